This is an optimization exercise on Yosys and OpenROAD, whose aim is small area, not a production implementation.
RTL that was checked went through simulation tests only; none was proved equivalent to the original.
Runs are listed by start time; runs that overlapped did not see each other's results, and the first one shown may already differ from the original design.
Not every run is shown, and edits may drop behaviour that the tests do not exercise.
Function not checked in runs 3 and 4: the RTL went through the layout flow alone.
No driver is modelled on the clock port, so clocking that relies on it looks cheaper here than on a real chip.

[design/flow/design.v]
module servoscale #(
    parameter integer CLKS_PER_US = 10,
    parameter integer FWDFULL     = 300,
    parameter integer MAXBURST    = 15,
    parameter integer REV_NUM     = 2,
    parameter integer REV_DEN     = 3
) (
    input  wire        clk,
    input  wire        rst,
    input  wire        ppm_in,
    output reg         ppm_out,
    output reg  [1:0]  ind,
    output reg         rear_en,
    output reg  [15:0] raw_us,
    output reg         raw_strobe
);
    localparam integer CENTER     = 1500;
    localparam integer MARGIN     = 40;
    localparam integer DEBOUNCE   = 4;
    localparam integer CAL_WINDOW = 1500;
    localparam integer CAL_START  = 10;
    localparam integer CAL_END    = 20;
    localparam integer CAL_DIV    = 10;
    localparam integer DUR_MAX    = 255;
    localparam [2:0] ST_CENTERING = 3'd0;
    localparam [2:0] ST_IDLE      = 3'd1;
    localparam [2:0] ST_REVERSE   = 3'd2;
    localparam [2:0] ST_FORWARD   = 3'd3;
    localparam [2:0] ST_STOPPED   = 3'd4;
    localparam [2:0] ST_BRAKING   = 3'd5;
    localparam [1:0] IND_OFF     = 2'd0;
    localparam [1:0] IND_LIMITED = 2'd1;
    localparam [1:0] IND_SYNCING = 2'd2;
    localparam [2:0] PH_ALIGN   = 3'd0;
    localparam [2:0] PH_ARM     = 3'd1;
    localparam [2:0] PH_MEASURE = 3'd2;
    localparam [2:0] PH_COMPUTE = 3'd3;
    localparam [2:0] PH_EMIT    = 3'd4;
    reg        [2:0]  st;         
    reg        [7:0]  dur;        
    reg signed [15:0] off;        
    reg        [7:0]  burst;      
    reg        [2:0]  phase;
    reg        [17:0] ncnt;       
    reg        [15:0] ecnt;       
    reg        [3:0]  qcnt;       
    localparam [17:0] CPU = CLKS_PER_US;
    wire [17:0] raw_conv = ncnt / CPU;
    wire signed [17:0] raw_s = $signed({2'b00, raw_us});
    wire signed [17:0] off_s = off;
    wire signed [17:0] w = (st == ST_CENTERING) ? raw_s - CENTER
                                                : raw_s - CENTER - off_s;
    wire w_neg = (w <= -MARGIN);
    wire w_pos = (w >= MARGIN);
    wire w_mid = !w_neg && !w_pos;
    wire dwell = (dur >= DEBOUNCE);
    wire plaus = (w >= -CAL_WINDOW) && (w <= CAL_WINDOW);
    reg        [2:0]  st_n;
    reg        [7:0]  dur_n;
    reg signed [15:0] off_n;
    wire signed [15:0] off_avg = off / 16'sd10;             
    always @(*) begin
        st_n  = st;
        dur_n = dur;
        off_n = off;
        if (st == ST_CENTERING) begin
            if (!plaus) begin
                dur_n = (dur != 0) ? dur - 8'd1 : 8'd0;         
            end else if (dur >= CAL_END) begin
                off_n = off_avg;                                
                st_n  = ST_IDLE;
                dur_n = 8'd0;
            end else if (dur >= CAL_START) begin
                off_n = off + w[15:0];                          
            end
        end else begin
            case (st)
                ST_IDLE: begin
                    if (w_neg)      st_n = ST_REVERSE;
                    else if (w_pos) st_n = ST_FORWARD;
                end
                ST_REVERSE: begin
                    if (w_pos)               st_n = ST_FORWARD;
                    else if (w_mid && dwell) st_n = ST_IDLE;
                end
                ST_FORWARD: begin
                    if (w_neg)               st_n = ST_BRAKING;
                    else if (w_mid && dwell) st_n = ST_STOPPED;
                end
                ST_STOPPED: begin
                    if (w_pos)      st_n = ST_FORWARD;
                    else if (w_neg) st_n = ST_BRAKING;
                end
                ST_BRAKING: begin
                    if (w_pos)               st_n = ST_FORWARD;
                    else if (w_mid && dwell) st_n = ST_IDLE;
                end
                default: ;
            endcase
            if (st_n != st) dur_n = 8'd0;
        end
    end
    localparam signed [17:0] RNUM = REV_NUM;
    localparam signed [17:0] RDEN = REV_DEN;
    wire signed [17:0] v_fwd = (w * 18'sd2) / 18'sd5;          
    wire signed [17:0] v_rev = (w * RNUM) / RDEN;              
    wire        avail   = (burst < MAXBURST);
    wire        full    = (w >= FWDFULL);
    wire [7:0]  burst_inc = (burst + 8'd1 >= MAXBURST) ? 2 * MAXBURST : burst + 8'd1;
    wire [7:0]  burst_dec = (burst != 0) ? burst - 8'd1 : 8'd0;
    reg signed [17:0] v;
    reg        [7:0]  burst_n;
    reg        [1:0]  ind_n;
    always @(*) begin
        v       = w;
        burst_n = burst_dec;
        ind_n   = IND_OFF;
        case (st_n)
            ST_FORWARD: begin
                if (full && avail) begin
                    v     = w;                                  
                    ind_n = IND_OFF;
                end else begin
                    v     = v_fwd;                              
                    ind_n = IND_LIMITED;
                end
                burst_n = burst_inc;
            end
            ST_REVERSE: begin
                v     = v_rev;                                  
                ind_n = IND_LIMITED;
            end
            ST_CENTERING: begin
                v       = w;                                    
                burst_n = burst;
                ind_n   = IND_SYNCING;
            end
            default: ;                                          
        endcase
    end
    wire signed [17:0] out_us = v + CENTER;
    wire               rear_n = (st_n == ST_BRAKING) || (st_n == ST_REVERSE);
    always @(posedge clk) begin
        if (rst) begin
            st         <= ST_CENTERING;
            dur        <= 8'd0;
            off        <= 16'sd0;
            burst      <= 8'd0;
            phase      <= PH_ALIGN;
            ncnt       <= 18'd0;
            ecnt       <= 16'd0;
            qcnt       <= 4'd0;
            ppm_out    <= 1'b0;
            ind        <= IND_SYNCING;
            rear_en    <= 1'b0;
            raw_us     <= 16'd0;
            raw_strobe <= 1'b0;
        end else begin
            raw_strobe <= 1'b0;
            case (phase)
                PH_ALIGN: begin
                    if (!ppm_in) phase <= PH_ARM;
                end
                PH_ARM: begin
                    if (ppm_in) begin
                        ncnt  <= 18'd1;
                        phase <= PH_MEASURE;
                    end
                end
                PH_MEASURE: begin
                    if (ppm_in) begin
                        ncnt <= ncnt + 18'd1;
                    end else begin
                        raw_us     <= raw_conv[15:0];
                        raw_strobe <= 1'b1;
                        phase      <= PH_COMPUTE;
                    end
                end
                PH_COMPUTE: begin
                    st      <= st_n;
                    dur     <= dur_n;
                    off     <= off_n;
                    burst   <= burst_n;
                    ind     <= ind_n;
                    rear_en <= rear_n;
                    ecnt    <= out_us[15:0] + 16'd1;
                    qcnt    <= 4'd0;
                    ppm_out <= 1'b1;
                    phase   <= PH_EMIT;
                end
                PH_EMIT: begin
                    if (qcnt == CLKS_PER_US - 1) begin
                        qcnt <= 4'd0;
                        if (ecnt == 16'd1) begin
                            ecnt    <= 16'd0;
                            ppm_out <= 1'b0;
                            dur     <= (dur == DUR_MAX) ? dur : dur + 8'd1;   
                            phase   <= PH_ALIGN;
                        end else begin
                            ecnt <= ecnt - 16'd1;
                        end
                    end else begin
                        qcnt <= qcnt + 4'd1;
                    end
                end
                default: phase <= PH_ALIGN;
            endcase
        end
    end
endmodule
[design/flow/run.sh]
#!/bin/bash
# synth_recipe.tcl (not shown) runs the flow's synth.tcl, then flattens the netlist and writes it again
# the make line also repeats each setting of config.mk as NAME=value (left out here)
make -C /OpenROAD-flow-scripts/flow DESIGN_CONFIG=/design/flow/config.mk WORK_HOME=/design/flow/orfs CLKGATE_MAP_FILE= SYNTH_SCRIPT=/design/flow/synth_recipe.tcl finish
[design/flow/config.mk]
export PLATFORM = sky130hd
export DESIGN_NAME = servoscale
export DESIGN_NICKNAME = servoscale
export VERILOG_FILES = /design/flow/design.v
export SDC_FILE = /design/flow/constraint.sdc
export NUM_CORES = 4
export LEC_CHECK = 0
export CAP_MARGIN = 20
export CORE_MARGIN = 2
export CORE_UTILIZATION = 40
export PLACE_DENSITY = 0.6
export SLEW_MARGIN = 20
[design/flow/constraint.sdc]
create_clock -name core_clock -period 100.0 [get_ports {clk}]
set_input_delay 20.0000 -clock core_clock [delete_from_list [all_inputs] [get_ports {clk}]]
set_output_delay 20.0000 -clock core_clock [all_outputs]
set_load 0.01 [all_outputs]
==> results of run 1 <==
[cells by family after synthesis]
group	count (synthesis)	synth area share, %
AOI/OAI and AO/OA	931	38.24
xor gates and xnor gates	139	7.461
adders and majority gates	68	5.034
buffers and inverters	248	5.860
DFF	96	11.44
muxes	22	1.407
other	1	0.02232
and+or+nand+nor	1073	30.54
[synthesized netlist by cell type (18+ instances only)]
master,count,area [um^2]
a21o_1,26,195.2
nand2b_1,27,168.9
inv_1,73,274.0
o211ai_1,51,382.9
o221ai_1,21,183.9
or3_1,25,156.4
a221oi_1,21,183.9
nand2_1,262,983.4
a211oi_1,58,435.4
dfxtp_1,96,1922
xor2_1,21,183.9
o21ai_0,174,870.8
o31ai_1,21,157.7
nor4_1,34,212.7
a211o_1,22,192.7
a21oi_1,206,1031
nor2_1,331,1242
and3_1,39,244.0
a31oi_1,40,250.2
xnor2_1,114,998.5
o22ai_1,33,206.5
nand4_1,29,181.4
nand3_1,94,470.5
nor2b_1,21,131.4
a22oi_1,30,225.2
clkbuf_1,134,503.0
ha_1,58,725.7
and2_1,19,118.9
nor3_1,104,520.5
or2_2,18,112.6
[sequential cells by signal (all words and copies together), names as in the netlist, 3 cells and up]
name,flops
ncnt,18
ecnt,16
off,16
raw_us,15
burst,8
dur,8
qcnt,4
phase,3
st,3
[tightest hold or removal path: stages, from the launching register on]
cell	delay, ns
dfxtp_1	0.31
nand2_1	0.05
o22ai_1	0.06
[per-stage QoR]
step / utilization [%] / instances / hold WS, ns
3_5_place_dp: 41.72 / 3013 / 0.4567
6_report: 42.52 / 3029 / 0.4737
2_1_floorplan: - / 2578 / 0.4367
3_3_place_gp: 41.72 / 3013 / 0.4527
4_1_cts: 42.47 / 3029 / 0.4694
5_1_grt: 42.52 / 3029 / 0.5030
[area by class of cell]
type                    instances  share of cell area, %
clock buffers                  10                  1.349
flip-flops and latches         96                  10.85
repair buffers                 63                  2.967
inverters                      81                  1.716
well taps                     539                  3.807
clock inverters                 6                 0.4097
multi-input cells            2234                  78.90
[routing by layer]
metal	GRT usage [%]	up-vias	wire length, um
li1	-	9525	-
met1	35.66	9450	26410
met2	41.95	863	26490
met3	3.336	86	4190
met4	6.207	0	1112
met5	0	-	0
[worst paths after layout]
| check | startpoint | depth (start not counted) | slack, ns | end |
|---|---|---|---|---|
| setup reg to reg | raw_us[2] | 40 | 86.34 | ecnt[9] |
| setup / recovery | ppm_in | 6 | 78.49 | ncnt[16] |
| hold reg to reg | ecnt[5] | 2 | 0.47 | ecnt[5] |
| hold / removal | ecnt[5] | 2 | 0.47 | ecnt[5] |
==> run_summary.xml, run 1 <==
<?xml version="1.0" encoding="UTF-8"?>
<metrics>
  <group name="setup_path">
    <metric name="required" unit="ns">100.28</metric>
    <metric name="cp_max_fo" unit="">23</metric>
    <metric name="worst_setup_path_start_kind" unit="">input pin</metric>
    <metric name="slowest_stage" unit="">clkdlybuf4s50_1</metric>
    <metric name="path_delay_family" unit="">simple AND/OR/NAND/NOR gates</metric>
    <metric name="worstPathArrival" unit="ns">21.79</metric>
    <metric name="worst_setup_path_type" unit="">in -&gt; reg</metric>
    <metric name="path_cells" unit="">clkdlybuf4s50_1 -&gt; nand2b_1 -&gt; or2_1 -&gt; nor2_1 -&gt; a31oi_1 -&gt; a311oi_1</metric>
    <metric name="cp_buf_inv_count" unit="">1</metric>
    <metric name="critPathCaptureType" unit="">register</metric>
    <metric name="crit_path_max_incr_delay" unit="ns">0.58</metric>
  </group>
  <group name="cts">
    <metric name="clock_tree.buffer_depth" unit="">2</metric>
    <metric name="worst_skew_pair.late_latency" unit="ns">0.38</metric>
    <metric name="h_tree_level_count" unit="">3</metric>
    <metric name="cts_root_buf" unit="">clkbuf_16</metric>
    <metric name="clk_pin_slew_worst_paths" unit="ns">0.07</metric>
    <metric name="tritoncts_clock_tree" unit="">built</metric>
    <metric name="number_of_buffers_inserted_to_repair_setup_after_cts" unit="">0</metric>
    <metric name="ctsHoldBuffers" unit="">0</metric>
    <metric name="cts_num_sinks" unit="">96</metric>
    <metric name="post_cts_resize_count" unit="">0</metric>
    <metric name="cts-buffers-inserted" unit="">9</metric>
  </group>
  <group name="final_layout">
    <metric name="highest_count_cells_in_the_layout_ignoring_fill_and_taps" unit="">nor2_1, nand2_1, a21oi_1</metric>
    <metric name="total_area_of_sequential_cells" unit="mm^2">0.001922</metric>
    <metric name="final_layout_size_suffix_gt1_share" unit="%">6.426</metric>
    <metric name="multiInputGateArea" unit="mm^2">0.01398</metric>
    <metric name="layout.cells.most_common" unit="">nor2_1</metric>
    <metric name="layout_stage_area_growth_over_the_synthesis_result" unit="%">5.421</metric>
    <metric name="finalNetCount" unit="">2548</metric>
    <metric name="final_area" unit="mm^2">0.01771</metric>
    <metric name="final.fill_count" unit="">4490</metric>
    <metric name="antennaDiodeCount" unit="">0</metric>
  </group>
  <group name="routing">
    <metric name="post_drt_via_cell_ratio" unit="">6.578</metric>
    <metric name="drtAntennaViolNets" unit="">0</metric>
    <metric name="wl_per_cell" unit="um">19.21</metric>
    <metric name="first_pass_iters" unit="">5</metric>
    <metric name="detail_route.wirelength" unit="um">58200</metric>
    <metric name="initialDrtViolationCount" unit="">2305</metric>
    <metric name="detailroute.via_count" unit="">19920</metric>
    <metric name="detail_route.drc_violations" unit="">0</metric>
  </group>
  <group name="synth">
    <metric name="synth_async_sr_flop_share" unit="%">0</metric>
    <metric name="syn-cell-area" unit="mm^2">0.01680</metric>
    <metric name="synth.lib_cells_used.distinct" unit="">109</metric>
    <metric name="synth.avg_cell_area" unit="um^2">6.518</metric>
    <metric name="synth.ff_latch_count" unit="">96</metric>
    <metric name="synth_sequential_area_ratio" unit="%">11.44</metric>
    <metric name="synthesis.instances" unit="">2578</metric>
    <metric name="synth_edf_count" unit="">0</metric>
    <metric name="synth-main-ff-cell" unit="">dfxtp_1</metric>
    <metric name="synthesis.yosys.warnings" unit="">1</metric>
  </group>
  <group name="floorplan">
    <metric name="placeableCoreArea" unit="mm^2">0.04167</metric>
    <metric name="fp.dieH" unit="um">209.0</metric>
    <metric name="floorplan.initialDensity" unit="%">40.33</metric>
    <metric name="placement_rows" unit="">75</metric>
    <metric name="die_w" unit="um">209.0</metric>
    <metric name="area_of_the_die" unit="mm^2">0.04366</metric>
    <metric name="io_pins" unit="">24</metric>
  </group>
  <group name="sta">
    <metric name="achievable-frequency" unit="MHz">46.50</metric>
    <metric name="worstMarginPinSlew" unit="ns">1.136</metric>
    <metric name="fin_setup_tns" unit="ns">0</metric>
    <metric name="final.setup.worst_slack" unit="ns">78.49</metric>
    <metric name="final.min_clock_period" unit="ns">21.51</metric>
    <metric name="setup_repair_after_global_routing_missed_its_margin" unit="">false</metric>
    <metric name="final-setup-viol-count" unit="">0</metric>
    <metric name="final_count_of_pins_violating_max_slew" unit="">0</metric>
    <metric name="min_period_over_period" unit="%">21.51</metric>
    <metric name="rel_slew_slack" unit="%">24.13</metric>
    <metric name="hold_viol_final" unit="">0</metric>
    <metric name="worst_clock_skew" unit="ns">0.01278</metric>
  </group>
  <group name="placed_design">
    <metric name="gp_congestion" unit="">0.9508</metric>
    <metric name="port_buffers" unit="">22</metric>
    <metric name="detailedPlacementHpwl" unit="um">43120</metric>
    <metric name="place_worst_setup_slack" unit="ns">77.71</metric>
    <metric name="post_dp_cell_area" unit="mm^2">0.01738</metric>
  </group>
  <group name="grt">
    <metric name="initial_antenna_violation_count" unit="">0</metric>
    <metric name="first_global_vias" unit="">17940</metric>
    <metric name="grt_first_pass_wirelength" unit="um">94330</metric>
    <metric name="grt_start_max_net_pins" unit="">85</metric>
    <metric name="overflow" unit="">0</metric>
    <metric name="grt_use_total" unit="%">25.65</metric>
  </group>
  <group name="status">
    <metric name="status" unit="">finished clean</metric>
  </group>
  <group name="flow_run">
    <metric name="cap_violations" unit="">0</metric>
  </group>
  <group name="min_path">
    <metric name="worstHoldPathType" unit="">reg -&gt; reg</metric>
  </group>
</metrics>
Power of run 1 is not shown: the default activity estimate is doubtful for this run.
==> inputs of run 2 (changes only) <==
==> design/flow/design.v (replaced) <==
module servoscale (
    input  wire        clk,
    input  wire        rst,
    input  wire        ppm_in,
    output wire        ppm_out,
    output wire [1:0]  ind,
    output wire        rear_en,
    output wire [15:0] raw_us,
    output wire        raw_strobe
);
    localparam [2:0] S_IDLE  = 3'b000;
    localparam [2:0] S_FWDL  = 3'b001;
    localparam [2:0] S_BRAKE = 3'b010;
    localparam [2:0] S_REV   = 3'b011;
    localparam [2:0] S_STOP  = 3'b100;
    localparam [2:0] S_FWDF  = 3'b101;
    localparam [2:0] S_CENT  = 3'b110;
    localparam [2:0] P_ALIGN = 3'd0;
    localparam [2:0] P_WAIT  = 3'd1;
    localparam [2:0] P_MEAS  = 3'd2;
    localparam [2:0] P_C1    = 3'd3;
    localparam [2:0] P_PRE   = 3'd4;
    localparam [2:0] P_DIV   = 3'd5;
    localparam [2:0] P_FIN   = 3'd6;
    localparam [2:0] P_EMIT  = 3'd7;
    reg  [2:0]  ph;
    reg  [15:0] A;
    reg  [14:0] K;
    reg  [13:0] R;
    reg  [3:0]  pc;
    reg  [3:0]  r;
    reg  [2:0]  S;
    reg  [4:0]  D;
    reg  [4:0]  B;
    assign ppm_out    = (ph == P_EMIT);
    assign raw_strobe = (ph == P_C1);
    assign raw_us     = {2'b00, R};
    assign ind        = {S[2] & S[1], S[0] & ~S[2]};
    assign rear_en    = S[1] & ~S[2];
    wire cent  = (S == S_CENT);
    wire fwd   = S[0] & ~S[1];
    wire sdone = (S == S_IDLE);          
    wire tick  = (pc == 4'd9);
    reg         sK, sC, inv, cin;
    wire [15:0] Ksx = {K[14], K};
    wire [15:0] Y   = (({16{sK}} & Ksx) | ({16{sC}} & 16'd1500)) ^ {16{inv}};
    wire [16:0] add = {1'b0, A} + {1'b0, Y} + {16'd0, cin};
    wire [15:0] sum = add[15:0];
    wire        co  = add[16];
    wire signed [15:0] ssum = sum;
    wire signed [15:0] sA   = A;
    wire neg   = (ssum >= -16'sd1461);       
    wire pos   = (ssum <= -16'sd1541);       
    wire full  = (ssum <= -16'sd1801);       
    wire mid   = ~neg & ~pos;
    wire dwell = D[2];                       
    wire plaus = (R <= 14'd3000);            
    wire avail = (B < 5'd15);
    reg  [2:0] N;         
    always @(*) begin
        N = fwd ? S_FWDL : S;
        case (S)
            S_IDLE:          if (neg) N = S_REV;   else if (pos) N = S_FWDL;
            S_REV:           if (pos) N = S_FWDL;  else if (mid & dwell) N = S_IDLE;
            S_FWDL, S_FWDF:  if (neg) N = S_BRAKE; else if (mid & dwell) N = S_STOP;
            S_STOP:          if (pos) N = S_FWDL;  else if (neg) N = S_BRAKE;
            S_BRAKE:         if (pos) N = S_FWDL;  else if (mid & dwell) N = S_IDLE;
            default: ;
        endcase
    end
    wire       n_fwd  = (N == S_FWDL);
    wire       change = n_fwd ? ~fwd : (N != S);
    wire [2:0] S_new  = (n_fwd & full & avail) ? S_FWDF : N;
    wire       divide = (S_new == S_FWDL) | (S_new == S_REV);
    wire       sg  = A[15];
    wire [4:0] t   = {r, A[14] ^ sg};
    wire [4:0] dv  = sdone ? 5'd10 : (S[1] ? 5'd3 : 5'd5);
    wire       qb  = (t >= dv);
    wire [4:0] tr  = qb ? t - dv : t;
    reg        ld, selR, sh, wrK;
    reg [2:0]  ph_n;
    reg [3:0]  pc_n;
    always @(*) begin
        sK = 1'b0; sC = 1'b0; inv = 1'b0; cin = 1'b0;
        ld = 1'b0; selR = 1'b0; sh = 1'b0; wrK = 1'b0;
        ph_n = ph;
        pc_n = pc + 4'd1;
        case (ph)
            P_ALIGN: begin
                ld   = 1'b1;
                pc_n = 4'd0;
                if (!ppm_in) ph_n = P_WAIT;
            end
            P_WAIT: begin
                if (ppm_in) ph_n = P_MEAS;
                else        pc_n = 4'd0;
            end
            P_MEAS: begin
                if (ppm_in) begin
                    inv = tick;
                    if (tick) pc_n = 4'd0;
                end else begin
                    ph_n = P_C1;
                end
            end
            P_C1: begin
                sK   = 1'b1;
                pc_n = 4'd0;
                if (cent) begin
                    ld = 1'b1;
                    if (plaus && D >= 5'd20) begin
                        ph_n = P_PRE;
                    end else begin
                        selR = 1'b1;
                        wrK  = plaus && D >= 5'd10;
                        ph_n = P_EMIT;
                    end
                end else begin
                    ph_n = divide ? P_PRE : P_EMIT;
                end
            end
            P_PRE: begin
                pc_n = 4'd0;
                if (sdone) begin
                    sK = 1'b1; inv = 1'b1; cin = 1'b1;
                end else begin
                    sC = 1'b1; cin = (sA >= -16'sd1500);
                end
                ph_n = P_DIV;
            end
            P_DIV: begin
                sh = 1'b1;
                if (pc == 4'd15 || (sdone && pc == 4'd14)) ph_n = P_FIN;
            end
            P_FIN: begin
                pc_n = 4'd0;
                if (sdone) begin
                    cin  = sg | (r == 4'd9);
                    wrK  = 1'b1;
                    ld   = 1'b1;
                    selR = 1'b1;
                end else begin
                    sC = 1'b1; inv = 1'b1; cin = sg;
                end
                ph_n = P_EMIT;
            end
            default: begin   
                cin = tick;
                if (tick) begin
                    pc_n = 4'd0;
                    if (co) ph_n = P_ALIGN;
                end
            end
        endcase
    end
    wire [15:0] ldval = ~({2'b00, R} & {16{selR}});
    always @(posedge clk) begin
        pc <= pc_n;
        r  <= (ph == P_DIV) ? tr[3:0] : 4'd0;
        if (ld)      A <= ldval;
        else if (sh) A <= {sg, A[13:0], qb ^ sg};
        else         A <= sum;
        if (rst) begin
            ph <= P_ALIGN;
            K  <= 15'd15010;
            R  <= 14'd0;
            S  <= S_CENT;
            D  <= 5'd0;
            B  <= 5'd0;
        end else begin
            ph <= ph_n;
            if (wrK) K <= sum[14:0];
            if (ph == P_MEAS && !ppm_in) R <= ~A[13:0];
            if (ph == P_C1) begin
                if (cent) begin
                    if (!plaus) begin
                        if (D == 5'd0) D <= 5'd1;
                    end else if (D >= 5'd20) begin
                        S <= S_IDLE;
                        D <= 5'd1;
                    end else begin
                        D <= D + 5'd1;
                    end
                end else begin
                    S <= S_new;
                    if (change)     D <= 5'd1;
                    else if (!dwell) D <= D + 5'd1;
                    if (n_fwd) B <= (B >= 5'd14) ? 5'd30 : B + 5'd1;
                    else if (B != 5'd0) B <= B - 5'd1;
                end
            end
        end
    end
endmodule
==> run 2 against run 1 <==
Net effect: synthesized area shrank 70%; still clean on timing, DRC and antenna; die area decreased by 69%; worst setup slack worse by 3.1 ns; critical endpoint is now ph[0]; first-iteration DRC count shrank 87%; largest cell class unchanged; register-to-register slack gained 7.6 ns; cell area fell by 68%; final cell count decreased by 74%; non-clock buffer count fell by 37; flip-flop and latch count is 27 lower.
==> run_summary.xml, run 2 <==
<?xml version="1.0" encoding="UTF-8"?>
<metrics>
  <group name="synth">
    <metric name="synth.ff_latch_count" unit="">69</metric>
    <metric name="synthesis.yosys.warnings" unit="">1</metric>
    <metric name="synth_top_area_cell" unit="">dfxtp_1</metric>
    <metric name="synthesis.instances" unit="">611</metric>
    <metric name="synth-main-ff-cell" unit="">dfxtp_1</metric>
    <metric name="synth_async_sr_flop_share" unit="%">0</metric>
    <metric name="post-synth-top-count-cell" unit="">nor2_1</metric>
    <metric name="synth.lib_cells_used.distinct" unit="">77</metric>
    <metric name="ys_top_cells_by_area" unit="">dfxtp_1, ha_1, nor2_1</metric>
    <metric name="synth_edf_count" unit="">1</metric>
    <metric name="synth_largest_type_area_fraction" unit="%">27.30</metric>
    <metric name="ys_top_cells_by_count" unit="">nor2_1, dfxtp_1, nand2_1, a21oi_1, ha_1</metric>
    <metric name="syn-cell-area" unit="mm^2">0.004987</metric>
    <metric name="synth.avg_cell_area" unit="um^2">8.162</metric>
    <metric name="synth_sequential_area_ratio" unit="%">27.90</metric>
  </group>
  <group name="final_layout">
    <metric name="highest_count_cells_in_the_layout_ignoring_fill_and_taps" unit="">nor2_1, dfxtp_1, nand2_1</metric>
    <metric name="top_regs" unit="">A x16, K x15, R x14</metric>
    <metric name="registers.top_by_ff_count" unit="">A</metric>
    <metric name="finalNetCount" unit="">650</metric>
    <metric name="layout_stage_area_growth_over_the_synthesis_result" unit="%">12.52</metric>
    <metric name="postLayoutCoreUtil" unit="%">46.33</metric>
    <metric name="layout.cells.most_common" unit="">nor2_1</metric>
    <metric name="antennaDiodeCount" unit="">0</metric>
    <metric name="final.fill_count" unit="">1235</metric>
    <metric name="final_layout_size_suffix_gt1_share" unit="%">7.605</metric>
    <metric name="flip_flop_count_of_the_largest_register_after_layout" unit="">16</metric>
  </group>
  <group name="cts">
    <metric name="post_cts_resize_count" unit="">0</metric>
    <metric name="worst_skew_pair.late_latency" unit="ns">0.34</metric>
    <metric name="tritoncts_clock_tree" unit="">built</metric>
    <metric name="cts_num_sinks" unit="">69</metric>
    <metric name="clk_pin_slew_worst_paths" unit="ns">0.06</metric>
    <metric name="cts-buffers-inserted" unit="">9</metric>
    <metric name="cts_root_buf" unit="">clkbuf_16</metric>
    <metric name="clock_tree.buffer_depth" unit="">2</metric>
    <metric name="number_of_buffers_inserted_to_repair_setup_after_cts" unit="">0</metric>
    <metric name="h_tree_level_count" unit="">3</metric>
    <metric name="ctsHoldBuffers" unit="">0</metric>
  </group>
  <group name="setup_path">
    <metric name="path_cells" unit="">clkdlybuf4s50_1 -&gt; nand2_1 -&gt; nor3b_1 -&gt; a21oi_1 -&gt; nor2_1 -&gt; buf_4 -&gt; xnor2_1 -&gt; fa_1 -&gt; inv_1 -&gt; fa_1 -&gt; nand2b_1 -&gt; a211oi_2 -&gt; o211a_1 -&gt; o211ai_1 -&gt; nor3_2 -&gt; o311ai_4 -&gt; o211ai_4 -&gt; o221ai_1 -&gt; a21oi_1 -&gt; o31ai_1</metric>
    <metric name="slowest_stage" unit="">clkdlybuf4s50_1</metric>
    <metric name="r2r_end" unit="">ph[0]</metric>
    <metric name="cp_max_fo" unit="">15</metric>
    <metric name="crit_path_max_incr_delay" unit="ns">0.54</metric>
    <metric name="critPathCaptureType" unit="">register</metric>
    <metric name="worst_setup_path_type" unit="">in -&gt; reg</metric>
    <metric name="required" unit="ns">100.21</metric>
    <metric name="timing.critical_path.from" unit="">ppm_in</metric>
    <metric name="worstSetupEndpoint" unit="">ph[0]</metric>
    <metric name="critical_path_cell_count" unit="">20</metric>
    <metric name="path_delay_family" unit="">compound AO/OA/AOI/OAI gates</metric>
    <metric name="regToRegStartpoint" unit="">S[0]</metric>
    <metric name="worstPathArrival" unit="ns">24.77</metric>
    <metric name="worst_setup_path_start_kind" unit="">input pin</metric>
    <metric name="r2r.worst_path.cells" unit="">20</metric>
    <metric name="cp_buf_inv_count" unit="">3</metric>
    <metric name="reg2reg_slack" unit="ns">93.98</metric>
  </group>
  <group name="routing">
    <metric name="detail_route.wirelength" unit="um">12820</metric>
    <metric name="wl_per_cell" unit="um">16.31</metric>
    <metric name="drtAntennaViolNets" unit="">0</metric>
    <metric name="detailroute.via_count" unit="">4518</metric>
    <metric name="first_pass_iters" unit="">5</metric>
    <metric name="post_drt_via_cell_ratio" unit="">5.748</metric>
    <metric name="initialDrtViolationCount" unit="">306</metric>
    <metric name="detail_route.drc_violations" unit="">0</metric>
  </group>
  <group name="floorplan">
    <metric name="placement_rows" unit="">40</metric>
    <metric name="area_of_the_die" unit="mm^2">0.01338</metric>
    <metric name="floorplan.initialDensity" unit="%">41.18</metric>
    <metric name="placeableCoreArea" unit="mm^2">0.01211</metric>
    <metric name="io_pins" unit="">24</metric>
    <metric name="fp.dieH" unit="um">115.7</metric>
    <metric name="die_w" unit="um">115.7</metric>
  </group>
  <group name="sta">
    <metric name="rel_slew_slack" unit="%">32.97</metric>
    <metric name="hold_viol_final" unit="">0</metric>
    <metric name="min_period_over_period" unit="%">24.57</metric>
    <metric name="final-setup-viol-count" unit="">0</metric>
    <metric name="worstMarginPinSlew" unit="ns">1.005</metric>
    <metric name="fin_setup_tns" unit="ns">0</metric>
    <metric name="final_count_of_pins_violating_max_slew" unit="">0</metric>
    <metric name="achievable-frequency" unit="MHz">40.70</metric>
    <metric name="worst_clock_skew" unit="ns">0.006583</metric>
    <metric name="setup_repair_after_global_routing_missed_its_margin" unit="">false</metric>
    <metric name="final.min_clock_period" unit="ns">24.57</metric>
  </group>
  <group name="grt">
    <metric name="initial_antenna_violation_count" unit="">0</metric>
    <metric name="grt_start_max_net_pins" unit="">48</metric>
    <metric name="overflow" unit="">0</metric>
    <metric name="grt_use_total" unit="%">19.61</metric>
    <metric name="grtUsageMet3" unit="%">3.033</metric>
    <metric name="grt.busiest_layer" unit="">met2</metric>
    <metric name="grt_util_met2" unit="%">30.33</metric>
    <metric name="grt_first_pass_wirelength" unit="um">20760</metric>
    <metric name="grt_util_met1" unit="%">28.27</metric>
    <metric name="first_global_vias" unit="">4085</metric>
  </group>
  <group name="min_path">
    <metric name="worstHoldPathType" unit="">reg -&gt; reg</metric>
  </group>
  <group name="flow_run">
    <metric name="cap_violations" unit="">0</metric>
  </group>
  <group name="status">
    <metric name="status" unit="">finished clean</metric>
  </group>
  <group name="placed_design">
    <metric name="port_buffers" unit="">21</metric>
    <metric name="detailedPlacementHpwl" unit="um">9291</metric>
    <metric name="gp_congestion" unit="">0.9059</metric>
  </group>
</metrics>
==> run 2: cell types whose count changed after synthesis, moves of 87 or more <==
cell	before	now
a21oi_1	206	39
nand2_1	262	58
clkbuf_1	134	25
o21ai_0	174	26
nand3_1	94	7
nor3_1	104	11
nor2_1	331	74
xnor2_1	114	22
==> run 2: stage by stage <==
step                      hold WS (ns)  std cells  area (um^2)  worst slack, ns
after detailed placement        0.4529        770         5299            75.14
after floorplan                 0.4353        612         4991            75.73
final                           0.4700        786         5612            75.43
after CTS                       0.4688        786         5612            75.48
after global placement          0.4469        770         5299            75.28
after global routing            0.4857        786         5612            75.02
==> run 2: area by class of cell <==
class                           count  area (um^2)  area share, %
Inverter                           25        93.84          1.672
Multi-Input combinational cell    482         3356          59.80
Sequential cell                    69         1391          24.79
Clock inverter                      7        87.58          1.561
Timing Repair Buffer               26        247.7          4.415
Clock buffer                        9        225.2          4.013
Tap cell                          168        210.2          3.746
==> run 2: how the worst min path moves through the flow <==
stage | start | end | slack (ns) | depth (start not counted)
floorplan | K[5] | K[5] | 0.44 | 1
global placement | K[12] | K[12] | 0.45 | 1
detailed placement | K[11] | K[11] | 0.45 | 1
CTS | K[11] | K[11] | 0.47 | 1
global route | K[12] | K[12] | 0.49 | 1
finish | K[12] | K[12] | 0.47 | 1
==> run 2: worst reg2reg max path: cells and delay by family, from the launching register on <==
family / cells / cell delay [ns]
adder cells (fa/ha/maj): 2 / 0.67
buffers and inverters: 2 / 0.38
flip-flops: 1 / 0.44
AND/OR/NAND/NOR: 7 / 2.19
XOR/XNOR: 1 / 0.21
AO/OA/AOI/OAI: 8 / 2.01
==> run 2: cells by family (layout without fill, tap and decap cells) <==
family / count (synthesis) / in the layout / synth area share, %
AND/OR/NAND/NOR: 210 / 210 / 20.27
multiplexers: 20 / 20 / 4.039
adder cells (fa/ha/maj): 34 / 34 / 8.981
XOR/XNOR: 33 / 33 / 6.623
other: 1 / 2 / 0.07519
buffers and inverters: 61 / 67 / 5.017
AO/OA/AOI/OAI: 183 / 183 / 27.10
flip-flops: 69 / 69 / 27.90
==> run 2: per-layer routing <==
layer | wire length [um] | part of all wire (%) | vias to the layer above
li1 | - | - | 2242
met1 | 6517 | 51 | 2168
met2 | 5685 | 44 | 91
met3 | 443 | 3.5 | 17
met4 | 174 | 1.4 | 0
met5 | 0 | 0 | -
Power of run 2 is not shown: the default activity estimate is doubtful for this run.
==> inputs of run 3 (changes only) <==
--- a/design/flow/design.v
+++ b/design/flow/design.v
@@ -43,16 +43,37 @@
     wire tick  = (pc == 4'd9);
-    reg         sK, sC, inv, cin;
+    function automatic uge(input [15:0] x, input [15:0] c);    
+        integer i;
+        reg g;
+        begin
+            g = 1'b1;
+            for (i = 0; i < 16; i = i + 1)
+                g = c[i] ? (x[i] & g) : (x[i] | g);
+            uge = g;
+        end
+    endfunction
+    function automatic sge(input [15:0] x, input [15:0] c);    
+        sge = uge(x ^ 16'h8000, c ^ 16'h8000);
+    endfunction
+    localparam [15:0] C1500 = 16'd1500;    
+    reg         sK, sC1, sC2, dec, cin;
     wire [15:0] Ksx = {K[14], K};
-    wire [15:0] Y   = (({16{sK}} & Ksx) | ({16{sC}} & 16'd1500)) ^ {16{inv}};
-    wire [16:0] add = {1'b0, A} + {1'b0, Y} + {16'd0, cin};
-    wire [15:0] sum = add[15:0];
-    wire        co  = add[16];
-    wire signed [15:0] ssum = sum;
-    wire signed [15:0] sA   = A;
-    wire neg   = (ssum >= -16'sd1461);       
-    wire pos   = (ssum <= -16'sd1541);       
-    wire full  = (ssum <= -16'sd1801);       
+    wire [15:0] Y   = ({16{sK}} & Ksx) | ({16{sC1}} & C1500) | ({16{sC2}} & ~C1500)
+                    | {16{dec}};
+    wire [16:0] cy;
+    wire [15:0] sum;
+    assign cy[0] = cin;
+    genvar gi;
+    generate
+        for (gi = 0; gi < 16; gi = gi + 1) begin : g_add
+            assign sum[gi]  = A[gi] ^ Y[gi] ^ cy[gi];
+            assign cy[gi+1] = (A[gi] & Y[gi]) | (cy[gi] & (A[gi] ^ Y[gi]));
+        end
+    endgenerate
+    wire        co  = cy[16];
+    wire neg   = ~sge(sum, 16'd1461);        
+    wire pos   = sge(sum, 16'd1540);         
+    wire full  = sge(sum, 16'd1800);         
     wire mid   = ~neg & ~pos;
     wire dwell = D[2];                       
-    wire plaus = (R <= 14'd3000);            
+    wire plaus = ~uge({2'b00, R}, 16'd3001);  
     wire avail = (B < 5'd15);
@@ -74,8 +95,26 @@
     wire       divide = (S_new == S_FWDL) | (S_new == S_REV);
-    wire       sg  = A[15];
-    wire [4:0] t   = {r, A[14] ^ sg};
-    wire [4:0] dv  = sdone ? 5'd10 : (S[1] ? 5'd3 : 5'd5);
-    wire       qb  = (t >= dv);
-    wire [4:0] tr  = qb ? t - dv : t;
-    reg        ld, selR, sh, wrK;
+    wire       sg = A[15];
+    wire       b  = A[14] ^ sg;
+    reg        qb;
+    reg  [3:0] rn;
+    always @(*) begin
+        if (sdone) begin                       
+            qb = (r >= 4'd5);
+            rn = {(qb ? r[2:0] - 3'd5 : r[2:0]), b};
+        end else if (S[1]) begin               
+            qb = r[1] | (r[0] & b);
+            rn = {2'b00, qb ? (r[1] ? {b, ~b} : 2'b00) : {r[0], b}};
+        end else begin                         
+            qb = r[2] | (r[1] & (r[0] | b));
+            case ({r[2:0], b})
+                4'b0000: rn = 4'd0;  4'b0001: rn = 4'd1;
+                4'b0010: rn = 4'd2;  4'b0011: rn = 4'd3;
+                4'b0100: rn = 4'd4;  4'b0101: rn = 4'd0;
+                4'b0110: rn = 4'd1;  4'b0111: rn = 4'd2;
+                4'b1000: rn = 4'd3;  4'b1001: rn = 4'd4;
+                default: rn = 4'd0;
+            endcase
+        end
+    end
+    reg        ld, selR, selK, sh, wrK;
     reg [2:0]  ph_n;
@@ -83,4 +122,4 @@
     always @(*) begin
-        sK = 1'b0; sC = 1'b0; inv = 1'b0; cin = 1'b0;
-        ld = 1'b0; selR = 1'b0; sh = 1'b0; wrK = 1'b0;
+        sK = 1'b0; sC1 = 1'b0; sC2 = 1'b0; dec = 1'b0; cin = 1'b0;
+        ld = 1'b0; selR = 1'b0; selK = 1'b0; sh = 1'b0; wrK = 1'b0;
         ph_n = ph;
@@ -99,3 +138,3 @@
                 if (ppm_in) begin
-                    inv = tick;
+                    cin = tick;
                     if (tick) pc_n = 4'd0;
@@ -111,3 +150,4 @@
                     if (plaus && D >= 5'd20) begin
-                        ph_n = P_PRE;
+                        selK = 1'b1;
+                        ph_n = P_DIV;
                     end else begin
@@ -123,7 +163,4 @@
                 pc_n = 4'd0;
-                if (sdone) begin
-                    sK = 1'b1; inv = 1'b1; cin = 1'b1;
-                end else begin
-                    sC = 1'b1; cin = (sA >= -16'sd1500);
-                end
+                sC2  = 1'b1;
+                cin  = sge(A, 16'd1500);
                 ph_n = P_DIV;
@@ -142,3 +179,4 @@
                 end else begin
-                    sC = 1'b1; inv = 1'b1; cin = sg;
+                    sC1 = 1'b1;
+                    cin = sg;
                 end
@@ -147,6 +185,6 @@
             default: begin   
-                cin = tick;
+                dec = tick;
                 if (tick) begin
                     pc_n = 4'd0;
-                    if (co) ph_n = P_ALIGN;
+                    if (!co) ph_n = P_ALIGN;
                 end
@@ -155,6 +193,6 @@
     end
-    wire [15:0] ldval = ~({2'b00, R} & {16{selR}});
+    wire [15:0] ldval = ({2'b00, R} & {16{selR}}) | (~Ksx & {16{selK}});
     always @(posedge clk) begin
         pc <= pc_n;
-        r  <= (ph == P_DIV) ? tr[3:0] : 4'd0;
+        r  <= (ph == P_DIV) ? rn : 4'd0;
         if (ld)      A <= ldval;
@@ -164,3 +202,3 @@
             ph <= P_ALIGN;
-            K  <= 15'd15010;
+            K  <= -15'sd15000;
             R  <= 14'd0;
@@ -172,3 +210,3 @@
             if (wrK) K <= sum[14:0];
-            if (ph == P_MEAS && !ppm_in) R <= ~A[13:0];
+            if (ph == P_MEAS && !ppm_in) R <= A[13:0];
             if (ph == P_C1) begin
@@ -185,3 +223,3 @@
                     S <= S_new;
-                    if (change)     D <= 5'd1;
+                    if (change)      D <= 5'd1;
                     else if (!dwell) D <= D + 5'd1;
==> design/flow/flow/run.sh (new file) <==
#!/bin/bash
# Standard ORFS layout (standard.sh), with two placement/CTS options changed:
#  - port buffers use the smallest buffer cell instead of the default choice;
#  - clock tree built from clkbuf_8 cells, without dummy loads.
set -euo pipefail
export BUFFER_PORTS_ARGS="-buffer_cell sky130_fd_sc_hd__buf_1"
export CTS_ARGS="-sink_clustering_enable -repair_clock_nets -buf_list sky130_fd_sc_hd__clkbuf_8 -root_buf sky130_fd_sc_hd__clkbuf_8 -dont_use_dummy_load -sink_clustering_size 25"
bash standard.sh finish > make_finish.log 2>&1
==> design/flow/standard.sh (new file) <==
#!/bin/bash
# synth_recipe.tcl (not shown) runs the flow's synth.tcl, then flattens the netlist and writes it again
# the make line also repeats each setting of config.mk as NAME=value (left out here)
make -C /OpenROAD-flow-scripts/flow DESIGN_CONFIG=/design/flow/config.mk WORK_HOME=/design/flow/orfs CLKGATE_MAP_FILE= SYNTH_SCRIPT=/design/flow/synth_recipe.tcl "${@:-finish}"
removed: design/flow/run.sh
==> run 3 against run 2 <==
Net effect: still clean on timing, DRC and antenna; non-clock buffer count fell by 2; worst hold slack better by 0.0059 ns; global-route usage up 1.0 points; synthesized area shrank 13%; count of clock-buffer cells in the layout did not move; fmax fell by 14%; wire length down 9.8%; clock skew rose by 0.012 ns; worst setup slack worse by 3.9 ns; via count down 10%; sequential share of layout area up 5.3 points; flip-flop and latch count is the same; largest cell class unchanged; highest routed layer unchanged.
==> run_summary.xml, run 3 <==
<?xml version="1.0" encoding="UTF-8"?>
<metrics>
  <group name="final_layout">
    <metric name="registers.top_by_ff_count" unit="">A</metric>
    <metric name="final_area" unit="mm^2">0.004626</metric>
    <metric name="final.fill_count" unit="">1144</metric>
    <metric name="layout.cells.most_common" unit="">nand2_1</metric>
    <metric name="highest_count_cells_in_the_layout_ignoring_fill_and_taps" unit="">nand2_1, a21oi_1, dfxtp_1</metric>
    <metric name="top_regs" unit="">A x16, K x15, R x14</metric>
    <metric name="multiInputGateArea" unit="mm^2">0.002679</metric>
    <metric name="finalNetCount" unit="">598</metric>
    <metric name="total_area_of_sequential_cells" unit="mm^2">0.001391</metric>
    <metric name="final_layout_size_suffix_gt1_share" unit="%">4.433</metric>
    <metric name="layout_stage_area_growth_over_the_synthesis_result" unit="%">6.297</metric>
    <metric name="antennaDiodeCount" unit="">0</metric>
    <metric name="flip_flop_count_of_the_largest_register_after_layout" unit="">16</metric>
  </group>
  <group name="setup_path">
    <metric name="crit_path_max_incr_delay" unit="ns">0.63</metric>
    <metric name="timing.critical_path.mode_cell" unit="">fa_1</metric>
    <metric name="slowest_stage" unit="">nor3_4</metric>
    <metric name="worstPathArrival" unit="ns">28.70</metric>
    <metric name="r2r.worst_path.cells" unit="">32</metric>
    <metric name="r2r_end" unit="">B[0]</metric>
    <metric name="path_delay_family" unit="">adder cells</metric>
    <metric name="worst_setup_path_type" unit="">in -&gt; reg</metric>
    <metric name="cp_max_fo" unit="">16</metric>
    <metric name="regToRegStartpoint" unit="">ph[1]</metric>
    <metric name="cp_buf_inv_count" unit="">6</metric>
    <metric name="required" unit="ns">100.27</metric>
    <metric name="worst_setup_path_start_kind" unit="">input pin</metric>
    <metric name="critPathCaptureType" unit="">register</metric>
    <metric name="reg2reg_slack" unit="ns">89.80</metric>
  </group>
  <group name="cts">
    <metric name="post_cts_resize_count" unit="">0</metric>
    <metric name="number_of_buffers_inserted_to_repair_setup_after_cts" unit="">0</metric>
    <metric name="tritoncts_clock_tree" unit="">built</metric>
    <metric name="cts_root_buf" unit="">clkbuf_8</metric>
    <metric name="ctsHoldBuffers" unit="">0</metric>
    <metric name="cts-buffers-inserted" unit="">9</metric>
    <metric name="clk_pin_slew_worst_paths" unit="ns">0.07</metric>
    <metric name="clock_tree.buffer_depth" unit="">2</metric>
    <metric name="h_tree_level_count" unit="">3</metric>
    <metric name="cts_num_sinks" unit="">69</metric>
    <metric name="worst_skew_pair.late_latency" unit="ns">0.36</metric>
  </group>
  <group name="sta">
    <metric name="final.min_clock_period" unit="ns">28.43</metric>
    <metric name="hold_viol_final" unit="">0</metric>
    <metric name="worstMarginPinSlew" unit="ns">0.9176</metric>
    <metric name="final_count_of_pins_violating_max_slew" unit="">0</metric>
    <metric name="final-setup-viol-count" unit="">0</metric>
    <metric name="rel_slew_slack" unit="%">38.83</metric>
    <metric name="timing.hold.ws" unit="ns">0.4758</metric>
    <metric name="worst_clock_skew" unit="ns">0.01829</metric>
    <metric name="fin_setup_tns" unit="ns">0</metric>
    <metric name="setup_repair_after_global_routing_missed_its_margin" unit="">false</metric>
    <metric name="min_period_over_period" unit="%">28.43</metric>
    <metric name="achievable-frequency" unit="MHz">35.17</metric>
    <metric name="final.setup.worst_slack" unit="ns">71.57</metric>
  </group>
  <group name="grt">
    <metric name="initial_antenna_violation_count" unit="">0</metric>
    <metric name="grt_first_pass_wirelength" unit="um">18950</metric>
    <metric name="grt_util_met2" unit="%">34.68</metric>
    <metric name="overflow" unit="">0</metric>
    <metric name="grt.busiest_layer" unit="">met2</metric>
    <metric name="grt_util_met1" unit="%">25.61</metric>
    <metric name="grtUsageMet3" unit="%">4.581</metric>
    <metric name="first_global_vias" unit="">3918</metric>
    <metric name="grt_use_total" unit="%">20.66</metric>
    <metric name="grt_start_max_net_pins" unit="">39</metric>
  </group>
  <group name="synth">
    <metric name="synth.ff_latch_count" unit="">69</metric>
    <metric name="synth_sequential_area_ratio" unit="%">31.97</metric>
    <metric name="syn-cell-area" unit="mm^2">0.004352</metric>
    <metric name="ys_top_cells_by_count" unit="">nand2_1, a21oi_1, dfxtp_1, nor2_1, inv_1</metric>
    <metric name="ys_top_cells_by_area" unit="">dfxtp_1, a21oi_1, fa_1</metric>
    <metric name="synth-compound-area-share" unit="%">26.42</metric>
    <metric name="synth_top_area_cell" unit="">dfxtp_1</metric>
    <metric name="largest_family_of_logic_cells_by_synthesized_area" unit="">compound AO/OA/AOI/OAI gates</metric>
    <metric name="synth_simple_gate_area_share" unit="%">21.39</metric>
    <metric name="synth_largest_type_area_fraction" unit="%">31.28</metric>
    <metric name="synthesis.yosys.warnings" unit="">1</metric>
    <metric name="synth_edf_count" unit="">1</metric>
    <metric name="synth.lib_cells_used.distinct" unit="">64</metric>
    <metric name="post_synth_xor_area_fraction" unit="%">1.409</metric>
    <metric name="synth-main-ff-cell" unit="">dfxtp_1</metric>
    <metric name="post-synth-top-count-cell" unit="">nand2_1</metric>
    <metric name="synth_async_sr_flop_share" unit="%">0</metric>
    <metric name="synthesis.instances" unit="">560</metric>
    <metric name="synth.avg_cell_area" unit="um^2">7.771</metric>
    <metric name="synthMuxAreaShare" unit="%">0.9201</metric>
    <metric name="synthAdderAreaFrac" unit="%">11.10</metric>
  </group>
  <group name="floorplan">
    <metric name="fp.dieH" unit="um">108.3</metric>
    <metric name="io_pins" unit="">24</metric>
    <metric name="die_w" unit="um">108.3</metric>
    <metric name="placement_rows" unit="">38</metric>
    <metric name="floorplan.initialDensity" unit="%">40.50</metric>
    <metric name="placeableCoreArea" unit="mm^2">0.01075</metric>
    <metric name="area_of_the_die" unit="mm^2">0.01173</metric>
  </group>
  <group name="min_path">
    <metric name="min_from" unit="">R[0]</metric>
    <metric name="worst_hold_path.endpoint" unit="">A[0]</metric>
    <metric name="worstHoldPathType" unit="">reg -&gt; reg</metric>
    <metric name="hold_path_depth" unit="">2</metric>
  </group>
  <group name="routing">
    <metric name="detailroute.via_count" unit="">4052</metric>
    <metric name="initialDrtViolationCount" unit="">270</metric>
    <metric name="first_pass_iters" unit="">5</metric>
    <metric name="post_drt_via_cell_ratio" unit="">5.756</metric>
    <metric name="detail_route.wirelength" unit="um">11560</metric>
    <metric name="detail_route.drc_violations" unit="">0</metric>
    <metric name="wl_per_cell" unit="um">16.42</metric>
    <metric name="drtAntennaViolNets" unit="">0</metric>
  </group>
  <group name="placed_design">
    <metric name="gp_congestion" unit="">0.9936</metric>
    <metric name="port_buffers" unit="">21</metric>
    <metric name="detailedPlacementHpwl" unit="um">8144</metric>
    <metric name="post_dp_cell_area" unit="mm^2">0.004502</metric>
    <metric name="place_worst_setup_slack" unit="ns">71.30</metric>
  </group>
  <group name="flow_run">
    <metric name="cap_violations" unit="">0</metric>
  </group>
  <group name="status">
    <metric name="status" unit="">finished clean</metric>
  </group>
</metrics>
==> run 3: changes by cell type after synthesis, moves of 9 or more <==
cell	delta
nand2_1	+26
o211ai_1	+11
xnor2_1	-17
mux2i_1	-15
fa_1	+13
nor2_1	-20
and2_1	-10
inv_1	+15
ha_1	-18
a21oi_1	+35
a22oi_1	-13
a211oi_1	-9
==> run 3: logic make-up (layout without fill, tap and decap cells) <==
group,after synthesis,count (layout)
DFF,69,69
other,1,2
muxes,4,4
xor gates and xnor gates,7,7
adders and majority gates,29,29
AOI/OAI and AO/OA,179,179
buffers and inverters,71,74
and+or+nand+nor,200,200
==> run 3: final cells by class <==
| class | count | area share, % |
|---|---|---|
| Clock buffer | 9 | 2.678 |
| Inverter | 41 | 3.327 |
| Sequential cell | 69 | 30.08 |
| Multi-Input combinational cell | 421 | 57.91 |
| Tap cell | 140 | 3.787 |
| Timing Repair Buffer | 24 | 2.218 |
==> run 3: layer usage <==
layer,wire (um),share of wire [%]
met3,544,4.7
met4,298,2.6
met1,5242,45
met5,0,0
met2,5475,47
==> run 3: worst register-to-register path, delay by kind of cell, from the launching register on <==
family | cells | cell delay (ns)
adders and majority gates | 16 | 5.71
DFF | 1 | 0.64
AOI/OAI and AO/OA | 6 | 1.29
and+or+nand+nor | 4 | 1.61
buffers and inverters | 6 | 0.87
==> run 3: per-stage QoR <==
| step | cells | utilization (%) |
|---|---|---|
| 2_1_floorplan | 561 | - |
| 3_3_place_gp | 695 | 41.90 |
| 3_5_place_dp | 695 | 41.90 |
| 4_1_cts | 704 | 43.05 |
| 5_1_grt | 704 | 43.05 |
| 6_report | 704 | 43.05 |
==> run 3: how the worst max path moves through the flow <==
stage | from | endpoint | slack, ns | depth (start not counted)
2_1_floorplan | ppm_in | B[4] | 72.16 | 33
3_3_place_gp | ppm_in | B[0] | 71.47 | 32
3_5_place_dp | ppm_in | B[0] | 71.30 | 32
4_1_cts | ppm_in | B[0] | 71.62 | 32
5_1_grt | ppm_in | B[0] | 71.16 | 32
6_report | ppm_in | B[0] | 71.57 | 32
Power of run 3 is not shown: the default activity estimate is doubtful for this run.
==> inputs of run 4 (changes only) <==
==> design/flow/flow/run.sh (replaced) <==
#!/bin/bash
# Standard ORFS layout (standard.sh), with two placement/CTS options changed:
#  - port buffers use the smallest buffer cell instead of the default choice;
#  - clock tree built from clkbuf_8 cells, without dummy loads.
set -euo pipefail
export BUFFER_PORTS_ARGS="-buffer_cell sky130_fd_sc_hd__buf_1"
export CTS_ARGS="-sink_clustering_enable -repair_clock_nets -buf_list sky130_fd_sc_hd__clkbuf_8 -root_buf sky130_fd_sc_hd__clkbuf_8 -dont_use_dummy_load"
bash standard.sh finish > make_finish.log 2>&1
==> run 4 against run 3 <==
Net effect: utilization unchanged; largest cell class unchanged; non-clock buffer count unchanged; global-route usage unchanged; flip-flop and latch count unchanged; register-to-register slack about the same; first-iteration DRC count unchanged; clock skew unchanged; synthesized area unchanged; wire length unchanged; final cell count unchanged.
==> run_summary.xml, run 4 <==
<?xml version="1.0" encoding="UTF-8"?>
<metrics>
  <group name="status">
    <metric name="status" unit="">finished clean</metric>
  </group>
  <group name="routing">
    <metric name="drtAntennaViolNets" unit="">0</metric>
    <metric name="detailroute.via_count" unit="">4052</metric>
    <metric name="wl_per_cell" unit="um">16.42</metric>
    <metric name="detail_route.drc_violations" unit="">0</metric>
    <metric name="initialDrtViolationCount" unit="">270</metric>
    <metric name="first_pass_iters" unit="">5</metric>
    <metric name="post_drt_via_cell_ratio" unit="">5.756</metric>
    <metric name="detail_route.wirelength" unit="um">11560</metric>
  </group>
  <group name="sta">
    <metric name="hold_viol_final" unit="">0</metric>
    <metric name="setup_repair_after_global_routing_missed_its_margin" unit="">false</metric>
    <metric name="achievable-frequency" unit="MHz">35.17</metric>
    <metric name="worst_clock_skew" unit="ns">0.01829</metric>
    <metric name="timing.hold.ws" unit="ns">0.4758</metric>
    <metric name="fin_setup_tns" unit="ns">0</metric>
    <metric name="worstMarginPinSlew" unit="ns">0.9176</metric>
    <metric name="rel_slew_slack" unit="%">38.83</metric>
    <metric name="final_count_of_pins_violating_max_slew" unit="">0</metric>
    <metric name="final-setup-viol-count" unit="">0</metric>
    <metric name="final.setup.worst_slack" unit="ns">71.57</metric>
    <metric name="final.min_clock_period" unit="ns">28.43</metric>
    <metric name="min_period_over_period" unit="%">28.43</metric>
  </group>
  <group name="cts">
    <metric name="post_cts_resize_count" unit="">0</metric>
    <metric name="clk_pin_slew_worst_paths" unit="ns">0.07</metric>
    <metric name="clock_tree.buffer_depth" unit="">2</metric>
    <metric name="number_of_buffers_inserted_to_repair_setup_after_cts" unit="">0</metric>
    <metric name="tritoncts_clock_tree" unit="">built</metric>
    <metric name="cts_num_sinks" unit="">69</metric>
    <metric name="cts-buffers-inserted" unit="">9</metric>
    <metric name="ctsHoldBuffers" unit="">0</metric>
    <metric name="cts_root_buf" unit="">clkbuf_8</metric>
    <metric name="worst_skew_pair.late_latency" unit="ns">0.36</metric>
    <metric name="h_tree_level_count" unit="">3</metric>
  </group>
  <group name="synth">
    <metric name="synth_simple_gate_area_share" unit="%">21.39</metric>
    <metric name="synthesis.yosys.warnings" unit="">1</metric>
    <metric name="synthAdderAreaFrac" unit="%">11.10</metric>
    <metric name="post-synth-top-count-cell" unit="">nand2_1</metric>
    <metric name="synth_async_sr_flop_share" unit="%">0</metric>
    <metric name="ys_top_cells_by_count" unit="">nand2_1, a21oi_1, dfxtp_1, nor2_1, inv_1</metric>
    <metric name="synthMuxAreaShare" unit="%">0.9201</metric>
    <metric name="synthesis.instances" unit="">560</metric>
    <metric name="synth_sequential_area_ratio" unit="%">31.97</metric>
    <metric name="synth_edf_count" unit="">1</metric>
    <metric name="synth_largest_type_area_fraction" unit="%">31.28</metric>
    <metric name="synth_top_area_cell" unit="">dfxtp_1</metric>
    <metric name="syn-cell-area" unit="mm^2">0.004352</metric>
    <metric name="synth-compound-area-share" unit="%">26.42</metric>
    <metric name="synth.avg_cell_area" unit="um^2">7.771</metric>
    <metric name="post_synth_xor_area_fraction" unit="%">1.409</metric>
    <metric name="synth.lib_cells_used.distinct" unit="">64</metric>
    <metric name="synth-main-ff-cell" unit="">dfxtp_1</metric>
    <metric name="ys_top_cells_by_area" unit="">dfxtp_1, a21oi_1, fa_1</metric>
    <metric name="synth.ff_latch_count" unit="">69</metric>
    <metric name="largest_family_of_logic_cells_by_synthesized_area" unit="">compound AO/OA/AOI/OAI gates</metric>
  </group>
  <group name="floorplan">
    <metric name="die_w" unit="um">108.3</metric>
    <metric name="fp.dieH" unit="um">108.3</metric>
    <metric name="placement_rows" unit="">38</metric>
    <metric name="area_of_the_die" unit="mm^2">0.01173</metric>
    <metric name="floorplan.initialDensity" unit="%">40.50</metric>
    <metric name="placeableCoreArea" unit="mm^2">0.01075</metric>
    <metric name="io_pins" unit="">24</metric>
  </group>
  <group name="placed_design">
    <metric name="gp_congestion" unit="">0.9936</metric>
    <metric name="post_dp_cell_area" unit="mm^2">0.004502</metric>
    <metric name="place_worst_setup_slack" unit="ns">71.30</metric>
    <metric name="port_buffers" unit="">21</metric>
    <metric name="detailedPlacementHpwl" unit="um">8144</metric>
  </group>
  <group name="final_layout">
    <metric name="antennaDiodeCount" unit="">0</metric>
    <metric name="layout.cells.most_common" unit="">nand2_1</metric>
    <metric name="final_layout_size_suffix_gt1_share" unit="%">4.433</metric>
    <metric name="top_regs" unit="">A x16, K x15, R x14</metric>
    <metric name="finalNetCount" unit="">598</metric>
    <metric name="flip_flop_count_of_the_largest_register_after_layout" unit="">16</metric>
    <metric name="layout_stage_area_growth_over_the_synthesis_result" unit="%">6.297</metric>
    <metric name="final_area" unit="mm^2">0.004626</metric>
    <metric name="highest_count_cells_in_the_layout_ignoring_fill_and_taps" unit="">nand2_1, a21oi_1, dfxtp_1</metric>
    <metric name="registers.top_by_ff_count" unit="">A</metric>
  </group>
  <group name="setup_path">
    <metric name="cp_max_fo" unit="">16</metric>
    <metric name="timing.critical_path.mode_cell" unit="">fa_1</metric>
    <metric name="worstPathArrival" unit="ns">28.70</metric>
    <metric name="slowest_stage" unit="">nor3_4</metric>
    <metric name="worst_setup_path_type" unit="">in -&gt; reg</metric>
    <metric name="required" unit="ns">100.27</metric>
    <metric name="path_delay_family" unit="">adder cells</metric>
    <metric name="crit_path_max_incr_delay" unit="ns">0.63</metric>
    <metric name="cp_buf_inv_count" unit="">6</metric>
    <metric name="worst_setup_path_start_kind" unit="">input pin</metric>
    <metric name="critPathCaptureType" unit="">register</metric>
    <metric name="reg2reg_slack" unit="ns">89.80</metric>
  </group>
  <group name="min_path">
    <metric name="worstHoldPathType" unit="">reg -&gt; reg</metric>
  </group>
  <group name="grt">
    <metric name="grt_use_total" unit="%">20.66</metric>
    <metric name="grt_first_pass_wirelength" unit="um">18950</metric>
    <metric name="overflow" unit="">0</metric>
    <metric name="initial_antenna_violation_count" unit="">0</metric>
    <metric name="first_global_vias" unit="">3918</metric>
    <metric name="grt_start_max_net_pins" unit="">39</metric>
  </group>
  <group name="flow_run">
    <metric name="cap_violations" unit="">0</metric>
  </group>
</metrics>
-- run 4: cell counts in the layout (fill, tap and decap cells not counted) --
Identical to the previous run, type by type.
-- run 4: area by class of cell --
class	instances	area (um^2)
Clock buffer	9	123.9
Timing Repair Buffer	24	102.6
Inverter	41	153.9
Fill cell	1144	6120
Multi-Input combinational cell	421	2679
Tap cell	140	175.2
Sequential cell	69	1391
-- run 4: cells by family (layout without fill, tap and decap cells) --
group / after synthesis / in the layout
adders and majority gates: 29 / 29
other: 1 / 2
AOI/OAI and AO/OA: 179 / 179
DFF: 69 / 69
muxes: 4 / 4
xor gates and xnor gates: 7 / 7
buffers and inverters: 71 / 74
and+or+nand+nor: 200 / 200
-- run 4: worst paths after layout --
kind | startpoint | depth (start not counted) | end
hold / removal | R[0] | 2 | A[0]
hold reg to reg | R[0] | 2 | A[0]
setup / recovery | ppm_in | 32 | B[0]
setup reg to reg | ph[1] | 32 | B[0]
-- run 4: per-layer routing --
metal / part of all wire, % / GRT usage [%] / vias up
li1: - / - / 1978
met1: 45 / 25.61 / 1948
met2: 47 / 34.68 / 104
met3: 4.7 / 4.581 / 22
met4: 2.6 / 8.608 / 0
met5: 0 / 0 / -
-- run 4: metrics by stage --
step / instances / utilization, %
floorplan: 561 / -
global placement: 695 / 41.90
detailed placement: 695 / 41.90
CTS: 704 / 43.05
global route: 704 / 43.05
finish: 704 / 43.05
-- run 4: worst reg2reg max path, delay by kind of cell (launching register included) --
family,cells,cell delay (ns)
flops,1,0.64
simple gates,4,1.61
compound gates,6,1.29
buf+inv,6,0.87
fa+ha+maj,16,5.71
Power of run 4 is not shown: the default activity estimate is doubtful for this run.
==> inputs of run 5 (changes only) <==
--- a/design/flow/design.v
+++ b/design/flow/design.v
@@ -32,3 +32,3 @@
     reg  [2:0]  S;
-    reg  [4:0]  D;
+    reg  [1:0]  Dw;
     reg  [4:0]  B;
@@ -76,3 +76,3 @@
     wire mid   = ~neg & ~pos;
-    wire dwell = D[2];                       
+    wire dwell = &Dw;                        
     wire plaus = ~uge({2'b00, R}, 16'd3001);  
@@ -118,3 +118,3 @@
     end
-    reg        ld, selR, selK, sh, wrK;
+    reg        ld, selR, sh, wrK;
     reg [2:0]  ph_n;
@@ -123,3 +123,3 @@
         sK = 1'b0; sC1 = 1'b0; sC2 = 1'b0; dec = 1'b0; cin = 1'b0;
-        ld = 1'b0; selR = 1'b0; selK = 1'b0; sh = 1'b0; wrK = 1'b0;
+        ld = 1'b0; selR = 1'b0; sh = 1'b0; wrK = 1'b0;
         ph_n = ph;
@@ -149,8 +149,7 @@
                     ld = 1'b1;
-                    if (plaus && D >= 5'd20) begin
-                        selK = 1'b1;
-                        ph_n = P_DIV;
+                    if (plaus && B >= 5'd20) begin
+                        ph_n = P_PRE;
                     end else begin
                         selR = 1'b1;
-                        wrK  = plaus && D >= 5'd10;
+                        wrK  = plaus && B >= 5'd10;
                         ph_n = P_EMIT;
@@ -163,4 +162,8 @@
                 pc_n = 4'd0;
-                sC2  = 1'b1;
-                cin  = sge(A, 16'd1500);
+                if (sdone) begin
+                    sK  = 1'b1;
+                end else begin
+                    sC2 = 1'b1;
+                    cin = sge(A, 16'd1500);
+                end
                 ph_n = P_DIV;
@@ -174,3 +177,3 @@
                 if (sdone) begin
-                    cin  = sg | (r == 4'd9);
+                    cin  = ~sg | (r == 4'd9);
                     wrK  = 1'b1;
@@ -193,3 +196,3 @@
     end
-    wire [15:0] ldval = ({2'b00, R} & {16{selR}}) | (~Ksx & {16{selK}});
+    wire [15:0] ldval = {2'b00, R} & {16{selR}};
     always @(posedge clk) begin
@@ -198,3 +201,3 @@
         if (ld)      A <= ldval;
-        else if (sh) A <= {sg, A[13:0], qb ^ sg};
+        else if (sh) A <= {sg, A[13:0], qb ^ sg ^ sdone};
         else         A <= sum;
@@ -205,3 +208,3 @@
             S  <= S_CENT;
-            D  <= 5'd0;
+            Dw <= 2'd0;
             B  <= 5'd0;
@@ -214,8 +217,9 @@
                     if (!plaus) begin
-                        if (D == 5'd0) D <= 5'd1;
-                    end else if (D >= 5'd20) begin
-                        S <= S_IDLE;
-                        D <= 5'd1;
+                        if (B == 5'd0) B <= 5'd1;
+                    end else if (B >= 5'd20) begin
+                        S  <= S_IDLE;
+                        B  <= 5'd0;
+                        Dw <= 2'd0;
                     end else begin
-                        D <= D + 5'd1;
+                        B <= B + 5'd1;
                     end
@@ -223,4 +227,4 @@
                     S <= S_new;
-                    if (change)      D <= 5'd1;
-                    else if (!dwell) D <= D + 5'd1;
+                    if (change)      Dw <= 2'd0;
+                    else if (!dwell) Dw <= Dw + 2'd1;
                     if (n_fwd) B <= (B >= 5'd14) ? 5'd30 : B + 5'd1;
==> design/flow/flow/run.sh (replaced) <==
#!/bin/bash
# Standard ORFS layout (standard.sh), with two placement/CTS options changed:
#  - port buffers use the smallest buffer cell instead of the default choice;
#  - clock tree built from clkbuf_16 cells, without dummy loads.
set -euo pipefail
export BUFFER_PORTS_ARGS="-buffer_cell sky130_fd_sc_hd__buf_1"
export CTS_ARGS="-sink_clustering_enable -repair_clock_nets -buf_list sky130_fd_sc_hd__clkbuf_16 -root_buf sky130_fd_sc_hd__clkbuf_16 -dont_use_dummy_load -sink_clustering_size 70 -sink_clustering_max_diameter 500"
bash standard.sh finish > make_finish.log 2>&1
==> run 5 against run 4 <==
Net effect: still clean; die area decreased by 2.0%; critical path depth unchanged; sequential share of layout area decreased by 1.5 points; critical path type unchanged; highest routed layer unchanged.
==> run_summary.xml, run 5 <==
<?xml version="1.0" encoding="UTF-8"?>
<metrics>
  <group name="status">
    <metric name="status" unit="">finished clean</metric>
  </group>
  <group name="final_layout">
    <metric name="final.fill_count" unit="">1049</metric>
    <metric name="layout_stage_area_growth_over_the_synthesis_result" unit="%">9.398</metric>
    <metric name="highest_count_cells_in_the_layout_ignoring_fill_and_taps" unit="">nand2_1, dfxtp_1, a21oi_1</metric>
    <metric name="finalNetCount" unit="">595</metric>
    <metric name="top_regs" unit="">A x16, K x15, R x14</metric>
    <metric name="final_layout_size_suffix_gt1_share" unit="%">5.319</metric>
    <metric name="registers.top_by_ff_count" unit="">A</metric>
    <metric name="flip_flop_count_of_the_largest_register_after_layout" unit="">16</metric>
    <metric name="antennaDiodeCount" unit="">0</metric>
    <metric name="layout.cells.most_common" unit="">nand2_1</metric>
  </group>
  <group name="grt">
    <metric name="grt_use_total" unit="%">20.99</metric>
    <metric name="grt_start_max_net_pins" unit="">33</metric>
    <metric name="initial_antenna_violation_count" unit="">0</metric>
    <metric name="overflow" unit="">0</metric>
    <metric name="grt_first_pass_wirelength" unit="um">19130</metric>
    <metric name="first_global_vias" unit="">3786</metric>
  </group>
  <group name="setup_path">
    <metric name="timing.critical_path.mode_cell" unit="">fa_1</metric>
    <metric name="cp_max_fo" unit="">5</metric>
    <metric name="worstPathArrival" unit="ns">28.82</metric>
    <metric name="slowest_stage" unit="">fa_1</metric>
    <metric name="worst_setup_path_type" unit="">in -&gt; reg</metric>
    <metric name="crit_path_max_incr_delay" unit="ns">0.58</metric>
    <metric name="critPathCaptureType" unit="">register</metric>
    <metric name="worst_setup_path_start_kind" unit="">input pin</metric>
    <metric name="required" unit="ns">100.23</metric>
  </group>
  <group name="cts">
    <metric name="worst_skew_pair.late_latency" unit="ns">0.33</metric>
    <metric name="cts_num_sinks" unit="">66</metric>
    <metric name="number_of_buffers_inserted_to_repair_setup_after_cts" unit="">0</metric>
    <metric name="cts_root_buf" unit="">clkbuf_16</metric>
    <metric name="cts-buffers-inserted" unit="">9</metric>
    <metric name="clk_pin_slew_worst_paths" unit="ns">0.05</metric>
    <metric name="h_tree_level_count" unit="">3</metric>
    <metric name="clock_tree.buffer_depth" unit="">2</metric>
    <metric name="ctsHoldBuffers" unit="">0</metric>
    <metric name="tritoncts_clock_tree" unit="">built</metric>
    <metric name="post_cts_resize_count" unit="">0</metric>
  </group>
  <group name="synth">
    <metric name="ys_top_cells_by_count" unit="">nand2_1, dfxtp_1, a21oi_1, o21ai_0, nor2_1</metric>
    <metric name="synth_sequential_area_ratio" unit="%">31.25</metric>
    <metric name="synth.avg_cell_area" unit="um^2">7.621</metric>
    <metric name="synth_async_sr_flop_share" unit="%">0</metric>
    <metric name="synthesis.instances" unit="">559</metric>
    <metric name="synth_edf_count" unit="">1</metric>
    <metric name="synth.lib_cells_used.distinct" unit="">64</metric>
    <metric name="synthesis.yosys.warnings" unit="">1</metric>
    <metric name="synth-main-ff-cell" unit="">dfxtp_1</metric>
    <metric name="synth_largest_type_area_fraction" unit="%">30.54</metric>
    <metric name="synth_top_area_cell" unit="">dfxtp_1</metric>
    <metric name="post-synth-top-count-cell" unit="">nand2_1</metric>
    <metric name="syn-cell-area" unit="mm^2">0.004260</metric>
    <metric name="ys_top_cells_by_area" unit="">dfxtp_1, nand2_1, fa_1</metric>
    <metric name="synth.ff_latch_count" unit="">66</metric>
  </group>
  <group name="placed_design">
    <metric name="port_buffers" unit="">21</metric>
    <metric name="detailedPlacementHpwl" unit="um">8192</metric>
    <metric name="gp_congestion" unit="">0.9277</metric>
  </group>
  <group name="floorplan">
    <metric name="floorplan.initialDensity" unit="%">41.27</metric>
    <metric name="area_of_the_die" unit="mm^2">0.01149</metric>
    <metric name="die_w" unit="um">107.2</metric>
    <metric name="placement_rows" unit="">37</metric>
    <metric name="fp.dieH" unit="um">107.2</metric>
    <metric name="io_pins" unit="">24</metric>
    <metric name="placeableCoreArea" unit="mm^2">0.01032</metric>
  </group>
  <group name="routing">
    <metric name="detail_route.wirelength" unit="um">11430</metric>
    <metric name="wl_per_cell" unit="um">16.33</metric>
    <metric name="initialDrtViolationCount" unit="">233</metric>
    <metric name="drtAntennaViolNets" unit="">0</metric>
    <metric name="detailroute.via_count" unit="">4011</metric>
    <metric name="first_pass_iters" unit="">5</metric>
    <metric name="post_drt_via_cell_ratio" unit="">5.730</metric>
    <metric name="detail_route.drc_violations" unit="">0</metric>
  </group>
  <group name="sta">
    <metric name="fin_setup_tns" unit="ns">0</metric>
    <metric name="achievable-frequency" unit="MHz">34.98</metric>
    <metric name="rel_slew_slack" unit="%">52.49</metric>
    <metric name="hold_viol_final" unit="">0</metric>
    <metric name="final.min_clock_period" unit="ns">28.58</metric>
    <metric name="worstMarginPinSlew" unit="ns">0.7127</metric>
    <metric name="final_count_of_pins_violating_max_slew" unit="">0</metric>
    <metric name="worst_clock_skew" unit="ns">0.02137</metric>
    <metric name="setup_repair_after_global_routing_missed_its_margin" unit="">false</metric>
    <metric name="min_period_over_period" unit="%">28.58</metric>
    <metric name="final-setup-viol-count" unit="">0</metric>
  </group>
  <group name="flow_run">
    <metric name="cap_violations" unit="">0</metric>
  </group>
  <group name="min_path">
    <metric name="worstHoldPathType" unit="">reg -&gt; reg</metric>
  </group>
</metrics>
## run 5: changes by cell type after synthesis, moves of 4 or more
cell | previous run | this run
o21ai_0 | 22 | 46
nor2_1 | 54 | 43
nand2_1 | 84 | 95
a21oi_1 | 74 | 53
o211ai_1 | 20 | 7
clkbuf_1 | 20 | 28
a211oi_1 | 11 | 17
and2_1 | 0 | 4
inv_1 | 40 | 36
o21ai_1 | 0 | 6
## run 5: stage by stage
stage / hold WS, ns / cell area [um^2] / std cells / setup WS [ns] / util [%]
after floorplan: 0.4280 / 4264 / 560 / 72.02 / -
after detailed placement: 0.4518 / 4436 / 691 / 71.25 / 42.96
final: 0.4577 / 4661 / 700 / 71.42 / 45.15
after global placement: 0.4378 / 4432 / 691 / 71.36 / 42.93
after global routing: 0.4825 / 4661 / 700 / 71.00 / 45.15
after CTS: 0.4626 / 4661 / 700 / 71.51 / 45.15
## run 5: worst max-delay path, delay by kind of cell
| family | cells | cell delay (ns) |
|---|---|---|
| adders and majority gates | 15 | 5.41 |
| AOI/OAI and AO/OA | 7 | 1.46 |
| and+or+nand+nor | 4 | 1.45 |
| buffers and inverters | 6 | 0.51 |
## run 5: cell families after synthesis
| kind of cell | count (synthesis) | synth area share [%] |
|---|---|---|
| other | 1 | 0.08802 |
| adders and majority gates | 26 | 10.46 |
| buffers and inverters | 69 | 6.314 |
| DFF | 66 | 31.25 |
| AOI/OAI and AO/OA | 177 | 26.11 |
| and+or+nand+nor | 209 | 23.47 |
| xor gates and xnor gates | 9 | 1.850 |
| muxes | 2 | 0.4699 |
## run 5: path summary, 6_finish.rpt
path	slack, ns	startpoint	cells past startpoint	to
worst max-delay path	71.42	ppm_in	32	B[2]
worst min-delay path	0.46	Dw[0]	1	Dw[0]
worst max register to register	90.17	S[1]	32	B[2]
worst min register to register	0.46	Dw[0]	1	Dw[0]
## run 5: per-layer routing
| layer | part of all wire, % | wire length (um) | vias up | global-route usage, % |
|---|---|---|---|---|
| met5 | 0 | 0 | - | 0 |
| met4 | 1.4 | 158 | 0 | 6.308 |
| met3 | 4.7 | 534 | 14 | 4.073 |
| met2 | 45 | 5196 | 108 | 32.28 |
| met1 | 48 | 5542 | 1922 | 29.70 |
| li1 | - | - | 1967 | - |
## run 5: layout make-up
type | instances | area, um^2 | area share [%]
sequential | 66 | 1331 | 28.56
inverter | 36 | 135.1 | 2.899
clock buffer | 9 | 225.2 | 4.832
multi-input combinational | 425 | 2668 | 57.23
tap | 136 | 170.2 | 3.651
timing repair buffer | 28 | 131.4 | 2.819
Power of run 5 is not shown: the default activity estimate is doubtful for this run.
==> inputs of run 6 (changes only) <==
==> design/flow/flow/run.sh (replaced) <==
#!/bin/bash
# Standard ORFS layout (standard.sh), with two placement/CTS options changed:
#  - port buffers use the smallest buffer cell instead of the default choice;
#  - clock tree built from clkbuf_8 cells, without dummy loads.
set -euo pipefail
export BUFFER_PORTS_ARGS="-buffer_cell sky130_fd_sc_hd__buf_1"
export CTS_ARGS="-sink_clustering_enable -repair_clock_nets -buf_list sky130_fd_sc_hd__clkbuf_8 -root_buf sky130_fd_sc_hd__clkbuf_8 -dont_use_dummy_load -sink_clustering_size 30 -sink_clustering_max_diameter 200"
bash standard.sh finish > make_finish.log 2>&1
==> run 6 against run 5 <==
Net effect: still clean; sequential share of layout area rose by 0.63 points; clock skew is 0.0046 ns higher; synthesized area unchanged; wire length down 0.16%; die area is the same; global-route usage shrank 0.087 points; critical path depth increased by 1; highest routed layer unchanged.
==> run_summary.xml, run 6 <==
<?xml version="1.0" encoding="UTF-8"?>
<metrics>
  <group name="status">
    <metric name="status" unit="">finished clean</metric>
  </group>
  <group name="synth">
    <metric name="synth_top_area_cell" unit="">dfxtp_1</metric>
    <metric name="ys_top_cells_by_area" unit="">dfxtp_1, nand2_1, fa_1</metric>
    <metric name="synthesis.instances" unit="">559</metric>
    <metric name="synthesis.yosys.warnings" unit="">1</metric>
    <metric name="synth_async_sr_flop_share" unit="%">0</metric>
    <metric name="synth_sequential_area_ratio" unit="%">31.25</metric>
    <metric name="synth_largest_type_area_fraction" unit="%">30.54</metric>
    <metric name="synth.lib_cells_used.distinct" unit="">64</metric>
    <metric name="post-synth-top-count-cell" unit="">nand2_1</metric>
    <metric name="synth_edf_count" unit="">1</metric>
    <metric name="synth.ff_latch_count" unit="">66</metric>
    <metric name="ys_top_cells_by_count" unit="">nand2_1, dfxtp_1, a21oi_1, o21ai_0, nor2_1</metric>
    <metric name="synth.avg_cell_area" unit="um^2">7.621</metric>
    <metric name="synth-main-ff-cell" unit="">dfxtp_1</metric>
    <metric name="syn-cell-area" unit="mm^2">0.004260</metric>
  </group>
  <group name="sta">
    <metric name="worst_clock_skew" unit="ns">0.02602</metric>
    <metric name="final_count_of_pins_violating_max_slew" unit="">0</metric>
    <metric name="setup_repair_after_global_routing_missed_its_margin" unit="">false</metric>
    <metric name="worstMarginPinSlew" unit="ns">0.7362</metric>
    <metric name="final-setup-viol-count" unit="">0</metric>
    <metric name="achievable-frequency" unit="MHz">35.05</metric>
    <metric name="hold_viol_final" unit="">0</metric>
    <metric name="rel_slew_slack" unit="%">50.92</metric>
    <metric name="fin_setup_tns" unit="ns">0</metric>
    <metric name="final.min_clock_period" unit="ns">28.53</metric>
    <metric name="min_period_over_period" unit="%">28.53</metric>
    <metric name="final.setup.worst_slack" unit="ns">71.47</metric>
  </group>
  <group name="placed_design">
    <metric name="gp_congestion" unit="">0.9277</metric>
    <metric name="port_buffers" unit="">21</metric>
    <metric name="place_worst_setup_slack" unit="ns">71.25</metric>
    <metric name="detailedPlacementHpwl" unit="um">8192</metric>
    <metric name="place.detailed.instances" unit="">691</metric>
  </group>
  <group name="cts">
    <metric name="cts-buffers-inserted" unit="">9</metric>
    <metric name="worst_skew_pair.late_latency" unit="ns">0.35</metric>
    <metric name="clock_tree.buffer_depth" unit="">2</metric>
    <metric name="tritoncts_clock_tree" unit="">built</metric>
    <metric name="h_tree_level_count" unit="">3</metric>
    <metric name="number_of_buffers_inserted_to_repair_setup_after_cts" unit="">0</metric>
    <metric name="clk_pin_slew_worst_paths" unit="ns">0.07</metric>
    <metric name="ctsHoldBuffers" unit="">0</metric>
    <metric name="cts_root_buf" unit="">clkbuf_8</metric>
    <metric name="post_cts_resize_count" unit="">0</metric>
    <metric name="cts_num_sinks" unit="">66</metric>
  </group>
  <group name="setup_path">
    <metric name="required" unit="ns">100.22</metric>
    <metric name="worstPathArrival" unit="ns">28.75</metric>
    <metric name="regToRegStartpoint" unit="">S[1]</metric>
    <metric name="critPathCaptureType" unit="">register</metric>
    <metric name="crit_path_max_incr_delay" unit="ns">0.53</metric>
    <metric name="worstSetupEndpoint" unit="">B[0]</metric>
    <metric name="timing.critical_path.from" unit="">ppm_in</metric>
    <metric name="worst_setup_path_start_kind" unit="">input pin</metric>
    <metric name="r2r.worst_path.cells" unit="">33</metric>
    <metric name="timing.critical_path.mode_cell" unit="">fa_1</metric>
    <metric name="slowest_stage" unit="">fa_1</metric>
    <metric name="reg2reg_slack" unit="ns">90.20</metric>
    <metric name="worst_setup_path_type" unit="">in -&gt; reg</metric>
    <metric name="cp_max_fo" unit="">8</metric>
    <metric name="r2r_end" unit="">B[0]</metric>
  </group>
  <group name="routing">
    <metric name="initialDrtViolationCount" unit="">299</metric>
    <metric name="drtAntennaViolNets" unit="">0</metric>
    <metric name="wl_per_cell" unit="um">16.30</metric>
    <metric name="first_pass_iters" unit="">6</metric>
    <metric name="detailroute.via_count" unit="">4003</metric>
    <metric name="detail_route.wirelength" unit="um">11410</metric>
    <metric name="detail_route.drc_violations" unit="">0</metric>
    <metric name="post_drt_via_cell_ratio" unit="">5.719</metric>
  </group>
  <group name="final_layout">
    <metric name="flip_flop_count_of_the_largest_register_after_layout" unit="">16</metric>
    <metric name="layout.cells.most_common" unit="">nand2_1</metric>
    <metric name="top_regs" unit="">A x16, K x15, R x14</metric>
    <metric name="final.fill_count" unit="">1058</metric>
    <metric name="layout_stage_area_growth_over_the_synthesis_result" unit="%">7.019</metric>
    <metric name="highest_count_cells_in_the_layout_ignoring_fill_and_taps" unit="">nand2_1, dfxtp_1, a21oi_1</metric>
    <metric name="antennaDiodeCount" unit="">0</metric>
    <metric name="layout_cells_excl_fill" unit="">700</metric>
    <metric name="multiInputGateArea" unit="mm^2">0.002668</metric>
    <metric name="final_layout_size_suffix_gt1_share" unit="%">5.319</metric>
    <metric name="total_area_of_sequential_cells" unit="mm^2">0.001331</metric>
    <metric name="finalNetCount" unit="">595</metric>
    <metric name="registers.top_by_ff_count" unit="">A</metric>
  </group>
  <group name="floorplan">
    <metric name="placeableCoreArea" unit="mm^2">0.01032</metric>
    <metric name="fp.dieH" unit="um">107.2</metric>
    <metric name="io_pins" unit="">24</metric>
    <metric name="die_w" unit="um">107.2</metric>
    <metric name="floorplan.initialDensity" unit="%">41.27</metric>
    <metric name="placement_rows" unit="">37</metric>
    <metric name="area_of_the_die" unit="mm^2">0.01149</metric>
  </group>
  <group name="grt">
    <metric name="initial_antenna_violation_count" unit="">0</metric>
    <metric name="grt_start_max_net_pins" unit="">33</metric>
    <metric name="first_global_vias" unit="">3746</metric>
    <metric name="overflow" unit="">0</metric>
    <metric name="grt_use_total" unit="%">20.91</metric>
    <metric name="grt_first_pass_wirelength" unit="um">19030</metric>
  </group>
  <group name="flow_run">
    <metric name="cap_violations" unit="">0</metric>
  </group>
  <group name="min_path">
    <metric name="worstHoldPathType" unit="">reg -&gt; reg</metric>
  </group>
</metrics>
==> run 6: cell types whose count changed in the layout (fill, tap and decap cells not counted) <==
| cell | previous run | this run |
|---|---|---|
| clkbuf_16 | 9 | 0 |
| clkbuf_8 | 0 | 9 |
==> run 6: area by class of cell <==
class	count	share of cell area (%)
flip-flops and latches	66	29.20
multi-input cells	425	58.51
repair buffers	28	2.881
inverters	36	2.964
clock buffers	9	2.717
well taps	136	3.732
==> run 6: worst min path at each step <==
stage / from / to / slack, ns / cells past startpoint
finish: A[8] / R[8] / 0.46 / 2
global placement: Dw[0] / Dw[0] / 0.44 / 1
CTS: A[8] / R[8] / 0.47 / 2
global route: K[9] / K[9] / 0.49 / 2
detailed placement: Dw[0] / Dw[0] / 0.45 / 1
floorplan: Dw[0] / Dw[0] / 0.43 / 1
==> run 6: stage by stage <==
stage | instance area [um^2] | hold slack, ns | util [%]
4_1_cts | 4559 | 0.4651 | 44.16
6_report | 4559 | 0.4594 | 44.16
5_1_grt | 4559 | 0.4856 | 44.16
2_1_floorplan | 4264 | 0.4280 | -
3_3_place_gp | 4432 | 0.4378 | 42.93
3_5_place_dp | 4436 | 0.4518 | 42.96
==> run 6: routing by layer <==
layer | up-vias | GRT usage [%] | wire (um)
met5 | - | 0 | 0
met4 | 0 | 6.122 | 185
met3 | 19 | 4.316 | 568
met2 | 127 | 31.74 | 5123
met1 | 1892 | 29.83 | 5535
li1 | 1965 | - | -
==> run 6: cells by family (layout without fill, tap and decap cells) <==
group,count (synthesis),after routing,share of synthesized area (%)
AND/OR/NAND/NOR,209,209,23.47
AO/OA/AOI/OAI,177,177,26.11
buffers and inverters,69,73,6.314
flip-flops,66,66,31.25
adder cells (fa/ha/maj),26,26,10.46
XOR/XNOR,9,9,1.850
multiplexers,2,2,0.4699
other,1,2,0.08802
==> run 6: worst max-delay path, delay by kind of cell <==
kind | cells | cell delay [ns]
fa+ha+maj | 16 | 5.68
compound gates | 6 | 1.53
simple gates | 4 | 0.95
buf+inv | 7 | 0.59
Power of run 6 is not shown: the default activity estimate is doubtful for this run.
==> inputs of run 7 (changes only) <==
==> design/flow/flow/run.sh (replaced) <==
#!/bin/bash
# Standard ORFS layout (standard.sh), with two placement/CTS options changed:
#  - port buffers use the smallest buffer cell instead of the default choice;
#  - clock tree built from clkbuf_8 cells, without dummy loads.
set -euo pipefail
export BUFFER_PORTS_ARGS="-buffer_cell sky130_fd_sc_hd__buf_1"
export CTS_ARGS="-sink_clustering_enable -repair_clock_nets -buf_list sky130_fd_sc_hd__clkbuf_4 -root_buf sky130_fd_sc_hd__clkbuf_8 -dont_use_dummy_load -sink_clustering_size 10"
bash standard.sh finish > make_finish.log 2>&1
==> run 7 against run 6 <==
Net effect: cell area unchanged; utilization is the same; synthesized area is the same; worst setup slack stayed put; die area stayed put; flip-flop and latch count unchanged; first-iteration DRC count unchanged; largest cell class unchanged; critical endpoint unchanged; final cell count did not move.
==> run_summary.xml, run 7 <==
<?xml version="1.0" encoding="UTF-8"?>
<metrics>
  <group name="placed_design">
    <metric name="port_buffers" unit="">21</metric>
    <metric name="detailedPlacementHpwl" unit="um">8192</metric>
    <metric name="post_dp_cell_area" unit="mm^2">0.004436</metric>
    <metric name="gp_congestion" unit="">0.9277</metric>
  </group>
  <group name="sta">
    <metric name="final.min_clock_period" unit="ns">28.53</metric>
    <metric name="final_count_of_pins_violating_max_slew" unit="">0</metric>
    <metric name="hold_viol_final" unit="">0</metric>
    <metric name="setup_repair_after_global_routing_missed_its_margin" unit="">false</metric>
    <metric name="fin_setup_tns" unit="ns">0</metric>
    <metric name="min_period_over_period" unit="%">28.53</metric>
    <metric name="worstMarginPinSlew" unit="ns">0.7362</metric>
    <metric name="achievable-frequency" unit="MHz">35.05</metric>
    <metric name="worst_clock_skew" unit="ns">0.02602</metric>
    <metric name="final-setup-viol-count" unit="">0</metric>
    <metric name="rel_slew_slack" unit="%">50.92</metric>
  </group>
  <group name="setup_path">
    <metric name="r2r_end" unit="">B[0]</metric>
    <metric name="worst_setup_path_type" unit="">in -&gt; reg</metric>
    <metric name="reg2reg_slack" unit="ns">90.20</metric>
    <metric name="worst_setup_path_start_kind" unit="">input pin</metric>
    <metric name="slowest_stage" unit="">fa_1</metric>
    <metric name="critical_path_cell_count" unit="">33</metric>
    <metric name="r2r.worst_path.cells" unit="">33</metric>
    <metric name="worstSetupEndpoint" unit="">B[0]</metric>
    <metric name="crit_path_max_incr_delay" unit="ns">0.53</metric>
    <metric name="path_delay_family" unit="">adder cells</metric>
    <metric name="timing.critical_path.mode_cell" unit="">fa_1</metric>
    <metric name="critPathCaptureType" unit="">register</metric>
    <metric name="timing.critical_path.from" unit="">ppm_in</metric>
    <metric name="cp_buf_inv_count" unit="">7</metric>
    <metric name="required" unit="ns">100.22</metric>
    <metric name="worstPathArrival" unit="ns">28.75</metric>
    <metric name="regToRegStartpoint" unit="">S[1]</metric>
    <metric name="cp_max_fo" unit="">8</metric>
  </group>
  <group name="synth">
    <metric name="post-synth-top-count-cell" unit="">nand2_1</metric>
    <metric name="synthesis.instances" unit="">559</metric>
    <metric name="ys_top_cells_by_count" unit="">nand2_1, dfxtp_1, a21oi_1, o21ai_0, nor2_1</metric>
    <metric name="post_synth_xor_area_fraction" unit="%">1.850</metric>
    <metric name="synth_sequential_area_ratio" unit="%">31.25</metric>
    <metric name="synth_simple_gate_area_share" unit="%">23.47</metric>
    <metric name="synth.ff_latch_count" unit="">66</metric>
    <metric name="synthMuxAreaShare" unit="%">0.4699</metric>
    <metric name="syn-cell-area" unit="mm^2">0.004260</metric>
    <metric name="synth.avg_cell_area" unit="um^2">7.621</metric>
    <metric name="synth_edf_count" unit="">1</metric>
    <metric name="synthesis.yosys.warnings" unit="">1</metric>
    <metric name="synth.lib_cells_used.distinct" unit="">64</metric>
    <metric name="synth-main-ff-cell" unit="">dfxtp_1</metric>
    <metric name="synth_top_area_cell" unit="">dfxtp_1</metric>
    <metric name="largest_family_of_logic_cells_by_synthesized_area" unit="">compound AO/OA/AOI/OAI gates</metric>
    <metric name="synthAdderAreaFrac" unit="%">10.46</metric>
    <metric name="synth_async_sr_flop_share" unit="%">0</metric>
    <metric name="ys_top_cells_by_area" unit="">dfxtp_1, nand2_1, fa_1</metric>
    <metric name="synth-compound-area-share" unit="%">26.11</metric>
    <metric name="synth_largest_type_area_fraction" unit="%">30.54</metric>
  </group>
  <group name="grt">
    <metric name="grt_use_total" unit="%">20.91</metric>
    <metric name="overflow" unit="">0</metric>
    <metric name="first_global_vias" unit="">3746</metric>
    <metric name="initial_antenna_violation_count" unit="">0</metric>
    <metric name="grt_start_max_net_pins" unit="">33</metric>
    <metric name="grt_first_pass_wirelength" unit="um">19030</metric>
  </group>
  <group name="min_path">
    <metric name="worstHoldPathType" unit="">reg -&gt; reg</metric>
    <metric name="hold_path_depth" unit="">2</metric>
  </group>
  <group name="routing">
    <metric name="first_pass_iters" unit="">6</metric>
    <metric name="wl_per_cell" unit="um">16.30</metric>
    <metric name="initialDrtViolationCount" unit="">299</metric>
    <metric name="post_drt_via_cell_ratio" unit="">5.719</metric>
    <metric name="drtAntennaViolNets" unit="">0</metric>
    <metric name="detail_route.wirelength" unit="um">11410</metric>
    <metric name="detail_route.drc_violations" unit="">0</metric>
    <metric name="detailroute.via_count" unit="">4003</metric>
  </group>
  <group name="final_layout">
    <metric name="final.fill_count" unit="">1058</metric>
    <metric name="layout_stage_area_growth_over_the_synthesis_result" unit="%">7.019</metric>
    <metric name="final_area" unit="mm^2">0.004559</metric>
    <metric name="highest_count_cells_in_the_layout_ignoring_fill_and_taps" unit="">nand2_1, dfxtp_1, a21oi_1</metric>
    <metric name="finalNetCount" unit="">595</metric>
    <metric name="registers.top_by_ff_count" unit="">A</metric>
    <metric name="top_regs" unit="">A x16, K x15, R x14</metric>
    <metric name="layout.cells.most_common" unit="">nand2_1</metric>
    <metric name="antennaDiodeCount" unit="">0</metric>
    <metric name="total_area_of_sequential_cells" unit="mm^2">0.001331</metric>
    <metric name="final_layout_size_suffix_gt1_share" unit="%">5.319</metric>
    <metric name="multiInputGateArea" unit="mm^2">0.002668</metric>
    <metric name="flip_flop_count_of_the_largest_register_after_layout" unit="">16</metric>
  </group>
  <group name="floorplan">
    <metric name="die_w" unit="um">107.2</metric>
    <metric name="io_pins" unit="">24</metric>
    <metric name="placement_rows" unit="">37</metric>
    <metric name="fp.dieH" unit="um">107.2</metric>
    <metric name="placeableCoreArea" unit="mm^2">0.01032</metric>
    <metric name="floorplan.initialDensity" unit="%">41.27</metric>
    <metric name="area_of_the_die" unit="mm^2">0.01149</metric>
  </group>
  <group name="cts">
    <metric name="number_of_buffers_inserted_to_repair_setup_after_cts" unit="">0</metric>
    <metric name="tritoncts_clock_tree" unit="">built</metric>
    <metric name="cts-buffers-inserted" unit="">9</metric>
    <metric name="clk_pin_slew_worst_paths" unit="ns">0.07</metric>
    <metric name="worst_skew_pair.late_latency" unit="ns">0.35</metric>
    <metric name="cts_num_sinks" unit="">66</metric>
    <metric name="cts_root_buf" unit="">clkbuf_8</metric>
    <metric name="ctsHoldBuffers" unit="">0</metric>
    <metric name="h_tree_level_count" unit="">3</metric>
    <metric name="post_cts_resize_count" unit="">0</metric>
    <metric name="clock_tree.buffer_depth" unit="">2</metric>
  </group>
  <group name="flow_run">
    <metric name="cap_violations" unit="">0</metric>
  </group>
  <group name="status">
    <metric name="status" unit="">finished clean</metric>
  </group>
</metrics>
-- run 7: cell counts after synthesis --
No cell type changed its count.
-- run 7: logic make-up (layout without fill, tap and decap cells) --
| group | Yosys count | after routing |
|---|---|---|
| compound gates | 177 | 177 |
| xor+xnor | 9 | 9 |
| fa+ha+maj | 26 | 26 |
| buf+inv | 69 | 73 |
| flops | 66 | 66 |
| mux | 2 | 2 |
| other cells | 1 | 2 |
| simple gates | 209 | 209 |
-- run 7: tightest hold or removal path, delay by kind of cell (launching register included) --
kind / cells / cell delay (ns)
AOI/OAI and AO/OA: 1 / 0.05
DFF: 1 / 0.32
and+or+nand+nor: 1 / 0.05
-- run 7: layer usage --
layer	wire length (um)	GRT usage, %	vias to the layer above	part of all wire (%)
met3	568	4.316	19	5.0
met2	5123	31.74	127	45
met1	5535	29.83	1892	48
met5	0	0	-	0
met4	185	6.122	0	1.6
li1	-	-	1965	-
-- run 7: area by class of cell --
class / instances / share of cell area [%]
clock buffers: 9 / 2.717
inverters: 36 / 2.964
multi-input cells: 425 / 58.51
flip-flops and latches: 66 / 29.20
well taps: 136 / 3.732
repair buffers: 28 / 2.881
-- run 7: how the worst min path moves through the flow --
| stage | start | to | slack (ns) |
|---|---|---|---|
| 4_1_cts | A[8] | R[8] | 0.47 |
| 3_3_place_gp | Dw[0] | Dw[0] | 0.44 |
| 2_1_floorplan | Dw[0] | Dw[0] | 0.43 |
| 6_report | A[8] | R[8] | 0.46 |
| 3_5_place_dp | Dw[0] | Dw[0] | 0.45 |
| 5_1_grt | K[9] | K[9] | 0.49 |
-- run 7: metrics by stage --
step	hold slack (ns)	setup WS (ns)	instances	util [%]
3_5_place_dp	0.4518	71.25	691	42.96
5_1_grt	0.4856	71.03	700	44.16
4_1_cts	0.4651	71.55	700	44.16
3_3_place_gp	0.4378	71.36	691	42.93
2_1_floorplan	0.4280	72.02	560	-
6_report	0.4594	71.47	700	44.16
Power of run 7 is not shown: the default activity estimate is doubtful for this run.
==> inputs of run 8 (changes only) <==
==> design/flow/flow/run.sh (replaced) <==
#!/bin/bash
# Standard ORFS layout (standard.sh), with two placement/CTS options changed:
#  - port buffers use the smallest buffer cell instead of the default choice;
#  - clock tree built from clkbuf_8 cells, without dummy loads.
set -euo pipefail
export BUFFER_PORTS_ARGS="-buffer_cell sky130_fd_sc_hd__buf_1"
export CTS_ARGS="-repair_clock_nets -buf_list sky130_fd_sc_hd__clkbuf_8 -root_buf sky130_fd_sc_hd__clkbuf_8 -dont_use_dummy_load"
bash standard.sh finish > make_finish.log 2>&1
==> run 8 against run 7 <==
Net effect: global-route usage stayed put; critical endpoint unchanged; utilization stayed put; sequential share of layout area stayed put; register-to-register slack hardly changed.
==> run_summary.xml, run 8 <==
<?xml version="1.0" encoding="UTF-8"?>
<metrics>
  <group name="final_layout">
    <metric name="final.fill_count" unit="">1058</metric>
    <metric name="flip_flop_count_of_the_largest_register_after_layout" unit="">16</metric>
    <metric name="antennaDiodeCount" unit="">0</metric>
    <metric name="finalNetCount" unit="">595</metric>
    <metric name="registers.top_by_ff_count" unit="">A</metric>
    <metric name="top_regs" unit="">A x16, K x15, R x14</metric>
    <metric name="layout_stage_area_growth_over_the_synthesis_result" unit="%">7.019</metric>
    <metric name="highest_count_cells_in_the_layout_ignoring_fill_and_taps" unit="">nand2_1, dfxtp_1, a21oi_1</metric>
    <metric name="layout.cells.most_common" unit="">nand2_1</metric>
    <metric name="final_layout_size_suffix_gt1_share" unit="%">5.319</metric>
  </group>
  <group name="setup_path">
    <metric name="reg2reg_slack" unit="ns">90.20</metric>
    <metric name="cp_max_fo" unit="">8</metric>
    <metric name="crit_path_max_incr_delay" unit="ns">0.53</metric>
    <metric name="critPathCaptureType" unit="">register</metric>
    <metric name="r2r.worst_path.cells" unit="">33</metric>
    <metric name="worst_setup_path_type" unit="">in -&gt; reg</metric>
    <metric name="slowest_stage" unit="">fa_1</metric>
    <metric name="r2r_end" unit="">B[0]</metric>
    <metric name="worstPathArrival" unit="ns">28.75</metric>
    <metric name="worst_setup_path_start_kind" unit="">input pin</metric>
    <metric name="cp_buf_inv_count" unit="">7</metric>
    <metric name="regToRegStartpoint" unit="">S[1]</metric>
    <metric name="timing.critical_path.mode_cell" unit="">fa_1</metric>
    <metric name="path_delay_family" unit="">adder cells</metric>
    <metric name="required" unit="ns">100.22</metric>
  </group>
  <group name="sta">
    <metric name="worstMarginPinSlew" unit="ns">0.7362</metric>
    <metric name="final-setup-viol-count" unit="">0</metric>
    <metric name="achievable-frequency" unit="MHz">35.05</metric>
    <metric name="min_period_over_period" unit="%">28.53</metric>
    <metric name="final.min_clock_period" unit="ns">28.53</metric>
    <metric name="worst_clock_skew" unit="ns">0.02602</metric>
    <metric name="setup_repair_after_global_routing_missed_its_margin" unit="">false</metric>
    <metric name="final_count_of_pins_violating_max_slew" unit="">0</metric>
    <metric name="hold_viol_final" unit="">0</metric>
    <metric name="fin_setup_tns" unit="ns">0</metric>
    <metric name="rel_slew_slack" unit="%">50.92</metric>
  </group>
  <group name="synth">
    <metric name="synth_top_area_cell" unit="">dfxtp_1</metric>
    <metric name="synthesis.instances" unit="">559</metric>
    <metric name="ys_top_cells_by_count" unit="">nand2_1, dfxtp_1, a21oi_1, o21ai_0, nor2_1</metric>
    <metric name="synth.avg_cell_area" unit="um^2">7.621</metric>
    <metric name="synthesis.yosys.warnings" unit="">1</metric>
    <metric name="post-synth-top-count-cell" unit="">nand2_1</metric>
    <metric name="syn-cell-area" unit="mm^2">0.004260</metric>
    <metric name="synth_async_sr_flop_share" unit="%">0</metric>
    <metric name="synth.ff_latch_count" unit="">66</metric>
    <metric name="synth_sequential_area_ratio" unit="%">31.25</metric>
    <metric name="synth-main-ff-cell" unit="">dfxtp_1</metric>
    <metric name="ys_top_cells_by_area" unit="">dfxtp_1, nand2_1, fa_1</metric>
    <metric name="synth_edf_count" unit="">1</metric>
    <metric name="synth.lib_cells_used.distinct" unit="">64</metric>
    <metric name="synth_largest_type_area_fraction" unit="%">30.54</metric>
  </group>
  <group name="grt">
    <metric name="grt_use_total" unit="%">20.91</metric>
    <metric name="grt_first_pass_wirelength" unit="um">19030</metric>
    <metric name="grt_start_max_net_pins" unit="">33</metric>
    <metric name="first_global_vias" unit="">3746</metric>
    <metric name="overflow" unit="">0</metric>
    <metric name="initial_antenna_violation_count" unit="">0</metric>
  </group>
  <group name="cts">
    <metric name="worst_skew_pair.late_latency" unit="ns">0.35</metric>
    <metric name="cts_root_buf" unit="">clkbuf_8</metric>
    <metric name="ctsHoldBuffers" unit="">0</metric>
    <metric name="h_tree_level_count" unit="">3</metric>
    <metric name="clk_pin_slew_worst_paths" unit="ns">0.07</metric>
    <metric name="cts_num_sinks" unit="">66</metric>
    <metric name="tritoncts_clock_tree" unit="">built</metric>
    <metric name="number_of_buffers_inserted_to_repair_setup_after_cts" unit="">0</metric>
    <metric name="clock_tree.buffer_depth" unit="">2</metric>
    <metric name="post_cts_resize_count" unit="">0</metric>
    <metric name="cts-buffers-inserted" unit="">9</metric>
  </group>
  <group name="floorplan">
    <metric name="fp.dieH" unit="um">107.2</metric>
    <metric name="die_w" unit="um">107.2</metric>
    <metric name="placement_rows" unit="">37</metric>
    <metric name="io_pins" unit="">24</metric>
    <metric name="placeableCoreArea" unit="mm^2">0.01032</metric>
    <metric name="floorplan.initialDensity" unit="%">41.27</metric>
    <metric name="area_of_the_die" unit="mm^2">0.01149</metric>
  </group>
  <group name="flow_run">
    <metric name="cap_violations" unit="">0</metric>
  </group>
  <group name="routing">
    <metric name="first_pass_iters" unit="">6</metric>
    <metric name="wl_per_cell" unit="um">16.30</metric>
    <metric name="detailroute.via_count" unit="">4003</metric>
    <metric name="drtAntennaViolNets" unit="">0</metric>
    <metric name="detail_route.drc_violations" unit="">0</metric>
    <metric name="initialDrtViolationCount" unit="">299</metric>
    <metric name="detail_route.wirelength" unit="um">11410</metric>
    <metric name="post_drt_via_cell_ratio" unit="">5.719</metric>
  </group>
  <group name="placed_design">
    <metric name="port_buffers" unit="">21</metric>
    <metric name="gp_congestion" unit="">0.9277</metric>
    <metric name="detailedPlacementHpwl" unit="um">8192</metric>
  </group>
  <group name="min_path">
    <metric name="worst_hold_path.endpoint" unit="">R[8]</metric>
    <metric name="hold_path_depth" unit="">2</metric>
    <metric name="worstHoldPathType" unit="">reg -&gt; reg</metric>
    <metric name="min_from" unit="">A[8]</metric>
  </group>
  <group name="status">
    <metric name="status" unit="">finished clean</metric>
  </group>
</metrics>
run 8: cell counts after synthesis:
No cell type changed its count.
run 8: worst min-delay path: stages (launching register included):
cell     delay, ns
dfxtp_1       0.32
nand2_1       0.05
a21oi_1       0.05
run 8: final cells by class:
class | count | area [um^2] | share of cell area [%]
clock buffer | 9 | 123.9 | 2.717
inverter | 36 | 135.1 | 2.964
multi-input combinational | 425 | 2668 | 58.51
sequential | 66 | 1331 | 29.20
tap | 136 | 170.2 | 3.732
timing repair buffer | 28 | 131.4 | 2.881
run 8: worst max path at each step:
stage                  to    from  cells past startpoint  slack (ns)
finish               B[0]  ppm_in                     33       71.47
global route         B[3]  ppm_in                     33       71.03
CTS                 ph[0]  ppm_in                     32       71.55
detailed placement   B[0]  ppm_in                     33       71.25
global placement     B[3]  ppm_in                     33       71.36
floorplan            B[3]  ppm_in                     31       72.02
run 8: cells by family (layout without fill, tap and decap cells):
logic type,after synthesis,count (layout),share of synthesized area [%]
AO/OA/AOI/OAI,177,177,26.11
XOR/XNOR,9,9,1.850
adder cells (fa/ha/maj),26,26,10.46
buffers and inverters,69,73,6.314
flip-flops,66,66,31.25
multiplexers,2,2,0.4699
other,1,2,0.08802
AND/OR/NAND/NOR,209,209,23.47
run 8: metrics by stage:
stage / instance area [um^2] / utilization, % / std cells / hold slack, ns / setup slack, ns
4_1_cts: 4559 / 44.16 / 700 / 0.4651 / 71.55
5_1_grt: 4559 / 44.16 / 700 / 0.4856 / 71.03
2_1_floorplan: 4264 / - / 560 / 0.4280 / 72.02
3_3_place_gp: 4432 / 42.93 / 691 / 0.4378 / 71.36
6_report: 4559 / 44.16 / 700 / 0.4594 / 71.47
3_5_place_dp: 4436 / 42.96 / 691 / 0.4518 / 71.25
run 8: layer usage:
| layer | part of all wire, % | track usage (%) | vias to the layer above |
|---|---|---|---|
| met3 | 5.0 | 4.316 | 19 |
| met5 | 0 | 0 | - |
| met4 | 1.6 | 6.122 | 0 |
| li1 | - | - | 1965 |
| met1 | 48 | 29.83 | 1892 |
| met2 | 45 | 31.74 | 127 |
Power of run 8 is not shown: the default activity estimate is doubtful for this run.
==> inputs of run 9 (changes only) <==
==> design/flow/flow/run.sh (replaced) <==
#!/bin/bash
# Layout flow: the standard ORFS flow (standard.sh) with three changes.
#  1. After the standard synthesis, its combinational logic is re-mapped for
#     area by ABC (flow/reopt.sh); registers, full adders and tie cells are
#     kept exactly as the standard synthesis made them.
#  2. Port buffers use the smallest buffer cell (buf_1).
#  3. The clock tree is built from clkbuf_8 cells, without dummy loads.
# Each tool's output goes to a log file of its own in this folder.
set -euo pipefail
W=$(pwd)
RES=$W/orfs/results/sky130hd/servoscale/base
export BUFFER_PORTS_ARGS="-buffer_cell sky130_fd_sc_hd__buf_1"
export CTS_ARGS="-sink_clustering_enable -repair_clock_nets -buf_list sky130_fd_sc_hd__clkbuf_8 -root_buf sky130_fd_sc_hd__clkbuf_8 -dont_use_dummy_load"
bash standard.sh synth > log_1_synth.log 2>&1
cp $RES/1_2_yosys.v $W/synth_standard.v
bash flow/reopt.sh $W/synth_standard.v $W/synth_reopt.v ${FLOW_TOP:-servoscale} $W/log_2_reopt.log
cp $W/synth_reopt.v $RES/1_2_yosys.v
rm -f $RES/1_synth.odb $RES/1_synth.sdc
bash standard.sh finish > log_3_finish.log 2>&1
==> design/flow/flow/abc_area.scr (new file) <==
strash
&get -n
&st
&dch -f
&nf -a -R 1000
&put
topo
==> design/flow/flow/reopt.sh (new file) <==
#!/bin/bash
# usage: reopt.sh in.v out.v top log
set -euo pipefail
here=$(cd "$(dirname "$0")" && pwd)
in=$1; out=$2; top=$3; log=$4
FH=${FLOW_HOME:-/OpenROAD-flow-scripts/flow}
LIB=$FH/platforms/sky130hd/lib/sky130_fd_sc_hd__tt_025C_1v80.lib
YOSYS=$FH/../tools/install/yosys/bin/yosys
DU=$(grep -o 'sky130_fd_sc_hd__lpflow[a-z0-9_]*\|sky130_fd_sc_hd__probe[a-z0-9_]*' $FH/platforms/sky130hd/config.mk | sort -u | sed 's/^/-dont_use /' | tr '\n' ' ')
KEEP=$(grep -o 'sky130_fd_sc_hd__[a-z0-9_]*' $in | sort -u | grep -E 'df|fa_|conb' | sed 's/^/setattr -mod -set keep_hierarchy 1 /')
sed -e "s|@LIB@|$LIB|g" -e "s|@IN@|$in|" -e "s|@OUT@|$out|" -e "s|@TOP@|$top|g" -e "s|@DONTUSE@|$DU|" -e "s|@SCRIPT@|$here/abc_area.scr|" $here/reopt.ys.in | awk -v k="$KEEP" '{ if ($0=="@KEEP@") print k; else print }' > $(dirname $log)/reopt.ys
$YOSYS -s $(dirname $log)/reopt.ys > $log 2>&1
==> design/flow/flow/reopt.ys.in (new file) <==
# Area-oriented re-mapping of the standard synthesis's combinational logic.
# Registers, full adders and tie cells are kept as they are (same instances,
# names and cell types); everything else is re-mapped by ABC for area.
read_liberty -overwrite -setattr liberty_cell -ignore_miss_func @LIB@
read_verilog @IN@
hierarchy -top @TOP@
@KEEP@
flatten
opt_clean
abc -liberty @LIB@ @DONTUSE@ -script @SCRIPT@
opt_clean -purge
hilomap -singleton -hicell sky130_fd_sc_hd__conb_1 HI -locell sky130_fd_sc_hd__conb_1 LO
splitnets
opt_clean -purge
insbuf -buf sky130_fd_sc_hd__buf_4 A X
opt_clean -purge
stat -liberty @LIB@
select -module @TOP@
write_verilog -noattr -nohex -nodec -selected @OUT@
==> run 9 against run 8 <==
Net effect: still clean; wire length fell by 14%; worst hold slack improved by 0.0024 ns; flip-flop and latch count did not move; clock skew fell by 0.0079 ns; die area fell by 11%; count of clock-buffer cells in the layout did not move; critical path depth rose by 1; global-route usage fell by 0.19 points; worst setup slack got worse by 0.53 ns; largest cell class unchanged.
==> run_summary.xml, run 9 <==
<?xml version="1.0" encoding="UTF-8"?>
<metrics>
  <group name="status">
    <metric name="status" unit="">finished clean</metric>
  </group>
  <group name="final_layout">
    <metric name="antennaDiodeCount" unit="">0</metric>
    <metric name="top_regs" unit="">A x16, K x15, R x14</metric>
    <metric name="finalNetCount" unit="">511</metric>
    <metric name="layout.cells.most_common" unit="">dfxtp_1</metric>
    <metric name="registers.top_by_ff_count" unit="">A</metric>
    <metric name="layout_stage_area_growth_over_the_synthesis_result" unit="%">7.984</metric>
    <metric name="highest_count_cells_in_the_layout_ignoring_fill_and_taps" unit="">dfxtp_1, a21oi_1, nor2_1</metric>
    <metric name="final_layout_size_suffix_gt1_share" unit="%">3.673</metric>
    <metric name="flip_flop_count_of_the_largest_register_after_layout" unit="">16</metric>
    <metric name="layout_cells_excl_fill" unit="">619</metric>
  </group>
  <group name="routing">
    <metric name="wl_per_cell" unit="um">15.95</metric>
    <metric name="detail_route.wirelength" unit="um">9871</metric>
    <metric name="detail_route.drc_violations" unit="">0</metric>
    <metric name="drtAntennaViolNets" unit="">0</metric>
    <metric name="first_pass_iters" unit="">7</metric>
    <metric name="detailroute.via_count" unit="">3607</metric>
    <metric name="post_drt_via_cell_ratio" unit="">5.827</metric>
    <metric name="initialDrtViolationCount" unit="">316</metric>
  </group>
  <group name="cts">
    <metric name="cts_root_buf" unit="">clkbuf_8</metric>
    <metric name="clock_tree.buffer_depth" unit="">2</metric>
    <metric name="h_tree_level_count" unit="">3</metric>
    <metric name="post_cts_resize_count" unit="">0</metric>
    <metric name="tritoncts_clock_tree" unit="">built</metric>
    <metric name="cts-buffers-inserted" unit="">9</metric>
    <metric name="worst_skew_pair.late_latency" unit="ns">0.35</metric>
    <metric name="ctsHoldBuffers" unit="">0</metric>
    <metric name="clk_pin_slew_worst_paths" unit="ns">0.07</metric>
    <metric name="number_of_buffers_inserted_to_repair_setup_after_cts" unit="">0</metric>
    <metric name="cts_num_sinks" unit="">66</metric>
  </group>
  <group name="sta">
    <metric name="final.min_clock_period" unit="ns">29.06</metric>
    <metric name="worstMarginPinSlew" unit="ns">0.9676</metric>
    <metric name="fin_setup_tns" unit="ns">0</metric>
    <metric name="final-setup-viol-count" unit="">0</metric>
    <metric name="setup_repair_after_global_routing_missed_its_margin" unit="">false</metric>
    <metric name="worst_clock_skew" unit="ns">0.01814</metric>
    <metric name="min_period_over_period" unit="%">29.06</metric>
    <metric name="hold_viol_final" unit="">0</metric>
    <metric name="final_count_of_pins_violating_max_slew" unit="">0</metric>
    <metric name="achievable-frequency" unit="MHz">34.41</metric>
    <metric name="timing.hold.ws" unit="ns">0.4618</metric>
    <metric name="rel_slew_slack" unit="%">34.94</metric>
  </group>
  <group name="setup_path">
    <metric name="crit_path_max_incr_delay" unit="ns">0.81</metric>
    <metric name="timing.critical_path.mode_cell" unit="">fa_1</metric>
    <metric name="worst_setup_path_start_kind" unit="">input pin</metric>
    <metric name="critical_path_cell_count" unit="">34</metric>
    <metric name="critPathCaptureType" unit="">register</metric>
    <metric name="reg2reg_slack" unit="ns">89.23</metric>
    <metric name="cp_buf_inv_count" unit="">5</metric>
    <metric name="regToRegStartpoint" unit="">ph[1]</metric>
    <metric name="r2r.worst_path.cells" unit="">37</metric>
    <metric name="required" unit="ns">100.26</metric>
    <metric name="cp_max_fo" unit="">8</metric>
    <metric name="path_delay_family" unit="">adder cells</metric>
    <metric name="timing.critical_path.from" unit="">ppm_in</metric>
    <metric name="worstPathArrival" unit="ns">29.32</metric>
    <metric name="worst_setup_path_type" unit="">in -&gt; reg</metric>
    <metric name="slowest_stage" unit="">o31ai_1</metric>
  </group>
  <group name="grt">
    <metric name="grt_use_total" unit="%">20.72</metric>
    <metric name="grt_first_pass_wirelength" unit="um">16770</metric>
    <metric name="initial_antenna_violation_count" unit="">0</metric>
    <metric name="grt_start_max_net_pins" unit="">46</metric>
    <metric name="overflow" unit="">0</metric>
    <metric name="first_global_vias" unit="">3315</metric>
  </group>
  <group name="floorplan">
    <metric name="fp.dieH" unit="um">101.4</metric>
    <metric name="floorplan.initialDensity" unit="%">41.04</metric>
    <metric name="die_w" unit="um">101.4</metric>
    <metric name="placement_rows" unit="">35</metric>
    <metric name="area_of_the_die" unit="mm^2">0.01028</metric>
    <metric name="io_pins" unit="">24</metric>
    <metric name="placeableCoreArea" unit="mm^2">0.009240</metric>
  </group>
  <group name="synth">
    <metric name="syn-cell-area" unit="mm^2">0.003792</metric>
    <metric name="synthesis.yosys.warnings" unit="">1</metric>
    <metric name="synthesis.instances" unit="">469</metric>
    <metric name="synth.avg_cell_area" unit="um^2">8.086</metric>
  </group>
  <group name="min_path">
    <metric name="min_from" unit="">K[9]</metric>
    <metric name="worstHoldPathType" unit="">reg -&gt; reg</metric>
    <metric name="hold_path_depth" unit="">2</metric>
  </group>
  <group name="placed_design">
    <metric name="gp_congestion" unit="">0.9422</metric>
    <metric name="detailedPlacementHpwl" unit="um">6875</metric>
    <metric name="port_buffers" unit="">21</metric>
    <metric name="place.detailed.instances" unit="">610</metric>
  </group>
  <group name="flow_run">
    <metric name="cap_violations" unit="">0</metric>
  </group>
</metrics>
## run 9: stage by stage
stage / worst slack (ns) / util [%] / area (um^2)
after global routing: 70.48 / 44.32 / 4095
after global placement: 71.09 / 42.95 / 3969
after floorplan: 71.79 / - / 3796
after detailed placement: 70.79 / 42.95 / 3969
final: 70.94 / 44.32 / 4095
after CTS: 71.10 / 44.29 / 4093
## run 9: metal layers
layer  up-vias  part of all wire, %  global-route usage, %
met5         -                    0                      0
met4         0                  1.6                  6.549
met3        20                  5.5                  3.589
met2       140                   46                  32.96
met1      1703                   46                  28.74
li1       1744                    -                      -
## run 9: path summary, 6_finish.rpt
check,end
max,B[2]
min,K[9]
max reg2reg,B[2]
min reg2reg,K[9]
## run 9: area by class of cell
type / count / area, um^2
Timing Repair Buffer: 27 / 125.1
Sequential cell: 66 / 1331
Fill cell: 935 / 5145
Clock buffer: 9 / 123.9
Multi-Input combinational cell: 360 / 2248
Tap cell: 129 / 161.4
Inverter: 28 / 105.1
## run 9: worst reg2reg max path: cells and delay by family (launching register included)
family | cells | cell delay [ns]
and+or+nand+nor | 9 | 2.25
buffers and inverters | 6 | 0.77
DFF | 1 | 0.55
AOI/OAI and AO/OA | 7 | 1.72
adders and majority gates | 15 | 5.41
Power of run 9 is not shown: the default activity estimate is doubtful for this run.
==> inputs of run 10 (changes only) <==
--- a/design/flow/design.v
+++ b/design/flow/design.v
@@ -26,3 +26,3 @@
     reg  [2:0]  ph;
-    reg  [15:0] A;
+    reg  [14:0] A;
     reg  [14:0] K;
@@ -43,3 +43,3 @@
     wire tick  = (pc == 4'd9);
-    function automatic uge(input [15:0] x, input [15:0] c);    
+    function automatic uge(input [14:0] x, input [14:0] c);    
         integer i;
@@ -48,3 +48,3 @@
             g = 1'b1;
-            for (i = 0; i < 16; i = i + 1)
+            for (i = 0; i < 15; i = i + 1)
                 g = c[i] ? (x[i] & g) : (x[i] | g);
@@ -53,12 +53,8 @@
     endfunction
-    function automatic sge(input [15:0] x, input [15:0] c);    
-        sge = uge(x ^ 16'h8000, c ^ 16'h8000);
-    endfunction
-    localparam [15:0] C1500 = 16'd1500;    
-    reg         sK, sC1, sC2, dec, cin;
-    wire [15:0] Ksx = {K[14], K};
-    wire [15:0] Y   = ({16{sK}} & Ksx) | ({16{sC1}} & C1500) | ({16{sC2}} & ~C1500)
-                    | {16{dec}};
-    wire [16:0] cy;
-    wire [15:0] sum;
+    localparam [14:0] C1500 = 15'd1500;    
+    reg         sK, sC1, sC2, sH, dec, cin;
+    wire [14:0] Y   = ({15{sK}} & K) | ({15{sC1}} & C1500) | ({15{sC2}} & ~C1500)
+                    | {sH, 14'd0} | {15{dec}};
+    wire [15:0] cy;
+    wire [14:0] sum;
     assign cy[0] = cin;
@@ -66,3 +62,3 @@
     generate
-        for (gi = 0; gi < 16; gi = gi + 1) begin : g_add
+        for (gi = 0; gi < 15; gi = gi + 1) begin : g_add
             assign sum[gi]  = A[gi] ^ Y[gi] ^ cy[gi];
@@ -71,9 +67,10 @@
     endgenerate
-    wire        co  = cy[16];
-    wire neg   = ~sge(sum, 16'd1461);        
-    wire pos   = sge(sum, 16'd1540);         
-    wire full  = sge(sum, 16'd1800);         
+    wire        co  = cy[15];
+    wire sneg  = sum[14] & sum[13];
+    wire neg   = sneg | ~uge(sum, 15'd1461);    
+    wire pos   = ~sneg & uge(sum, 15'd1540);    
+    wire full  = ~sneg & uge(sum, 15'd1800);    
     wire mid   = ~neg & ~pos;
     wire dwell = &Dw;                        
-    wire plaus = ~uge({2'b00, R}, 16'd3001);  
+    wire plaus = ~uge({1'b0, R}, 15'd3001);   
     wire avail = (B < 5'd15);
@@ -95,4 +92,4 @@
     wire       divide = (S_new == S_FWDL) | (S_new == S_REV);
-    wire       sg = A[15];
-    wire       b  = A[14] ^ sg;
+    wire       sg = A[14];
+    wire       b  = A[13] ^ sg;
     reg        qb;
@@ -122,3 +119,3 @@
     always @(*) begin
-        sK = 1'b0; sC1 = 1'b0; sC2 = 1'b0; dec = 1'b0; cin = 1'b0;
+        sK = 1'b0; sC1 = 1'b0; sC2 = 1'b0; sH = 1'b0; dec = 1'b0; cin = 1'b0;
         ld = 1'b0; selR = 1'b0; sh = 1'b0; wrK = 1'b0;
@@ -166,3 +163,3 @@
                     sC2 = 1'b1;
-                    cin = sge(A, 16'd1500);
+                    cin = ~(A[14] & A[13]) & uge(A, 15'd1500);    
                 end
@@ -172,3 +169,3 @@
                 sh = 1'b1;
-                if (pc == 4'd15 || (sdone && pc == 4'd14)) ph_n = P_FIN;
+                if (pc == 4'd14 || (sdone && pc == 4'd13)) ph_n = P_FIN;
             end
@@ -177,2 +174,3 @@
                 if (sdone) begin
+                    sH   = 1'b1;
                     cin  = ~sg | (r == 4'd9);
@@ -196,3 +194,3 @@
     end
-    wire [15:0] ldval = {2'b00, R} & {16{selR}};
+    wire [14:0] ldval = {1'b0, R} & {15{selR}};
     always @(posedge clk) begin
@@ -201,3 +199,3 @@
         if (ld)      A <= ldval;
-        else if (sh) A <= {sg, A[13:0], qb ^ sg ^ sdone};
+        else if (sh) A <= {sg, A[12:0], qb ^ sg ^ sdone};
         else         A <= sum;
@@ -212,3 +210,3 @@
             ph <= ph_n;
-            if (wrK) K <= sum[14:0];
+            if (wrK) K <= sum;
             if (ph == P_MEAS && !ppm_in) R <= A[13:0];
==> design/flow/flow/abc_area.scr (replaced) <==
strash
&get -n
&st
&deepsyn -T 120
&dch -f
&nf -a -R 1000
&put
topo
--- a/design/flow/flow/reopt.ys.in
+++ b/design/flow/flow/reopt.ys.in
@@ -9,3 +9,3 @@
 opt_clean
-abc -liberty @LIB@ @DONTUSE@ -script @SCRIPT@
+abc -liberty @LIB@ @DONTUSE@ -script @SCRIPT@ @TOP@
 opt_clean -purge
==> run 10 against run 9 <==
Net effect: still clean; final cell count fell by 14%; wire length fell by 12%; flip-flop and latch count fell by 1; fmax rose by 3.9%; utilization barely moved; via count fell by 16%; critical path depth fell by 5; cell area fell by 11%; count of clock-buffer cells in the layout did not move; synthesized cell count fell by 13%; synthesized area fell by 10%.
==> run_summary.xml, run 10 <==
<?xml version="1.0" encoding="UTF-8"?>
<metrics>
  <group name="status">
    <metric name="status" unit="">finished clean</metric>
  </group>
  <group name="placed_design">
    <metric name="gp_congestion" unit="">0.9034</metric>
    <metric name="place_worst_setup_slack" unit="ns">71.77</metric>
    <metric name="port_buffers" unit="">21</metric>
    <metric name="detailedPlacementHpwl" unit="um">6198</metric>
  </group>
  <group name="final_layout">
    <metric name="top_regs" unit="">A x15, K x15, R x14</metric>
    <metric name="highest_count_cells_in_the_layout_ignoring_fill_and_taps" unit="">dfxtp_1, nor2_1, nand2_1</metric>
    <metric name="finalNetCount" unit="">446</metric>
    <metric name="final_layout_size_suffix_gt1_share" unit="%">3.286</metric>
    <metric name="layout.cells.most_common" unit="">dfxtp_1</metric>
    <metric name="postLayoutCoreUtil" unit="%">44.33</metric>
    <metric name="antennaDiodeCount" unit="">0</metric>
    <metric name="final.fill_count" unit="">867</metric>
    <metric name="layout_stage_area_growth_over_the_synthesis_result" unit="%">7.337</metric>
  </group>
  <group name="flow_run">
    <metric name="cap_violations" unit="">0</metric>
  </group>
  <group name="grt">
    <metric name="grt_first_pass_wirelength" unit="um">14010</metric>
    <metric name="grt_use_total" unit="%">19.94</metric>
    <metric name="grt_start_max_net_pins" unit="">19</metric>
    <metric name="first_global_vias" unit="">2720</metric>
    <metric name="overflow" unit="">0</metric>
    <metric name="initial_antenna_violation_count" unit="">0</metric>
  </group>
  <group name="setup_path">
    <metric name="required" unit="ns">100.24</metric>
    <metric name="regToRegStartpoint" unit="">S[1]</metric>
    <metric name="crit_path_max_incr_delay" unit="ns">0.55</metric>
    <metric name="r2r.worst_path.cells" unit="">29</metric>
    <metric name="r2r_end" unit="">B[1]</metric>
    <metric name="worst_setup_path_type" unit="">in -&gt; reg</metric>
    <metric name="slowest_stage" unit="">fa_1</metric>
    <metric name="worstPathArrival" unit="ns">28.20</metric>
    <metric name="worstSetupEndpoint" unit="">B[1]</metric>
    <metric name="critPathCaptureType" unit="">register</metric>
    <metric name="timing.critical_path.from" unit="">ppm_in</metric>
    <metric name="reg2reg_slack" unit="ns">90.35</metric>
    <metric name="timing.critical_path.mode_cell" unit="">fa_1</metric>
    <metric name="cp_max_fo" unit="">6</metric>
    <metric name="worst_setup_path_start_kind" unit="">input pin</metric>
  </group>
  <group name="sta">
    <metric name="min_period_over_period" unit="%">27.96</metric>
    <metric name="achievable-frequency" unit="MHz">35.76</metric>
    <metric name="final_count_of_pins_violating_max_slew" unit="">0</metric>
    <metric name="rel_slew_slack" unit="%">32.56</metric>
    <metric name="fin_setup_tns" unit="ns">0</metric>
    <metric name="hold_viol_final" unit="">0</metric>
    <metric name="timing.hold.ws" unit="ns">0.4598</metric>
    <metric name="worstMarginPinSlew" unit="ns">1.001</metric>
    <metric name="final-setup-viol-count" unit="">0</metric>
    <metric name="final.setup.worst_slack" unit="ns">72.04</metric>
    <metric name="worst_clock_skew" unit="ns">0.02720</metric>
    <metric name="final.min_clock_period" unit="ns">27.96</metric>
    <metric name="setup_repair_after_global_routing_missed_its_margin" unit="">false</metric>
  </group>
  <group name="floorplan">
    <metric name="die_w" unit="um">96.34</metric>
    <metric name="io_pins" unit="">24</metric>
    <metric name="placeableCoreArea" unit="mm^2">0.008258</metric>
    <metric name="fp.dieH" unit="um">96.34</metric>
    <metric name="floorplan.initialDensity" unit="%">41.30</metric>
    <metric name="area_of_the_die" unit="mm^2">0.009281</metric>
    <metric name="placement_rows" unit="">33</metric>
  </group>
  <group name="routing">
    <metric name="first_pass_iters" unit="">5</metric>
    <metric name="initialDrtViolationCount" unit="">139</metric>
    <metric name="post_drt_via_cell_ratio" unit="">5.693</metric>
    <metric name="drtAntennaViolNets" unit="">0</metric>
    <metric name="detailroute.via_count" unit="">3023</metric>
    <metric name="detail_route.wirelength" unit="um">8711</metric>
    <metric name="detail_route.drc_violations" unit="">0</metric>
    <metric name="wl_per_cell" unit="um">16.40</metric>
  </group>
  <group name="cts">
    <metric name="number_of_buffers_inserted_to_repair_setup_after_cts" unit="">0</metric>
    <metric name="worst_skew_pair.late_latency" unit="ns">0.35</metric>
    <metric name="clock_tree.buffer_depth" unit="">2</metric>
    <metric name="ctsHoldBuffers" unit="">0</metric>
    <metric name="h_tree_level_count" unit="">3</metric>
    <metric name="clk_pin_slew_worst_paths" unit="ns">0.06</metric>
    <metric name="cts_root_buf" unit="">clkbuf_8</metric>
    <metric name="cts-buffers-inserted" unit="">9</metric>
    <metric name="cts_num_sinks" unit="">65</metric>
    <metric name="tritoncts_clock_tree" unit="">built</metric>
    <metric name="post_cts_resize_count" unit="">0</metric>
  </group>
  <group name="synth">
    <metric name="syn-cell-area" unit="mm^2">0.003411</metric>
    <metric name="synthesis.yosys.warnings" unit="">1</metric>
    <metric name="synthesis.instances" unit="">407</metric>
    <metric name="synth.avg_cell_area" unit="um^2">8.380</metric>
  </group>
  <group name="min_path">
    <metric name="worstHoldPathType" unit="">reg -&gt; reg</metric>
  </group>
</metrics>
-- run 10: cell count changes in the layout (fill, tap and decap cells not counted), moves of 6 or more --
cell / before / now
a22o_1: 4 / 14
nor2_1: 57 / 47
a21oi_1: 62 / 38
o221ai_1: 0 / 8
a31oi_1: 11 / 5
nand2_1: 39 / 47
a21o_1: 14 / 4
a211oi_1: 22 / 7
-- run 10: layer usage --
layer | part of all wire [%] | track usage (%) | wire length, um
met2 | 47 | 33.04 | 4106
met1 | 46 | 25.48 | 4027
met4 | 1.4 | 5.986 | 126
met5 | 0 | 0 | 0
met3 | 5.2 | 5.168 | 450
-- run 10: final cells by class --
type                            count  area [um^2]  area share [%]
Multi-Input combinational cell    303         1896           51.78
Clock buffer                        9        123.9           3.383
Timing Repair Buffer               25        108.9           2.973
Sequential cell                    65         1311           35.82
Inverter                           24        90.09           2.461
Tap cell                          105        131.4           3.589
-- run 10: worst min path at each step --
stage / startpoint / endpoint / slack [ns] / cells after the start
after floorplan: K[0] / K[0] / 0.43 / 2
after global placement: K[1] / K[1] / 0.44 / 2
after detailed placement: K[2] / K[2] / 0.44 / 2
after CTS: K[2] / K[2] / 0.46 / 2
after global routing: K[4] / K[4] / 0.48 / 2
final: K[2] / K[2] / 0.46 / 2
-- run 10: through the flow --
step	area [um^2]	cells
5_1_grt	3661	531
2_1_floorplan	3415	408
3_3_place_gp	3535	522
4_1_cts	3659	531
6_report	3661	531
3_5_place_dp	3535	522
-- run 10: critical path: cells and delay by family --
kind	cells	cell delay, ns
and+or+nand+nor	4	0.81
AOI/OAI and AO/OA	4	1.08
adders and majority gates	15	5.59
xor gates and xnor gates	1	0.20
buffers and inverters	5	0.49
Power of run 10 is not shown: the default activity estimate is doubtful for this run.
==> inputs of run 11 (changes only) <==
--- a/design/flow/flow/run.sh
+++ b/design/flow/flow/run.sh
@@ -6,3 +6,6 @@
 #  2. Port buffers use the smallest buffer cell (buf_1).
-#  3. The clock tree is built from clkbuf_8 cells, without dummy loads.
+#  3. The clock tree is a single level of four clkbuf_8 cells, one per
+#     quadrant of the clock sinks (flow/cts_hook.tcl), instead of TritonCTS's
+#     H-tree; the rest of ORFS's CTS step (placement legalisation, timing
+#     repair) runs as usual.
 # Each tool's output goes to a log file of its own in this folder.
@@ -12,3 +15,5 @@
 export BUFFER_PORTS_ARGS="-buffer_cell sky130_fd_sc_hd__buf_1"
-export CTS_ARGS="-sink_clustering_enable -repair_clock_nets -buf_list sky130_fd_sc_hd__clkbuf_8 -root_buf sky130_fd_sc_hd__clkbuf_8 -dont_use_dummy_load"
+export PRE_CTS_TCL=$W/flow/cts_hook.tcl
+export CTS_CLOCK_NET=clk CTS_GX=2 CTS_GY=2 CTS_LEAF_BUF=sky130_fd_sc_hd__clkbuf_8
+export CTS_ARGS="-clk_nets clk -buf_list sky130_fd_sc_hd__clkbuf_8 -root_buf sky130_fd_sc_hd__clkbuf_8 -dont_use_dummy_load"
 bash standard.sh synth > log_1_synth.log 2>&1
==> design/flow/flow/cts_hook.tcl (new file) <==
# PRE_CTS hook: a small balanced clock tree built by hand. The clock sinks
# are split into a CTS_GX x CTS_GY grid of groups of equal size, and each
# group gets one clock buffer placed at the centroid of its sinks, driven
# straight from the clock port (so the port drives CTS_GX*CTS_GY cells).
# clock_tree_synthesis then runs on the clock net with nothing left to do.
set block [ord::get_db_block]
set dbu [$block getDefUnits]
set clk_net [get_nets $::env(CTS_CLOCK_NET)]
set lst {}
foreach pin [get_pins -of_objects $clk_net] {
  if {[get_property $pin direction] ne "input"} continue
  set inst [$block findInst [string map {[ \\[ ] \\]} [get_full_name [$pin instance]]]]
  set loc [$inst getLocation]
  lappend lst [list [lindex $loc 0] [lindex $loc 1] $pin]
}
set n [llength $lst]
set GX $::env(CTS_GX)
set GY $::env(CTS_GY)
set lst [lsort -integer -index 0 $lst]
set perx [expr {int(ceil(double($n) / $GX))}]
set g 0
for {set i 0} {$i < $GX} {incr i} {
  set col [lsort -integer -index 1 [lrange $lst [expr {$i * $perx}] [expr {($i + 1) * $perx - 1}]]]
  set pery [expr {int(ceil(double([llength $col]) / $GY))}]
  for {set j 0} {$j < $GY} {incr j} {
    set grp [lrange $col [expr {$j * $pery}] [expr {($j + 1) * $pery - 1}]]
    if {[llength $grp] == 0} continue
    set sx 0
    set sy 0
    set pins {}
    foreach e $grp {
      set sx [expr {$sx + [lindex $e 0]}]
      set sy [expr {$sy + [lindex $e 1]}]
      lappend pins [lindex $e 2]
    }
    set cx [expr {double($sx) / [llength $grp] / $dbu}]
    set cy [expr {double($sy) / [llength $grp] / $dbu}]
    insert_buffer -buffer_cell $::env(CTS_LEAF_BUF) -net $::env(CTS_CLOCK_NET) \
      -load_pins $pins -location [list $cx $cy] -buffer_name clkbuf_leaf_$g
    puts "clock buffer clkbuf_leaf_$g: [llength $grp] sinks at ($cx, $cy)"
    incr g
  }
}
set_propagated_clock [all_clocks]
==> run 11 against run 10 <==
Net effect: highest routed layer unchanged; die area unchanged; via count decreased by 2.2%; global-route usage shrank 1.4 points; sequential share of layout area rose by 0.69 points; critical path depth grew 1; still clean on timing, DRC and antenna; fmax fell by 0.59%; utilization fell by 0.83 points; flip-flop and latch count did not move; final cell count is 0.94% lower; wire length shrank 2.1%.
==> run_summary.xml, run 11 <==
<?xml version="1.0" encoding="UTF-8"?>
<metrics>
  <group name="floorplan">
    <metric name="die_w" unit="um">96.34</metric>
    <metric name="placeableCoreArea" unit="mm^2">0.008258</metric>
    <metric name="floorplan.initialDensity" unit="%">41.30</metric>
    <metric name="area_of_the_die" unit="mm^2">0.009281</metric>
    <metric name="io_pins" unit="">24</metric>
    <metric name="placement_rows" unit="">33</metric>
    <metric name="fp.dieH" unit="um">96.34</metric>
  </group>
  <group name="setup_path">
    <metric name="critPathCaptureType" unit="">register</metric>
    <metric name="required" unit="ns">100.08</metric>
    <metric name="slowest_stage" unit="">fa_1</metric>
    <metric name="crit_path_max_incr_delay" unit="ns">0.55</metric>
    <metric name="cp_max_fo" unit="">6</metric>
    <metric name="worst_setup_path_type" unit="">in -&gt; reg</metric>
    <metric name="worstPathArrival" unit="ns">28.21</metric>
    <metric name="worst_setup_path_start_kind" unit="">input pin</metric>
    <metric name="timing.critical_path.mode_cell" unit="">fa_1</metric>
  </group>
  <group name="final_layout">
    <metric name="layout.cells.most_common" unit="">dfxtp_1</metric>
    <metric name="final_layout_size_suffix_gt1_share" unit="%">2.138</metric>
    <metric name="layout_stage_area_growth_over_the_synthesis_result" unit="%">5.319</metric>
    <metric name="antennaDiodeCount" unit="">0</metric>
    <metric name="finalNetCount" unit="">441</metric>
    <metric name="total_area_of_sequential_cells" unit="mm^2">0.001311</metric>
    <metric name="top_regs" unit="">A x15, K x15, R x14</metric>
    <metric name="highest_count_cells_in_the_layout_ignoring_fill_and_taps" unit="">dfxtp_1, nor2_1, nand2_1</metric>
    <metric name="multiInputGateArea" unit="mm^2">0.001896</metric>
    <metric name="final.fill_count" unit="">866</metric>
  </group>
  <group name="cts">
    <metric name="worst_skew_pair.late_latency" unit="ns">0.16</metric>
    <metric name="number_of_buffers_inserted_to_repair_setup_after_cts" unit="">0</metric>
    <metric name="clk_pin_slew_worst_paths" unit="ns">0.10</metric>
    <metric name="ctsHoldBuffers" unit="">0</metric>
    <metric name="post_cts_resize_count" unit="">0</metric>
  </group>
  <group name="sta">
    <metric name="worst_clock_skew" unit="ns">0.009175</metric>
    <metric name="final-setup-viol-count" unit="">0</metric>
    <metric name="setup_repair_after_global_routing_missed_its_margin" unit="">false</metric>
    <metric name="rel_slew_slack" unit="%">28.89</metric>
    <metric name="final_count_of_pins_violating_max_slew" unit="">0</metric>
    <metric name="final.min_clock_period" unit="ns">28.13</metric>
    <metric name="worstMarginPinSlew" unit="ns">1.055</metric>
    <metric name="hold_viol_final" unit="">0</metric>
    <metric name="achievable-frequency" unit="MHz">35.55</metric>
    <metric name="min_period_over_period" unit="%">28.13</metric>
    <metric name="fin_setup_tns" unit="ns">0</metric>
  </group>
  <group name="placed_design">
    <metric name="detailedPlacementHpwl" unit="um">6198</metric>
    <metric name="port_buffers" unit="">21</metric>
    <metric name="gp_congestion" unit="">0.9034</metric>
  </group>
  <group name="status">
    <metric name="status" unit="">finished clean</metric>
  </group>
  <group name="synth">
    <metric name="synth.avg_cell_area" unit="um^2">8.380</metric>
    <metric name="synthesis.yosys.warnings" unit="">1</metric>
    <metric name="synthesis.instances" unit="">407</metric>
    <metric name="syn-cell-area" unit="mm^2">0.003411</metric>
  </group>
  <group name="routing">
    <metric name="detail_route.wirelength" unit="um">8530</metric>
    <metric name="drtAntennaViolNets" unit="">0</metric>
    <metric name="detailroute.via_count" unit="">2957</metric>
    <metric name="initialDrtViolationCount" unit="">159</metric>
    <metric name="detail_route.drc_violations" unit="">0</metric>
    <metric name="first_pass_iters" unit="">4</metric>
    <metric name="wl_per_cell" unit="um">16.22</metric>
    <metric name="post_drt_via_cell_ratio" unit="">5.622</metric>
  </group>
  <group name="flow_run">
    <metric name="cap_violations" unit="">0</metric>
  </group>
  <group name="grt">
    <metric name="overflow" unit="">0</metric>
    <metric name="grt_start_max_net_pins" unit="">19</metric>
    <metric name="grt_first_pass_wirelength" unit="um">13790</metric>
    <metric name="first_global_vias" unit="">2664</metric>
    <metric name="initial_antenna_violation_count" unit="">0</metric>
    <metric name="grt_use_total" unit="%">18.53</metric>
  </group>
  <group name="min_path">
    <metric name="worstHoldPathType" unit="">reg -&gt; reg</metric>
  </group>
</metrics>
run 11: layout make-up, without the clock buffers:
cell class / count / share of cell area (%)
multi-input combinational: 303 / 52.77
tap: 105 / 3.657
sequential: 65 / 36.50
inverter: 24 / 2.508
timing repair buffer: 25 / 3.030
run 11: metal layers:
layer  up-vias  GRT usage [%]  part of all wire, %
met3        10          1.175                  4.1
met1      1408          26.11                   48
li1       1481              -                    -
met5         -              0                    0
met4         0          2.582                  1.5
met2        58          31.94                   46
run 11: final timing paths:
kind | start | end | slack [ns] | cells past startpoint
max | ppm_in | B[1] | 71.87 | 30
max reg2reg | S[1] | B[1] | 90.31 | 30
min reg2reg | K[4] | K[4] | 0.47 | 2
min | K[4] | K[4] | 0.47 | 2
run 11: per-stage QoR:
step / hold slack, ns / util (%) / worst slack [ns] / instances / cell area (um^2)
floorplan: 0.4254 / - / 72.48 / 408 / 3415
global placement: 0.4378 / 42.80 / 71.90 / 522 / 3535
detailed placement: 0.4450 / 42.80 / 71.77 / 522 / 3535
CTS: 0.4713 / 43.47 / 71.92 / 526 / 3590
global route: 0.4860 / 43.50 / 71.29 / 526 / 3592
finish: 0.4721 / 43.50 / 71.87 / 526 / 3592
run 11: critical path: cells and delay by family:
kind                     cells  cell delay [ns]
XOR/XNOR                     1             0.15
AO/OA/AOI/OAI                4             0.89
buffers and inverters        4             0.40
adder cells (fa/ha/maj)     15             5.59
AND/OR/NAND/NOR              6             1.15
Power of run 11 is not shown: the default activity estimate is doubtful for this run.
==> inputs of run 12 (changes only) <==
--- a/design/flow/design.v
+++ b/design/flow/design.v
@@ -76,14 +76,8 @@
     wire avail = (B < 5'd15);
-    reg  [2:0] N;         
-    always @(*) begin
-        N = fwd ? S_FWDL : S;
-        case (S)
-            S_IDLE:          if (neg) N = S_REV;   else if (pos) N = S_FWDL;
-            S_REV:           if (pos) N = S_FWDL;  else if (mid & dwell) N = S_IDLE;
-            S_FWDL, S_FWDF:  if (neg) N = S_BRAKE; else if (mid & dwell) N = S_STOP;
-            S_STOP:          if (pos) N = S_FWDL;  else if (neg) N = S_BRAKE;
-            S_BRAKE:         if (pos) N = S_FWDL;  else if (mid & dwell) N = S_IDLE;
-            default: ;
-        endcase
-    end
+    wire       s_ir   = (S == S_IDLE) | (S == S_REV);
+    wire       s_fs   = fwd | (S == S_STOP);
+    wire [2:0] N      = pos ? S_FWDL :
+                        neg ? (s_ir ? S_REV : S_BRAKE) :
+                        dwell ? (s_fs ? S_STOP : S_IDLE) :
+                        (fwd ? S_FWDL : S);
     wire       n_fwd  = (N == S_FWDL);
==> run 12 against run 11 <==
Net effect: via count down 0.78%; critical endpoint is now B[3]; flip-flop and latch count unchanged; wire length down 4.7%; synthesized cell count down 1.2%.
==> run_summary.xml, run 12 <==
<?xml version="1.0" encoding="UTF-8"?>
<metrics>
  <group name="status">
    <metric name="status" unit="">finished clean</metric>
  </group>
  <group name="synth">
    <metric name="synth.avg_cell_area" unit="um^2">8.456</metric>
    <metric name="synthesis.yosys.warnings" unit="">1</metric>
    <metric name="synthesis.instances" unit="">402</metric>
    <metric name="syn-cell-area" unit="mm^2">0.003400</metric>
  </group>
  <group name="placed_design">
    <metric name="port_buffers" unit="">21</metric>
    <metric name="detailedPlacementHpwl" unit="um">6206</metric>
    <metric name="gp_congestion" unit="">0.8831</metric>
  </group>
  <group name="routing">
    <metric name="first_pass_iters" unit="">4</metric>
    <metric name="detail_route.drc_violations" unit="">0</metric>
    <metric name="detailroute.via_count" unit="">2934</metric>
    <metric name="wl_per_cell" unit="um">15.54</metric>
    <metric name="detail_route.wirelength" unit="um">8130</metric>
    <metric name="post_drt_via_cell_ratio" unit="">5.610</metric>
    <metric name="drtAntennaViolNets" unit="">0</metric>
    <metric name="initialDrtViolationCount" unit="">172</metric>
  </group>
  <group name="grt">
    <metric name="initial_antenna_violation_count" unit="">0</metric>
    <metric name="grt_use_total" unit="%">18.19</metric>
    <metric name="overflow" unit="">0</metric>
    <metric name="first_global_vias" unit="">2792</metric>
    <metric name="grt_first_pass_wirelength" unit="um">13630</metric>
    <metric name="grt_start_max_net_pins" unit="">19</metric>
  </group>
  <group name="setup_path">
    <metric name="worst_setup_path_type" unit="">in -&gt; reg</metric>
    <metric name="worstPathArrival" unit="ns">28.66</metric>
    <metric name="slowest_stage" unit="">fa_1</metric>
    <metric name="worst_setup_path_start_kind" unit="">input pin</metric>
    <metric name="crit_path_max_incr_delay" unit="ns">0.52</metric>
    <metric name="cp_max_fo" unit="">5</metric>
    <metric name="critPathCaptureType" unit="">register</metric>
    <metric name="required" unit="ns">100.08</metric>
    <metric name="r2r.worst_path.cells" unit="">35</metric>
    <metric name="timing.critical_path.mode_cell" unit="">fa_1</metric>
  </group>
  <group name="min_path">
    <metric name="hold_path_depth" unit="">2</metric>
    <metric name="worstHoldPathType" unit="">reg -&gt; reg</metric>
  </group>
  <group name="flow_run">
    <metric name="cap_violations" unit="">0</metric>
  </group>
  <group name="final_layout">
    <metric name="layout.cells.most_common" unit="">dfxtp_1</metric>
    <metric name="final_layout_size_suffix_gt1_share" unit="%">2.153</metric>
    <metric name="layout_stage_area_growth_over_the_synthesis_result" unit="%">5.852</metric>
    <metric name="highest_count_cells_in_the_layout_ignoring_fill_and_taps" unit="">dfxtp_1, nand2_1, a21oi_1</metric>
    <metric name="finalNetCount" unit="">438</metric>
    <metric name="top_regs" unit="">A x15, K x15, R x14</metric>
    <metric name="antennaDiodeCount" unit="">0</metric>
    <metric name="final.fill_count" unit="">816</metric>
  </group>
  <group name="cts">
    <metric name="post_cts_resize_count" unit="">0</metric>
    <metric name="ctsHoldBuffers" unit="">0</metric>
    <metric name="clk_pin_slew_worst_paths" unit="ns">0.11</metric>
    <metric name="worst_skew_pair.late_latency" unit="ns">0.16</metric>
    <metric name="number_of_buffers_inserted_to_repair_setup_after_cts" unit="">0</metric>
  </group>
  <group name="sta">
    <metric name="rel_slew_slack" unit="%">33.93</metric>
    <metric name="final-setup-viol-count" unit="">0</metric>
    <metric name="setup_repair_after_global_routing_missed_its_margin" unit="">false</metric>
    <metric name="worstMarginPinSlew" unit="ns">0.9873</metric>
    <metric name="hold_viol_final" unit="">0</metric>
    <metric name="final_count_of_pins_violating_max_slew" unit="">0</metric>
    <metric name="worst_clock_skew" unit="ns">0.01118</metric>
    <metric name="final.min_clock_period" unit="ns">28.58</metric>
    <metric name="fin_setup_tns" unit="ns">0</metric>
    <metric name="min_period_over_period" unit="%">28.58</metric>
    <metric name="achievable-frequency" unit="MHz">34.99</metric>
  </group>
  <group name="floorplan">
    <metric name="placement_rows" unit="">33</metric>
    <metric name="fp.dieH" unit="um">96.19</metric>
    <metric name="io_pins" unit="">24</metric>
    <metric name="floorplan.initialDensity" unit="%">41.37</metric>
    <metric name="die_w" unit="um">96.19</metric>
    <metric name="area_of_the_die" unit="mm^2">0.009253</metric>
    <metric name="placeableCoreArea" unit="mm^2">0.008217</metric>
  </group>
</metrics>
[run 12: area by class of cell, without the clock buffers]
class / count / area (um^2) / share of cell area, %
Tap cell: 105 / 131.4 / 3.651
Inverter: 25 / 93.84 / 2.608
Multi-Input combinational cell: 297 / 1878 / 52.19
Sequential cell: 65 / 1311 / 36.44
Timing Repair Buffer: 27 / 128.9 / 3.581
[run 12: routing by layer]
| metal | routed length, um | up-vias | global-route usage [%] |
|---|---|---|---|
| met2 | 3513 | 53 | 28.65 |
| met3 | 262 | 7 | 0.7831 |
| li1 | - | 1467 | - |
| met5 | 0 | - | 0 |
| met1 | 4255 | 1407 | 28.25 |
| met4 | 99 | 0 | 2.143 |
[run 12: path summary, 6_finish.rpt]
kind                            startpoint  slack [ns]    to
worst min-delay path                  K[7]        0.47  K[7]
worst max register to register        S[1]       90.10  B[3]
worst max-delay path                ppm_in       71.42  B[3]
worst min register to register        K[7]        0.47  K[7]
[run 12: critical path: cells and delay by family]
| kind | cells | cell delay [ns] |
|---|---|---|
| AO/OA/AOI/OAI | 10 | 2.21 |
| AND/OR/NAND/NOR | 5 | 0.50 |
| buffers and inverters | 4 | 0.41 |
| adder cells (fa/ha/maj) | 15 | 5.52 |
[run 12: metrics by stage]
step | hold slack (ns) | setup WS [ns] | std cells | utilization [%] | instance area [um^2]
floorplan | 0.4254 | 72.10 | 403 | - | 3403
global placement | 0.4369 | 71.50 | 518 | 42.97 | 3531
detailed placement | 0.4486 | 71.34 | 518 | 42.97 | 3531
CTS | 0.4739 | 71.48 | 522 | 43.64 | 3586
global route | 0.4957 | 70.70 | 523 | 43.79 | 3598
finish | 0.4688 | 71.42 | 523 | 43.79 | 3598
Power of run 12 is not shown: the default activity estimate is doubtful for this run.
==> inputs of run 13 (changes only) <==
--- a/design/flow/flow/run.sh
+++ b/design/flow/flow/run.sh
@@ -20,3 +20,3 @@
 cp $RES/1_2_yosys.v $W/synth_standard.v
-bash flow/reopt.sh $W/synth_standard.v $W/synth_reopt.v ${FLOW_TOP:-servoscale} $W/log_2_reopt.log
+bash flow/reopt.sh $W/synth_standard.v $W/synth_reopt.v ${FLOW_TOP:-servoscale} $W/log_2_reopt > $W/log_2_reopt.log 2>&1
 cp $W/synth_reopt.v $RES/1_2_yosys.v
==> design/flow/flow/abc_area.scr (replaced) <==
strash
&get -n
&st
&deepsyn -T 90 -S @SEED@
&dch -f
&nf -a -R 1000
&put
topo
==> design/flow/flow/reopt.sh (replaced) <==
#!/bin/bash
# usage: reopt.sh in.v out.v top logprefix
# Re-maps the standard synthesis's combinational logic for area with ABC
# (reopt.ys.in, abc_area.scr), keeping every register, full adder and tie
# cell instance as it is. ABC's deep synthesis is randomised, so it is run
# with four seeds in parallel and the smallest result is kept.
set -euo pipefail
here=$(cd "$(dirname "$0")" && pwd)
in=$1; out=$2; top=$3; log=$4
FH=${FLOW_HOME:-/OpenROAD-flow-scripts/flow}
LIB=$FH/platforms/sky130hd/lib/sky130_fd_sc_hd__tt_025C_1v80.lib
YOSYS=$FH/../tools/install/yosys/bin/yosys
DU=$(grep -o 'sky130_fd_sc_hd__lpflow[a-z0-9_]*\|sky130_fd_sc_hd__probe[a-z0-9_]*' $FH/platforms/sky130hd/config.mk | sort -u | sed 's/^/-dont_use /' | tr '\n' ' ')
KEEP=$(grep -o 'sky130_fd_sc_hd__[a-z0-9_]*' $in | sort -u | grep -E 'df|fa_|conb' | sed 's/^/setattr -mod -set keep_hierarchy 1 /')
d=$(dirname $log)
for S in 1 2 3 4; do
  sed "s/@SEED@/$S/" $here/abc_area.scr > $d/abc_area_$S.scr
  sed -e "s|@LIB@|$LIB|g" -e "s|@IN@|$in|" -e "s|@OUT@|${out%.v}_$S.v|" -e "s|@TOP@|$top|g" \
      -e "s|@DONTUSE@|$DU|" -e "s|@SCRIPT@|$d/abc_area_$S.scr|" $here/reopt.ys.in \
    | awk -v k="$KEEP" '{ if ($0=="@KEEP@") print k; else print }' > $d/reopt_$S.ys
  $YOSYS -s $d/reopt_$S.ys > ${log}_$S.log 2>&1 &
done
wait
best=""; bestA=""
for S in 1 2 3 4; do
  a=$(grep "Chip area for module '\\\\$top'" ${log}_$S.log | tail -1 | awk '{print $NF}')
  echo "seed $S: area $a"
  if [ -n "$a" ] && { [ -z "$bestA" ] || awk "BEGIN{exit !($a < $bestA)}"; }; then best=$S; bestA=$a; fi
done
echo "kept seed $best (area $bestA)"
cp ${out%.v}_$best.v $out
--- a/design/flow/config.mk
+++ b/design/flow/config.mk
@@ -9,4 +9,4 @@
 export CORE_MARGIN = 2
-export CORE_UTILIZATION = 40
-export PLACE_DENSITY = 0.6
+export CORE_UTILIZATION = 65
+export PLACE_DENSITY = 0.8
 export SLEW_MARGIN = 20
==> run 13 against run 12 <==
Net effect: synthesized area fell by 0.85%; worst setup slack got worse by 1.1 ns; global-route usage rose by 9.2 points; synthesized cell count fell by 0.50%; critical path type unchanged.
==> run_summary.xml, run 13 <==
<?xml version="1.0" encoding="UTF-8"?>
<metrics>
  <group name="status">
    <metric name="status" unit="">finished clean</metric>
  </group>
  <group name="grt">
    <metric name="initial_antenna_violation_count" unit="">0</metric>
    <metric name="grt_start_max_net_pins" unit="">18</metric>
    <metric name="overflow" unit="">0</metric>
    <metric name="first_global_vias" unit="">2734</metric>
    <metric name="grt_use_total" unit="%">27.38</metric>
    <metric name="grt_first_pass_wirelength" unit="um">13510</metric>
  </group>
  <group name="cts">
    <metric name="number_of_buffers_inserted_to_repair_setup_after_cts" unit="">0</metric>
    <metric name="clk_pin_slew_worst_paths" unit="ns">0.11</metric>
    <metric name="worst_skew_pair.late_latency" unit="ns">0.16</metric>
    <metric name="post_cts_resize_count" unit="">0</metric>
    <metric name="ctsHoldBuffers" unit="">0</metric>
  </group>
  <group name="min_path">
    <metric name="hold_path_depth" unit="">2</metric>
    <metric name="worstHoldPathType" unit="">reg -&gt; reg</metric>
  </group>
  <group name="setup_path">
    <metric name="r2r.worst_path.cells" unit="">37</metric>
    <metric name="timing.critical_path.mode_cell" unit="">fa_1</metric>
    <metric name="crit_path_max_incr_delay" unit="ns">0.72</metric>
    <metric name="slowest_stage" unit="">a21boi_0</metric>
    <metric name="required" unit="ns">100.06</metric>
    <metric name="worstPathArrival" unit="ns">29.70</metric>
    <metric name="cp_max_fo" unit="">8</metric>
    <metric name="worst_setup_path_start_kind" unit="">input pin</metric>
    <metric name="worst_setup_path_type" unit="">in -&gt; reg</metric>
    <metric name="critPathCaptureType" unit="">register</metric>
  </group>
  <group name="routing">
    <metric name="wl_per_cell" unit="um">16.15</metric>
    <metric name="drtAntennaViolNets" unit="">0</metric>
    <metric name="detailroute.via_count" unit="">3024</metric>
    <metric name="detail_route.drc_violations" unit="">0</metric>
    <metric name="detail_route.wirelength" unit="um">7784</metric>
    <metric name="post_drt_via_cell_ratio" unit="">6.274</metric>
    <metric name="initialDrtViolationCount" unit="">262</metric>
    <metric name="first_pass_iters" unit="">5</metric>
  </group>
  <group name="flow_run">
    <metric name="cap_violations" unit="">0</metric>
  </group>
  <group name="placed_design">
    <metric name="detailedPlacementHpwl" unit="um">5883</metric>
    <metric name="gp_congestion" unit="">0.9004</metric>
    <metric name="port_buffers" unit="">21</metric>
  </group>
  <group name="final_layout">
    <metric name="highest_count_cells_in_the_layout_ignoring_fill_and_taps" unit="">dfxtp_1, nor2_1, a21oi_1</metric>
    <metric name="finalNetCount" unit="">432</metric>
    <metric name="layout.cells.most_common" unit="">dfxtp_1</metric>
    <metric name="top_regs" unit="">A x15, K x15, R x14</metric>
    <metric name="layout_stage_area_growth_over_the_synthesis_result" unit="%">4.009</metric>
    <metric name="antennaDiodeCount" unit="">0</metric>
    <metric name="final_layout_size_suffix_gt1_share" unit="%">1.699</metric>
  </group>
  <group name="sta">
    <metric name="final_count_of_pins_violating_max_slew" unit="">0</metric>
    <metric name="min_period_over_period" unit="%">29.64</metric>
    <metric name="rel_slew_slack" unit="%">33.84</metric>
    <metric name="final.min_clock_period" unit="ns">29.64</metric>
    <metric name="achievable-frequency" unit="MHz">33.74</metric>
    <metric name="worstMarginPinSlew" unit="ns">0.9887</metric>
    <metric name="fin_setup_tns" unit="ns">0</metric>
    <metric name="final-setup-viol-count" unit="">0</metric>
    <metric name="hold_viol_final" unit="">0</metric>
    <metric name="setup_repair_after_global_routing_missed_its_margin" unit="">false</metric>
    <metric name="worst_clock_skew" unit="ns">0.007599</metric>
  </group>
  <group name="floorplan">
    <metric name="floorplan.initialDensity" unit="%">66.85</metric>
    <metric name="die_w" unit="um">76.01</metric>
    <metric name="io_pins" unit="">24</metric>
    <metric name="placement_rows" unit="">26</metric>
    <metric name="placeableCoreArea" unit="mm^2">0.005042</metric>
    <metric name="fp.dieH" unit="um">76.01</metric>
    <metric name="area_of_the_die" unit="mm^2">0.005778</metric>
  </group>
  <group name="synth">
    <metric name="syn-cell-area" unit="mm^2">0.003371</metric>
    <metric name="synth.avg_cell_area" unit="um^2">8.427</metric>
    <metric name="synthesis.yosys.warnings" unit="">1</metric>
    <metric name="synthesis.instances" unit="">400</metric>
  </group>
</metrics>
[run 13: area by class of cell, without the clock buffers]
class / count / area, um^2
multi-input cells: 293 / 1857
repair buffers: 23 / 93.84
flip-flops and latches: 65 / 1311
well taps: 70 / 87.58
inverters: 27 / 101.3
fillers: 423 / 1536
[run 13: path summary, 6_finish.rpt]
kind,start,end,slack (ns)
max,ppm_in,B[4],70.36
min,K[1],K[1],0.47
max reg2reg,ph[0],B[4],89.43
min reg2reg,K[1],K[1],0.47
[run 13: worst max-delay path: cells and delay by family]
kind / cells / cell delay (ns)
AO/OA/AOI/OAI: 9 / 2.34
AND/OR/NAND/NOR: 9 / 1.22
buffers and inverters: 5 / 0.50
adder cells (fa/ha/maj): 15 / 5.63
[run 13: stage by stage]
stage	hold WS [ns]	std cells	area [um^2]	setup WS (ns)	util (%)
floorplan	0.4254	401	3374	71.35	-
global placement	0.4366	478	3442	70.68	68.26
detailed placement	0.4427	478	3442	70.33	68.26
CTS	0.4669	482	3497	70.49	69.35
global route	0.4894	482	3506	69.72	69.53
finish	0.4673	482	3506	70.36	69.53
[run 13: layer usage]
metal | routed length (um) | GRT usage (%) | vias up
met5 | 0 | 0 | -
met4 | 129 | 4.000 | 0
met3 | 634 | 2.725 | 11
met2 | 3310 | 41.79 | 141
met1 | 3710 | 43.38 | 1420
li1 | - | - | 1452
Power of run 13 is not shown: the default activity estimate is doubtful for this run.
==> inputs of run 14 (changes only) <==
--- a/design/flow/config.mk
+++ b/design/flow/config.mk
@@ -9,4 +9,4 @@
 export CORE_MARGIN = 2
-export CORE_UTILIZATION = 65
-export PLACE_DENSITY = 0.8
+export CORE_UTILIZATION = 80
+export PLACE_DENSITY = 0.9
 export SLEW_MARGIN = 20
==> run 14 against run 13 <==
Net effect: worst hold slack better by 0.0018 ns; sequential share of layout area is 0.36 points higher; die area is 18% lower; synthesized area is 0.26% lower; clock skew is 0.0037 ns higher; register-to-register slack hardly changed; worst setup slack worse by 0.10 ns; first-iteration DRC count is 27% higher; highest routed layer unchanged; still clean on timing, DRC and antenna; cell area is 0.96% lower; critical path depth is 5 lower; global-route usage is 9.4 points higher.
==> run_summary.xml, run 14 <==
<?xml version="1.0" encoding="UTF-8"?>
<metrics>
  <group name="status">
    <metric name="status" unit="">finished clean</metric>
  </group>
  <group name="routing">
    <metric name="detail_route.drc_violations" unit="">0</metric>
    <metric name="drtAntennaViolNets" unit="">0</metric>
    <metric name="detail_route.wirelength" unit="um">8387</metric>
    <metric name="detailroute.via_count" unit="">3163</metric>
    <metric name="post_drt_via_cell_ratio" unit="">6.861</metric>
    <metric name="initialDrtViolationCount" unit="">333</metric>
    <metric name="wl_per_cell" unit="um">18.19</metric>
    <metric name="first_pass_iters" unit="">5</metric>
  </group>
  <group name="grt">
    <metric name="first_global_vias" unit="">2749</metric>
    <metric name="grt_use_total" unit="%">36.75</metric>
    <metric name="initial_antenna_violation_count" unit="">0</metric>
    <metric name="grt_first_pass_wirelength" unit="um">13050</metric>
    <metric name="overflow" unit="">0</metric>
    <metric name="grt_start_max_net_pins" unit="">18</metric>
  </group>
  <group name="sta">
    <metric name="fin_setup_tns" unit="ns">0</metric>
    <metric name="setup_repair_after_global_routing_missed_its_margin" unit="">false</metric>
    <metric name="worst_clock_skew" unit="ns">0.01133</metric>
    <metric name="achievable-frequency" unit="MHz">33.62</metric>
    <metric name="final-setup-viol-count" unit="">0</metric>
    <metric name="final_count_of_pins_violating_max_slew" unit="">0</metric>
    <metric name="hold_viol_final" unit="">0</metric>
    <metric name="worstMarginPinSlew" unit="ns">0.9990</metric>
    <metric name="final.min_clock_period" unit="ns">29.74</metric>
    <metric name="rel_slew_slack" unit="%">33.16</metric>
    <metric name="min_period_over_period" unit="%">29.74</metric>
  </group>
  <group name="setup_path">
    <metric name="path_delay_family" unit="">adder cells</metric>
    <metric name="crit_path_max_incr_delay" unit="ns">0.57</metric>
    <metric name="cp_max_fo" unit="">6</metric>
    <metric name="worst_setup_path_start_kind" unit="">input pin</metric>
    <metric name="slowest_stage" unit="">a21boi_0</metric>
    <metric name="cp_buf_inv_count" unit="">3</metric>
    <metric name="worstPathArrival" unit="ns">29.81</metric>
    <metric name="worst_setup_path_type" unit="">in -&gt; reg</metric>
    <metric name="timing.critical_path.mode_cell" unit="">fa_1</metric>
    <metric name="required" unit="ns">100.07</metric>
    <metric name="critPathCaptureType" unit="">register</metric>
  </group>
  <group name="final_layout">
    <metric name="antennaDiodeCount" unit="">0</metric>
    <metric name="layout_cells_excl_fill" unit="">461</metric>
    <metric name="total_area_of_sequential_cells" unit="mm^2">0.001311</metric>
    <metric name="layout.cells.most_common" unit="">dfxtp_1</metric>
    <metric name="final.fill_count" unit="">244</metric>
    <metric name="layout_stage_area_growth_over_the_synthesis_result" unit="%">3.275</metric>
    <metric name="finalNetCount" unit="">431</metric>
    <metric name="multiInputGateArea" unit="mm^2">0.001863</metric>
    <metric name="top_regs" unit="">A x15, K x15, R x14</metric>
    <metric name="final_area" unit="mm^2">0.003472</metric>
    <metric name="highest_count_cells_in_the_layout_ignoring_fill_and_taps" unit="">dfxtp_1, nor2_1, nand2_1, a21oi_1, o21ai_0</metric>
    <metric name="postLayoutCoreUtil" unit="%">86.18</metric>
    <metric name="final_layout_size_suffix_gt1_share" unit="%">1.703</metric>
  </group>
  <group name="placed_design">
    <metric name="port_buffers" unit="">21</metric>
    <metric name="gp_congestion" unit="">0.9375</metric>
    <metric name="post_dp_cell_area" unit="mm^2">0.003408</metric>
    <metric name="detailedPlacementHpwl" unit="um">6339</metric>
    <metric name="place.detailed.instances" unit="">457</metric>
  </group>
  <group name="cts">
    <metric name="worst_skew_pair.late_latency" unit="ns">0.16</metric>
    <metric name="post_cts_resize_count" unit="">0</metric>
    <metric name="ctsHoldBuffers" unit="">0</metric>
    <metric name="clk_pin_slew_worst_paths" unit="ns">0.10</metric>
    <metric name="number_of_buffers_inserted_to_repair_setup_after_cts" unit="">0</metric>
  </group>
  <group name="synth">
    <metric name="synthesis.yosys.warnings" unit="">1</metric>
    <metric name="syn-cell-area" unit="mm^2">0.003362</metric>
    <metric name="synth.avg_cell_area" unit="um^2">8.426</metric>
    <metric name="synthesis.instances" unit="">399</metric>
  </group>
  <group name="min_path">
    <metric name="worstHoldPathType" unit="">reg -&gt; reg</metric>
  </group>
  <group name="floorplan">
    <metric name="fp.dieH" unit="um">68.83</metric>
    <metric name="die_w" unit="um">68.83</metric>
    <metric name="placement_rows" unit="">23</metric>
    <metric name="placeableCoreArea" unit="mm^2">0.004029</metric>
    <metric name="floorplan.initialDensity" unit="%">83.45</metric>
    <metric name="area_of_the_die" unit="mm^2">0.004737</metric>
    <metric name="io_pins" unit="">24</metric>
  </group>
  <group name="flow_run">
    <metric name="cap_violations" unit="">0</metric>
  </group>
</metrics>
run 14: cell types whose count changed in the layout (fill, tap and decap cells not counted), moves of 3 or more:
| cell | delta |
|---|---|
| nor3_1 | -3 |
| a22oi_1 | +4 |
| o221ai_1 | -3 |
| clkinv_1 | -4 |
| o21ai_0 | +3 |
| nor2_1 | +4 |
run 14: worst reg2reg max path: cells and delay by family (launching register included):
kind | cells | cell delay (ns)
fa+ha+maj | 15 | 5.69
buf+inv | 2 | 0.15
simple gates | 8 | 2.07
compound gates | 8 | 2.02
flops | 1 | 0.57
run 14: path summary, 6_finish.rpt:
path	cells past startpoint	slack [ns]	start	end
worst min-delay path	2	0.47	K[1]	K[1]
worst max-delay path	33	70.26	ppm_in	B[2]
worst min register to register	2	0.47	K[1]	K[1]
worst max register to register	33	89.44	ph[0]	B[2]
run 14: cell type report, without the clock buffers:
class                   count  share of cell area, %
inverters                  23                  2.486
repair buffers             23                  2.703
well taps                  50                  1.802
multi-input cells         296                  53.66
flip-flops and latches     65                  37.77
run 14: stage by stage:
step           hold slack, ns  setup slack (ns)
2_1_floorplan          0.4254             71.60
3_3_place_gp           0.4340             70.99
5_1_grt                0.4916             69.74
4_1_cts                0.4698             70.58
6_report               0.4691             70.26
3_5_place_dp           0.4458             70.57
run 14: per-layer routing:
metal,track usage (%),part of all wire (%)
met5,0,0
met3,4.545,10
met2,62.62,48
met1,51.00,40
met4,6.618,1.8
Power of run 14 is not shown: the default activity estimate is doubtful for this run.
==> inputs of run 15 (changes only) <==
==> design/flow/flow/reopt.sh (replaced) <==
#!/bin/bash
# usage: reopt.sh in.v out.v top logprefix
# Re-maps the standard synthesis's combinational logic for area with ABC
# (reopt.ys.in, abc_area.scr), keeping every register, full adder and tie
# cell instance as it is. ABC's deep synthesis is randomised, so each round
# runs it with four seeds in parallel; the second round starts from the
# smallest result of the first, and the smallest result overall is kept.
set -euo pipefail
here=$(cd "$(dirname "$0")" && pwd)
in=$1; out=$2; top=$3; log=$4
FH=${FLOW_HOME:-/OpenROAD-flow-scripts/flow}
LIB=$FH/platforms/sky130hd/lib/sky130_fd_sc_hd__tt_025C_1v80.lib
YOSYS=$FH/../tools/install/yosys/bin/yosys
DU=$(grep -o 'sky130_fd_sc_hd__lpflow[a-z0-9_]*\|sky130_fd_sc_hd__probe[a-z0-9_]*' $FH/platforms/sky130hd/config.mk | sort -u | sed 's/^/-dont_use /' | tr '\n' ' ')
KEEP=$(grep -o 'sky130_fd_sc_hd__[a-z0-9_]*' $in | sort -u | grep -E 'df|fa_|conb' | sed 's/^/setattr -mod -set keep_hierarchy 1 /')
d=$(dirname $log)
best=""; bestA=""
src=$in
for round in 1 2; do
  for k in 1 2 3 4; do
    S=$(( (round - 1) * 4 + k ))
    sed "s/@SEED@/$S/" $here/abc_area.scr > $d/abc_area_$S.scr
    sed -e "s|@LIB@|$LIB|g" -e "s|@IN@|$src|" -e "s|@OUT@|${out%.v}_$S.v|" -e "s|@TOP@|$top|g" \
        -e "s|@DONTUSE@|$DU|" -e "s|@SCRIPT@|$d/abc_area_$S.scr|" $here/reopt.ys.in \
      | awk -v k="$KEEP" '{ if ($0=="@KEEP@") print k; else print }' > $d/reopt_$S.ys
    $YOSYS -s $d/reopt_$S.ys > ${log}_$S.log 2>&1 &
  done
  wait
  for k in 1 2 3 4; do
    S=$(( (round - 1) * 4 + k ))
    a=$(grep "Chip area for module '\\\\$top'" ${log}_$S.log | tail -1 | awk '{print $NF}')
    echo "round $round seed $S: area $a"
    if [ -n "$a" ] && { [ -z "$bestA" ] || awk "BEGIN{exit !($a < $bestA)}"; }; then best=$S; bestA=$a; fi
  done
  src=${out%.v}_$best.v
done
echo "kept seed $best (area $bestA)"
cp ${out%.v}_$best.v $out
--- a/design/flow/config.mk
+++ b/design/flow/config.mk
@@ -9,4 +9,4 @@
 export CORE_MARGIN = 2
-export CORE_UTILIZATION = 80
-export PLACE_DENSITY = 0.9
+export CORE_UTILIZATION = 65
+export PLACE_DENSITY = 0.8
 export SLEW_MARGIN = 20
==> run 15 against run 14 <==
Net effect: synthesized area shrank 0.41%; via count shrank 7.1%; still clean; critical path depth grew 1; wire length shrank 5.4%; global-route usage shrank 9.0 points; largest cell class unchanged; final cell count grew 2.2%; synthesized cell count shrank 2.8%; flip-flop and latch count is the same; worst hold slack gained 0.00061 ns.
==> run_summary.xml, run 15 <==
<?xml version="1.0" encoding="UTF-8"?>
<metrics>
  <group name="status">
    <metric name="status" unit="">finished clean</metric>
  </group>
  <group name="final_layout">
    <metric name="final_area" unit="mm^2">0.003476</metric>
    <metric name="layout.cells.most_common" unit="">dfxtp_1</metric>
    <metric name="antennaDiodeCount" unit="">0</metric>
    <metric name="finalNetCount" unit="">421</metric>
    <metric name="top_regs" unit="">A x15, K x15, R x14</metric>
    <metric name="layout_cells_excl_fill" unit="">471</metric>
    <metric name="final_layout_size_suffix_gt1_share" unit="%">1.746</metric>
    <metric name="final.fill_count" unit="">440</metric>
    <metric name="highest_count_cells_in_the_layout_ignoring_fill_and_taps" unit="">dfxtp_1, a21oi_1, nor2_1</metric>
    <metric name="layout_stage_area_growth_over_the_synthesis_result" unit="%">3.812</metric>
  </group>
  <group name="floorplan">
    <metric name="fp.dieH" unit="um">75.77</metric>
    <metric name="floorplan.initialDensity" unit="%">66.40</metric>
    <metric name="die_w" unit="um">75.77</metric>
    <metric name="placeableCoreArea" unit="mm^2">0.005042</metric>
    <metric name="placement_rows" unit="">26</metric>
    <metric name="io_pins" unit="">24</metric>
    <metric name="area_of_the_die" unit="mm^2">0.005741</metric>
  </group>
  <group name="setup_path">
    <metric name="r2r_end" unit="">B[2]</metric>
    <metric name="required" unit="ns">100.06</metric>
    <metric name="slowest_stage" unit="">fa_1</metric>
    <metric name="crit_path_max_incr_delay" unit="ns">0.57</metric>
    <metric name="r2r.worst_path.cells" unit="">32</metric>
    <metric name="worst_setup_path_start_kind" unit="">input pin</metric>
    <metric name="path_delay_family" unit="">adder cells</metric>
    <metric name="reg2reg_slack" unit="ns">90.29</metric>
    <metric name="cp_buf_inv_count" unit="">3</metric>
    <metric name="worstPathArrival" unit="ns">28.68</metric>
    <metric name="cp_max_fo" unit="">6</metric>
    <metric name="worst_setup_path_type" unit="">in -&gt; reg</metric>
    <metric name="critPathCaptureType" unit="">register</metric>
    <metric name="regToRegStartpoint" unit="">ph[2]</metric>
    <metric name="timing.critical_path.mode_cell" unit="">fa_1</metric>
  </group>
  <group name="placed_design">
    <metric name="port_buffers" unit="">21</metric>
    <metric name="place.detailed.instances" unit="">467</metric>
    <metric name="detailedPlacementHpwl" unit="um">5961</metric>
    <metric name="post_dp_cell_area" unit="mm^2">0.003421</metric>
    <metric name="gp_congestion" unit="">0.9394</metric>
    <metric name="place_worst_setup_slack" unit="ns">71.26</metric>
  </group>
  <group name="routing">
    <metric name="first_pass_iters" unit="">5</metric>
    <metric name="detail_route.drc_violations" unit="">0</metric>
    <metric name="wl_per_cell" unit="um">16.85</metric>
    <metric name="post_drt_via_cell_ratio" unit="">6.236</metric>
    <metric name="detail_route.wirelength" unit="um">7937</metric>
    <metric name="initialDrtViolationCount" unit="">322</metric>
    <metric name="drtAntennaViolNets" unit="">0</metric>
    <metric name="detailroute.via_count" unit="">2937</metric>
  </group>
  <group name="grt">
    <metric name="initial_antenna_violation_count" unit="">0</metric>
    <metric name="first_global_vias" unit="">2466</metric>
    <metric name="overflow" unit="">0</metric>
    <metric name="grt_start_max_net_pins" unit="">18</metric>
    <metric name="grt_first_pass_wirelength" unit="um">12390</metric>
    <metric name="grt_use_total" unit="%">27.76</metric>
  </group>
  <group name="sta">
    <metric name="rel_slew_slack" unit="%">26.69</metric>
    <metric name="setup_repair_after_global_routing_missed_its_margin" unit="">false</metric>
    <metric name="final-setup-viol-count" unit="">0</metric>
    <metric name="hold_viol_final" unit="">0</metric>
    <metric name="worst_clock_skew" unit="ns">0.01097</metric>
    <metric name="fin_setup_tns" unit="ns">0</metric>
    <metric name="final.setup.worst_slack" unit="ns">71.37</metric>
    <metric name="final_count_of_pins_violating_max_slew" unit="">0</metric>
    <metric name="min_period_over_period" unit="%">28.63</metric>
    <metric name="achievable-frequency" unit="MHz">34.93</metric>
    <metric name="final.min_clock_period" unit="ns">28.63</metric>
    <metric name="worstMarginPinSlew" unit="ns">1.092</metric>
  </group>
  <group name="synth">
    <metric name="syn-cell-area" unit="mm^2">0.003348</metric>
    <metric name="synth.avg_cell_area" unit="um^2">8.629</metric>
    <metric name="synthesis.instances" unit="">388</metric>
    <metric name="synthesis.yosys.warnings" unit="">1</metric>
  </group>
  <group name="min_path">
    <metric name="worstHoldPathType" unit="">reg -&gt; reg</metric>
    <metric name="min_from" unit="">K[0]</metric>
    <metric name="worst_hold_path.endpoint" unit="">K[0]</metric>
    <metric name="hold_path_depth" unit="">2</metric>
  </group>
  <group name="flow_run">
    <metric name="cap_violations" unit="">0</metric>
  </group>
  <group name="cts">
    <metric name="worst_skew_pair.late_latency" unit="ns">0.16</metric>
    <metric name="post_cts_resize_count" unit="">0</metric>
    <metric name="number_of_buffers_inserted_to_repair_setup_after_cts" unit="">0</metric>
    <metric name="clk_pin_slew_worst_paths" unit="ns">0.11</metric>
    <metric name="ctsHoldBuffers" unit="">0</metric>
  </group>
</metrics>
==> run 15: cell count changes in the layout (fill, tap and decap cells not counted), sizes merged, moves of 3 or more <==
cell | before | now
nor3 | 9 | 6
a31oi | 6 | 3
a22oi | 9 | 6
nor3b | 3 | 0
nor2 | 49 | 40
nor2b | 6 | 3
a211oi | 7 | 3
o21a | 4 | 0
==> run 15: how the worst max path moves through the flow <==
stage	start	cells past startpoint	slack [ns]	endpoint
5_1_grt	ppm_in	33	70.78	B[3]
6_report	ppm_in	34	71.37	B[2]
2_1_floorplan	ppm_in	33	71.97	B[2]
3_5_place_dp	ppm_in	34	71.26	B[2]
4_1_cts	ppm_in	34	71.43	B[2]
3_3_place_gp	ppm_in	34	71.51	B[2]
==> run 15: worst reg2reg max path: cells and delay by family, from the launching register on <==
kind                     cells  cell delay [ns]
AND/OR/NAND/NOR              6             1.03
XOR/XNOR                     1             0.12
adder cells (fa/ha/maj)     15             5.66
flip-flops                   1             0.64
buffers and inverters        2             0.15
AO/OA/AOI/OAI                8             2.02
==> run 15: layout make-up, without the clock buffers <==
cell class                      count  area, um^2  area share (%)
Multi-Input combinational cell    283        1827           52.56
Timing Repair Buffer               24       101.3           2.916
Inverter                           25       93.84           2.700
Sequential cell                    65        1311           37.73
Tap cell                           70       87.58           2.520
==> run 15: metal layers <==
metal | share of wire (%) | global-route usage [%] | up-vias
met5 | 0 | 0 | -
met4 | 1.0 | 2.729 | 0
met3 | 8.2 | 3.307 | 9
met2 | 43 | 40.23 | 132
met1 | 48 | 45.57 | 1376
li1 | - | - | 1420
==> run 15: per-stage QoR <==
stage	util, %	hold slack [ns]
2_1_floorplan	-	0.4254
3_3_place_gp	67.84	0.4381
3_5_place_dp	67.84	0.4450
4_1_cts	68.93	0.4695
5_1_grt	68.93	0.5150
6_report	68.93	0.4697
Power of run 15 is not shown: the default activity estimate is doubtful for this run.

[static timing again, ports no longer ideal]
In the flow no input, the clock included, has a driving cell. The finished layouts below were timed again as built, in two steps.
Step 1 (the two cells are an assumption about what drives the block):
set clk [get_ports {clk}]
set_driving_cell -lib_cell sky130_fd_sc_hd__clkbuf_16 $clk
set_driving_cell -lib_cell sky130_fd_sc_hd__buf_2 [delete_from_list [all_inputs] $clk]
Step 2 also shifts input and output timing later by t, the mid clock arrival at the registers, as if the neighbouring blocks saw the same clock.
a / b / c = ideal ports / drivers / drivers and shift; a / b = the first two.
run	t, ns	slack for setup (ns)	latest minus earliest clock arrival (ns)
run 1	0.419	78.493 / 78.460 / 78.097	0.013 / 0.012
run 2	0.377	75.432 / 75.445 / 75.068	0.007 / 0.007
run 3	0.389	71.566 / 71.579 / 71.191	0.018 / 0.019
run 4	0.389	71.566 / 71.579 / 71.191	0.018 / 0.019
run 5	0.362	71.416 / 71.433 / 71.070	0.021 / 0.021
run 6	0.372	71.471 / 71.483 / 71.111	0.027 / 0.026
run 7	0.372	71.471 / 71.483 / 71.111	0.027 / 0.026
run 8	0.372	71.471 / 71.483 / 71.111	0.027 / 0.026
run 9	0.372	70.940 / 70.947 / 70.575	0.018 / 0.019
run 10	0.369	72.036 / 72.045 / 71.676	0.027 / 0.028
run 11	0.223	71.870 / 71.913 / 71.691	0.009 / 0.009
run 12	0.224	71.417 / 71.456 / 71.232	0.011 / 0.011
run 13	0.221	70.358 / 70.399 / 70.179	0.008 / 0.007
run 14	0.214	70.258 / 70.295 / 70.080	0.012 / 0.011
run 15	0.222	71.374 / 71.414 / 71.193	0.011 / 0.011
After both steps every run listed still meets setup and hold. For run 1, which loses most, drivers alone change the setup slack by -0.033 ns; drivers and shift together by -0.396 ns.
